Source: an optimization exercise on an open RTL-to-GDS flow (aim: small area, a short achievable clock period and few clock cycles). Production flows keep margins and buffers that such runs may drop. RTL that was checked went through simulation tests only; none was proved equivalent to the original. The runs stand in the order in which they began. Some may have run side by side, so a run need not build on the results above it, and the first need not be the original design. The series may have gaps, and a smaller design here may also do less where the tests do not look. For runs 2 to 5, 8 and 9, only the layout was checked, not whether the RTL still works. Power and IR drop assume default switching activity.

===== run.sh =====
#!/bin/bash
# synth_recipe.tcl (not shown) runs the flow's synth.tcl, then flattens the netlist and writes it again
# the make line also repeats each setting of config.mk as NAME=value (left out here)
make -C /OpenROAD-flow-scripts/flow DESIGN_CONFIG=/design/flow/config.mk WORK_HOME=/design/flow/orfs CLKGATE_MAP_FILE= SYNTH_SCRIPT=/design/flow/synth_recipe.tcl finish

===== config.mk =====
export PLATFORM = sky130hd
export DESIGN_NAME = wbext_framer
export DESIGN_NICKNAME = wbext_framer
export VERILOG_FILES = /design/flow/design.v
export SDC_FILE = /design/flow/constraint.sdc
export NUM_CORES = 4
export LEC_CHECK = 0
export CAP_MARGIN = 20
export CORE_MARGIN = 2
export CORE_UTILIZATION = 40
export SLEW_MARGIN = 20

===== constraint.sdc =====
create_clock -name core_clock -period 12.0 [get_ports {clk}]
set_input_delay 2.4000 -clock core_clock [delete_from_list [all_inputs] [get_ports {clk}]]
set_output_delay 2.4000 -clock core_clock [all_outputs]
set_load 0.01 [all_outputs]

===== design.v =====
module wbext_framer (
    input  wire        clk,
    input  wire        rst,         
    input  wire        cmd_valid,
    output wire        cmd_ready,
    input  wire [31:0] cmd,
    output reg         resp_valid,
    output reg  [31:0] resp
);
    localparam integer CAP = 266;
    localparam integer NT  = 48;    
    localparam [2:0] E_START = 3'd0;   
    localparam [2:0] E_SEEK  = 3'd1;   
    localparam [2:0] E_CMD   = 3'd2;   
    localparam [2:0] E_RLY   = 3'd3;   
    localparam [2:0] E_PRE   = 3'd4;   
    localparam [2:0] E_BODY  = 3'd5;   
    function [15:0] crc_step;
        input [15:0] c;
        input [7:0]  b;
        integer n;
        reg [15:0] t;
        begin
            t = c ^ {8'h00, b};
            for (n = 0; n < 8; n = n + 1)
                t = t[0] ? ((t >> 1) ^ 16'hA001) : (t >> 1);
            crc_step = t;
        end
    endfunction
    wire [15:0] k46 = crc_step(16'hFFFF, 8'h46);
    wire [15:0] k60 = crc_step(16'hFFFF, 8'h60);
    wire [15:0] k09 = crc_step(16'hFFFF, 8'h09);
    function [8:0] bclass;
        input [7:0] b;
        begin
            bclass[8] = (b == 8'h46) || (b == 8'h60);
            bclass[7] = (b == 8'h60);
            bclass[6] = (b == 8'h09);
            bclass[5] = (b == 8'h03);
            bclass[4] = (b == 8'h04) || (b == 8'h12);
            bclass[3] = (b == 8'h11);
            bclass[2] = (b == 8'h18);
            bclass[1] = (b == 8'h01) || (b == 8'h02) || (b == 8'h03) || (b == 8'h04);
            bclass[0] = (b == 8'h05) || (b == 8'h06) || (b == 8'h0F) || (b == 8'h10);
        end
    endfunction
    function [16:0] lookup;
        input [7:0] c;
        input       x;
        begin
            lookup = 17'd0;
            if (x) begin
                case (c)
                    8'h03:   lookup = {1'b1, 8'd0, 8'd10};
                    8'h04:   lookup = {1'b1, 8'd0, 8'd5};
                    8'h11:   lookup = {1'b1, 8'd5, 8'd8};
                    8'h12:   lookup = {1'b1, 8'd0, 8'd5};
                    8'h18:   lookup = {1'b1, 8'd3, 8'd6};
                    default: lookup = 17'd0;
                endcase
            end else begin
                case (c)
                    8'h01, 8'h02, 8'h03, 8'h04: lookup = {1'b1, 8'd2, 8'd5};
                    8'h05, 8'h06, 8'h0F, 8'h10: lookup = {1'b1, 8'd0, 8'd8};
                    default:                    lookup = 17'd0;
                endcase
            end
        end
    endfunction
    reg [8*CAP-1:0] ring;
    reg [8:0]  rx_len;
    reg        len0;        
    reg        full;        
    reg [1:0]  outcome;
    reg        late;
    reg        cmd_err;
    reg [2:0]  last_err;
    reg [15:0] crc;
    reg [8:0]  rel;         
    reg [8:0]  diff;        
    reg        al;          
    reg [2:0]  est;
    reg [15:0] ccrc;
    reg [2:0]  cnt;
    reg [8:0]  rem;
    reg [8:0]  total;
    reg [8:0]  c_off;
    reg [7:0]  rcmd;
    reg        relay;
    reg        mk60;
    reg [7:0]  rx_lo;
    reg [7:0]  rx_hi;
    reg        rbusy;
    reg [2:0]  rcnt;
    wire dec = outcome[0] ^ outcome[1];
    reg        rdy_r;
    reg        fv0, fv1;
    reg [31:0] f0, f1;
    reg        dv;
    reg [31:0] dc;
    reg        xv;
    reg        xpush, xcrcb, xrdreg, xrdrx, xclr, xcrci, xerr;
    reg [16:0] xpre;
    reg [8:0]  xa;
    reg        xkhi;
    reg [8:0]  xd;
    reg        xinr;
    reg [8:0]  xbc;
    assign cmd_ready = rdy_r;
    wire acc = cmd_valid & rdy_r;
    wire can_write = (outcome == 2'd0) & ~full;
    wire pstall    = ~len0 & ~al & can_write;
    wire stall     = xv & (rbusy | (xpush & pstall) | (xrdrx & ~xinr));
    wire go        = xv & ~stall;
    wire wrote     = go & xpush & can_write;
    wire first_go  = xv & xpush & len0;
    always @(posedge clk) begin
        if (rst) begin
            rdy_r <= 1'b1;
            fv0   <= 1'b0;
            fv1   <= 1'b0;
        end else begin
            if (!stall) begin
                if (fv1) begin
                    f0  <= f1;
                    fv0 <= 1'b1;
                    f1  <= cmd;
                    fv1 <= acc;
                    rdy_r <= ~acc;
                end else begin
                    f0  <= cmd;
                    fv0 <= acc;
                    rdy_r <= 1'b1;
                end
            end else begin
                if (acc) begin
                    if (!fv0) begin
                        f0  <= cmd;
                        fv0 <= 1'b1;
                        rdy_r <= 1'b1;
                    end else begin
                        f1  <= cmd;
                        fv1 <= 1'b1;
                        rdy_r <= 1'b0;
                    end
                end else begin
                    rdy_r <= ~fv1;
                end
            end
        end
    end
    wire [7:0]  d_op  = dc[31:24];
    wire        d_rok = (dc[23:17] == 7'd0);
    wire        d_x   = dc[16];
    wire [15:0] d_arg = dc[15:0];
    wire d_nop   = (dc == 32'h0000_0000);
    wire d_clr   = (dc == 32'h0100_0000);
    wire d_push  = (d_op == 8'h02) && d_rok && !d_x && (d_arg[15:8] == 8'h00);
    wire d_crci  = (dc == 32'h0300_0000);
    wire d_crcb  = (d_op == 8'h04) && d_rok && !d_x && (d_arg[15:8] == 8'h00);
    wire d_lkup  = (d_op == 8'h05) && d_rok && (d_arg[15:8] == 8'h00);
    wire d_rdreg = (d_op == 8'h06) && d_rok && !d_x;
    wire d_rdrx  = (d_op == 8'h07) && d_rok && !d_x;
    wire d_regbad = d_rdreg && (d_arg > 16'd9);
    wire d_ill   = !(d_nop | d_clr | d_push | d_crci | d_crcb | d_lkup | d_rdreg | d_rdrx);
    wire [16:0] d_lk = lookup(d_arg[7:0], d_x);
    wire [16:0] d_pre = d_ill    ? 17'd1 :
                        d_regbad ? 17'd3 :
                        d_crci   ? 17'h0FFFF :
                        d_lkup   ? d_lk : 17'd0;
    wire        d_kbig = (d_arg >= CAP);
    wire [8:0]  relsel = first_go ? 9'd0 : rel;
    wire [9:0]  d_t    = {1'b0, relsel} - {1'b0, d_arg[8:0]};
    wire [9:0]  d_t2   = d_t + 10'd266;
    wire [8:0]  d_d    = d_t[9] ? d_t2[8:0] : d_t[8:0];
    wire        d_inr  = d_kbig | (d_d < NT);
    always @(posedge clk) begin
        if (rst) begin
            dv <= 1'b0;
        end else if (!stall) begin
            dv <= fv0;
            dc <= f0;
        end
    end
    always @(posedge clk) begin
        if (rst) begin
            xv <= 1'b0;
        end else if (!stall) begin
            xv     <= dv;
            xpush  <= dv & d_push;
            xcrcb  <= dv & d_crcb;
            xrdreg <= dv & d_rdreg & !d_regbad;
            xrdrx  <= dv & d_rdrx;
            xclr   <= dv & d_clr;
            xcrci  <= dv & d_crci;
            xerr   <= dv & (d_ill | d_regbad);
            xpre   <= d_pre;
            xa     <= d_arg[8:0];
            xkhi   <= (d_arg[15:9] != 7'd0);
            xd     <= d_d;
            xinr   <= d_inr;
            xbc    <= bclass(d_arg[7:0]);
        end else if (xrdrx) begin
            xd   <= (xd == CAP - 1) ? 9'd0 : xd + 9'd1;
            xinr <= (xd == CAP - 1) | (xd < NT - 1);
        end
    end
    wire [7:0]  tap4 = ring[4*8 +: 8];
    wire [7:0]  eb   = rbusy ? tap4 : xa[7:0];
    wire [8:0]  ebc  = rbusy ? bclass(tap4) : xbc;
    wire        b_mk  = ebc[8];
    wire        b_60  = ebc[7];
    wire        b_09  = ebc[6];
    wire        b_e03 = ebc[5];
    wire        b_e5  = ebc[4];
    wire        b_e11 = ebc[3];
    wire        b_e18 = ebc[2];
    wire        b_r14 = ebc[1];
    wire        b_r58 = ebc[0];
    wire        b_eh  = b_e03 | b_e5 | b_e11 | b_e18;
    wire        b_rh  = b_r14 | b_r58;
    wire eng_en = (wrote | rbusy) & (outcome == 2'd0);
    reg [15:0] cx;
    always @(*) begin
        cx = ccrc;
        case (est)
            E_START: cx = 16'hFFFF;
            E_SEEK:  cx = b_mk ? ccrc : 16'hFFFF;
            E_CMD:   if (!b_09 && !b_eh) cx = b_mk ? (mk60 ? k60 : k46) : 16'hFFFF;
            default: cx = ccrc;
        endcase
    end
    wire [15:0] cnext = crc_step(cx, eb);
    wire [8:0]  epos   = rx_len - {6'd0, rcnt} - 9'd1;    
    wire [8:0]  var_bs = relay ? 9'd11 : (rcmd == 8'h11 ? 9'd8 : 9'd6);
    wire        rmiss  = (est == E_RLY) && (cnt == 3'd0) && !b_rh;
    wire        decide = (est == E_BODY) && (rem == 9'd1);
    wire        crc_ok = (ccrc == {eb, rx_lo});
    wire [1:0] outcome_n =
        (go & xclr) ? 2'd0 :
        (go & xpush & (outcome == 2'd0) & full) ? 2'd3 :
        (eng_en & decide) ? (crc_ok ? 2'd1 : 2'd2) : outcome;
    wire late_n = (go & xclr) ? 1'b0 :
                  (go & xpush & (outcome != 2'd0)) ? 1'b1 : late;
    wire [15:0] status_n = {cmd_err, last_err, 8'h00, late_n,
                            (outcome_n == 2'd1 || outcome_n == 2'd2) & ~relay, outcome_n};
    always @(posedge clk) begin
        if (rst || (go && xclr)) begin
            est   <= E_START;
            rbusy <= 1'b0;
            rcnt  <= 3'd0;
            relay <= 1'b0;
        end else begin
            if (rbusy) begin
                rcnt  <= rcnt - 3'd1;
                rbusy <= (rcnt != 3'd1);
            end
            if (eng_en) case (est)
            E_START: begin
                ccrc <= cnext;
                est  <= E_SEEK;
            end
            E_SEEK: begin
                ccrc <= cnext;
                if (b_mk) begin
                    c_off <= epos;
                    mk60  <= b_60;
                    est   <= E_CMD;
                end
            end
            E_CMD: begin
                ccrc <= cnext;
                if (b_09) begin
                    relay <= 1'b1;
                    cnt   <= 3'd4;
                    est   <= E_RLY;
                end else if (b_eh) begin
                    relay <= 1'b0;
                    rcmd  <= eb;
                    if (b_e03) begin
                        total <= 9'd10; rem <= 9'd7; est <= E_BODY;
                    end else if (b_e5) begin
                        total <= 9'd5;  rem <= 9'd2; est <= E_BODY;
                    end else if (b_e11) begin
                        cnt <= 3'd2; est <= E_PRE;
                    end else begin
                        cnt <= 3'd0; est <= E_PRE;
                    end
                end else if (b_mk) begin
                    c_off <= epos;
                    mk60  <= b_60;
                end else begin
                    est <= E_SEEK;
                end
            end
            E_RLY: begin
                if (cnt != 3'd0) begin
                    ccrc <= cnext;
                    cnt  <= cnt - 3'd1;
                end else if (b_r14) begin
                    ccrc <= cnext;
                    rcmd <= eb;
                    cnt  <= 3'd0;
                    est  <= E_PRE;
                end else if (b_r58) begin
                    ccrc  <= cnext;
                    rcmd  <= eb;
                    total <= 9'd14;
                    rem   <= 9'd6;
                    est   <= E_BODY;
                end else begin
                    ccrc  <= k09;
                    est   <= E_SEEK;
                    rbusy <= 1'b1;
                    rcnt  <= 3'd5;
                end
            end
            E_PRE: begin
                ccrc <= cnext;
                if (cnt != 3'd0) begin
                    cnt <= cnt - 3'd1;
                end else begin
                    rem   <= {1'b0, eb} + 9'd2;
                    total <= {1'b0, eb} + var_bs;
                    est   <= E_BODY;
                end
            end
            E_BODY: begin
                if (rem > 9'd2)
                    ccrc <= cnext;
                if (rem == 9'd2)
                    rx_lo <= eb;
                if (rem == 9'd1)
                    rx_hi <= eb;
                rem <= rem - 9'd1;
            end
            default: est <= E_START;
            endcase
        end
    end
    wire [15:0] crc_next = crc_step(crc, xa[7:0]);
    wire [8:0]  consumed = c_off + total;
    reg [15:0] reg_val;
    always @(*) begin
        case (xa[3:0])
            4'd0:    reg_val = {cmd_err, last_err, 8'h00, late, dec & ~relay, outcome};
            4'd1:    reg_val = {7'd0, rx_len};
            4'd2:    reg_val = dec ? {7'd0, c_off} : 16'd0;
            4'd3:    reg_val = dec ? {7'd0, total} : 16'd0;
            4'd4:    reg_val = (outcome == 2'd1) ? {7'd0, consumed} : 16'd0;
            4'd5:    reg_val = dec ? {8'd0, rcmd} : 16'd0;
            4'd6:    reg_val = dec ? ccrc : 16'd0;
            4'd7:    reg_val = dec ? {rx_hi, rx_lo} : 16'd0;
            4'd8:    reg_val = crc;
            default: reg_val = CAP;
        endcase
    end
    wire [5:0] tsel = {xd[5], xd[4] & ~xd[5], xd[3:0]};
    wire [7:0] tapx = ring[tsel*8 +: 8];
    wire       rx_err = xkhi | (xa >= rx_len);
    always @(posedge clk) begin
        if (rst) begin
            resp_valid <= 1'b0;
            resp       <= 32'd0;
            rx_len     <= 9'd0;
            len0       <= 1'b1;
            full       <= 1'b0;
            outcome    <= 2'd0;
            late       <= 1'b0;
            cmd_err    <= 1'b0;
            last_err   <= 3'd0;
            crc        <= 16'hFFFF;
            rel        <= 9'd0;
            diff       <= 9'd0;
            al         <= 1'b0;
        end else begin
            outcome <= outcome_n;
            late    <= late_n;
            rel  <= first_go ? 9'd1 : ((rel == CAP - 1) ? 9'd0 : rel + 9'd1);
            diff <= wrote ? 9'd0 : ((diff == CAP - 1) ? 9'd0 : diff + 9'd1);
            al   <= wrote | (diff == CAP - 1);
            resp_valid <= 1'b0;
            if (rbusy && rcnt == 3'd1) begin
                resp_valid <= 1'b1;
                resp       <= {16'd0, status_n};
            end
            if (go) begin
                resp_valid <= 1'b1;
                resp       <= {15'd0, xpre};
                if (xerr) begin
                    cmd_err  <= 1'b1;
                    last_err <= xpre[2:0];
                    resp     <= {29'h1000_0000, xpre[2:0]};
                end
                if (xclr) begin
                    rx_len <= 9'd0;
                    len0   <= 1'b1;
                    full   <= 1'b0;
                end
                if (xcrci)
                    crc <= 16'hFFFF;
                if (xcrcb) begin
                    crc  <= crc_next;
                    resp <= {16'd0, crc_next};
                end
                if (xrdreg)
                    resp <= {16'd0, reg_val};
                if (xrdrx) begin
                    if (rx_err) begin
                        cmd_err  <= 1'b1;
                        last_err <= 3'd2;
                        resp     <= 32'h8000_0002;
                    end else begin
                        resp <= {24'd0, tapx};
                    end
                end
                if (xpush) begin
                    resp <= {16'd0, status_n};
                    if (eng_en & rmiss)
                        resp_valid <= 1'b0;
                    if (can_write) begin
                        rx_len <= rx_len + 9'd1;
                        len0   <= 1'b0;
                        full   <= (rx_len == CAP - 1);
                    end
                end
            end
        end
    end
    always @(posedge clk)
        ring <= {ring[8*CAP-9:0], wrote ? xa[7:0] : ring[8*CAP-1 -: 8]};
endmodule

==> results.json, run 1 <==
{
  "antenna_found_initial": 1,
  "grt_pass1_wl_um": 161700,
  "finalInstanceArea_sq_mm": 0.07262,
  "top_layer": "met4",
  "rsz0062_at_grt": "no",
  "p_per_area_mw_per_mm2": 214.5,
  "cts_hold_buf": 0,
  "clk_latency_ns": 0.83,
  "post-cts-setup-buffers": 0,
  "crit_path_start_kind": "flip-flop",
  "crit_chain": "clkdlybuf4s50_1",
  "cts_buffer_depth": 3,
  "path_clk_slew_ns": 0.06,
  "synth_area_sq_mm": 0.06221,
  "cts_made_buffers": 212,
  "design.portCount": 69,
  "dr.pass1.iters": 6,
  "clock_skew_ns": 0.06660,
  "die_w_um": 398.4,
  "drc_errors": 0,
  "grt_pass1_vias": 28640,
  "slew_headroom_pct": 23.74,
  "synth_edf_count": 212,
  "dp_cells": 5974,
  "hpwl_um": 59700,
  "dr.first_iter.drc_count": 2170,
  "dpl_cell_area_sq_mm": 0.06502,
  "ys.flop_type": "dfxtp_1",
  "setup_tns_ns": 0,
  "cap_viol_max_count": 0,
  "grt_max_degree": 74,
  "finalNonFillerCells": 6375,
  "final_nets": 4240,
  "critical_path.max_fanout": 2,
  "tightest_slew_ns": 1.140,
  "synth_warnings": 1,
  "synth_seq_cells": 2428,
  "antennaDiodeCount": 0,
  "setup_viol": 0,
  "die_y_um": 398.4,
  "dr_wl_met3_um": 5368,
  "synth_top_cell_by_area": "dfxtp_1",
  "synth_cell_types": 88,
  "num_rows": 144,
  "max_freq_ghz": 0.2297,
  "yosysMostFrequentCell": "dfxtp_1",
  "cpMaxStageDelayCell": "clkdlybuf4s50_1",
  "synthToLayoutAreaGrowth_pct": 16.73,
  "cts_resized": 0,
  "arrival_ns": 1.95,
  "htree_levels": 4,
  "grt_usage_pct": 12.74,
  "netlist_top_cells_count": "2,216 x dfxtp_1, 212 x edfxtp_1, 175 x nand2_1",
  "die-area_sq_mm": 0.1587,
  "wl_per_cell_um": 15.67,
  "min_path_type": "reg2reg",
  "port_buffers": 54,
  "cts.sinks": 2428,
  "m1WireLength_um": 51130,
  "worst_setup_path_end_kind": "output pin",
  "synthArstFlopShare_pct": 0,
  "crit_family": "buffers and inverters",
  "run_status": "finished clean",
  "cpPeakStageDelay_ns": 0.62,
  "root_buffer": "clkbuf_16",
  "synth_top_area_share_pct": 71.31,
  "path_class": "reg2out",
  "wl_um": 99910,
  "postSynthCellCount": 3963,
  "irDropWorstVdd_v": 0.0001437,
  "period_minus_slack_ns": 4.354,
  "fin_crit_sh_pct": 36.29,
  "synth_area_leaders": "dfxtp_1 71%, edfxtp_1 10%, mux4_2 4.3%",
  "cts_tree": "built",
  "yosysSeqAreaShare_pct": 81.54,
  "finalHoldViolCount": 0,
  "total_leakage_power_uw": 0.02775,
  "grt-ovfl-total": 0,
  "path_buf_inv": 1,
  "met2_length_um": 40980,
  "ant_nets": 0,
  "fillers": 13275,
  "viasPerCell": 4.480,
  "syn_area_per_cell_sq_um": 15.70,
  "start_util_pct": 40.34,
  "core_area_sq_mm": 0.1542,
  "total_power_uw": 15570,
  "drive_above_1_share_pct": 13.21,
  "place.gp.congestion": 0.8752,
  "vias": 28560,
  "worstPathRequired_ns": 9.60,
  "slew_viol_final": 0
}
[state kept, by name, summed over array words and instances (netlist names), 9 cells and up, named ones only]
| name | flops |
|---|---|
| c_off | 9 |
| ccrc | 16 |
| crc | 16 |
| dc | 32 |
| diff | 9 |
| f0 | 32 |
| f1 | 32 |
| rel | 9 |
| rem | 9 |
| resp | 18 |
| ring | 2128 |
| rx_len | 9 |
| total | 9 |
| xa | 9 |
| xbc | 9 |
| xd | 9 |
| xpre | 9 |
[cell type report]
| class | count | area (sq um) | share of cell area (%) |
|---|---|---|---|
| tap | 2044 | 2557 | 3.522 |
| inverter | 75 | 281.5 | 0.3877 |
| multi-input combinational | 1349 | 10740 | 14.78 |
| sequential | 2428 | 50730 | 69.86 |
| timing repair buffer | 80 | 774.5 | 1.067 |
| clock inverter | 80 | 1097 | 1.511 |
| clock buffer | 319 | 6445 | 8.875 |
[power breakdown]
| group | switching (uW) | internal (uW) | leakage [uW] |
|---|---|---|---|
| sequential | 38.2 | 8210 | 0.0198 |
| combinational | 197 | 144 | 0.00422 |
| clock | 2940 | 4040 | 0.00370 |
[stage by stage]
step                setup slack (ns)  utilization (%)  hold slack, ns
floorplan                      4.968                -          0.3096
detailed placement             6.962            42.16          0.3121
finish                         7.646            47.09          0.2635
global route                   7.586            47.09          0.2583
CTS                            7.603            47.05          0.2571
global placement               6.925            42.15          0.3097
[placed cells by master (no fill, tap or decap), types with 33 or more instances in the layout]
master,synthesis,final
a21oi_1,101,99
clkbuf_1,77,43
clkbuf_16,0,222
clkbuf_8,0,52
clkdlybuf4s50_1,0,53
clkinv_2,0,35
dfxtp_1,2216,2216
edfxtp_1,212,212
ha_1,55,55
inv_1,74,74
mux2_2,36,36
mux4_2,120,120
nand2_1,175,175
nand3_1,54,54
nor2_1,152,151
nor3_1,46,45
o21ai_0,72,72
o22ai_1,33,33
xnor2_1,94,94
xor2_1,40,40
[worst paths after layout]
path | from | end | slack [ns] | depth (start not counted)
worst max-delay path | resp[4]$_SDFFE_PP0P_ | resp[4] | 7.65 | 1
worst min-delay path | ring[1919]$_DFF_P_ | ring[1927]$_DFF_P_ | 0.26 | 0
worst max register to register | rbusy$_SDFF_PP0_ | ccrc[0]$_DFFE_PP_ | 7.99 | 9
worst min register to register | ring[1919]$_DFF_P_ | ring[1927]$_DFF_P_ | 0.26 | 0
[logic make-up (layout without fill, tap and decap cells)]
group / after synthesis / after routing / synth area share, %
flops: 2428 / 2428 / 81.54
simple gates: 578 / 578 / 4.449
compound gates: 379 / 379 / 4.021
buf+inv: 199 / 554 / 1.352
mux: 184 / 184 / 5.471
xor+xnor: 135 / 135 / 1.923
fa+ha+maj: 59 / 59 / 1.235
other cells: 1 / 14 / 0.006028
[layer usage]
metal | global-route usage (%) | vias up
met5 | 0 | -
met4 | 4.387 | 0
met3 | 2.882 | 198
met2 | 17.88 | 674
met1 | 19.22 | 13794
li1 | - | 13894
Testbench counts, summed over its fixed seeds: cycles 16,330.
==> inputs of run 2 (changes only) <==
--- a/design.v
+++ b/design.v
@@ -94,12 +94,12 @@
     reg [2:0]  rcnt;
     wire dec = outcome[0] ^ outcome[1];
+    reg        rst_r;       
     reg        rdy_r;
     reg        fv0, fv1;
     reg [31:0] f0, f1;
-    reg        dv;
-    reg [31:0] dc;
     reg        xv;
-    reg        xpush, xcrcb, xrdreg, xrdrx, xclr, xcrci, xerr;
-    reg [16:0] xpre;
+    reg        xpush, xcrcb, xrdreg, xrdrx, xclr, xcrci, xerr, xlkup;
+    reg        xecode;      
+    reg        xx;
     reg [8:0]  xa;
     reg        xkhi;
@@ -115,47 +115,35 @@
     wire wrote     = go & xpush & can_write;
     wire first_go  = xv & xpush & len0;
+    always @(posedge clk)
+        rst_r <= rst;
     always @(posedge clk) begin
-        if (rst) begin
-            rdy_r <= 1'b1;
+        if (fv1) begin
+            if (!stall)
+                f0 <= f1;
+        end else if (!(fv0 && stall)) begin
+            f0 <= cmd;
+        end
+        if (!fv1)
+            f1 <= cmd;
+    end
+    always @(posedge clk) begin
+        if (rst_r) begin
             fv0   <= 1'b0;
             fv1   <= 1'b0;
+            rdy_r <= !rst;
         end else begin
-            if (!stall) begin
-                if (fv1) begin
-                    f0  <= f1;
-                    fv0 <= 1'b1;
-                    f1  <= cmd;
-                    fv1 <= acc;
-                    rdy_r <= ~acc;
-                end else begin
-                    f0  <= cmd;
-                    fv0 <= acc;
-                    rdy_r <= 1'b1;
-                end
-            end else begin
-                if (acc) begin
-                    if (!fv0) begin
-                        f0  <= cmd;
-                        fv0 <= 1'b1;
-                        rdy_r <= 1'b1;
-                    end else begin
-                        f1  <= cmd;
-                        fv1 <= 1'b1;
-                        rdy_r <= 1'b0;
-                    end
-                end else begin
-                    rdy_r <= ~fv1;
-                end
-            end
+            fv0   <= fv1 | (fv0 & stall) | acc;
+            fv1   <= fv1 ? stall : (fv0 & stall & acc);
+            rdy_r <= !rst & (fv1 ? !stall : !(fv0 & stall & acc));
         end
     end
-    wire [7:0]  d_op  = dc[31:24];
-    wire        d_rok = (dc[23:17] == 7'd0);
-    wire        d_x   = dc[16];
-    wire [15:0] d_arg = dc[15:0];
-    wire d_nop   = (dc == 32'h0000_0000);
-    wire d_clr   = (dc == 32'h0100_0000);
+    wire [7:0]  d_op  = f0[31:24];
+    wire        d_rok = (f0[23:17] == 7'd0);
+    wire        d_x   = f0[16];
+    wire [15:0] d_arg = f0[15:0];
+    wire d_nop   = (f0 == 32'h0000_0000);
+    wire d_clr   = (f0 == 32'h0100_0000);
     wire d_push  = (d_op == 8'h02) && d_rok && !d_x && (d_arg[15:8] == 8'h00);
-    wire d_crci  = (dc == 32'h0300_0000);
+    wire d_crci  = (f0 == 32'h0300_0000);
     wire d_crcb  = (d_op == 8'h04) && d_rok && !d_x && (d_arg[15:8] == 8'h00);
     wire d_lkup  = (d_op == 8'h05) && d_rok && (d_arg[15:8] == 8'h00);
@@ -164,9 +152,4 @@
     wire d_regbad = d_rdreg && (d_arg > 16'd9);
     wire d_ill   = !(d_nop | d_clr | d_push | d_crci | d_crcb | d_lkup | d_rdreg | d_rdrx);
-    wire [16:0] d_lk = lookup(d_arg[7:0], d_x);
-    wire [16:0] d_pre = d_ill    ? 17'd1 :
-                        d_regbad ? 17'd3 :
-                        d_crci   ? 17'h0FFFF :
-                        d_lkup   ? d_lk : 17'd0;
     wire        d_kbig = (d_arg >= CAP);
     wire [8:0]  relsel = first_go ? 9'd0 : rel;
@@ -176,24 +159,22 @@
     wire        d_inr  = d_kbig | (d_d < NT);
     always @(posedge clk) begin
-        if (rst) begin
-            dv <= 1'b0;
+        if (rst_r) begin
+            xv <= 1'b0;
         end else if (!stall) begin
-            dv <= fv0;
-            dc <= f0;
+            xv <= fv0;
         end
     end
     always @(posedge clk) begin
-        if (rst) begin
-            xv <= 1'b0;
-        end else if (!stall) begin
-            xv     <= dv;
-            xpush  <= dv & d_push;
-            xcrcb  <= dv & d_crcb;
-            xrdreg <= dv & d_rdreg & !d_regbad;
-            xrdrx  <= dv & d_rdrx;
-            xclr   <= dv & d_clr;
-            xcrci  <= dv & d_crci;
-            xerr   <= dv & (d_ill | d_regbad);
-            xpre   <= d_pre;
+        if (!stall) begin
+            xpush  <= fv0 & d_push;
+            xcrcb  <= fv0 & d_crcb;
+            xrdreg <= fv0 & d_rdreg & !d_regbad;
+            xrdrx  <= fv0 & d_rdrx;
+            xclr   <= fv0 & d_clr;
+            xcrci  <= fv0 & d_crci;
+            xlkup  <= fv0 & d_lkup;
+            xerr   <= fv0 & (d_ill | d_regbad);
+            xecode <= d_regbad;
+            xx     <= d_x;
             xa     <= d_arg[8:0];
             xkhi   <= (d_arg[15:9] != 7'd0);
@@ -246,5 +227,5 @@
                             (outcome_n == 2'd1 || outcome_n == 2'd2) & ~relay, outcome_n};
     always @(posedge clk) begin
-        if (rst || (go && xclr)) begin
+        if (rst_r || (go && xclr)) begin
             est   <= E_START;
             rbusy <= 1'b0;
@@ -360,5 +341,5 @@
     wire       rx_err = xkhi | (xa >= rx_len);
     always @(posedge clk) begin
-        if (rst) begin
+        if (rst_r) begin
             resp_valid <= 1'b0;
             resp       <= 32'd0;
@@ -382,15 +363,19 @@
             resp_valid <= 1'b0;
             if (rbusy && rcnt == 3'd1) begin
-                resp_valid <= 1'b1;
+                resp_valid <= !rst;
                 resp       <= {16'd0, status_n};
             end
             if (go) begin
-                resp_valid <= 1'b1;
-                resp       <= {15'd0, xpre};
+                resp_valid <= !rst;
+                resp       <= 32'd0;
                 if (xerr) begin
                     cmd_err  <= 1'b1;
-                    last_err <= xpre[2:0];
-                    resp     <= {29'h1000_0000, xpre[2:0]};
+                    last_err <= {1'b0, xecode, 1'b1};
+                    resp     <= {29'h1000_0000, 1'b0, xecode, 1'b1};
                 end
+                if (xlkup)
+                    resp <= {15'd0, lookup(xa[7:0], xx)};
+                if (xcrci)
+                    resp <= 32'h0000_FFFF;
                 if (xclr) begin
                     rx_len <= 9'd0;
==> flow/run.sh (new file) <==
#!/bin/bash
set -euo pipefail
bash standard.sh SETUP_SLACK_MARGIN=${MARGIN:-8.3} finish > flow_make.log 2>&1
==> standard.sh (new file) <==
#!/bin/bash
# synth_recipe.tcl (not shown) runs the flow's synth.tcl, then flattens the netlist and writes it again
# the make line also repeats each setting of config.mk as NAME=value (left out here)
make -C /OpenROAD-flow-scripts/flow DESIGN_CONFIG=/design/flow/config.mk WORK_HOME=/design/flow/orfs CLKGATE_MAP_FILE= SYNTH_SCRIPT=/design/flow/synth_recipe.tcl "${@:-finish}"
removed: run.sh
==> results.json, run 2 <==
{
  "clock_skew_ns": 0.06809,
  "fin_crit_sh_pct": 30.82,
  "min_path_cells": 0,
  "postSynthCellCount": 3875,
  "dr.first_iter.drc_count": 1850,
  "cts_buffer_depth": 3,
  "path_clk_slew_ns": 0.06,
  "syn_area_per_cell_sq_um": 15.72,
  "synth_area_leaders": "dfxtp_1 73%, edfxtp_1 8.6%, mux4_2 4.4%",
  "irDropWorstVdd_v": 0.0001595,
  "final_util_pct": 47.15,
  "dr.pass1.iters": 6,
  "r2r_cells": 11,
  "synthArstFlopShare_pct": 0,
  "cap_viol_max_count": 0,
  "hpwl_um": 60060,
  "drc_errors": 0,
  "synthMuxAreaShare_pct": 5.525,
  "setup_viol": 0,
  "crit_path_start_kind": "flip-flop",
  "ys.flop_type": "dfxtp_1",
  "ant_nets": 0,
  "start_util_pct": 40.20,
  "port_buffers": 54,
  "wl_per_cell_um": 15.90,
  "p_per_area_mw_per_mm2": 214.0,
  "rsz0062_at_grt": "yes",
  "yosys.area_share.adder_pct": 1.282,
  "grt_max_degree": 58,
  "dp_cells": 5885,
  "cts.sinks": 2390,
  "rrSetupSlack_ns": 8.41,
  "hold_start": "ring[1956]$_DFF_P_",
  "design.portCount": 69,
  "cpPeakStageDelay_ns": 0.39,
  "worstPathRequired_ns": 9.60,
  "slew_viol_final": 0,
  "mostFrequentLayoutCell": "dfxtp_1",
  "max_freq_ghz": 0.2704,
  "grt_usage_pct": 12.91,
  "slew_headroom_pct": 25.57,
  "grt_pass1_wl_um": 160200,
  "synth_cell_types": 86,
  "synth_edf_count": 174,
  "drive_above_1_share_pct": 14.60,
  "r2r-start": "outcome[1]$_SDFF_PP0_",
  "cts_made_buffers": 213,
  "viasPerCell": 4.443,
  "synth_comb_area_leader": "multiplexers",
  "die-area_sq_mm": 0.1554,
  "crit_chain": "buf_6",
  "grt-ovfl-total": 0,
  "die_y_um": 394.2,
  "crit_family": "flip-flops",
  "largestRegisters": "ring: 2128 flops, f0: 32 flops, f1: 32 flops",
  "final_nets": 4175,
  "synth_top_cell_by_area": "dfxtp_1",
  "reg2reg_to": "total[1]$_DFFE_PP_",
  "cts_hold_buf": 0,
  "total_leakage_power_uw": 0.02752,
  "synth_area_sq_mm": 0.06091,
  "clk_latency_ns": 0.82,
  "whs_ns": 0.2640,
  "min_to": "ring[1964]$_DFF_P_",
  "final_cell_mix": "2,194 x dfxtp_1, 215 x clkbuf_16, 174 x edfxtp_1",
  "path_class": "reg2out",
  "finalNonFillerCells": 6291,
  "netlist_top_cells_count": "2,216 x dfxtp_1, 174 x edfxtp_1, 160 x nor2_1",
  "die_w_um": 394.2,
  "period_minus_slack_ns": 3.698,
  "antennaDiodeCount": 0,
  "wl_um": 100100,
  "grt_pass1_vias": 27829,
  "path_buf_inv": 1,
  "synth_seq_cells": 2390,
  "run_status": "finished clean",
  "arrival_ns": 1.30,
  "largest_register": "ring",
  "htree_levels": 4,
  "synth_top_area_share_pct": 72.83,
  "critical_path.max_fanout": 2,
  "tightest_slew_ns": 1.116,
  "synth_xor_area_share_pct": 2.003,
  "synth_simple_gate_area_share_pct": 4.576,
  "num_rows": 143,
  "place.gp.congestion": 0.8869,
  "root_buffer": "clkbuf_16",
  "largest_reg_flops": 2128,
  "min_path_type": "reg2reg",
  "yosysMostFrequentCell": "dfxtp_1",
  "antenna_found_initial": 1,
  "synthToLayoutAreaGrowth_pct": 17.29,
  "synth_compound_area_share_pct": 3.896,
  "cts_tree": "built",
  "core_area_sq_mm": 0.1515,
  "vias": 27953,
  "finalHoldViolCount": 0,
  "synth_warnings": 1,
  "worst_setup_path_end_kind": "output pin",
  "cpMaxStageDelayCell": "dfxtp_4",
  "setup_tns_ns": 0,
  "yosysSeqAreaShare_pct": 81.40
}
-- run 2: how the worst max path moves through the flow --
stage,start,endpoint,slack (ns),cells past startpoint
global placement,xd[0]$_DFFE_PP_,resp[6]$_SDFFE_PP0P_,7.74,9
finish,resp[3]$_SDFFE_PP0P_,resp[3],8.30,1
CTS,resp[3]$_SDFFE_PP0P_,resp[3],8.23,1
detailed placement,outcome[0]$_SDFF_PP0_,rcmd[6]$_DFFE_PP_,7.63,9
floorplan,outcome[0]$_SDFF_PP0_,ccrc[0]$_DFFE_PP_,8.40,9
global route,resp[3]$_SDFFE_PP0P_,resp[3],8.24,1
-- run 2: stage by stage --
stage / worst slack, ns / power [uW] / instance area [sq um]
finish: 8.302 / 15290 / 71450
global route: 8.236 / 15850 / 71450
CTS: 8.227 / 15510 / 71260
detailed placement: 7.631 / 8627 / 63770
global placement: 7.736 / 8625 / 63770
floorplan: 8.399 / 8515 / 60970
-- run 2: logic make-up (layout without fill, tap and decap cells) --
group | count (synthesis) | after routing
compound gates | 357 | 357
xor+xnor | 136 | 136
fa+ha+maj | 60 | 60
buf+inv | 188 | 561
flops | 2390 | 2390
mux | 180 | 180
other cells | 1 | 14
simple gates | 563 | 563
-- run 2: per-layer routing --
layer  GRT usage, %  part of all wire, %
met5              0                    0
met4          4.906                  2.6
met3          2.969                  5.2
met2          18.19                   42
met1          19.18                   51
-- run 2: power by group --
group | switching (uW) | total [uW] | leakage, uW | internal [uW]
combinational | 206 | 362 | 0.00429 | 156
sequential | 37.0 | 8080 | 0.0197 | 8050
clock | 2890 | 6850 | 0.00358 | 3960
total | 3130 | 15300 | 0.0275 | 12200
-- run 2: area by class of cell --
cell class | instances | area (sq um)
sequential | 2390 | 49650
timing repair buffer | 97 | 964.7
clock buffer | 306 | 6142
inverter | 68 | 256.5
tap | 2030 | 2540
clock inverter | 90 | 1214
fill | 13037 | 80100
multi-input combinational | 1310 | 10690
-- run 2: what timing repair did --
action | 4_1_cts | 5_1_grt
setup endpoints to repair | 88 | 80
gates resized for setup | 154 | 16
pin swaps | 1 | 3
setup buffers | 0 | 10
==> inputs of run 3 (changes only) <==
--- a/config.mk
+++ b/config.mk
@@ -8,4 +8,6 @@
 export CAP_MARGIN = 20
 export CORE_MARGIN = 2
-export CORE_UTILIZATION = 40
+export CORE_UTILIZATION = 65
+export CTS_BUF_LIST = sky130_fd_sc_hd__clkbuf_8
+export CTS_CLUSTER_SIZE = 24
 export SLEW_MARGIN = 20
==> results.json, run 3 <==
{
  "synth_edf_count": 174,
  "wl_um": 115900,
  "fillers": 5046,
  "irDropWorstVdd_v": 0.0002028,
  "critical_path.max_fanout": 2,
  "grt_usage_pct": 24.92,
  "postSynthCellCount": 3875,
  "final_nets": 4308,
  "path_buf_inv": 1,
  "rsz0062_at_grt": "yes",
  "viasPerCell": 5.140,
  "path_class": "reg2out",
  "tightest_slew_ns": 1.013,
  "grt_max_degree": 73,
  "wl_per_cell_um": 20.27,
  "arrival_ns": 1.44,
  "crit_path_start_kind": "flip-flop",
  "grt_pass1_vias": 31752,
  "crit_family": "flip-flops",
  "dpl_cell_area_sq_mm": 0.06280,
  "drive_above_1_share_pct": 17.26,
  "die_w_um": 310.1,
  "min_path_type": "reg2reg",
  "synth_top_cell_by_area": "dfxtp_1",
  "start_util_pct": 65.46,
  "synth_area_sq_mm": 0.06091,
  "port_buffers": 54,
  "path_clk_slew_ns": 0.08,
  "finalInstanceArea_sq_mm": 0.06991,
  "ant_nets": 0,
  "max_freq_ghz": 0.2602,
  "ys.flop_type": "dfxtp_1",
  "place.gp.congestion": 0.9256,
  "total_leakage_power_uw": 0.02787,
  "cts.sinks": 2390,
  "synth_cell_types": 86,
  "cpPeakStageDelay_ns": 0.39,
  "largest_reg_flops": 2128,
  "num_rows": 112,
  "mostFrequentLayoutCell": "dfxtp_1",
  "design.portCount": 69,
  "core_area_sq_mm": 0.09305,
  "drc_errors": 0,
  "cts_tree": "built",
  "yosysSeqAreaShare_pct": 81.40,
  "synthToLayoutAreaGrowth_pct": 14.76,
  "worstPathRequired_ns": 9.60,
  "p_per_area_mw_per_mm2": 210.4,
  "finalNonFillerCells": 5716,
  "fin_crit_sh_pct": 32.02,
  "setup_viol": 0,
  "dr.first_iter.drc_count": 2025,
  "finalHoldViolCount": 0,
  "dr.pass1.iters": 6,
  "antenna_found_initial": 1,
  "final_cell_mix": "2,193 x dfxtp_1, 438 x clkbuf_8, 174 x edfxtp_1",
  "crit_chain": "buf_6",
  "vias": 29379,
  "die_y_um": 310.1,
  "netlist_top_cells_count": "2,216 x dfxtp_1, 174 x edfxtp_1, 160 x nor2_1",
  "synthArstFlopShare_pct": 0,
  "yosysMostFrequentCell": "dfxtp_1",
  "final_util_pct": 75.13,
  "largestRegisters": "ring: 2128 flops, f0: 32 flops, f1: 32 flops",
  "grt-ovfl-total": 0,
  "clk_latency_ns": 0.96,
  "synth_area_leaders": "dfxtp_1 73%, edfxtp_1 8.6%, mux4_2 4.4%",
  "dp_cells": 5107,
  "syn_area_per_cell_sq_um": 15.72,
  "run_status": "finished clean",
  "cap_viol_max_count": 0,
  "synth_warnings": 1,
  "slew_viol_final": 0,
  "cts_buffer_depth": 4,
  "total_power_uw": 14710,
  "cpMaxStageDelayCell": "dfxtp_4",
  "root_buffer": "clkbuf_8",
  "hpwl_um": 65920,
  "cts_made_buffers": 345,
  "period_minus_slack_ns": 3.843,
  "largest_register": "ring",
  "worst_setup_path_end_kind": "output pin",
  "setup_tns_ns": 0,
  "clock_skew_ns": 0.05856,
  "synth_top_area_share_pct": 72.83,
  "htree_levels": 5,
  "grt_pass1_wl_um": 183500,
  "slew_headroom_pct": 32.46,
  "synth_seq_cells": 2390,
  "die-area_sq_mm": 0.09618
}
==> run 3: path summary, 6_finish.rpt <==
| kind | from | end | slack (ns) | cells past startpoint |
|---|---|---|---|---|
| setup reg to reg | outcome[0]$_SDFF_PP0_ | rcmd[3]$_DFFE_PP_ | 8.44 | 10 |
| hold / removal | ring[2017]$_DFF_P_ | ring[2025]$_DFF_P_ | 0.30 | 0 |
| hold reg to reg | ring[2017]$_DFF_P_ | ring[2025]$_DFF_P_ | 0.30 | 0 |
| setup / recovery | resp[7]$_SDFFE_PP0P_ | resp[7] | 8.16 | 1 |
==> run 3: report_power, final <==
group	internal, uW	switching (uW)
combinational	156	198
clock	3340	2920
sequential	8050	46.1
==> run 3: cells by family after synthesis <==
kind of cell | after synthesis | synth area share [%]
AOI/OAI and AO/OA | 357 | 3.896
xor gates and xnor gates | 136 | 2.003
adders and majority gates | 60 | 1.282
buffers and inverters | 188 | 1.306
DFF | 2390 | 81.40
muxes | 180 | 5.525
other | 1 | 0.006156
and+or+nand+nor | 563 | 4.576
==> run 3: layer usage <==
metal / track usage, % / vias to the layer above / wire length, um
met5: 0 / - / 0
met4: 9.673 / 0 / 3279
met3: 4.597 / 221 / 5206
met2: 40.60 / 806 / 56490
met1: 33.46 / 14431 / 50910
li1: - / 13921 / -
==> run 3: area by class of cell <==
type,instances,area [sq um],share of cell area [%]
Antenna cell,1,2.502,0.003580
Multi-Input combinational cell,1310,10700,15.30
Tap cell,1254,1569,2.244
Sequential cell,2390,49640,71.01
Timing Repair Buffer,98,947.2,1.355
Inverter,68,256.5,0.3669
Clock inverter,157,765.7,1.095
Clock buffer,438,6028,8.623
==> run 3: timing repair <==
| item | CTS | global route |
|---|---|---|
| setup buffers | 3 | 9 |
| cloned | 0 | 0 |
| endpoints found under the setup margin | 80 | 76 |
| hold buffers | 0 | 0 |
| resized for setup | 152 | 15 |
| pin swaps | 0 | 2 |
==> run 3: through the flow <==
| stage | setup WS (ns) | hold WS, ns |
|---|---|---|
| finish | 8.157 | 0.2957 |
| global route | 8.101 | 0.3013 |
| CTS | 8.077 | 0.2886 |
| detailed placement | 7.259 | 0.3121 |
| global placement | 7.395 | 0.3098 |
| floorplan | 8.399 | 0.3096 |
==> inputs of run 4 (changes only) <==
--- a/design.v
+++ b/design.v
@@ -96,6 +96,7 @@
     reg        rst_r;       
     reg        rdy_r;
-    reg        fv0, fv1;
-    reg [31:0] f0, f1;
+    reg        stall_r;     
+    reg        fv0;
+    reg [31:0] f0;
     reg        xv;
     reg        xpush, xcrcb, xrdreg, xrdrx, xclr, xcrci, xerr, xlkup;
@@ -103,5 +104,5 @@
     reg        xx;
     reg [8:0]  xa;
-    reg        xkhi;
+    reg        xkbig;       
     reg [8:0]  xd;
     reg        xinr;
@@ -109,32 +110,20 @@
     assign cmd_ready = rdy_r;
     wire acc = cmd_valid & rdy_r;
+    wire stall     = stall_r;
     wire can_write = (outcome == 2'd0) & ~full;
-    wire pstall    = ~len0 & ~al & can_write;
-    wire stall     = xv & (rbusy | (xpush & pstall) | (xrdrx & ~xinr));
     wire go        = xv & ~stall;
-    wire wrote     = go & xpush & can_write;
-    wire first_go  = xv & xpush & len0;
+    wire pushgo    = go & xpush;
+    wire wrote     = pushgo & can_write;
+    wire first_go  = pushgo & len0;
     always @(posedge clk)
         rst_r <= rst;
-    always @(posedge clk) begin
-        if (fv1) begin
-            if (!stall)
-                f0 <= f1;
-        end else if (!(fv0 && stall)) begin
+    always @(posedge clk)
+        if (!stall)
             f0 <= cmd;
-        end
-        if (!fv1)
-            f1 <= cmd;
-    end
     always @(posedge clk) begin
-        if (rst_r) begin
-            fv0   <= 1'b0;
-            fv1   <= 1'b0;
-            rdy_r <= !rst;
-        end else begin
-            fv0   <= fv1 | (fv0 & stall) | acc;
-            fv1   <= fv1 ? stall : (fv0 & stall & acc);
-            rdy_r <= !rst & (fv1 ? !stall : !(fv0 & stall & acc));
-        end
+        if (rst_r)
+            fv0 <= 1'b0;
+        else if (!stall)
+            fv0 <= acc;
     end
     wire [7:0]  d_op  = f0[31:24];
@@ -158,4 +147,24 @@
     wire [8:0]  d_d    = d_t[9] ? d_t2[8:0] : d_t[8:0];
     wire        d_inr  = d_kbig | (d_d < NT);
+    wire inr_hold  = xkbig | (xd == CAP - 1) | (xd < NT - 1);
+    wire xv_n      = stall ? xv    : fv0;
+    wire xpush_n   = stall ? xpush : (fv0 & d_push);
+    wire xrdrx_n   = stall ? xrdrx : (fv0 & d_rdrx);
+    wire xinr_n    = stall ? inr_hold : d_inr;
+    wire len0_n    = (go & xclr) | (len0 & ~wrote);
+    wire al_n      = pushgo | (diff == CAP - 1);
+    wire rbusy_set;
+    wire rbusy_n   = rbusy_set | (rbusy & (rcnt != 3'd1));
+    wire stall_n   = xv_n & (rbusy_n | (xpush_n & ~len0_n & ~al_n & can_write) |
+                             (xrdrx_n & ~xinr_n));
+    always @(posedge clk) begin
+        if (rst_r) begin
+            stall_r <= 1'b0;
+            rdy_r   <= !rst;
+        end else begin
+            stall_r <= stall_n;
+            rdy_r   <= !rst & !stall_n;
+        end
+    end
     always @(posedge clk) begin
         if (rst_r) begin
@@ -178,5 +187,5 @@
             xx     <= d_x;
             xa     <= d_arg[8:0];
-            xkhi   <= (d_arg[15:9] != 7'd0);
+            xkbig  <= d_kbig;
             xd     <= d_d;
             xinr   <= d_inr;
@@ -184,5 +193,5 @@
         end else if (xrdrx) begin
             xd   <= (xd == CAP - 1) ? 9'd0 : xd + 9'd1;
-            xinr <= (xd == CAP - 1) | (xd < NT - 1);
+            xinr <= inr_hold;
         end
     end
@@ -216,4 +225,5 @@
     wire [8:0]  var_bs = relay ? 9'd11 : (rcmd == 8'h11 ? 9'd8 : 9'd6);
     wire        rmiss  = (est == E_RLY) && (cnt == 3'd0) && !b_rh;
+    assign rbusy_set   = wrote && (outcome == 2'd0) && (est == E_RLY) && (cnt == 3'd0) && !(xbc[1] | xbc[0]);
     wire        decide = (est == E_BODY) && (rem == 9'd1);
     wire        crc_ok = (ccrc == {eb, rx_lo});
@@ -339,5 +349,5 @@
     wire [5:0] tsel = {xd[5], xd[4] & ~xd[5], xd[3:0]};
     wire [7:0] tapx = ring[tsel*8 +: 8];
-    wire       rx_err = xkhi | (xa >= rx_len);
+    wire       rx_err = xkbig | (xa >= rx_len);
     always @(posedge clk) begin
         if (rst_r) begin
@@ -359,6 +369,6 @@
             late    <= late_n;
             rel  <= first_go ? 9'd1 : ((rel == CAP - 1) ? 9'd0 : rel + 9'd1);
-            diff <= wrote ? 9'd0 : ((diff == CAP - 1) ? 9'd0 : diff + 9'd1);
-            al   <= wrote | (diff == CAP - 1);
+            diff <= pushgo ? 9'd0 : ((diff == CAP - 1) ? 9'd0 : diff + 9'd1);
+            al   <= al_n;
             resp_valid <= 1'b0;
             if (rbusy && rcnt == 3'd1) begin
==> flow/run.sh (replaced) <==
#!/bin/bash
# Standard ORFS layout (standard.sh, standard synthesis unchanged) with:
#  - CTS without dummy loads.
# The full make output goes to flow_make.log; ORFS keeps per-step logs in orfs/logs.
set -euo pipefail
MARGIN=$(cat flow/margin.txt)
CTS="$(cat flow/cts_args.txt)"
bash standard.sh "SETUP_SLACK_MARGIN=$MARGIN" "CTS_ARGS=$CTS" finish > flow_make.log 2>&1
==> flow/cts_args.txt (new file) <==
-sink_clustering_enable -repair_clock_nets -dont_use_dummy_load
==> flow/margin.txt (new file) <==
8.5
--- a/config.mk
+++ b/config.mk
@@ -8,6 +8,4 @@
 export CAP_MARGIN = 20
 export CORE_MARGIN = 2
-export CORE_UTILIZATION = 65
-export CTS_BUF_LIST = sky130_fd_sc_hd__clkbuf_8
-export CTS_CLUSTER_SIZE = 24
+export CORE_UTILIZATION = 40
 export SLEW_MARGIN = 20
==> results.json, run 4 <==
{
  "yosys.area_share.adder_pct": 1.314,
  "syn_area_per_cell_sq_um": 15.60,
  "max_freq_ghz": 0.2731,
  "root_buffer": "clkbuf_16",
  "wl_um": 96320,
  "die_y_um": 389.4,
  "synth_compound_area_share_pct": 3.917,
  "r2r_cells": 13,
  "worstPathRequired_ns": 9.60,
  "p_clk_share_pct": 40.1,
  "hold_start": "ring[577]$_DFF_P_",
  "setup_viol": 0,
  "htree_levels": 4,
  "hpwl_um": 57870,
  "setup_slack_ns": 8.339,
  "yosysSeqAreaShare_pct": 81.72,
  "p_int_uw": 11170,
  "period_minus_slack_ns": 3.661,
  "p_per_area_mw_per_mm2": 203.6,
  "path_buf_inv": 1,
  "final_util_pct": 46.30,
  "start_util_pct": 40.24,
  "drive_above_1_share_pct": 13.37,
  "path_clk_slew_ns": 0.06,
  "total_leakage_power_uw": 0.02624,
  "synth_area_sq_mm": 0.05942,
  "r2r-start": "ring[37]$_DFF_P_",
  "critical_path.max_fanout": 2,
  "drc_errors": 0,
  "dr.first_iter.drc_count": 1772,
  "crit_chain": "buf_6",
  "finalNonFillerCells": 5977,
  "ant_nets": 0,
  "reg2reg_to": "ccrc[0]$_DFFE_PP_",
  "synth_seq_cells": 2356,
  "clock_skew_ns": 0.07708,
  "cts_tree": "built",
  "synth_xor_area_share_pct": 2.121,
  "cts.sinks": 2356,
  "final_cell_mix": "2,188 x dfxtp_1, 213 x clkbuf_16, 179 x nor2_1",
  "grt_usage_pct": 12.86,
  "core_area_sq_mm": 0.1477,
  "cap_viol_max_count": 0,
  "dp_worst_setup_slack_ns": 7.755,
  "netlist_top_cells_count": "2,217 x dfxtp_1, 182 x nor2_1, 139 x edfxtp_1, 139 x nand2_1, 120 x mux4_2",
  "synthMuxAreaShare_pct": 5.136,
  "synth_comb_area_leader": "multiplexers",
  "slew_headroom_pct": 32.73,
  "cts_made_buffers": 213,
  "seqPwrFrac_pct": 57.1,
  "grt-ovfl-total": 0,
  "crit_family": "flip-flops",
  "vias": 27334,
  "min_to": "ring[585]$_DFF_P_",
  "worst_setup_path_end_kind": "output pin",
  "min_path_type": "reg2reg",
  "p_sw_share_pct": 19.74,
  "cpPeakStageDelay_ns": 0.38,
  "dp_cells": 5716,
  "largestRegisters": "ring: 2128 flops, f0: 32 flops, resp: 18 flops",
  "final_nets": 4143,
  "min_path_cells": 0,
  "grt_pass1_vias": 27608,
  "slew_viol_final": 0,
  "design.portCount": 69,
  "crit_path_start_kind": "flip-flop",
  "synth_simple_gate_area_share_pct": 4.534,
  "rrSetupSlack_ns": 8.48,
  "postSynthCellCount": 3810,
  "yosysMostFrequentCell": "dfxtp_1",
  "synth_cell_types": 84,
  "largest_register": "ring",
  "clk_latency_ns": 0.82,
  "setup_tns_ns": 0,
  "synth_warnings": 1,
  "fillers": 12664,
  "antenna_found_initial": 2,
  "arrival_ns": 1.26,
  "grt_max_degree": 74,
  "synthToLayoutAreaGrowth_pct": 15.07,
  "die_w_um": 389.4,
  "cts_buffer_depth": 3,
  "path_class": "reg2out",
  "synth_top_area_share_pct": 74.70,
  "rsz0062_at_grt": "yes",
  "irDropWorstVdd_v": 0.0001524,
  "switching_power_uw": 2748,
  "place.gp.congestion": 0.8938,
  "port_buffers": 54,
  "cpMaxStageDelayCell": "dfxtp_4",
  "tightest_slew_ns": 1.001,
  "fin_crit_sh_pct": 30.51,
  "viasPerCell": 4.573,
  "total_power_uw": 13920,
  "wl_per_cell_um": 16.12,
  "ys.flop_type": "dfxtp_1",
  "synth_top_cell_by_area": "dfxtp_1",
  "synthArstFlopShare_pct": 0,
  "num_rows": 141,
  "power_frac_comb_pct": 2.9,
  "largest_reg_flops": 2128,
  "synth_area_leaders": "dfxtp_1 75%, edfxtp_1 7.0%, mux4_2 4.5%",
  "grt_pass1_wl_um": 154700,
  "mostFrequentLayoutCell": "dfxtp_1",
  "run_status": "finished clean",
  "die-area_sq_mm": 0.1516,
  "finalHoldViolCount": 0,
  "cts_hold_buf": 0,
  "synth_edf_count": 139,
  "dr.pass1.iters": 7
}
-- run 4: cell types whose count changed after synthesis, sizes merged, moves of 7 or more --
cell,before,now
nand2b,28,18
mux2,34,7
edfxtp,174,139
nor3,47,35
nor2,160,182
a21oi,88,104
a211o,6,16
o22ai,23,16
nand3,41,50
-- run 4: worst max-delay path by stage --
stage	startpoint	end	slack, ns	cells after the start
global placement	xd[0]$_DFFE_PP_	resp[0]$_SDFFE_PP0P_	7.82	10
CTS	resp[6]$_SDFFE_PP0P_	resp[6]	8.26	1
detailed placement	xd[0]$_DFFE_PP_	resp[0]$_SDFFE_PP0P_	7.76	10
finish	resp[6]$_SDFFE_PP0P_	resp[6]	8.34	1
floorplan	stall_r$_SDFF_PP0_	rdy_r$_DFF_P_	8.42	21
global route	resp[6]$_SDFFE_PP0P_	resp[6]	8.27	1
-- run 4: power groups by stage --
stage	Sequential, uW	Combinational, uW	Clock [uW]
final	7950	397	5580
after global routing	7940	430	6080
after CTS	7950	384	5780
after detailed placement	8120	368	0
after global placement	8120	365	0
after floorplan	8100	271	0
-- run 4: cell families after synthesis --
group,after synthesis
fa+ha+maj,60
mux,154
flops,2356
buf+inv,178
simple gates,560
compound gates,358
other cells,1
xor+xnor,143
-- run 4: what timing repair did --
item,4_1_cts,5_1_grt
setup buffers,24,22
pin swaps,21,33
gates cloned,1,0
gates resized for setup,171,50
endpoints found under the setup margin,43,32
-- run 4: final cells by class --
cell class	count	area, sq um	area share [%]
antenna	1	2.502	0.003660
clock buffer	213	5330	7.796
inverter	60	225.2	0.3294
multi-input combinational	1289	10560	15.45
sequential	2356	48610	71.10
tap	1930	2415	3.532
timing repair buffer	128	1226	1.793
-- run 4: routing by layer --
| layer | track usage, % | up-vias | wire length [um] |
|---|---|---|---|
| met1 | 18.93 | 13140 | 48790 |
| met2 | 18.07 | 725 | 38740 |
| li1 | - | 13220 | - |
| met4 | 5.469 | 0 | 3501 |
| met5 | 0 | - | 0 |
| met3 | 2.935 | 249 | 5284 |
-- run 4: metrics by stage --
stage          cell area (sq um)  hold slack [ns]
2_1_floorplan              59520           0.3096
3_3_place_gp               62160           0.3111
3_5_place_dp               62160           0.3121
4_1_cts                    67930           0.2574
5_1_grt                    68370           0.2588
6_report                   68370           0.2685
==> inputs of run 5 (changes only) <==
--- a/design.v
+++ b/design.v
@@ -98,5 +98,5 @@
     reg        stall_r;     
     reg        fv0;
-    reg [31:0] f0;
+    reg [19:0] f0;          
     reg        xv;
     reg        xpush, xcrcb, xrdreg, xrdrx, xclr, xcrci, xerr, xlkup;
@@ -120,5 +120,5 @@
     always @(posedge clk)
         if (!stall)
-            f0 <= cmd;
+            f0 <= {cmd[31:24], cmd[23:17] == 7'd0, cmd[16], cmd[15:9] == 7'd0, cmd[8:0]};
     always @(posedge clk) begin
         if (rst_r)
@@ -127,21 +127,25 @@
             fv0 <= acc;
     end
-    wire [7:0]  d_op  = f0[31:24];
-    wire        d_rok = (f0[23:17] == 7'd0);
-    wire        d_x   = f0[16];
-    wire [15:0] d_arg = f0[15:0];
-    wire d_nop   = (f0 == 32'h0000_0000);
-    wire d_clr   = (f0 == 32'h0100_0000);
-    wire d_push  = (d_op == 8'h02) && d_rok && !d_x && (d_arg[15:8] == 8'h00);
-    wire d_crci  = (f0 == 32'h0300_0000);
-    wire d_crcb  = (d_op == 8'h04) && d_rok && !d_x && (d_arg[15:8] == 8'h00);
-    wire d_lkup  = (d_op == 8'h05) && d_rok && (d_arg[15:8] == 8'h00);
+    wire [7:0]  d_op  = f0[19:12];
+    wire        d_rok = f0[11];
+    wire        d_x   = f0[10];
+    wire        d_ahz = f0[9];
+    wire [8:0]  d_a9  = f0[8:0];
+    wire        d_b8  = d_rok & d_ahz & !d_a9[8];      
+    wire        d_w   = d_b8 & !d_x & (d_a9[7:0] == 8'h00);
+    wire d_nop   = (d_op == 8'h00) && d_w;
+    wire d_clr   = (d_op == 8'h01) && d_w;
+    wire d_push  = (d_op == 8'h02) && d_b8 && !d_x;
+    wire d_crci  = (d_op == 8'h03) && d_w;
+    wire d_crcb  = (d_op == 8'h04) && d_b8 && !d_x;
+    wire d_lkup  = (d_op == 8'h05) && d_b8;
     wire d_rdreg = (d_op == 8'h06) && d_rok && !d_x;
     wire d_rdrx  = (d_op == 8'h07) && d_rok && !d_x;
-    wire d_regbad = d_rdreg && (d_arg > 16'd9);
+    wire d_regbad = d_rdreg && (!d_ahz || d_a9 > 9'd9);
     wire d_ill   = !(d_nop | d_clr | d_push | d_crci | d_crcb | d_lkup | d_rdreg | d_rdrx);
-    wire        d_kbig = (d_arg >= CAP);
+    wire        d_kbig = !d_ahz || (d_a9 >= CAP);
+    wire [8:0]  d_arg  = d_a9;
     wire [8:0]  relsel = first_go ? 9'd0 : rel;
-    wire [9:0]  d_t    = {1'b0, relsel} - {1'b0, d_arg[8:0]};
+    wire [9:0]  d_t    = {1'b0, relsel} - {1'b0, d_arg};
     wire [9:0]  d_t2   = d_t + 10'd266;
     wire [8:0]  d_d    = d_t[9] ? d_t2[8:0] : d_t[8:0];
@@ -221,5 +225,5 @@
         endcase
     end
-    wire [15:0] cnext = crc_step(cx, eb);
+    wire [15:0] cnext = crc_step((go & xcrcb) ? crc : cx, eb);
     wire [8:0]  epos   = rx_len - {6'd0, rcnt} - 9'd1;    
     wire [8:0]  var_bs = relay ? 9'd11 : (rcmd == 8'h11 ? 9'd8 : 9'd6);
@@ -330,5 +334,5 @@
         end
     end
-    wire [15:0] crc_next = crc_step(crc, xa[7:0]);
+    wire [15:0] crc_next = cnext;
     wire [8:0]  consumed = c_off + total;
     reg [15:0] reg_val;
==> flow/cts_args.txt (replaced) <==
-sink_clustering_enable -repair_clock_nets -dont_use_dummy_load -sink_clustering_size 24 -sink_clustering_max_diameter 100
==> results.json, run 5 <==
{
  "path_clk_slew_ns": 0.11,
  "drive_above_1_share_pct": 12.53,
  "syn_area_per_cell_sq_um": 15.56,
  "grt_max_degree": 68,
  "cts_made_buffers": 108,
  "total_power_uw": 12030,
  "vias": 26877,
  "hpwl_um": 61310,
  "clk_latency_ns": 0.73,
  "final_nets": 4072,
  "dr.pass1.iters": 7,
  "cpPeakStageDelay_ns": 0.37,
  "max_freq_ghz": 0.2754,
  "r2r-start": "stall_r$_SDFF_PP0_",
  "grt_usage_pct": 12.96,
  "p_sw_share_pct": 20.03,
  "whs_ns": 0.2947,
  "run_status": "finished clean",
  "critPathLaunch": "resp_valid$_SDFF_PP0_",
  "largest_register": "ring",
  "postSynthCellCount": 3806,
  "setup_slack_ns": 8.369,
  "synth_warnings": 1,
  "final_cell_mix": "2,185 x dfxtp_1, 172 x nand2_1, 141 x nor2_1",
  "synth_area_leaders": "dfxtp_1 75%, edfxtp_1 6.4%, mux4_2 4.5%",
  "ant_nets": 0,
  "ys.flop_type": "dfxtp_1",
  "hold_start": "ring[888]$_DFF_P_",
  "ff_latch_area_sq_mm": 0.04828,
  "place.gp.congestion": 0.9044,
  "num_rows": 141,
  "critical_path.max_fanout": 1,
  "synth_edf_count": 127,
  "wl_per_cell_um": 16.73,
  "netlist_top_cells_count": "2,217 x dfxtp_1, 175 x nand2_1, 145 x nor2_1",
  "crit_chain": "buf_6",
  "cap_viol_max_count": 0,
  "drc_errors": 0,
  "design.portCount": 69,
  "largest_reg_flops": 2128,
  "synthArstFlopShare_pct": 0,
  "viasPerCell": 4.551,
  "synth_top_cell_by_area": "dfxtp_1",
  "grt_pass1_vias": 26341,
  "cpMaxStageDelayCell": "dfxtp_4",
  "grt-ovfl-total": 0,
  "antennaDiodeCount": 0,
  "fin_crit_sh_pct": 30.26,
  "dr.first_iter.drc_count": 1627,
  "port_buffers": 54,
  "synth_seq_cells": 2344,
  "start_util_pct": 40.20,
  "synthToLayoutAreaGrowth_pct": 11.52,
  "mostFrequentLayoutCell": "dfxtp_1",
  "synth_top_area_share_pct": 74.94,
  "worstPathRequired_ns": 9.60,
  "core_area_sq_mm": 0.1473,
  "die_y_um": 388.8,
  "arrival_ns": 1.23,
  "path_class": "reg2out",
  "p_clk_share_pct": 31.3,
  "p_int_uw": 9620,
  "seqPwrFrac_pct": 65.4,
  "irDropWorstVdd_v": 0.0001295,
  "cts_tree": "built",
  "cts.sinks": 2344,
  "grt_pass1_wl_um": 155000,
  "multiInputGateArea_sq_mm": 0.01085,
  "synth_area_sq_mm": 0.05922,
  "total_leakage_power_uw": 0.02526,
  "die-area_sq_mm": 0.1512,
  "root_buffer": "clkbuf_16",
  "switching_power_uw": 2409,
  "clock_skew_ns": 0.06851,
  "min_path_type": "reg2reg",
  "cts_buffer_depth": 3,
  "power_frac_comb_pct": 3.3,
  "slew_viol_final": 0,
  "finalHoldViolCount": 0,
  "wl_um": 98820,
  "dp_worst_setup_slack_ns": 7.480,
  "antenna_found_initial": 5,
  "path_buf_inv": 1,
  "slew_headroom_pct": 32.60,
  "fillers": 12896,
  "die_w_um": 388.8,
  "setup_tns_ns": 0,
  "largestRegisters": "ring: 2128 flops, f0: 20 flops, resp: 18 flops",
  "yosysSeqAreaShare_pct": 81.38,
  "period_minus_slack_ns": 3.631,
  "setup_viol": 0,
  "synth_cell_types": 94,
  "yosysMostFrequentCell": "dfxtp_1",
  "worst_setup_path_end_kind": "output pin",
  "htree_levels": 3,
  "tightest_slew_ns": 1.000,
  "rsz0062_at_grt": "yes",
  "crit_family": "flip-flops",
  "crit_path_start_kind": "flip-flop",
  "p_per_area_mw_per_mm2": 182.1
}
run 5: cell types whose count changed after synthesis, sizes merged, moves of 10 or more:
| cell | delta |
|---|---|
| xnor2 | -38 |
| o211ai | +12 |
| a211o | -11 |
| nor2 | -37 |
| nor3b | +10 |
| a21oi | -10 |
| nand2 | +37 |
| edfxtp | -12 |
run 5: area by class of cell:
class                      count  area share, %
sequential                  2344          73.10
multi-input combinational   1293          16.43
clock buffer                 108          4.092
tap                         1930          3.656
timing repair buffer         163          2.332
inverter                      68         0.3865
run 5: power groups by stage:
stage          Sequential [uW]  Clock (uW)  Combinational, uW
2_1_floorplan             8050           0                259
3_3_place_gp              8060           0                364
3_5_place_dp              8060           0                363
4_1_cts                   7870        3910                383
5_1_grt                   7880        4180                426
6_report                  7870        3760                395
run 5: kinds of logic after synthesis:
| kind of cell | Yosys count | synth area share [%] |
|---|---|---|
| flops | 2344 | 81.38 |
| simple gates | 575 | 4.747 |
| compound gates | 383 | 4.352 |
| buf+inv | 182 | 1.306 |
| mux | 153 | 5.134 |
| xor+xnor | 109 | 1.777 |
| fa+ha+maj | 59 | 1.297 |
| other cells | 1 | 0.006332 |
run 5: layer usage:
layer	global-route usage, %	vias to the layer above	routed length [um]
li1	-	13111	-
met1	19.79	13027	50500
met2	18.43	564	40460
met3	2.756	169	5225
met4	3.580	6	2582
met5	0	-	41
run 5: final timing paths:
check / slack, ns / cells after the start / endpoint
setup / recovery: 8.37 / 1 / resp_valid
hold / removal: 0.29 / 0 / ring[896]$_DFF_P_
setup reg to reg: 8.51 / 20 / stall_r$_SDFF_PP0_
hold reg to reg: 0.29 / 0 / ring[896]$_DFF_P_
run 5: per-stage QoR:
step / utilization, % / instance area (sq um) / instances
after floorplan: - / 59280 / 3819
after global placement: 42.09 / 62000 / 5723
after detailed placement: 42.09 / 62000 / 5723
after CTS: 44.40 / 65400 / 5859
after global routing: 44.84 / 66050 / 5906
final: 44.84 / 66050 / 5906
run 5: repair_timing:
action	4_1_cts	5_1_grt
resized for setup	220	57
endpoints found under the setup margin	57	50
setup buffers	25	45
cloned	3	2
pin swaps	20	38
hold buffers	0	0
==> inputs of run 6 (changes only) <==
--- a/design.v
+++ b/design.v
@@ -78,5 +78,4 @@
     reg [15:0] crc;
     reg [8:0]  rel;         
-    reg [8:0]  diff;        
     reg        al;          
     reg [2:0]  est;
@@ -107,5 +106,4 @@
     reg [8:0]  xd;
     reg        xinr;
-    reg [8:0]  xbc;
     assign cmd_ready = rdy_r;
     wire acc = cmd_valid & rdy_r;
@@ -157,5 +155,7 @@
     wire xinr_n    = stall ? inr_hold : d_inr;
     wire len0_n    = (go & xclr) | (len0 & ~wrote);
-    wire al_n      = pushgo | (diff == CAP - 1);
+    wire [8:0] rel_n    = first_go ? 9'd1 : ((rel == CAP - 1) ? 9'd0 : rel + 9'd1);
+    wire [8:0] rx_len_n = (go & xclr) ? 9'd0 : rx_len + {8'd0, wrote};
+    wire al_n      = (rel_n == rx_len_n);
     wire rbusy_set;
     wire rbusy_n   = rbusy_set | (rbusy & (rcnt != 3'd1));
@@ -194,5 +194,4 @@
             xd     <= d_d;
             xinr   <= d_inr;
-            xbc    <= bclass(d_arg[7:0]);
         end else if (xrdrx) begin
             xd   <= (xd == CAP - 1) ? 9'd0 : xd + 9'd1;
@@ -202,5 +201,5 @@
     wire [7:0]  tap4 = ring[4*8 +: 8];
     wire [7:0]  eb   = rbusy ? tap4 : xa[7:0];
-    wire [8:0]  ebc  = rbusy ? bclass(tap4) : xbc;
+    wire [8:0]  ebc  = bclass(eb);
     wire        b_mk  = ebc[8];
     wire        b_60  = ebc[7];
@@ -229,5 +228,5 @@
     wire [8:0]  var_bs = relay ? 9'd11 : (rcmd == 8'h11 ? 9'd8 : 9'd6);
     wire        rmiss  = (est == E_RLY) && (cnt == 3'd0) && !b_rh;
-    assign rbusy_set   = wrote && (outcome == 2'd0) && (est == E_RLY) && (cnt == 3'd0) && !(xbc[1] | xbc[0]);
+    assign rbusy_set   = wrote && (outcome == 2'd0) && (est == E_RLY) && (cnt == 3'd0) && !(ebc[1] | ebc[0]);
     wire        decide = (est == E_BODY) && (rem == 9'd1);
     wire        crc_ok = (ccrc == {eb, rx_lo});
@@ -354,8 +353,27 @@
     wire [7:0] tapx = ring[tsel*8 +: 8];
     wire       rx_err = xkbig | (xa >= rx_len);
+    reg [31:0] resp_d;
+    always @(*) begin
+        resp_d = 32'd0;
+        if (rbusy || xpush)
+            resp_d = {16'd0, status_n};
+        else if (xerr)
+            resp_d = {29'h1000_0000, 1'b0, xecode, 1'b1};
+        else if (xlkup)
+            resp_d = {15'd0, lookup(xa[7:0], xx)};
+        else if (xcrci)
+            resp_d = 32'h0000_FFFF;
+        else if (xcrcb)
+            resp_d = {16'd0, crc_next};
+        else if (xrdreg)
+            resp_d = {16'd0, reg_val};
+        else if (xrdrx)
+            resp_d = rx_err ? 32'h8000_0002 : {24'd0, tapx};
+    end
+    always @(posedge clk)
+        resp <= resp_d;
     always @(posedge clk) begin
         if (rst_r) begin
             resp_valid <= 1'b0;
-            resp       <= 32'd0;
             rx_len     <= 9'd0;
             len0       <= 1'b1;
@@ -367,29 +385,20 @@
             crc        <= 16'hFFFF;
             rel        <= 9'd0;
-            diff       <= 9'd0;
             al         <= 1'b0;
         end else begin
             outcome <= outcome_n;
             late    <= late_n;
-            rel  <= first_go ? 9'd1 : ((rel == CAP - 1) ? 9'd0 : rel + 9'd1);
-            diff <= pushgo ? 9'd0 : ((diff == CAP - 1) ? 9'd0 : diff + 9'd1);
+            rel  <= rel_n;
             al   <= al_n;
             resp_valid <= 1'b0;
             if (rbusy && rcnt == 3'd1) begin
                 resp_valid <= !rst;
-                resp       <= {16'd0, status_n};
             end
             if (go) begin
                 resp_valid <= !rst;
-                resp       <= 32'd0;
                 if (xerr) begin
                     cmd_err  <= 1'b1;
                     last_err <= {1'b0, xecode, 1'b1};
-                    resp     <= {29'h1000_0000, 1'b0, xecode, 1'b1};
                 end
-                if (xlkup)
-                    resp <= {15'd0, lookup(xa[7:0], xx)};
-                if (xcrci)
-                    resp <= 32'h0000_FFFF;
                 if (xclr) begin
                     rx_len <= 9'd0;
@@ -399,21 +408,11 @@
                 if (xcrci)
                     crc <= 16'hFFFF;
-                if (xcrcb) begin
-                    crc  <= crc_next;
-                    resp <= {16'd0, crc_next};
-                end
-                if (xrdreg)
-                    resp <= {16'd0, reg_val};
-                if (xrdrx) begin
-                    if (rx_err) begin
-                        cmd_err  <= 1'b1;
-                        last_err <= 3'd2;
-                        resp     <= 32'h8000_0002;
-                    end else begin
-                        resp <= {24'd0, tapx};
-                    end
+                if (xcrcb)
+                    crc <= crc_next;
+                if (xrdrx && rx_err) begin
+                    cmd_err  <= 1'b1;
+                    last_err <= 3'd2;
                 end
                 if (xpush) begin
-                    resp <= {16'd0, status_n};
                     if (eng_en & rmiss)
                         resp_valid <= 1'b0;
==> results.json, run 6 <==
{
  "run_status": "finished clean",
  "p_per_area_mw_per_mm2": 182.8,
  "synth_cell_types": 93,
  "synth_area_sq_mm": 0.05847,
  "cts_made_buffers": 108,
  "drc_errors": 0,
  "critPathLaunch": "ring[35]$_DFF_P_",
  "setup_tns_ns": 0,
  "cpMaxStageDelayCell": "dfxtp_1",
  "dp_cells": 5640,
  "cts.sinks": 2325,
  "multiInputGateArea_sq_mm": 0.01075,
  "yosysSeqAreaShare_pct": 81.62,
  "final_cell_mix": "2,182 x dfxtp_1, 151 x nor2_1, 144 x nand2_1",
  "max_freq_ghz": 0.2658,
  "viasPerCell": 4.567,
  "dp_worst_setup_slack_ns": 6.967,
  "p_int_uw": 9559,
  "setup_viol": 0,
  "rrSetupSlack_ns": 8.24,
  "fillers": 12686,
  "cts_tree": "built",
  "grt-ovfl-total": 0,
  "slew_headroom_pct": 31.19,
  "setup_slack_ns": 8.238,
  "grt_pass1_vias": 26308,
  "grt_usage_pct": 13.19,
  "clock_skew_ns": 0.09712,
  "period_minus_slack_ns": 3.762,
  "clk_latency_ns": 0.76,
  "syn_area_per_cell_sq_um": 15.63,
  "crit_path_start_kind": "flip-flop",
  "htree_levels": 3,
  "min_path_type": "reg2reg",
  "critical_path.max_fanout": 6,
  "drive_above_1_share_pct": 13.03,
  "arrival_ns": 4.42,
  "largest_reg_flops": 2128,
  "wl_per_cell_um": 16.67,
  "switching_power_uw": 2402,
  "synth_area_leaders": "dfxtp_1 76%, edfxtp_1 6.1%, mux4_2 4.6%",
  "synth_top_cell_by_area": "dfxtp_1",
  "r2r_cells": 13,
  "path_class": "reg2reg",
  "path_buf_inv": 2,
  "irDropWorstVdd_v": 0.0001023,
  "die_y_um": 386.3,
  "p_clk_share_pct": 31.3,
  "crit_chain": "and3b_1 > o22ai_2 > a21oi_2 > or4_4 > o211ai_4 > buf_4 > o22ai_2 > xnor2_2 > buf_4 > xor2_4 > xor3_2 > xnor2_4 > a2111oi_2",
  "largest_register": "ring",
  "worstPathRequired_ns": 12.66,
  "finalHoldViolCount": 0,
  "path_clk_slew_ns": 0.10,
  "synth_edf_count": 118,
  "postSynthCellCount": 3740,
  "largestRegisters": "ring: 2128 flops, f0: 20 flops, resp: 18 flops",
  "tightest_slew_ns": 1.032,
  "synth_warnings": 1,
  "ant_nets": 0,
  "seqPwrFrac_pct": 65.3,
  "power_frac_comb_pct": 3.4,
  "design.portCount": 69,
  "yosysMostFrequentCell": "dfxtp_1",
  "synth_top_area_share_pct": 75.56,
  "dr.pass1.iters": 6,
  "cp.depth": 13,
  "r2r-start": "ring[35]$_DFF_P_",
  "num_rows": 140,
  "port_buffers": 54,
  "final_util_pct": 45.00,
  "cts_buffer_depth": 3,
  "cpPeakStageDelay_ns": 0.67,
  "antenna_found_initial": 1,
  "die-area_sq_mm": 0.1493,
  "slew_viol_final": 0,
  "die_w_um": 386.3,
  "start_util_pct": 40.22,
  "total_leakage_power_uw": 0.02490,
  "synthToLayoutAreaGrowth_pct": 11.90,
  "hpwl_um": 59890,
  "worst_setup_path_end_kind": "flip-flop",
  "vias": 26633,
  "crit_family": "compound AO/OA/AOI/OAI gates",
  "grt_pass1_wl_um": 153700,
  "synth_seq_cells": 2325,
  "reg2reg_to": "resp[0]$_DFF_P_",
  "ff_latch_area_sq_mm": 0.04780,
  "ys.flop_type": "dfxtp_1",
  "netlist_top_cells_count": "2,207 x dfxtp_1, 153 x nor2_1, 149 x nand2_1",
  "crit_end": "resp[0]$_DFF_P_",
  "root_buffer": "clkbuf_16",
  "cap_viol_max_count": 0,
  "place.gp.congestion": 0.8776,
  "fin_crit_sh_pct": 31.35,
  "finalNonFillerCells": 5832,
  "dr.first_iter.drc_count": 1981,
  "wl_um": 97230,
  "synthArstFlopShare_pct": 0,
  "grt_max_degree": 57,
  "core_area_sq_mm": 0.1454,
  "p_sw_share_pct": 20.08,
  "rsz0062_at_grt": "yes",
  "final_nets": 4010,
  "whs_ns": 0.2719,
  "mostFrequentLayoutCell": "dfxtp_1"
}
==> run 6: kinds of logic (layout without fill, tap and decap cells) <==
group,count (synthesis),in the layout,synth area share [%]
compound gates,380,380,4.314
buf+inv,176,337,1.290
simple gates,536,536,4.472
flops,2325,2325,81.62
other cells,1,15,0.006413
xor+xnor,115,115,1.849
mux,148,148,5.135
fa+ha+maj,59,59,1.314
==> run 6: cell type report <==
type / instances / share of cell area [%]
Sequential cell: 2325 / 73.06
Multi-Input combinational cell: 1252 / 16.42
Inverter: 68 / 0.4264
Timing Repair Buffer: 159 / 2.274
Antenna cell: 1 / 0.003825
Tap cell: 1917 / 3.666
Timing Repair inverter: 2 / 0.01912
Clock buffer: 108 / 4.130
==> run 6: worst reg2reg max path: stages, from the launching register on <==
cell,delay [ns]
dfxtp_1,0.67
and3b_1,0.29
o22ai_2,0.14
a21oi_2,0.12
or4_4,0.58
o211ai_4,0.26
buf_4,0.17
o22ai_2,0.07
xnor2_2,0.16
buf_4,0.16
xor2_4,0.19
xor3_2,0.42
xnor2_4,0.17
a2111oi_2,0.35
==> run 6: what timing repair did <==
action                                  CTS  global route
pin swaps                                30            20
endpoints found under the setup margin  119            66
setup buffers                            64            17
resized for setup                       239            41
cloned                                    2             0
hold buffers                              0             0
==> run 6: stage by stage <==
| stage | power, uW | area [sq um] |
|---|---|---|
| 2_1_floorplan | 8249 | 58590 |
| 3_3_place_gp | 8357 | 61210 |
| 3_5_place_dp | 8357 | 61210 |
| 4_1_cts | 12120 | 65060 |
| 5_1_grt | 12440 | 65430 |
| 6_report | 11960 | 65430 |
==> run 6: worst min path at each step <==
stage / from / to / slack [ns] / cells after the start
5_1_grt: ring[1929]$_DFF_P_ / ring[1937]$_DFF_P_ / 0.27 / 0
6_report: ring[1929]$_DFF_P_ / ring[1937]$_DFF_P_ / 0.27 / 0
2_1_floorplan: ring[992]$_DFF_P_ / ring[1000]$_DFF_P_ / 0.31 / 0
4_1_cts: ring[1725]$_DFF_P_ / ring[1733]$_DFF_P_ / 0.26 / 0
3_5_place_dp: ring[1377]$_DFF_P_ / ring[1385]$_DFF_P_ / 0.31 / 0
3_3_place_gp: ring[411]$_DFF_P_ / ring[419]$_DFF_P_ / 0.31 / 0
==> run 6: power by group through the flow <==
stage	Clock [uW]	Sequential, uW	Combinational, uW
floorplan	0	7980	272
global placement	0	8000	358
detailed placement	0	8000	358
CTS	3920	7810	392
global route	4190	7810	434
finish	3750	7810	403
==> run 6: routing by layer <==
layer  vias up  GRT usage [%]  routed length [um]
met4         2          4.220                3134
met3       208          2.395                5001
met1     12952          19.88               48810
met5         -              0                  13
met2       587          19.11               40270
li1      12884              -                   -
Testbench counts for the RTL of run 6, summed over its fixed seeds: cycles 16,322.
==> inputs of run 7 (changes only) <==
==> flow/cts_args.txt (replaced) <==
-sink_clustering_enable -repair_clock_nets -dont_use_dummy_load -sink_clustering_size 28 -sink_clustering_max_diameter 70
==> results.json, run 7 <==
{
  "wl_um": 97440,
  "synthArstFlopShare_pct": 0,
  "irDropWorstVdd_v": 0.00009561,
  "run_status": "finished clean",
  "cp.depth": 14,
  "ant_nets": 0,
  "synth_warnings": 1,
  "ys.flop_type": "dfxtp_1",
  "start_util_pct": 40.22,
  "die-area_sq_mm": 0.1493,
  "critical_path.max_fanout": 7,
  "grt_usage_pct": 13.14,
  "multiInputGateArea_sq_mm": 0.01088,
  "yosysSeqAreaShare_pct": 81.62,
  "design.portCount": 69,
  "rsz0062_at_grt": "yes",
  "cpMaxStageDelayCell": "or4_4",
  "netlist_top_cells_count": "2,207 x dfxtp_1, 153 x nor2_1, 149 x nand2_1",
  "period_minus_slack_ns": 3.711,
  "cts_hold_buf": 0,
  "final_nets": 4021,
  "grt_pass1_wl_um": 153000,
  "clock_skew_ns": 0.1067,
  "dr.first_iter.drc_count": 1936,
  "clk_latency_ns": 0.77,
  "r2r_cells": 14,
  "fillers": 12656,
  "synth_area_leaders": "dfxtp_1 76%, edfxtp_1 6.1%, mux4_2 4.6%",
  "worstPathRequired_ns": 12.66,
  "root_buffer": "clkbuf_16",
  "wl_per_cell_um": 16.68,
  "cap_viol_max_count": 0,
  "use_met1_pct": 19.90,
  "path_clk_slew_ns": 0.10,
  "grt_max_degree": 57,
  "cts_made_buffers": 109,
  "fin_crit_sh_pct": 30.92,
  "synthToLayoutAreaGrowth_pct": 12.33,
  "final_cell_mix": "2,180 x dfxtp_1, 151 x nor2_1, 144 x nand2_1",
  "slew_headroom_pct": 31.21,
  "largestRegisters": "ring: 2128 flops, f0: 20 flops, resp: 18 flops",
  "total_leakage_power_uw": 0.02497,
  "grt_use_met2_pct": 18.97,
  "finalHoldViolCount": 0,
  "p_per_area_mw_per_mm2": 182.7,
  "path_buf_inv": 4,
  "synth_edf_count": 118,
  "grt.met3_usage_pct": 2.460,
  "setup_tns_ns": 0,
  "drc_errors": 0,
  "path_class": "reg2reg",
  "worst_setup_path_end_kind": "flip-flop",
  "setup_viol": 0,
  "postSynthCellCount": 3740,
  "port_buffers": 54,
  "antennaDiodeCount": 0,
  "min_path_type": "reg2reg",
  "htree_levels": 3,
  "cts.sinks": 2325,
  "cts_buffer_depth": 3,
  "synth_top_cell_by_area": "dfxtp_1",
  "cts_tree": "built",
  "largest_reg_flops": 2128,
  "arrival_ns": 4.37,
  "r2r-start": "rbusy$_SDFF_PP0_",
  "synth_cell_types": 93,
  "largest_register": "ring",
  "min_path_cells": 0,
  "grt-ovfl-total": 0,
  "cpPeakStageDelay_ns": 0.60,
  "core_area_sq_mm": 0.1454,
  "antenna_found_initial": 1,
  "hpwl_um": 59890,
  "drive_above_1_share_pct": 13.58,
  "max_freq_ghz": 0.2695,
  "crit_family": "compound AO/OA/AOI/OAI gates",
  "synth_area_sq_mm": 0.05847,
  "mostFrequentLayoutCell": "dfxtp_1",
  "tightest_slew_ns": 1.032,
  "path_common_cell": "buf_6",
  "die_y_um": 386.3,
  "critPathLaunch": "rbusy$_SDFF_PP0_",
  "synth_seq_cells": 2325,
  "die_w_um": 386.3,
  "place.gp.congestion": 0.8776,
  "hold_start": "ring[534]$_DFF_P_",
  "final_util_pct": 45.18,
  "syn_area_per_cell_sq_um": 15.63,
  "viasPerCell": 4.566,
  "crit_path_start_kind": "flip-flop",
  "yosysMostFrequentCell": "dfxtp_1",
  "synth_top_area_share_pct": 75.56,
  "grt_busiest_layer": "met1",
  "ff_latch_area_sq_mm": 0.04780,
  "crit_chain": "buf_6 > mux2i_4 > buf_6 > buf_6 > nor4_4 > or4_4 > o211ai_4 > buf_6 > nor2_4 > a221oi_4 > xnor3_1 > xor3_2 > xnor2_4 > a2111oi_2",
  "dr.pass1.iters": 5,
  "vias": 26673,
  "grt_pass1_vias": 26134,
  "slew_viol_final": 0,
  "num_rows": 140
}
==> run 7: cell counts after synthesis <==
No cell type changed its count.
==> run 7: path summary, 6_finish.rpt <==
path | to | slack, ns
max | resp[0]$_DFF_P_ | 8.29
min | ring[542]$_DFF_P_ | 0.25
max reg2reg | resp[0]$_DFF_P_ | 8.29
min reg2reg | ring[542]$_DFF_P_ | 0.25
==> run 7: per-layer routing <==
layer | routed length, um | share of wire [%]
met1 | 49080 | 50
met5 | 13 | 0.013
met3 | 5274 | 5.4
met4 | 2839 | 2.9
met2 | 40220 | 41
==> run 7: worst register-to-register path, stage by stage (launching register included) <==
cell and delay (ns):
dfxtp_4 0.48, buf_6 0.14, mux2i_4 0.26, buf_6 0.13
buf_6 0.10, nor4_4 0.05, or4_4 0.60, o211ai_4 0.26
buf_6 0.16, nor2_4 0.05, a221oi_4 0.28, xnor3_1 0.29
xor3_2 0.30, xnor2_4 0.17, a2111oi_2 0.36
==> run 7: cell type report <==
cell class / count / share of cell area [%]
Tap cell: 1917 / 3.652
Multi-Input combinational cell: 1253 / 16.56
Timing Repair Buffer: 168 / 2.421
Clock buffer: 109 / 4.153
Timing Repair inverter: 2 / 0.01905
Inverter: 68 / 0.4210
Sequential cell: 2325 / 72.77
==> run 7: cells by family after synthesis <==
kind of cell | synth area share (%)
AOI/OAI and AO/OA | 4.314
xor gates and xnor gates | 1.849
adders and majority gates | 1.314
buffers and inverters | 1.290
DFF | 81.62
muxes | 5.135
other | 0.006413
and+or+nand+nor | 4.472
==> run 7: report_power, final <==
group          switching [uW]  total, uW  internal (uW)
clock network            2160       3780           1610
logic                     229        410            181
registers                26.7       7810           7780
==> run 7: timing repair <==
item / in CTS / in global routing
setup endpoints to repair: 126 / 74
cloned: 3 / 1
setup buffers: 65 / 24
pin swaps: 30 / 34
hold endpoints to repair: 0 / 0
resized for setup: 246 / 64
==> run 7: stage by stage <==
step,total power [uW],hold WS (ns),cell area (sq um),std cells,worst slack [ns]
floorplan,8249,0.3096,58590,3753,8.452
global placement,8357,0.3101,61210,5640,7.080
detailed placement,8357,0.3121,61210,5640,6.967
CTS,12140,0.2431,65140,5817,8.231
global route,12470,0.2431,65690,5842,8.154
finish,12000,0.2475,65690,5842,8.289
==> inputs of run 8 (changes only) <==
--- a/design.v
+++ b/design.v
@@ -28,6 +28,4 @@
         end
     endfunction
-    wire [15:0] k46 = crc_step(16'hFFFF, 8'h46);
-    wire [15:0] k60 = crc_step(16'hFFFF, 8'h60);
     wire [15:0] k09 = crc_step(16'hFFFF, 8'h09);
     function [8:0] bclass;
@@ -214,15 +212,20 @@
     wire        b_rh  = b_r14 | b_r58;
     wire eng_en = (wrote | rbusy) & (outcome == 2'd0);
-    reg [15:0] cx;
+    wire [15:0] a_ccrc = crc_step(ccrc, 8'h00);
+    wire [15:0] a_ffff = crc_step(16'hFFFF, 8'h00);
+    wire [15:0] a_k46  = crc_step(crc_step(16'hFFFF, 8'h46), 8'h00);
+    wire [15:0] a_k60  = crc_step(crc_step(16'hFFFF, 8'h60), 8'h00);
+    wire [15:0] b_eb   = crc_step(16'h0000, eb);
+    reg  [15:0] a_sel;
     always @(*) begin
-        cx = ccrc;
+        a_sel = a_ccrc;
         case (est)
-            E_START: cx = 16'hFFFF;
-            E_SEEK:  cx = b_mk ? ccrc : 16'hFFFF;
-            E_CMD:   if (!b_09 && !b_eh) cx = b_mk ? (mk60 ? k60 : k46) : 16'hFFFF;
-            default: cx = ccrc;
+            E_START: a_sel = a_ffff;
+            E_SEEK:  a_sel = b_mk ? a_ccrc : a_ffff;
+            E_CMD:   if (!b_09 && !b_eh) a_sel = b_mk ? (mk60 ? a_k60 : a_k46) : a_ffff;
+            default: a_sel = a_ccrc;
         endcase
     end
-    wire [15:0] cnext = crc_step((go & xcrcb) ? crc : cx, eb);
+    wire [15:0] cnext = a_sel ^ b_eb;
     wire [8:0]  epos   = rx_len - {6'd0, rcnt} - 9'd1;    
     wire [8:0]  var_bs = relay ? 9'd11 : (rcmd == 8'h11 ? 9'd8 : 9'd6);
@@ -333,5 +336,5 @@
         end
     end
-    wire [15:0] crc_next = cnext;
+    wire [15:0] crc_next = crc_step(crc, 8'h00) ^ b_eb;
     wire [8:0]  consumed = c_off + total;
     reg [15:0] reg_val;
==> flow/cts_args.txt (replaced) <==
-sink_clustering_enable -repair_clock_nets -dont_use_dummy_load -sink_clustering_size 24 -sink_clustering_max_diameter 100
--- a/config.mk
+++ b/config.mk
@@ -8,4 +8,4 @@
 export CAP_MARGIN = 20
 export CORE_MARGIN = 2
-export CORE_UTILIZATION = 40
+export CORE_UTILIZATION = 55
 export SLEW_MARGIN = 20
==> results.json, run 8 <==
{
  "hpwl_um": 65070,
  "p_int_uw": 9560,
  "cpPeakStageDelay_ns": 0.39,
  "tightest_slew_ns": 1.080,
  "synth_top_area_share_pct": 75.32,
  "irDropWorstVdd_v": 0.0001725,
  "synth_seq_cells": 2325,
  "final_nets": 3978,
  "antenna_found_initial": 4,
  "clk_latency_ns": 0.71,
  "grt_max_degree": 61,
  "synth_area_leaders": "dfxtp_1 75%, edfxtp_1 6.0%, mux4_2 4.6%",
  "cp.depth": 1,
  "place.gp.congestion": 0.8696,
  "slew_viol_final": 0,
  "p_clk_share_pct": 31.2,
  "design.portCount": 69,
  "core_area_sq_mm": 0.1056,
  "ant_nets": 0,
  "ff_latch_area_sq_mm": 0.04778,
  "grt_pass1_vias": 27101,
  "die_y_um": 330.6,
  "period_minus_slack_ns": 3.625,
  "path_buf_inv": 1,
  "antennaDiodeCount": 0,
  "syn_area_per_cell_sq_um": 15.72,
  "postSynthCellCount": 3731,
  "wl_per_cell_um": 19.22,
  "crit_path_start_kind": "flip-flop",
  "synthArstFlopShare_pct": 0,
  "drc_errors": 0,
  "dp_cells": 5107,
  "crit_chain": "buf_6",
  "cts_hold_buf": 0,
  "max_freq_ghz": 0.2758,
  "multiInputGateArea_sq_mm": 0.01059,
  "p_sw_share_pct": 20.04,
  "cpMaxStageDelayCell": "dfxtp_4",
  "wl_um": 101000,
  "yosysMostFrequentCell": "dfxtp_1",
  "path_class": "reg2out",
  "hold_start": "ring[1939]$_DFF_P_",
  "cts_made_buffers": 108,
  "grt-ovfl-total": 0,
  "fin_crit_sh_pct": 30.21,
  "synth_warnings": 1,
  "dr.first_iter.drc_count": 1507,
  "crit_family": "flip-flops",
  "finalHoldViolCount": 0,
  "cap_viol_max_count": 0,
  "run_status": "finished clean",
  "drive_above_1_share_pct": 10.61,
  "synth_cell_types": 88,
  "rsz0062_at_grt": "yes",
  "largest_reg_flops": 2128,
  "ys.flop_type": "dfxtp_1",
  "synth_area_sq_mm": 0.05866,
  "min_path_type": "reg2reg",
  "total_power_uw": 11960,
  "grt_usage_pct": 18.54,
  "port_buffers": 54,
  "vias": 26415,
  "r2r_cells": 7,
  "setup_tns_ns": 0,
  "mostFrequentLayoutCell": "dfxtp_1",
  "synthToLayoutAreaGrowth_pct": 9.415,
  "grt_pass1_wl_um": 156700,
  "dr.pass1.iters": 5,
  "min_path_cells": 0,
  "rrSetupSlack_ns": 8.57,
  "r2r-start": "stall_r$_SDFF_PP0_",
  "num_rows": 119,
  "htree_levels": 3,
  "synth_top_cell_by_area": "dfxtp_1",
  "p_per_area_mw_per_mm2": 186.3,
  "start_util_pct": 55.57,
  "root_buffer": "clkbuf_16",
  "worst_setup_path_end_kind": "output pin",
  "cts.sinks": 2325,
  "cts_tree": "built",
  "seqPwrFrac_pct": 65.2,
  "largestRegisters": "ring: 2128 flops, f0: 20 flops, resp: 18 flops",
  "die_w_um": 330.6,
  "finalNonFillerCells": 5255,
  "final_cell_mix": "2,184 x dfxtp_1, 147 x nand2_1, 124 x nor2_1",
  "path_clk_slew_ns": 0.10,
  "arrival_ns": 1.23,
  "fillers": 7809,
  "whs_ns": 0.3027,
  "clock_skew_ns": 0.08015,
  "dp_worst_setup_slack_ns": 7.162,
  "critical_path.max_fanout": 2,
  "cts_buffer_depth": 3,
  "synth_edf_count": 118,
  "worstPathRequired_ns": 9.60,
  "switching_power_uw": 2397,
  "setup_viol": 0,
  "die-area_sq_mm": 0.1093,
  "netlist_top_cells_count": "2,207 x dfxtp_1, 147 x nand2_1, 126 x nor2_1",
  "power_frac_comb_pct": 3.5,
  "total_leakage_power_uw": 0.02458,
  "viasPerCell": 5.027,
  "slew_headroom_pct": 27.02,
  "setup_slack_ns": 8.375,
  "critPathLaunch": "rdy_r$_DFF_P_",
  "yosysSeqAreaShare_pct": 81.36,
  "largest_register": "ring"
}
==> run 8: routing by layer <==
metal	GRT usage [%]	part of all wire (%)
met1	27.47	50
met5	0	0.027
met4	6.551	3.4
met3	3.557	4.5
met2	27.32	42
==> run 8: worst paths after layout <==
check                                          end
worst max-delay path                     cmd_ready
worst min-delay path            ring[1947]$_DFF_P_
worst max register to register     resp[2]$_DFF_P_
worst min register to register  ring[1947]$_DFF_P_
==> run 8: kinds of logic after synthesis <==
kind of cell	synth area share (%)
compound gates	3.987
buf+inv	1.290
mux	5.194
fa+ha+maj	1.711
flops	81.36
xor+xnor	2.186
simple gates	4.268
other cells	0.006393
==> run 8: layout make-up <==
| class | instances | share of cell area, % |
|---|---|---|
| timing repair buffer | 121 | 1.753 |
| inverter | 63 | 0.3860 |
| clock buffer | 108 | 4.211 |
| sequential | 2325 | 74.44 |
| multi-input combinational | 1247 | 16.50 |
| tap | 1391 | 2.712 |
==> run 8: what timing repair did <==
action / in CTS / in global routing
resized for setup: 175 / 34
endpoints found under the setup margin: 128 / 68
pin swaps: 3 / 10
setup buffers: 22 / 17
==> run 8: through the flow <==
| step | utilization [%] | instance area, sq um |
|---|---|---|
| floorplan | - | 58720 |
| global placement | 57.49 | 60690 |
| detailed placement | 57.49 | 60690 |
| CTS | 60.49 | 63850 |
| global route | 60.80 | 64180 |
| finish | 60.80 | 64180 |
==> run 8: power by group through the flow <==
stage	Clock, uW	Combinational, uW	Sequential, uW
detailed placement	0	399	7990
floorplan	0	289	7980
finish	3730	423	7800
global placement	0	394	7990
CTS	3860	416	7800
global route	4130	457	7810
==> inputs of run 9 (changes only) <==
--- a/design.v
+++ b/design.v
@@ -223,4 +223,5 @@
             E_START: a_sel = a_ffff;
             E_SEEK:  a_sel = b_mk ? a_ccrc : a_ffff;
+            E_RLY:   if (cnt == 3'd0 && !b_rh) a_sel = a_ffff;
             E_CMD:   if (!b_09 && !b_eh) a_sel = b_mk ? (mk60 ? a_k60 : a_k46) : a_ffff;
             default: a_sel = a_ccrc;
@@ -230,6 +231,12 @@
     wire [8:0]  epos   = rx_len - {6'd0, rcnt} - 9'd1;    
     wire [8:0]  var_bs = relay ? 9'd11 : (rcmd == 8'h11 ? 9'd8 : 9'd6);
-    wire        rmiss  = (est == E_RLY) && (cnt == 3'd0) && !b_rh;
-    assign rbusy_set   = wrote && (outcome == 2'd0) && (est == E_RLY) && (cnt == 3'd0) && !(ebc[1] | ebc[0]);
+    function mkb;
+        input [7:0] b;
+        mkb = (b == 8'h46) || (b == 8'h60);
+    endfunction
+    wire        rquiet = !(mkb(ring[0 +: 8]) | mkb(ring[8 +: 8]) | mkb(ring[16 +: 8]) | mkb(ring[24 +: 8]));
+    wire        rmiss  = (est == E_RLY) && (cnt == 3'd0) && !b_rh && !(rquiet && !b_mk);
+    assign rbusy_set   = wrote && (outcome == 2'd0) && (est == E_RLY) && (cnt == 3'd0) &&
+                         !(ebc[1] | ebc[0]) && !(rquiet && !ebc[8]);
     wire        decide = (est == E_BODY) && (rem == 9'd1);
     wire        crc_ok = (ccrc == {eb, rx_lo});
@@ -306,4 +313,7 @@
                     rem   <= 9'd6;
                     est   <= E_BODY;
+                end else if (rquiet && !b_mk) begin
+                    ccrc  <= cnext;
+                    est   <= E_SEEK;
                 end else begin
                     ccrc  <= k09;
--- a/config.mk
+++ b/config.mk
@@ -8,4 +8,4 @@
 export CAP_MARGIN = 20
 export CORE_MARGIN = 2
-export CORE_UTILIZATION = 55
+export CORE_UTILIZATION = 65
 export SLEW_MARGIN = 20
==> results.json, run 9 <==
{
  "synth_area_leaders": "dfxtp_1 75%, edfxtp_1 6.0%, mux4_2 4.6%",
  "cts_made_buffers": 108,
  "port_buffers": 54,
  "grt_pass1_vias": 28612,
  "whs_ns": 0.2731,
  "fin_crit_sh_pct": 30.82,
  "htree_levels": 3,
  "grt_max_degree": 55,
  "crit_chain": "buf_12 > nand4b_1 > buf_4 > and2_4 > fa_2 > a21o_1 > a21oi_2 > or4b_4 > and3_4 > o41ai_4 > xnor2_2 > a31oi_2 > or2_1",
  "finalInstanceArea_sq_mm": 0.06443,
  "cts_hold_buf": 0,
  "die-area_sq_mm": 0.09287,
  "wl_um": 115600,
  "num_rows": 110,
  "design.portCount": 69,
  "ys.flop_type": "dfxtp_1",
  "total_power_uw": 12050,
  "cap_viol_max_count": 0,
  "fillers": 5355,
  "final_nets": 4000,
  "synth_warnings": 1,
  "run_status": "finished clean",
  "cp.depth": 13,
  "synth_area_sq_mm": 0.05879,
  "viasPerCell": 5.387,
  "cts_tree": "built",
  "p_per_area_mw_per_mm2": 187.0,
  "tightest_slew_ns": 1.012,
  "dpl_cell_area_sq_mm": 0.06057,
  "mostFrequentLayoutCell": "dfxtp_1",
  "slew_headroom_pct": 30.76,
  "synth_seq_cells": 2325,
  "period_minus_slack_ns": 3.698,
  "grt_usage_pct": 25.04,
  "final_cell_mix": "2,184 x dfxtp_1, 127 x nand2_1, 120 x mux4_2",
  "yosysSeqAreaShare_pct": 81.18,
  "crit_family": "simple AND/OR/NAND/NOR gates",
  "synth_cell_types": 85,
  "min_path_cells": 0,
  "dr.first_iter.drc_count": 2184,
  "root_buffer": "clkbuf_16",
  "drive_above_1_share_pct": 11.71,
  "finalHoldViolCount": 0,
  "yosysMostFrequentCell": "dfxtp_1",
  "cpPeakStageDelay_ns": 0.48,
  "critical_path.max_fanout": 5,
  "clk_latency_ns": 0.72,
  "synthArstFlopShare_pct": 0,
  "cpMaxStageDelayCell": "or4b_4",
  "arrival_ns": 4.29,
  "largest_reg_flops": 2128,
  "wl_per_cell_um": 22.83,
  "crit_path_start_kind": "flip-flop",
  "final_util_pct": 71.69,
  "worstPathRequired_ns": 12.59,
  "rsz0062_at_grt": "yes",
  "worst_setup_path_end_kind": "flip-flop",
  "synth_top_area_share_pct": 75.15,
  "max_freq_ghz": 0.2704,
  "grt-ovfl-total": 0,
  "irDropWorstVdd_v": 0.0001667,
  "die_w_um": 304.7,
  "syn_area_per_cell_sq_um": 15.77,
  "ant_nets": 0,
  "largest_register": "ring",
  "dr.pass1.iters": 5,
  "cts.sinks": 2325,
  "start_util_pct": 65.42,
  "core_area_sq_mm": 0.08987,
  "r2r_cells": 13,
  "min_path_type": "reg2reg",
  "slew_viol_final": 0,
  "grt_pass1_wl_um": 176600,
  "cts_buffer_depth": 3,
  "path_clk_slew_ns": 0.09,
  "place.gp.congestion": 0.9503,
  "synthToLayoutAreaGrowth_pct": 9.585,
  "vias": 27269,
  "clock_skew_ns": 0.06563,
  "setup_viol": 0,
  "synth_edf_count": 118,
  "setup_tns_ns": 0,
  "antennaDiodeCount": 0,
  "hpwl_um": 68690,
  "netlist_top_cells_count": "2,207 x dfxtp_1, 128 x nand2_1, 120 x mux4_2",
  "path_class": "reg2reg",
  "synth_top_cell_by_area": "dfxtp_1",
  "drc_errors": 0,
  "postSynthCellCount": 3729,
  "antenna_found_initial": 3,
  "path_buf_inv": 2,
  "largestRegisters": "ring: 2128 flops, f0: 20 flops, resp: 18 flops",
  "total_leakage_power_uw": 0.02481,
  "die_y_um": 304.7
}
-- run 9: cell count changes after synthesis, moves of 6 or more --
cell,change
o22ai_1,+21
xor2_1,-21
nand2_1,-19
nor2_1,-16
xnor2_1,+15
mux2i_1,+12
a22o_1,-11
o21ai_0,-11
or3_1,+10
nand2b_1,+7
nor3_1,+7
nand3_1,-6
-- run 9: cell families after synthesis --
| logic type | Yosys count | share of synthesized area, % |
|---|---|---|
| buffers and inverters | 173 | 1.268 |
| XOR/XNOR | 138 | 2.139 |
| flip-flops | 2325 | 81.18 |
| multiplexers | 158 | 5.335 |
| AND/OR/NAND/NOR | 507 | 4.412 |
| adder cells (fa/ha/maj) | 77 | 1.690 |
| AO/OA/AOI/OAI | 350 | 3.971 |
| other | 1 | 0.006378 |
-- run 9: power by group --
part           internal, uW  leakage, uW  switching [uW]  total (uW)
sequential             7790       0.0189            29.3        7810
combinational           189      0.00457             243         432
clock                  1600      0.00133            2200        3800
-- run 9: what timing repair did --
| item | CTS | global route |
|---|---|---|
| pin swaps | 9 | 19 |
| gates cloned | 1 | 3 |
| setup buffers | 39 | 21 |
| gates resized for setup | 193 | 59 |
| setup endpoints to repair | 105 | 98 |
-- run 9: path summary, 6_finish.rpt --
kind | from | end | slack, ns
worst min register to register | ring[478]$_DFF_P_ | ring[486]$_DFF_P_ | 0.27
worst max register to register | stall_r$_SDFF_PP0_ | stall_r$_SDFF_PP0_ | 8.30
worst max-delay path | stall_r$_SDFF_PP0_ | stall_r$_SDFF_PP0_ | 8.30
worst min-delay path | ring[478]$_DFF_P_ | ring[486]$_DFF_P_ | 0.27
-- run 9: layer usage --
layer | GRT usage (%) | routed length, um | vias to the layer above
met4 | 8.519 | 3933 | 0
met2 | 41.68 | 56060 | 714
met1 | 33.81 | 50330 | 13479
met5 | 0 | 0 | -
li1 | - | - | 12858
met3 | 3.922 | 5240 | 218
-- run 9: cell type report --
type / count / area [sq um] / area share [%]
clock buffers: 108 / 2703 / 4.195
inverters: 65 / 260.3 / 0.4039
repair buffers: 144 / 1383 / 2.146
flip-flops and latches: 2325 / 47780 / 74.16
well taps: 1176 / 1471 / 2.284
multi-input cells: 1244 / 10830 / 16.81
-- run 9: worst register-to-register path: stages (launching register included) --
cell	delay [ns]
dfxtp_4	0.36
buf_12	0.13
nand4b_1	0.34
buf_4	0.27
and2_4	0.16
fa_2	0.36
a21o_1	0.22
a21oi_2	0.16
or4b_4	0.48
and3_4	0.19
o41ai_4	0.41
xnor2_2	0.17
a31oi_2	0.12
or2_1	0.21
-- run 9: per-stage QoR --
stage	std cells	worst slack, ns
floorplan	3742	8.507
global placement	4890	7.705
detailed placement	4890	7.587
CTS	5038	8.331
global route	5062	8.203
finish	5062	8.302
==> inputs of run 10 (changes only) <==
--- a/design.v
+++ b/design.v
@@ -142,9 +142,9 @@
     wire        d_kbig = !d_ahz || (d_a9 >= CAP);
     wire [8:0]  d_arg  = d_a9;
-    wire [8:0]  relsel = first_go ? 9'd0 : rel;
-    wire [9:0]  d_t    = {1'b0, relsel} - {1'b0, d_arg};
+    wire [9:0]  d_t    = {1'b0, rel} - {1'b0, d_arg};
     wire [9:0]  d_t2   = d_t + 10'd266;
-    wire [8:0]  d_d    = d_t[9] ? d_t2[8:0] : d_t[8:0];
-    wire        d_inr  = d_kbig | (d_d < NT);
+    wire [8:0]  d_d1   = d_t[9] ? d_t2[8:0] : d_t[8:0];
+    wire [8:0]  d_d    = first_go ? 9'd0 : d_d1;
+    wire        d_inr  = first_go | d_kbig | (d_d1 < NT);
     wire inr_hold  = xkbig | (xd == CAP - 1) | (xd < NT - 1);
     wire xv_n      = stall ? xv    : fv0;
@@ -153,7 +153,7 @@
     wire xinr_n    = stall ? inr_hold : d_inr;
     wire len0_n    = (go & xclr) | (len0 & ~wrote);
-    wire [8:0] rel_n    = first_go ? 9'd1 : ((rel == CAP - 1) ? 9'd0 : rel + 9'd1);
-    wire [8:0] rx_len_n = (go & xclr) ? 9'd0 : rx_len + {8'd0, wrote};
-    wire al_n      = (rel_n == rx_len_n);
+    wire [8:0] rel_p1   = (rel == CAP - 1) ? 9'd0 : rel + 9'd1;
+    wire [8:0] rel_n    = first_go ? 9'd1 : rel_p1;
+    wire al_n      = wrote | (rel_p1 == rx_len);
     wire rbusy_set;
     wire rbusy_n   = rbusy_set | (rbusy & (rcnt != 3'd1));
@@ -237,6 +237,7 @@
     wire        rquiet = !(mkb(ring[0 +: 8]) | mkb(ring[8 +: 8]) | mkb(ring[16 +: 8]) | mkb(ring[24 +: 8]));
     wire        rmiss  = (est == E_RLY) && (cnt == 3'd0) && !b_rh && !(rquiet && !b_mk);
+    wire [8:0]  xbcl   = bclass(xa[7:0]);
     assign rbusy_set   = wrote && (outcome == 2'd0) && (est == E_RLY) && (cnt == 3'd0) &&
-                         !(ebc[1] | ebc[0]) && !(rquiet && !ebc[8]);
+                         !(xbcl[1] | xbcl[0]) && !(rquiet && !xbcl[8]);
     wire        decide = (est == E_BODY) && (rem == 9'd1);
     wire        crc_ok = (ccrc == {eb, rx_lo});
--- a/config.mk
+++ b/config.mk
@@ -8,4 +8,4 @@
 export CAP_MARGIN = 20
 export CORE_MARGIN = 2
-export CORE_UTILIZATION = 65
+export CORE_UTILIZATION = 55
 export SLEW_MARGIN = 20
==> results.json, run 10 <==
{
  "run_status": "finished clean",
  "worstPathRequired_ns": 9.60,
  "die_w_um": 330.8,
  "drive_above_1_share_pct": 9.887,
  "cap_viol_max_count": 0,
  "top_layer": "met4",
  "r2r-start": "xd[0]$_DFFE_PP_",
  "num_rows": 119,
  "reg2reg_to": "resp[2]$_DFF_P_",
  "hold_start": "ring[1956]$_DFF_P_",
  "hpwl_um": 65610,
  "grt-ovfl-total": 0,
  "finalHoldViolCount": 0,
  "ant_nets": 0,
  "drc_errors": 0,
  "grt_max_degree": 104,
  "final_nets": 4019,
  "path_class": "reg2out",
  "die-area_sq_mm": 0.1094,
  "synth_edf_count": 118,
  "cpMaxStageDelayCell": "dfxtp_4",
  "whs_ns": 0.2940,
  "yosysSeqAreaShare_pct": 81.27,
  "critical_path.max_fanout": 1,
  "setup_viol": 0,
  "met2_length_um": 44320,
  "worst_setup_path_end_kind": "output pin",
  "crit_family": "flip-flops",
  "mostFrequentLayoutCell": "dfxtp_1",
  "vias": 26948,
  "design.portCount": 69,
  "rrSetupSlack_ns": 8.57,
  "arrival_ns": 1.26,
  "ys.flop_type": "dfxtp_1",
  "synth_cell_types": 79,
  "period_minus_slack_ns": 3.658,
  "min_path_type": "reg2reg",
  "dr.pass1.iters": 8,
  "max_freq_ghz": 0.2734,
  "wl_um": 102900,
  "min_to": "ring[1964]$_DFF_P_",
  "path_clk_slew_ns": 0.09,
  "tightest_slew_ns": 1.123,
  "grt_usage_pct": 18.87,
  "slew_viol_final": 0,
  "clock_skew_ns": 0.07746,
  "largest_register": "ring",
  "core_area_sq_mm": 0.1056,
  "netlist_top_cells_count": "2,207 x dfxtp_1, 154 x nor2_1, 127 x nand2_1",
  "wl_per_cell_um": 19.43,
  "synthToLayoutAreaGrowth_pct": 9.168,
  "yosysMostFrequentCell": "dfxtp_1",
  "root_buffer": "clkbuf_16",
  "postSynthCellCount": 3777,
  "min_path_cells": 0,
  "synth_area_sq_mm": 0.05873,
  "synthArstFlopShare_pct": 0,
  "crit_chain": "buf_6",
  "largest_reg_flops": 2128,
  "largestRegisters": "ring: 2128 flops, f0: 20 flops, resp: 18 flops",
  "place.gp.congestion": 0.9292,
  "synth_area_leaders": "dfxtp_1 75%, edfxtp_1 6.0%, mux4_2 4.4%",
  "slew_headroom_pct": 24.88,
  "synth_seq_cells": 2325,
  "grt_pass1_vias": 26936,
  "path_buf_inv": 1,
  "dr_wl_met3_um": 4906,
  "total_leakage_power_uw": 0.02452,
  "cts.sinks": 2325,
  "cts_made_buffers": 108,
  "die_y_um": 330.8,
  "final_cell_mix": "2,188 x dfxtp_1, 153 x nor2_1, 127 x nand2_1",
  "irDropWorstVdd_v": 0.0001566,
  "synth_warnings": 1,
  "viasPerCell": 5.089,
  "cts_hold_buf": 0,
  "p_per_area_mw_per_mm2": 186.7,
  "syn_area_per_cell_sq_um": 15.55,
  "htree_levels": 3,
  "rsz0062_at_grt": "yes",
  "m1WireLength_um": 50030,
  "start_util_pct": 55.63,
  "cpPeakStageDelay_ns": 0.43,
  "fin_crit_sh_pct": 30.49,
  "antenna_found_initial": 0,
  "cts_buffer_depth": 3,
  "cts_tree": "built",
  "r2r_cells": 7,
  "synth_top_cell_by_area": "dfxtp_1",
  "dr.first_iter.drc_count": 2177,
  "crit_path_start_kind": "flip-flop",
  "clk_latency_ns": 0.71,
  "grt_pass1_wl_um": 159600,
  "cp.depth": 1,
  "antennaDiodeCount": 0,
  "setup_tns_ns": 0,
  "port_buffers": 54,
  "synth_top_area_share_pct": 75.23
}
run 10: cell count changes after synthesis, moves of 9 or more:
cell and change:
o22ai_1 -11, o21ai_0 +30, or3_1 -9, nor2_1 +44, xor2_1 +29, xnor2_1 -25
run 10: per-stage QoR:
step	util (%)	area (sq um)	std cells	power (uW)	setup WS, ns
6_report	60.73	64110	5295	11970	8.342
5_1_grt	60.73	64110	5295	12400	8.320
4_1_cts	60.49	63860	5277	12080	8.312
3_5_place_dp	57.63	60840	5157	8393	7.554
3_3_place_gp	57.63	60840	5157	8390	7.693
2_1_floorplan	-	58780	3790	8273	8.507
run 10: final cells by class:
type                       count  area, sq um
clock buffer                 108         2703
inverter                      69        274.0
sequential                  2325        47770
multi-input combinational   1290        10600
timing repair buffer         112         1017
fill                        7815        41450
tap                         1391         1740
run 10: worst max-delay path by stage:
stage,to,start,slack [ns]
after floorplan,total[0]$_DFFE_PP_,rbusy$_SDFF_PP0_,8.51
after global placement,ccrc[13]$_DFFE_PP_,rbusy$_SDFF_PP0_,7.69
after detailed placement,ccrc[8]$_DFFE_PP_,rbusy$_SDFF_PP0_,7.55
after CTS,resp[5],resp[5]$_SDFF_PP0_,8.31
after global routing,resp[0],resp[0]$_DFF_P_,8.32
final,resp[1],resp[1]$_DFF_P_,8.34
run 10: kinds of logic (layout without fill, tap and decap cells):
family                   after synthesis  count (layout)  synth area share, %
XOR/XNOR                             139             139                2.096
AND/OR/NAND/NOR                      541             541                4.525
flip-flops                          2325            2325                81.27
other                                  1              14             0.006386
multiplexers                         157             157                5.139
adder cells (fa/ha/maj)               78              78                1.713
buffers and inverters                175             289                1.231
AO/OA/AOI/OAI                        361             361                4.020
run 10: routing by layer:
layer / vias to the layer above / GRT usage (%)
li1: 12912 / -
met2: 677 / 28.02
met5: - / 0
met4: 0 / 7.014
met3: 199 / 2.713
met1: 13160 / 28.22
run 10: what timing repair did:
action	CTS	global route
gates cloned	0	1
hold endpoints to repair	0	0
pin swaps	2	2
endpoints found under the setup margin	99	84
resized for setup	155	29
setup buffers	12	17
run 10: power by group:
part | switching (uW) | leakage [uW] | internal [uW]
Sequential | 27.4 | 0.0189 | 7780
Combinational | 244 | 0.00425 | 168
Clock | 2150 | 0.00133 | 1600
Testbench counts for the RTL of run 10, summed over its fixed seeds: cycles 16,056.
==> inputs of run 11 (changes only) <==
==> flow/margin.txt (replaced) <==
8.8
==> results.json, run 11 <==
{
  "path_buf_inv": 1,
  "min_path_type": "reg2reg",
  "synthToLayoutAreaGrowth_pct": 9.984,
  "slew_headroom_pct": 30.22,
  "yosysSeqAreaShare_pct": 81.27,
  "cp.depth": 1,
  "synth_edf_count": 118,
  "crit_family": "flip-flops",
  "run_status": "finished clean",
  "synth_seq_cells": 2325,
  "synth_top_area_share_pct": 75.23,
  "antennaDiodeCount": 0,
  "die_y_um": 330.8,
  "start_util_pct": 55.63,
  "synth_area_leaders": "dfxtp_1 75%, edfxtp_1 6.0%, mux4_2 4.4%",
  "final_nets": 4039,
  "rrSetupSlack_ns": 8.79,
  "arrival_ns": 1.25,
  "period_minus_slack_ns": 3.655,
  "slew_viol_final": 0,
  "grt_pass1_vias": 27580,
  "drive_above_1_share_pct": 11.14,
  "setup_slack_ns": 8.345,
  "irDropWorstVdd_v": 0.0001445,
  "path_clk_slew_ns": 0.09,
  "worstPathRequired_ns": 9.60,
  "htree_levels": 3,
  "fillers": 7851,
  "ys.flop_type": "dfxtp_1",
  "viasPerCell": 5.107,
  "clk_latency_ns": 0.72,
  "largestRegisters": "ring: 2128 flops, f0: 20 flops, resp: 18 flops",
  "postSynthCellCount": 3777,
  "clock_skew_ns": 0.09987,
  "grt_max_degree": 52,
  "critical_path.max_fanout": 1,
  "crit_end": "resp[0]",
  "wl_um": 101700,
  "cts_tree": "built",
  "p_per_area_mw_per_mm2": 185.8,
  "place.gp.congestion": 0.8987,
  "cap_viol_max_count": 0,
  "synth_xor_area_share_pct": 2.096,
  "grt_usage_pct": 18.58,
  "dp_worst_setup_slack_ns": 7.722,
  "num_rows": 119,
  "drc_errors": 0,
  "setup_viol": 0,
  "port_buffers": 54,
  "netlist_top_cells_count": "2,207 x dfxtp_1, 154 x nor2_1, 127 x nand2_1",
  "synth_comb_area_leader": "multiplexers",
  "cts.sinks": 2325,
  "synth_warnings": 1,
  "wl_per_cell_um": 19.14,
  "cpPeakStageDelay_ns": 0.41,
  "vias": 27143,
  "syn_area_per_cell_sq_um": 15.55,
  "cts_made_buffers": 108,
  "largest_reg_flops": 2128,
  "yosys.area_share.adder_pct": 1.713,
  "dr.first_iter.drc_count": 1996,
  "root_buffer": "clkbuf_16",
  "worst_setup_path_end_kind": "output pin",
  "r2r_cells": 8,
  "total_leakage_power_uw": 0.02470,
  "crit_path_start_kind": "flip-flop",
  "cpMaxStageDelayCell": "dfxtp_4",
  "synth_compound_area_share_pct": 4.020,
  "synthArstFlopShare_pct": 0,
  "hpwl_um": 64240,
  "largest_register": "ring",
  "max_freq_ghz": 0.2736,
  "r2r-start": "rem[2]$_DFFE_PP_",
  "tightest_slew_ns": 1.043,
  "grt-ovfl-total": 0,
  "crit_chain": "buf_6",
  "die_w_um": 330.8,
  "final_cell_mix": "2,183 x dfxtp_1, 148 x nor2_1, 127 x nand2_1",
  "yosysMostFrequentCell": "dfxtp_1",
  "dr.pass1.iters": 6,
  "antenna_found_initial": 3,
  "synth_simple_gate_area_share_pct": 4.525,
  "die-area_sq_mm": 0.1094,
  "min_path_cells": 0,
  "path_class": "reg2out",
  "critPathLaunch": "resp[0]$_DFF_P_",
  "finalHoldViolCount": 0,
  "rsz0062_at_grt": "yes",
  "synth_cell_types": 79,
  "design.portCount": 69,
  "synth_top_cell_by_area": "dfxtp_1",
  "fin_crit_sh_pct": 30.46,
  "setup_tns_ns": 0,
  "reg2reg_to": "resp[0]$_DFF_P_",
  "final_util_pct": 61.18,
  "core_area_sq_mm": 0.1056,
  "mostFrequentLayoutCell": "dfxtp_1",
  "grt_pass1_wl_um": 158200,
  "cts_buffer_depth": 3,
  "ant_nets": 0,
  "synth_area_sq_mm": 0.05873,
  "synthMuxAreaShare_pct": 5.139
}
## run 11: cell counts after synthesis
Identical to the previous run, type by type.
## run 11: kinds of logic (layout without fill, tap and decap cells)
group           count (synthesis)  count (layout)
compound gates                361             361
xor+xnor                      139             139
fa+ha+maj                      78              78
buf+inv                       175             309
flops                        2325            2325
mux                           157             157
other cells                     1              14
simple gates                  541             541
## run 11: cell type report
class	instances	area, sq um	share of cell area [%]
inverter	69	272.8	0.4223
multi-input combinational	1290	10790	16.70
tap	1391	1740	2.695
sequential	2325	47770	73.96
clock buffer	108	2703	4.184
timing repair buffer	132	1316	2.038
## run 11: where the power goes
part,switching (uW),leakage (uW),internal (uW)
registers,18.6,0.0189,7790
clock network,2140,0.00133,1600
logic,268,0.00443,189
total,2430,0.0247,9580
## run 11: worst min-delay path by stage
stage	endpoint	start
5_1_grt	ring[2080]$_DFF_P_	ring[2072]$_DFF_P_
3_3_place_gp	ring[1243]$_DFF_P_	ring[1235]$_DFF_P_
3_5_place_dp	ring[1702]$_DFF_P_	ring[1694]$_DFF_P_
2_1_floorplan	ring[1000]$_DFF_P_	ring[992]$_DFF_P_
6_report	ring[2080]$_DFF_P_	ring[2072]$_DFF_P_
4_1_cts	ring[2080]$_DFF_P_	ring[2072]$_DFF_P_
## run 11: through the flow
| step | area (sq um) | hold WS [ns] | power [uW] | cells |
|---|---|---|---|---|
| after floorplan | 58780 | 0.3096 | 8273 | 3790 |
| after global placement | 60860 | 0.3102 | 8391 | 5161 |
| after detailed placement | 60860 | 0.3121 | 8394 | 5161 |
| after CTS | 64170 | 0.2732 | 12120 | 5295 |
| after global routing | 64590 | 0.2762 | 12440 | 5315 |
| final | 64590 | 0.2757 | 12000 | 5315 |
## run 11: repair_timing
| action | CTS | global route |
|---|---|---|
| setup endpoints to repair | 110 | 81 |
| hold buffers | 0 | 0 |
| gates resized for setup | 183 | 58 |
| setup buffers | 23 | 18 |
| pin swaps | 9 | 15 |
| cloned | 3 | 2 |
## run 11: metal layers
metal / GRT usage (%) / wire (um) / vias to the layer above
met5: 0 / 12 / -
met4: 6.905 / 3173 / 2
met3: 3.252 / 5230 / 207
met2: 27.86 / 43960 / 710
met1: 27.13 / 49360 / 13267
li1: - / - / 12957
==> inputs of run 12 (changes only) <==
==> flow/run.sh (replaced) <==
#!/bin/bash
# Standard ORFS layout (standard.sh, standard synthesis unchanged) with:
#  - CTS arguments from flow/cts_args.txt (no dummy loads, sink clustering);
#  - port buffers of the smallest buffer cell (repair resizes them as needed).
# The full make output goes to flow_make.log; ORFS keeps per-step logs in orfs/logs.
set -euo pipefail
MARGIN=$(cat flow/margin.txt)
CTS="$(cat flow/cts_args.txt)"
bash standard.sh "SETUP_SLACK_MARGIN=$MARGIN" "CTS_ARGS=$CTS" \
  "BUFFER_PORTS_ARGS=-buffer_cell sky130_fd_sc_hd__buf_1" finish > flow_make.log 2>&1
==> flow/margin.txt (replaced) <==
8.5
==> results.json, run 12 <==
{
  "run_status": "finished clean",
  "rrSetupSlack_ns": 8.62,
  "cpMaxStageDelayCell": "dfxtp_4",
  "wl_per_cell_um": 19.32,
  "clk_latency_ns": 0.71,
  "path_buf_inv": 1,
  "slew_headroom_pct": 21.44,
  "ys.flop_type": "dfxtp_1",
  "fin_crit_sh_pct": 30.22,
  "start_util_pct": 55.63,
  "final_cell_mix": "2,189 x dfxtp_1, 153 x nor2_1, 127 x nand2_1",
  "setup_viol": 0,
  "synth_top_area_share_pct": 75.23,
  "port_buffers": 54,
  "worst_setup_path_end_kind": "output pin",
  "vias": 26747,
  "syn_area_per_cell_sq_um": 15.55,
  "path_class": "reg2out",
  "yosysSeqAreaShare_pct": 81.27,
  "hold_start": "ring[1058]$_DFF_P_",
  "rsz0062_at_grt": "yes",
  "crit_path_start_kind": "flip-flop",
  "synth_top_cell_by_area": "dfxtp_1",
  "largest_reg_flops": 2128,
  "synth_cell_types": 79,
  "grt_pass1_vias": 27330,
  "drive_above_1_share_pct": 9.203,
  "total_power_uw": 11970,
  "dp_worst_setup_slack_ns": 7.902,
  "cts_buffer_depth": 3,
  "die-area_sq_mm": 0.1094,
  "drc_errors": 0,
  "postSynthCellCount": 3777,
  "antennaDiodeCount": 0,
  "finalHoldViolCount": 0,
  "antenna_found_initial": 3,
  "place.gp.congestion": 0.9204,
  "min_path_cells": 0,
  "grt_pass1_wl_um": 159500,
  "synth_seq_cells": 2325,
  "yosysMostFrequentCell": "dfxtp_1",
  "mostFrequentLayoutCell": "dfxtp_1",
  "tightest_slew_ns": 1.178,
  "core_area_sq_mm": 0.1056,
  "synthArstFlopShare_pct": 0,
  "synth_area_sq_mm": 0.05873,
  "largestRegisters": "ring: 2128 flops, f0: 20 flops, resp: 18 flops",
  "critPathLaunch": "resp[4]$_SDFF_PP0_",
  "die_w_um": 330.8,
  "synth_area_leaders": "dfxtp_1 75%, edfxtp_1 6.0%, mux4_2 4.4%",
  "reg2reg_to": "resp[0]$_DFF_P_",
  "clock_skew_ns": 0.05101,
  "root_buffer": "clkbuf_16",
  "die_y_um": 330.8,
  "setup_slack_ns": 8.374,
  "grt_usage_pct": 18.76,
  "cpPeakStageDelay_ns": 0.43,
  "max_freq_ghz": 0.2758,
  "htree_levels": 3,
  "period_minus_slack_ns": 3.626,
  "p_per_area_mw_per_mm2": 187.8,
  "hpwl_um": 66090,
  "synthToLayoutAreaGrowth_pct": 8.514,
  "cts_tree": "built",
  "cts.sinks": 2325,
  "critical_path.max_fanout": 1,
  "slew_viol_final": 0,
  "num_rows": 119,
  "dr.first_iter.drc_count": 1738,
  "synth_edf_count": 118,
  "final_nets": 4005,
  "min_to": "ring[1066]$_DFF_P_",
  "cap_viol_max_count": 0,
  "largest_register": "ring",
  "worstPathRequired_ns": 9.60,
  "wl_um": 102100,
  "crit_family": "flip-flops",
  "total_leakage_power_uw": 0.02437,
  "synth_warnings": 1,
  "min_path_type": "reg2reg",
  "design.portCount": 69,
  "cts_made_buffers": 108,
  "arrival_ns": 1.23,
  "grt_max_degree": 104,
  "cp.depth": 1,
  "crit_chain": "buf_6",
  "ant_nets": 0,
  "path_clk_slew_ns": 0.09,
  "dr.pass1.iters": 6,
  "r2r_cells": 11,
  "viasPerCell": 5.065,
  "netlist_top_cells_count": "2,207 x dfxtp_1, 154 x nor2_1, 127 x nand2_1",
  "r2r-start": "xa[0]$_DFFE_PN_",
  "irDropWorstVdd_v": 0.0001657,
  "grt-ovfl-total": 0,
  "setup_tns_ns": 0
}
-- run 12: cell counts after synthesis --
No cell type changed its count.
-- run 12: worst max-delay path by stage --
stage	endpoint
finish	resp[4]
global route	resp[8]
CTS	resp[8]
detailed placement	ccrc[12]$_DFFE_PP_
global placement	ccrc[15]$_DFFE_PP_
floorplan	total[0]$_DFFE_PP_
-- run 12: final cells by class --
class                      count  area [sq um]
inverter                      69         266.5
sequential                  2325         47770
multi-input combinational   1290         10540
timing repair buffer          98         700.7
tap                         1391          1740
clock buffer                 108          2703
fill                        7863         41840
-- run 12: logic make-up (layout without fill, tap and decap cells) --
logic type,Yosys count,count (layout),share of synthesized area [%]
AOI/OAI and AO/OA,361,361,4.020
and+or+nand+nor,541,541,4.525
buffers and inverters,175,275,1.231
muxes,157,157,5.139
xor gates and xnor gates,139,139,2.096
adders and majority gates,78,78,1.713
other,1,14,0.006386
DFF,2325,2325,81.27
-- run 12: power by group --
part	switching (uW)	internal, uW	leakage, uW
Sequential	22.8	7780	0.0189
Combinational	254	164	0.00410
Clock	2140	1600	0.00133
Total	2420	9550	0.0244
-- run 12: through the flow --
step | util, % | cells | hold slack [ns] | instance area [sq um]
after floorplan | - | 3790 | 0.3096 | 58780
after global placement | 57.28 | 5153 | 0.3099 | 60470
after detailed placement | 57.29 | 5153 | 0.3121 | 60470
after CTS | 60.12 | 5262 | 0.2873 | 63470
after global routing | 60.37 | 5281 | 0.2867 | 63730
final | 60.37 | 5281 | 0.2967 | 63730
-- run 12: what timing repair did --
action                                  in CTS  in global routing
hold buffers                                 0                  0
resized for setup                           85                 22
setup buffers                                1                 18
pin swaps                                    0                  2
cloned                                       0                  1
endpoints found under the setup margin      96                 60
-- run 12: routing by layer --
| layer | vias to the layer above | share of wire (%) | GRT usage, % | routed length [um] |
|---|---|---|---|---|
| met5 | - | 0.011 | 0 | 11 |
| met3 | 172 | 4.7 | 3.258 | 4763 |
| met1 | 13097 | 48 | 27.37 | 49470 |
| met4 | 2 | 2.7 | 5.528 | 2757 |
| li1 | 12871 | - | - | - |
| met2 | 605 | 44 | 28.85 | 45050 |
==> inputs of run 13 (changes only) <==
==> flow/margin.txt (replaced) <==
8.8
--- a/config.mk
+++ b/config.mk
@@ -6,4 +6,5 @@
 export NUM_CORES = 4
 export LEC_CHECK = 0
+export ABC_AREA = 1
 export CAP_MARGIN = 20
 export CORE_MARGIN = 2
==> results.json, run 13 <==
{
  "slew_headroom_pct": 28.60,
  "netlist_top_cells_count": "2,207 x dfxtp_1, 728 x nand2_1, 238 x inv_1",
  "cts.sinks": 2325,
  "synth_xor_area_share_pct": 0.9288,
  "multiInputGateArea_sq_mm": 0.01044,
  "run_status": "finished clean",
  "wl_um": 106000,
  "hold_start": "ring[1502]$_DFF_P_",
  "worstPathRequired_ns": 9.60,
  "final_nets": 4924,
  "setup_slack_ns": 8.377,
  "synth_area_sq_mm": 0.05954,
  "synth_top_area_share_pct": 74.21,
  "synth_cell_types": 67,
  "reg2reg_to": "resp[12]$_DFF_P_",
  "ff_latch_area_sq_mm": 0.04778,
  "path_class": "reg2out",
  "synth_comb_area_leader": "simple AND/OR/NAND/NOR gates",
  "setup_viol": 0,
  "largest_register": "ring",
  "r2r_cells": 8,
  "dr.first_iter.drc_count": 2305,
  "cts_tree": "built",
  "synth_warnings": 1,
  "core_area_sq_mm": 0.1072,
  "design.portCount": 69,
  "p_per_area_mw_per_mm2": 188.7,
  "synth_area_leaders": "dfxtp_1 74%, edfxtp_1 6.0%, nand2_1 4.6%",
  "fin_crit_sh_pct": 30.19,
  "ant_nets": 0,
  "drive_above_1_share_pct": 6.010,
  "tightest_slew_ns": 1.067,
  "r2r-start": "rbusy$_SDFF_PP0_",
  "irDropWorstVdd_v": 0.0001346,
  "crit_path_start_kind": "flip-flop",
  "synth_simple_gate_area_share_pct": 9.211,
  "root_buffer": "clkbuf_16",
  "yosys.area_share.adder_pct": 1.690,
  "synth_seq_cells": 2325,
  "fillers": 8652,
  "final_cell_mix": "2,184 x dfxtp_1, 726 x nand2_1, 236 x nand3_1",
  "min_path_type": "reg2reg",
  "drc_errors": 0,
  "synth_compound_area_share_pct": 5.352,
  "worst_setup_path_end_kind": "output pin",
  "cts_made_buffers": 107,
  "port_buffers": 54,
  "grt_usage_pct": 18.95,
  "critical_path.max_fanout": 1,
  "postSynthCellCount": 4701,
  "clock_skew_ns": 0.05930,
  "start_util_pct": 55.54,
  "grt-ovfl-total": 0,
  "hpwl_um": 67790,
  "cts_hold_buf": 0,
  "rrSetupSlack_ns": 8.79,
  "crit_chain": "buf_6",
  "setup_tns_ns": 0,
  "crit_family": "flip-flops",
  "dpl_cell_area_sq_mm": 0.06118,
  "path_buf_inv": 1,
  "antennaDiodeCount": 0,
  "arrival_ns": 1.22,
  "cap_viol_max_count": 0,
  "place.gp.congestion": 0.9563,
  "cts_buffer_depth": 3,
  "synth_edf_count": 118,
  "dr.pass1.iters": 6,
  "slew_viol_final": 0,
  "wl_per_cell_um": 17.06,
  "cpPeakStageDelay_ns": 0.42,
  "yosysSeqAreaShare_pct": 80.16,
  "num_rows": 120,
  "clk_latency_ns": 0.72,
  "finalHoldViolCount": 0,
  "synthToLayoutAreaGrowth_pct": 8.423,
  "min_path_cells": 0,
  "vias": 30855,
  "yosysMostFrequentCell": "dfxtp_1",
  "die_y_um": 333.0,
  "ys.flop_type": "dfxtp_1",
  "die_w_um": 333.0,
  "htree_levels": 3,
  "synthArstFlopShare_pct": 0,
  "viasPerCell": 4.967,
  "syn_area_per_cell_sq_um": 12.67,
  "period_minus_slack_ns": 3.623,
  "cpMaxStageDelayCell": "dfxtp_4",
  "largest_reg_flops": 2128,
  "mostFrequentLayoutCell": "dfxtp_1",
  "largestRegisters": "ring: 2128 flops, f0: 20 flops, resp: 18 flops",
  "synthMuxAreaShare_pct": 0.01681,
  "total_leakage_power_uw": 0.02587,
  "rsz0062_at_grt": "yes",
  "max_freq_ghz": 0.2760,
  "die-area_sq_mm": 0.1109,
  "grt_max_degree": 82,
  "antenna_found_initial": 2,
  "path_clk_slew_ns": 0.09,
  "min_to": "ring[1510]$_DFF_P_",
  "dp_worst_setup_slack_ns": 7.893,
  "finalInstanceArea_sq_mm": 0.06455,
  "grt_pass1_vias": 29288,
  "grt_pass1_wl_um": 165700,
  "synth_top_cell_by_area": "dfxtp_1"
}
==> run 13: cell count changes after synthesis, moves of 23 or more <==
cell	before	now
nand3_1	41	237
mux2i_1	36	1
mux4_2	115	0
inv_2	1	28
xor2_1	58	35
xnor2_1	80	20
nand2b_1	31	0
nand2_1	127	728
o21ai_1	3	48
inv_1	65	238
nor2_1	154	224
a21oi_1	75	206
==> run 13: worst max-delay path by stage <==
stage                               start            endpoint  slack (ns)  depth (start not counted)
floorplan                         cmd[18]    f0[11]$_DFFE_PN_        8.78                          2
global placement         rbusy$_SDFF_PP0_  ccrc[15]$_DFFE_PP_        7.92                         15
detailed placement       rbusy$_SDFF_PP0_  ccrc[15]$_DFFE_PP_        7.89                         15
CTS                 resp_valid$_SDFF_PP0_          resp_valid        8.34                          1
global route           resp[5]$_SDFF_PP0_             resp[5]        8.34                          1
finish                resp[14]$_SDFF_PP0_            resp[14]        8.38                          1
==> run 13: stage by stage <==
step	power (uW)	hold WS (ns)	std cells	util, %
after global routing	12660	0.2860	6212	60.22
after CTS	12320	0.2848	6185	59.90
final	12180	0.2828	6212	60.22
after floorplan	8424	0.3096	4714	-
after global placement	8614	0.3098	6067	57.07
after detailed placement	8617	0.3121	6067	57.07
==> run 13: routing by layer <==
layer,part of all wire [%],vias up,wire [um],global-route usage [%]
li1,-,15328,-,-
met5,0,-,0,0
met2,40,784,42730,26.84
met4,3.8,0,4013,7.394
met3,5.8,224,6108,2.989
met1,50,14519,53120,29.04
==> run 13: where the power goes <==
part / leakage [uW] / switching (uW) / total [uW] / internal, uW
clock network: 0.00132 / 2150 / 3740 / 1590
registers: 0.0189 / 19.5 / 7800 / 7780
logic: 0.00569 / 446 / 645 / 199
==> run 13: cell type report <==
cell class | count | area share [%]
Clock buffer | 107 | 4.148
Multi-Input combinational cell | 1995 | 16.17
Timing Repair Buffer | 116 | 1.353
Inverter | 266 | 1.584
Tap cell | 1403 | 2.719
Sequential cell | 2325 | 74.02
==> run 13: timing repair <==
action                                  in CTS  in global routing
setup buffers                               11                 27
endpoints found under the setup margin     101                 75
resized for setup                           85                 42
pin swaps                                    6                  5
==> run 13: logic make-up after synthesis <==
group | Yosys count
buffers and inverters | 394
adders and majority gates | 78
DFF | 2325
other | 1
xor gates and xnor gates | 59
muxes | 1
AOI/OAI and AO/OA | 537
and+or+nand+nor | 1306
==> inputs of run 14 (changes only) <==
==> flow/cts_args.txt (replaced) <==
-sink_clustering_enable -repair_clock_nets -dont_use_dummy_load -sink_clustering_size 28 -sink_clustering_max_diameter 80
--- a/config.mk
+++ b/config.mk
@@ -6,5 +6,4 @@
 export NUM_CORES = 4
 export LEC_CHECK = 0
-export ABC_AREA = 1
 export CAP_MARGIN = 20
 export CORE_MARGIN = 2
==> results.json, run 14 <==
{
  "grt_pass1_wl_um": 160200,
  "min_path_type": "reg2reg",
  "fin_crit_sh_pct": 30.15,
  "core_area_sq_mm": 0.1056,
  "final_util_pct": 60.70,
  "worst_setup_path_end_kind": "output pin",
  "syn_area_per_cell_sq_um": 15.55,
  "synth_edf_count": 118,
  "yosys.area_share.adder_pct": 1.713,
  "cts_tree": "built",
  "whs_ns": 0.2821,
  "cts.sinks": 2325,
  "grt_usage_pct": 18.97,
  "crit_path_start_kind": "flip-flop",
  "antenna_found_initial": 4,
  "run_status": "finished clean",
  "rsz0062_at_grt": "yes",
  "dr.pass1.iters": 7,
  "p_per_area_mw_per_mm2": 184.4,
  "mostFrequentLayoutCell": "dfxtp_1",
  "grt_pass1_vias": 27427,
  "grt-ovfl-total": 0,
  "synth_top_cell_by_area": "dfxtp_1",
  "path_class": "reg2out",
  "r2r_cells": 7,
  "htree_levels": 3,
  "synthToLayoutAreaGrowth_pct": 9.121,
  "worstPathRequired_ns": 9.60,
  "tightest_slew_ns": 1.033,
  "wl_per_cell_um": 19.57,
  "postSynthCellCount": 3777,
  "min_path_cells": 0,
  "cpPeakStageDelay_ns": 0.42,
  "slew_viol_final": 0,
  "slew_headroom_pct": 30.56,
  "period_minus_slack_ns": 3.618,
  "clk_latency_ns": 0.70,
  "viasPerCell": 5.078,
  "wl_um": 103800,
  "largestRegisters": "ring: 2128 flops, f0: 20 flops, resp: 18 flops",
  "total_leakage_power_uw": 0.02447,
  "die-area_sq_mm": 0.1094,
  "cp.depth": 1,
  "path_clk_slew_ns": 0.11,
  "largest_register": "ring",
  "crit_chain": "buf_6",
  "arrival_ns": 1.22,
  "netlist_top_cells_count": "2,207 x dfxtp_1, 154 x nor2_1, 127 x nand2_1",
  "path_buf_inv": 1,
  "cts_hold_buf": 0,
  "synth_xor_area_share_pct": 2.096,
  "critical_path.max_fanout": 1,
  "crit_family": "flip-flops",
  "num_rows": 119,
  "synth_area_sq_mm": 0.05873,
  "synth_simple_gate_area_share_pct": 4.525,
  "synth_top_area_share_pct": 75.23,
  "synth_seq_cells": 2325,
  "design.portCount": 69,
  "irDropWorstVdd_v": 0.0001663,
  "die_y_um": 330.8,
  "final_cell_mix": "2,182 x dfxtp_1, 151 x nor2_1, 127 x nand2_1",
  "root_buffer": "clkbuf_16",
  "finalHoldViolCount": 0,
  "synth_comb_area_leader": "multiplexers",
  "hpwl_um": 66650,
  "synth_compound_area_share_pct": 4.020,
  "setup_tns_ns": 0,
  "cap_viol_max_count": 0,
  "final_nets": 4030,
  "cpMaxStageDelayCell": "dfxtp_4",
  "die_w_um": 330.8,
  "synthArstFlopShare_pct": 0,
  "setup_viol": 0,
  "synth_area_leaders": "dfxtp_1 75%, edfxtp_1 6.0%, mux4_2 4.4%",
  "yosysMostFrequentCell": "dfxtp_1",
  "max_freq_ghz": 0.2764,
  "clock_skew_ns": 0.06178,
  "cts_buffer_depth": 3,
  "ys.flop_type": "dfxtp_1",
  "place.gp.congestion": 0.9118,
  "drive_above_1_share_pct": 11.09,
  "largest_reg_flops": 2128,
  "drc_errors": 0,
  "start_util_pct": 55.63,
  "ant_nets": 0,
  "synth_warnings": 1,
  "grt_max_degree": 76,
  "dr.first_iter.drc_count": 1757,
  "antennaDiodeCount": 0,
  "vias": 26945,
  "port_buffers": 54,
  "synthMuxAreaShare_pct": 5.139,
  "yosysSeqAreaShare_pct": 81.27,
  "cts_made_buffers": 98,
  "synth_cell_types": 79
}
-- run 14: changes by cell type after synthesis, sizes merged, moves of 21 or more --
| cell | previous run | this run |
|---|---|---|
| nor2 | 227 | 154 |
| o21ai | 155 | 97 |
| buf | 62 | 36 |
| mux4 | 0 | 115 |
| o211ai | 28 | 7 |
| nand4 | 38 | 17 |
| inv | 266 | 66 |
| xnor2 | 20 | 80 |
| nand2 | 731 | 127 |
| nand2b | 0 | 31 |
| mux2i | 1 | 36 |
| a21oi | 206 | 76 |
| nand3 | 237 | 41 |
-- run 14: layout make-up --
type                       instances  area, sq um
timing repair buffer             133         1036
sequential                      2325        47790
inverter                          69        271.5
multi-input combinational       1290        10800
clock buffer                      98         2452
tap                             1391         1740
fill                            7899        41480
-- run 14: repair_timing --
item | CTS | global route
gates cloned | 2 | 0
resized for setup | 128 | 49
setup buffers | 32 | 19
endpoints found under the setup margin | 111 | 74
pin swaps | 7 | 11
-- run 14: where the power goes --
group / internal [uW] / switching, uW
combinational: 173 / 256
clock: 1460 / 2110
sequential: 7790 / 32.2
total: 9420 / 2400
-- run 14: worst register-to-register path: cells and delay by family (launching register included) --
kind | cells | cell delay (ns)
AO/OA/AOI/OAI | 2 | 0.51
buffers and inverters | 2 | 0.50
AND/OR/NAND/NOR | 3 | 1.42
flip-flops | 1 | 0.45
-- run 14: per-layer routing --
| metal | global-route usage (%) | part of all wire (%) | vias to the layer above | routed length (um) |
|---|---|---|---|---|
| li1 | - | - | 12922 | - |
| met1 | 27.66 | 48 | 13245 | 50140 |
| met2 | 28.73 | 43 | 588 | 44990 |
| met3 | 2.875 | 4.4 | 190 | 4568 |
| met4 | 7.348 | 4.0 | 0 | 4159 |
| met5 | 0 | 0 | - | 0 |
-- run 14: worst paths after layout --
path	startpoint	endpoint	slack, ns
min	ring[581]$_DFF_P_	ring[589]$_DFF_P_	0.28
max	resp[5]$_SDFF_PP0_	resp[5]	8.38
max reg2reg	xv$_SDFF_PP0_	total[0]$_DFFE_PP_	8.81
min reg2reg	ring[581]$_DFF_P_	ring[589]$_DFF_P_	0.28
-- run 14: stage by stage --
stage | cells | power (uW) | area (sq um) | worst slack, ns
3_5_place_dp | 5155 | 8389 | 60480 | 7.617
3_3_place_gp | 5155 | 8386 | 60480 | 7.754
4_1_cts | 5287 | 11930 | 63720 | 8.321
5_1_grt | 5306 | 12230 | 64080 | 8.340
6_report | 5306 | 11820 | 64080 | 8.382
2_1_floorplan | 3790 | 8273 | 58780 | 8.507
-- run 14: kinds of logic after synthesis --
kind of cell,count (synthesis)
AOI/OAI and AO/OA,361
xor gates and xnor gates,139
adders and majority gates,78
buffers and inverters,175
DFF,2325
muxes,157
other,1
and+or+nand+nor,541
==> inputs of run 15 (changes only) <==
==> flow/run.sh (replaced) <==
#!/bin/bash
# Standard ORFS layout (standard.sh, standard synthesis unchanged) with:
#  - CTS arguments from flow/cts_args.txt (no dummy loads, sink clustering);
#  - port buffers of the smallest buffer cell (repair resizes them as needed);
#  - before detailed placement, output flip-flops moved next to their port
#    buffers (flow/pre_dpl.tcl).
# The full make output goes to flow_make.log; ORFS keeps per-step logs in orfs/logs.
set -euo pipefail
MARGIN=$(cat flow/margin.txt)
CTS="$(cat flow/cts_args.txt)"
bash standard.sh "SETUP_SLACK_MARGIN=$MARGIN" "CTS_ARGS=$CTS" \
  "BUFFER_PORTS_ARGS=-buffer_cell sky130_fd_sc_hd__buf_1" \
  "PRE_DETAIL_PLACE_TCL=$PWD/flow/pre_dpl.tcl" finish > flow_make.log 2>&1
==> flow/cts_args.txt (replaced) <==
-sink_clustering_enable -repair_clock_nets -dont_use_dummy_load -sink_clustering_size 24 -sink_clustering_max_diameter 100
==> flow/margin.txt (replaced) <==
8.5
==> flow/pre_dpl.tcl (new file) <==
# Before detailed placement: put the flip-flop that drives each output port's
# buffer next to that buffer, so the flop's output wire is short (detailed
# placement then legalizes).  Only flip-flops whose output feeds nothing but
# the port buffer are moved.
set block [ord::get_db_block]
set moved 0
foreach bterm [$block getBTerms] {
  if {[$bterm getIoType] != "OUTPUT"} { continue }
  set net [$bterm getNet]
  if {$net == "NULL"} { continue }
  set buf ""
  foreach it [$net getITerms] {
    if {[$it isOutputSignal]} { set buf [$it getInst] }
  }
  if {$buf == ""} { continue }
  set ff ""
  set nload 0
  foreach it [$buf getITerms] {
    if {![$it isInputSignal]} { continue }
    set n2 [$it getNet]
    if {$n2 == "NULL"} { continue }
    foreach it2 [$n2 getITerms] {
      if {[$it2 isOutputSignal]} { set ff [$it2 getInst] } elseif {[$it2 isInputSignal]} { incr nload }
    }
  }
  if {$ff == "" || $nload != 1} { continue }
  if {![string match "*dfxtp*" [[$ff getMaster] getName]]} { continue }
  lassign [$buf getLocation] x y
  $ff setLocation $x $y
  incr moved
}
puts "pre_dpl: moved $moved output flip-flops next to their port buffers"
==> results.json, run 15 <==
{
  "grt_use_met2_pct": 28.99,
  "setup_viol": 0,
  "p_per_area_mw_per_mm2": 188.0,
  "final_nets": 4009,
  "slew_headroom_pct": 24.36,
  "cts_buffer_depth": 3,
  "worstPathRequired_ns": 12.53,
  "cap_viol_max_count": 0,
  "viasPerCell": 5.068,
  "die-area_sq_mm": 0.1094,
  "num_rows": 119,
  "finalNonFillerCells": 5288,
  "fillers": 7823,
  "finalHoldViolCount": 0,
  "core_area_sq_mm": 0.1056,
  "period_minus_slack_ns": 3.615,
  "finalInstanceArea_sq_mm": 0.06377,
  "ant_nets": 0,
  "die_w_um": 330.8,
  "root_buffer": "clkbuf_16",
  "crit_chain": "or4_4 > or4_4 > or3_4 > or4_4 > a21oi_2 > nor2_1 > nor4_4",
  "path_clk_slew_ns": 0.09,
  "dpl_cell_area_sq_mm": 0.06047,
  "largest_reg_flops": 2128,
  "drive_above_1_share_pct": 9.450,
  "synth_edf_count": 118,
  "postSynthCellCount": 3777,
  "synth_seq_cells": 2325,
  "die_y_um": 330.8,
  "yosysSeqAreaShare_pct": 81.27,
  "critical_path.max_fanout": 5,
  "dr.first_iter.drc_count": 1597,
  "dr.pass1.iters": 6,
  "grt_busiest_layer": "met2",
  "start_util_pct": 55.63,
  "antenna_found_initial": 6,
  "grt-ovfl-total": 0,
  "cts.sinks": 2325,
  "drc_errors": 0,
  "largest_register": "ring",
  "synthArstFlopShare_pct": 0,
  "cpPeakStageDelay_ns": 0.63,
  "clock_skew_ns": 0.07335,
  "grt.met3_usage_pct": 2.881,
  "min_path_type": "reg2reg",
  "grt_max_degree": 104,
  "dp_cells": 5153,
  "synth_top_cell_by_area": "dfxtp_1",
  "synth_cell_types": 79,
  "path_buf_inv": 0,
  "fin_crit_sh_pct": 30.13,
  "arrival_ns": 4.15,
  "syn_area_per_cell_sq_um": 15.55,
  "worst_setup_path_end_kind": "flip-flop",
  "slew_viol_final": 0,
  "use_met1_pct": 27.57,
  "yosysMostFrequentCell": "dfxtp_1",
  "largestRegisters": "ring: 2128 flops, f0: 20 flops, resp: 18 flops",
  "whs_ns": 0.2686,
  "hpwl_um": 66090,
  "crit_family": "simple AND/OR/NAND/NOR gates",
  "synthToLayoutAreaGrowth_pct": 8.584,
  "vias": 26797,
  "wl_um": 102400,
  "irDropWorstVdd_v": 0.0001447,
  "wl_per_cell_um": 19.37,
  "setup_tns_ns": 0,
  "port_buffers": 54,
  "crit_path_start_kind": "flip-flop",
  "grt_pass1_wl_um": 159300,
  "max_freq_ghz": 0.2766,
  "synth_area_sq_mm": 0.05873,
  "grt_pass1_vias": 27259,
  "clk_latency_ns": 0.72,
  "synth_top_area_share_pct": 75.23,
  "total_leakage_power_uw": 0.02440,
  "cts_tree": "built",
  "htree_levels": 3,
  "cts_made_buffers": 109,
  "ys.flop_type": "dfxtp_1",
  "rsz0062_at_grt": "yes",
  "place.gp.congestion": 0.9204,
  "synth_area_leaders": "dfxtp_1 75%, edfxtp_1 6.0%, mux4_2 4.4%",
  "synth_warnings": 1,
  "path_class": "reg2reg",
  "path_common_cell": "or4_4",
  "run_status": "finished clean",
  "final_cell_mix": "2,192 x dfxtp_1, 152 x nor2_1, 127 x nand2_1",
  "grt_usage_pct": 18.82,
  "design.portCount": 69,
  "cpMaxStageDelayCell": "or4_4",
  "netlist_top_cells_count": "2,207 x dfxtp_1, 154 x nor2_1, 127 x nand2_1",
  "tightest_slew_ns": 1.135,
  "mostFrequentLayoutCell": "dfxtp_1"
}
[run 15: final timing paths]
check | start | end | slack, ns | cells past startpoint
setup / recovery | rem[2]$_DFFE_PP_ | resp[0]$_DFF_P_ | 8.38 | 7
hold / removal | ring[1718]$_DFF_P_ | ring[1726]$_DFF_P_ | 0.27 | 0
setup reg to reg | rem[2]$_DFFE_PP_ | resp[0]$_DFF_P_ | 8.38 | 7
hold reg to reg | ring[1718]$_DFF_P_ | ring[1726]$_DFF_P_ | 0.27 | 0
[run 15: kinds of logic (layout without fill, tap and decap cells)]
| family | count (synthesis) | after routing | synth area share (%) |
|---|---|---|---|
| AOI/OAI and AO/OA | 361 | 361 | 4.020 |
| xor gates and xnor gates | 139 | 139 | 2.096 |
| adders and majority gates | 78 | 78 | 1.713 |
| buffers and inverters | 175 | 279 | 1.231 |
| DFF | 2325 | 2325 | 81.27 |
| muxes | 157 | 157 | 5.139 |
| other | 1 | 17 | 0.006386 |
| and+or+nand+nor | 541 | 541 | 4.525 |
[run 15: through the flow]
stage               utilization, %  power (uW)  setup WS, ns
floorplan                        -        8273         8.507
global placement             57.28        8386         7.958
detailed placement           57.29        8389         7.521
CTS                          60.15       12100         8.366
global route                 60.40       12410         8.365
finish                       60.41       11990         8.385
[run 15: final cells by class]
| cell class | instances | area, sq um | area share (%) |
|---|---|---|---|
| flip-flops and latches | 2325 | 47750 | 74.88 |
| repair buffers | 101 | 686.9 | 1.077 |
| inverters | 69 | 264.0 | 0.4140 |
| clock buffers | 109 | 2728 | 4.277 |
| multi-input cells | 1290 | 10590 | 16.61 |
| well taps | 1391 | 1740 | 2.729 |
| diodes | 3 | 7.507 | 0.01177 |
[run 15: what timing repair did]
item / CTS / global route
setup endpoints to repair: 97 / 54
setup buffers: 3 / 19
gates resized for setup: 71 / 31
hold buffers: 0 / 0
pin swaps: 3 / 4
cloned: 0 / 1
[run 15: layer usage]
metal | vias up | wire [um]
li1 | 12890 | -
met1 | 13136 | 49730
met2 | 592 | 45230
met3 | 177 | 4578
met4 | 2 | 2860
met5 | - | 11
[run 15: where the power goes]
| group | internal (uW) | switching (uW) | total (uW) |
|---|---|---|---|
| sequential | 7790 | 22.3 | 7810 |
| clock | 1620 | 2140 | 3760 |
| combinational | 165 | 256 | 422 |
==> inputs of run 16 (changes only) <==
==> flow/margin.txt (replaced) <==
8.8
==> results.json, run 16 <==
{
  "antenna_found_initial": 4,
  "hpwl_um": 66770,
  "path_buf_inv": 1,
  "grt_max_degree": 76,
  "dp_cells": 5155,
  "cts_made_buffers": 108,
  "min_path_type": "reg2reg",
  "worst_setup_path_end_kind": "output pin",
  "antennaDiodeCount": 0,
  "start_util_pct": 55.63,
  "htree_levels": 3,
  "die-area_sq_mm": 0.1094,
  "max_freq_ghz": 0.2804,
  "arrival_ns": 1.17,
  "path_clk_slew_ns": 0.10,
  "die_w_um": 330.8,
  "grt_usage_pct": 19.02,
  "wl_um": 103700,
  "dp_worst_setup_slack_ns": 7.310,
  "synth_compound_area_share_pct": 4.020,
  "final_nets": 4036,
  "total_leakage_power_uw": 0.02457,
  "grt-ovfl-total": 0,
  "synth_cell_types": 79,
  "synth_edf_count": 118,
  "power_frac_comb_pct": 3.6,
  "final_cell_mix": "2,186 x dfxtp_1, 149 x nor2_1, 127 x nand2_1",
  "core_area_sq_mm": 0.1056,
  "synth_simple_gate_area_share_pct": 4.525,
  "irDropWorstVdd_v": 0.0001529,
  "viasPerCell": 5.053,
  "root_buffer": "clkbuf_16",
  "drive_above_1_share_pct": 11.35,
  "synth_warnings": 1,
  "postSynthCellCount": 3777,
  "yosysMostFrequentCell": "dfxtp_1",
  "fillers": 7894,
  "design.portCount": 69,
  "synth_top_area_share_pct": 75.23,
  "setup_tns_ns": 0,
  "synth_top_cell_by_area": "dfxtp_1",
  "cap_viol_max_count": 0,
  "p_sw_share_pct": 20.22,
  "synth_area_leaders": "dfxtp_1 75%, edfxtp_1 6.0%, mux4_2 4.4%",
  "slew_viol_final": 0,
  "largest_reg_flops": 2128,
  "seqPwrFrac_pct": 65.2,
  "port_buffers": 54,
  "rrSetupSlack_ns": 8.53,
  "setup_viol": 0,
  "slew_headroom_pct": 31.88,
  "synth_seq_cells": 2325,
  "cts_tree": "built",
  "wl_per_cell_um": 19.53,
  "p_int_uw": 9561,
  "synth_xor_area_share_pct": 2.096,
  "tightest_slew_ns": 1.014,
  "p_per_area_mw_per_mm2": 186.3,
  "rsz0062_at_grt": "yes",
  "period_minus_slack_ns": 3.566,
  "drc_errors": 0,
  "clk_latency_ns": 0.72,
  "fin_crit_sh_pct": 29.72,
  "crit_path_start_kind": "flip-flop",
  "largestRegisters": "ring: 2128 flops, f0: 20 flops, resp: 18 flops",
  "ant_nets": 0,
  "path_class": "reg2out",
  "finalHoldViolCount": 0,
  "cts_buffer_depth": 3,
  "yosysSeqAreaShare_pct": 81.27,
  "die_y_um": 330.8,
  "finalNonFillerCells": 5312,
  "grt_pass1_wl_um": 161000,
  "dr.pass1.iters": 6,
  "cpPeakStageDelay_ns": 0.33,
  "cpMaxStageDelayCell": "dfxtp_2",
  "mostFrequentLayoutCell": "dfxtp_1",
  "yosys.area_share.adder_pct": 1.713,
  "clock_skew_ns": 0.07984,
  "cts_hold_buf": 0,
  "dr.first_iter.drc_count": 1661,
  "synthArstFlopShare_pct": 0,
  "grt_pass1_vias": 27651,
  "worstPathRequired_ns": 9.60,
  "p_clk_share_pct": 31.2,
  "crit_family": "flip-flops",
  "ys.flop_type": "dfxtp_1",
  "cts.sinks": 2325,
  "synth_comb_area_leader": "multiplexers",
  "run_status": "finished clean",
  "netlist_top_cells_count": "2,207 x dfxtp_1, 154 x nor2_1, 127 x nand2_1",
  "crit_chain": "buf_6",
  "synthToLayoutAreaGrowth_pct": 9.509,
  "synth_area_sq_mm": 0.05873,
  "num_rows": 119,
  "critical_path.max_fanout": 1,
  "syn_area_per_cell_sq_um": 15.55,
  "largest_register": "ring",
  "place.gp.congestion": 0.9118,
  "vias": 26844,
  "synthMuxAreaShare_pct": 5.139,
  "switching_power_uw": 2423,
  "setup_slack_ns": 8.434
}
==> run 16: cell types whose count changed in the layout (fill, tap and decap cells not counted), moves of 4 or more <==
cell     previous run  this run
buf_4              43        65
dfxtp_1          2192      2186
dfxtp_2            14        19
ha_1               74        67
ha_2                0         6
inv_1              64        59
o21ai_0            90        85
o21ai_2             2         6
==> run 16: metal layers <==
| layer | part of all wire, % | GRT usage [%] | routed length [um] |
|---|---|---|---|
| met5 | 0 | 0 | 0 |
| met4 | 3.7 | 6.728 | 3848 |
| met3 | 3.9 | 2.587 | 4033 |
| met2 | 43 | 29.14 | 45100 |
| met1 | 49 | 27.88 | 50760 |
==> run 16: what timing repair did <==
item	4_1_cts	5_1_grt
pin swaps	11	9
endpoints found under the setup margin	111	84
gates cloned	1	2
gates resized for setup	112	69
setup buffers	30	16
==> run 16: cell type report <==
| class | instances | area, sq um | area share, % |
|---|---|---|---|
| tap | 1391 | 1740 | 2.706 |
| inverter | 69 | 270.3 | 0.4202 |
| clock buffer | 108 | 2703 | 4.202 |
| sequential | 2325 | 47760 | 74.26 |
| multi-input combinational | 1290 | 10870 | 16.91 |
| timing repair buffer | 129 | 965.9 | 1.502 |
==> run 16: final timing paths <==
| check | start | end | depth (start not counted) |
|---|---|---|---|
| hold reg to reg | ring[539]$_DFF_P_ | ring[547]$_DFF_P_ | 0 |
| setup / recovery | resp[0]$_DFF_P_ | resp[0] | 1 |
| hold / removal | ring[539]$_DFF_P_ | ring[547]$_DFF_P_ | 0 |
| setup reg to reg | rem[2]$_DFFE_PP_ | resp[0]$_DFF_P_ | 7 |
==> run 16: kinds of logic after synthesis <==
group | count (synthesis)
other | 1
DFF | 2325
xor gates and xnor gates | 139
and+or+nand+nor | 541
muxes | 157
adders and majority gates | 78
buffers and inverters | 175
AOI/OAI and AO/OA | 361
==> run 16: per-stage QoR <==
step / area (sq um) / hold slack (ns) / util, % / total power, uW
after global routing: 64310 / 0.2574 / 60.92 / 12410
after CTS: 63890 / 0.2612 / 60.52 / 12100
final: 64310 / 0.2649 / 60.92 / 11980
after detailed placement: 60480 / 0.3121 / 57.30 / 8389
after floorplan: 58780 / 0.3096 / - / 8273
after global placement: 60480 / 0.3100 / 57.30 / 8386
==> run 16: power groups by stage <==
stage | clock [uW] | sequential (uW) | combinational, uW
5_1_grt | 4120 | 7820 | 463
3_3_place_gp | 0 | 8010 | 380
3_5_place_dp | 0 | 8010 | 383
6_report | 3740 | 7820 | 431
4_1_cts | 3860 | 7820 | 419
2_1_floorplan | 0 | 7980 | 296
==> inputs of run 17 (changes only) <==
--- a/config.mk
+++ b/config.mk
@@ -8,4 +8,4 @@
 export CAP_MARGIN = 20
 export CORE_MARGIN = 2
-export CORE_UTILIZATION = 55
+export CORE_UTILIZATION = 62
 export SLEW_MARGIN = 20
==> results.json, run 17 <==
{
  "largest_reg_flops": 2128,
  "cap_viol_max_count": 0,
  "final_cell_mix": "2,185 x dfxtp_1, 151 x nor2_1, 127 x nand2_1",
  "netlist_top_cells_count": "2,207 x dfxtp_1, 154 x nor2_1, 127 x nand2_1",
  "largest_register": "ring",
  "clk_latency_ns": 0.74,
  "rsz0062_at_grt": "yes",
  "min_path_cells": 0,
  "worst_setup_path_end_kind": "output pin",
  "period_minus_slack_ns": 3.594,
  "grt_pass1_vias": 28891,
  "dp_worst_setup_slack_ns": 7.690,
  "dr.pass1.iters": 5,
  "vias": 27387,
  "antennaDiodeCount": 0,
  "finalHoldViolCount": 0,
  "max_freq_ghz": 0.2782,
  "viasPerCell": 5.283,
  "synthArstFlopShare_pct": 0,
  "postSynthCellCount": 3777,
  "total_leakage_power_uw": 0.02462,
  "synth_warnings": 1,
  "die-area_sq_mm": 0.09720,
  "setup_tns_ns": 0,
  "cts_hold_buf": 0,
  "ys.flop_type": "dfxtp_1",
  "core_area_sq_mm": 0.09361,
  "hold_start": "ring[553]$_DFF_P_",
  "grt_pass1_wl_um": 177000,
  "num_rows": 112,
  "antenna_found_initial": 1,
  "setup_viol": 0,
  "synth_area_sq_mm": 0.05873,
  "grt-ovfl-total": 0,
  "wl_um": 114300,
  "syn_area_per_cell_sq_um": 15.55,
  "fillers": 6031,
  "rrSetupSlack_ns": 8.80,
  "dr.first_iter.drc_count": 2261,
  "yosysMostFrequentCell": "dfxtp_1",
  "hpwl_um": 67030,
  "arrival_ns": 1.19,
  "final_nets": 4045,
  "largestRegisters": "ring: 2128 flops, f0: 20 flops, resp: 18 flops",
  "cts_buffer_depth": 3,
  "r2r_cells": 5,
  "worstPathRequired_ns": 9.60,
  "critical_path.max_fanout": 1,
  "tightest_slew_ns": 1.120,
  "setup_slack_ns": 8.406,
  "grt_max_degree": 84,
  "port_buffers": 54,
  "synth_seq_cells": 2325,
  "cts_made_buffers": 108,
  "p_per_area_mw_per_mm2": 188.0,
  "r2r-start": "xv$_SDFF_PP0_",
  "wl_per_cell_um": 22.04,
  "min_to": "ring[561]$_DFF_P_",
  "drive_above_1_share_pct": 11.32,
  "root_buffer": "clkbuf_16",
  "start_util_pct": 62.74,
  "cts_tree": "built",
  "htree_levels": 3,
  "cpPeakStageDelay_ns": 0.34,
  "synth_top_cell_by_area": "dfxtp_1",
  "synth_cell_types": 79,
  "clock_skew_ns": 0.07517,
  "path_clk_slew_ns": 0.09,
  "slew_viol_final": 0,
  "grt_usage_pct": 23.58,
  "ant_nets": 0,
  "reg2reg_to": "rdy_r$_DFF_P_",
  "path_buf_inv": 1,
  "die_y_um": 311.8,
  "cpMaxStageDelayCell": "dfxtp_2",
  "place.gp.congestion": 0.9289,
  "total_power_uw": 12080,
  "crit_chain": "buf_6",
  "synth_top_area_share_pct": 75.23,
  "die_w_um": 311.8,
  "irDropWorstVdd_v": 0.0001594,
  "fin_crit_sh_pct": 29.95,
  "slew_headroom_pct": 25.04,
  "drc_errors": 0,
  "synth_edf_count": 118,
  "crit_family": "flip-flops",
  "cts.sinks": 2325,
  "crit_path_start_kind": "flip-flop",
  "yosysSeqAreaShare_pct": 81.27,
  "synthToLayoutAreaGrowth_pct": 9.415,
  "mostFrequentLayoutCell": "dfxtp_1",
  "run_status": "finished clean",
  "path_class": "reg2out",
  "design.portCount": 69,
  "synth_area_leaders": "dfxtp_1 75%, edfxtp_1 6.0%, mux4_2 4.4%",
  "min_path_type": "reg2reg"
}
[run 17: cell count changes in the layout (fill, tap and decap cells not counted), moves of 3 or more]
| cell | previous run | this run |
|---|---|---|
| ha_4 | 1 | 4 |
| nor2_2 | 4 | 0 |
| nor4_4 | 3 | 0 |
| buf_2 | 7 | 4 |
| o21ai_0 | 85 | 88 |
| buf_4 | 65 | 69 |
| buf_6 | 16 | 23 |
[run 17: kinds of logic after synthesis]
family / share of synthesized area (%)
adder cells (fa/ha/maj): 1.713
buffers and inverters: 1.231
multiplexers: 5.139
AO/OA/AOI/OAI: 4.020
AND/OR/NAND/NOR: 4.525
flip-flops: 81.27
other: 0.006386
XOR/XNOR: 2.096
[run 17: per-layer routing]
metal	vias up	global-route usage, %	wire (um)
li1	12983	-	-
met1	13533	33.51	52040
met2	696	38.13	54110
met3	173	3.734	5410
met4	2	6.086	2679
met5	-	0	13
[run 17: timing repair]
| item | CTS | global route |
|---|---|---|
| pin swaps | 7 | 19 |
| resized for setup | 106 | 79 |
| setup endpoints to repair | 107 | 86 |
| setup buffers | 23 | 26 |
| gates cloned | 1 | 3 |
[run 17: how the worst max path moves through the flow]
stage                    endpoint                start  cells past startpoint
2_1_floorplan  total[0]$_DFFE_PP_     rbusy$_SDFF_PP0_                      8
3_3_place_gp      resp[0]$_DFF_P_      xd[0]$_DFFE_PP_                      8
3_5_place_dp   ccrc[13]$_DFFE_PP_     rbusy$_SDFF_PP0_                     10
4_1_cts                  resp[31]  resp[31]$_SDFF_PP0_                      1
5_1_grt                   resp[1]      resp[1]$_DFF_P_                      1
6_report                  resp[1]      resp[1]$_DFF_P_                      1
[run 17: cell type report]
class                           instances  area, sq um  area share, %
Clock buffer                          108         2703          4.206
Timing Repair Buffer                  138         1105          1.719
Sequential cell                      2325        47760          74.33
Tap cell                             1254         1569          2.442
Multi-Input combinational cell       1290        10840          16.88
Inverter                               69        274.0         0.4264
[run 17: metrics by stage]
step	cells	hold WS [ns]	instance area (sq um)	util, %
after floorplan	3790	0.3096	58780	-
after global placement	5023	0.3102	60330	64.44
after detailed placement	5023	0.3121	60330	64.44
after CTS	5155	0.2585	63630	67.98
after global routing	5184	0.2708	64260	68.64
final	5184	0.2747	64260	68.64
[run 17: report_power, final]
part	internal [uW]	switching, uW
registers	7790	26.8
logic	176	250
clock network	1600	2240
total	9570	2510
==> inputs of run 18 (changes only) <==
==> flow/cts_args.txt (replaced) <==
-sink_clustering_enable -repair_clock_nets -dont_use_dummy_load -sink_clustering_size 24 -sink_clustering_max_diameter 100 -sink_clustering_levels 2
--- a/config.mk
+++ b/config.mk
@@ -8,4 +8,4 @@
 export CAP_MARGIN = 20
 export CORE_MARGIN = 2
-export CORE_UTILIZATION = 62
+export CORE_UTILIZATION = 55
 export SLEW_MARGIN = 20
==> results.json, run 18 <==
{
  "run_status": "finished clean",
  "max_freq_ghz": 0.2804,
  "synth_area_sq_mm": 0.05873,
  "num_rows": 119,
  "total_leakage_power_uw": 0.02457,
  "fin_crit_sh_pct": 29.72,
  "finalInstanceArea_sq_mm": 0.06431,
  "cts_made_buffers": 108,
  "rsz0062_at_grt": "yes",
  "core_area_sq_mm": 0.1056,
  "largest_register": "ring",
  "die_y_um": 330.8,
  "grt_pass1_vias": 27651,
  "antennaDiodeCount": 0,
  "start_util_pct": 55.63,
  "cts.sinks": 2325,
  "largestRegisters": "ring: 2128 flops, f0: 20 flops, resp: 18 flops",
  "dp_worst_setup_slack_ns": 7.310,
  "htree_levels": 3,
  "arrival_ns": 1.17,
  "whs_ns": 0.2649,
  "synth_area_leaders": "dfxtp_1 75%, edfxtp_1 6.0%, mux4_2 4.4%",
  "die-area_sq_mm": 0.1094,
  "worstPathRequired_ns": 9.60,
  "netlist_top_cells_count": "2,207 x dfxtp_1, 154 x nor2_1, 127 x nand2_1",
  "cap_viol_max_count": 0,
  "critical_path.max_fanout": 1,
  "dr.first_iter.drc_count": 1661,
  "ant_nets": 0,
  "slew_viol_final": 0,
  "crit_chain": "buf_6",
  "setup_slack_ns": 8.434,
  "r2r_cells": 7,
  "cp.depth": 1,
  "yosysSeqAreaShare_pct": 81.27,
  "tightest_slew_ns": 1.014,
  "die_w_um": 330.8,
  "wl_um": 103700,
  "postSynthCellCount": 3777,
  "port_buffers": 54,
  "hpwl_um": 66770,
  "final_nets": 4036,
  "path_class": "reg2out",
  "clk_latency_ns": 0.72,
  "syn_area_per_cell_sq_um": 15.55,
  "crit_family": "flip-flops",
  "vias": 26844,
  "irDropWorstVdd_v": 0.0001529,
  "synth_top_cell_by_area": "dfxtp_1",
  "total_power_uw": 11980,
  "antenna_found_initial": 4,
  "cpPeakStageDelay_ns": 0.33,
  "cts_tree": "built",
  "dpl_cell_area_sq_mm": 0.06048,
  "worst_setup_path_end_kind": "output pin",
  "crit_path_start_kind": "flip-flop",
  "grt-ovfl-total": 0,
  "setup_viol": 0,
  "min_path_type": "reg2reg",
  "synth_edf_count": 118,
  "path_buf_inv": 1,
  "cpMaxStageDelayCell": "dfxtp_2",
  "synth_cell_types": 79,
  "grt_max_degree": 76,
  "path_clk_slew_ns": 0.10,
  "drive_above_1_share_pct": 11.35,
  "synth_top_area_share_pct": 75.23,
  "setup_tns_ns": 0,
  "period_minus_slack_ns": 3.566,
  "yosysMostFrequentCell": "dfxtp_1",
  "final_cell_mix": "2,186 x dfxtp_1, 149 x nor2_1, 127 x nand2_1",
  "drc_errors": 0,
  "slew_headroom_pct": 31.88,
  "synthToLayoutAreaGrowth_pct": 9.509,
  "design.portCount": 69,
  "dr.pass1.iters": 6,
  "viasPerCell": 5.053,
  "mostFrequentLayoutCell": "dfxtp_1",
  "synthArstFlopShare_pct": 0,
  "cts_buffer_depth": 3,
  "p_per_area_mw_per_mm2": 186.3,
  "clock_skew_ns": 0.07984,
  "largest_reg_flops": 2128,
  "synth_seq_cells": 2325,
  "root_buffer": "clkbuf_16",
  "place.gp.congestion": 0.9118,
  "min_path_cells": 0,
  "finalHoldViolCount": 0,
  "wl_per_cell_um": 19.53,
  "grt_usage_pct": 19.02,
  "ys.flop_type": "dfxtp_1",
  "grt_pass1_wl_um": 161000,
  "synth_warnings": 1
}
==> run 18: cell counts after synthesis <==
Identical to the previous run, type by type.
==> run 18: metrics by stage <==
stage / util (%) / std cells
after floorplan: - / 3790
after global placement: 57.30 / 5155
after detailed placement: 57.30 / 5155
after CTS: 60.52 / 5294
after global routing: 60.92 / 5312
final: 60.92 / 5312
==> run 18: path summary, 6_finish.rpt <==
kind / from / endpoint / slack [ns]
max: resp[0]$_DFF_P_ / resp[0] / 8.43
min: ring[539]$_DFF_P_ / ring[547]$_DFF_P_ / 0.26
max reg2reg: rem[2]$_DFFE_PP_ / resp[0]$_DFF_P_ / 8.53
min reg2reg: ring[539]$_DFF_P_ / ring[547]$_DFF_P_ / 0.26
==> run 18: timing repair <==
item,in CTS,in global routing
pin swaps,11,9
setup buffers,30,16
endpoints found under the hold margin,0,0
gates cloned,1,2
resized for setup,112,69
setup endpoints to repair,111,84
hold buffers,0,0
==> run 18: layout make-up <==
type | count | area [sq um]
clock buffers | 108 | 2703
fillers | 7894 | 41250
inverters | 69 | 270.3
multi-input cells | 1290 | 10870
flip-flops and latches | 2325 | 47760
well taps | 1391 | 1740
repair buffers | 129 | 965.9
==> run 18: power breakdown <==
part	internal [uW]	total [uW]	leakage, uW	switching [uW]
logic	173	431	0.00431	258
registers	7790	7820	0.0189	30.5
clock network	1600	3740	0.00133	2130
total	9560	12000	0.0246	2420
==> run 18: per-layer routing <==
| layer | part of all wire [%] | up-vias | wire, um | global-route usage (%) |
|---|---|---|---|---|
| li1 | - | 12950 | - | - |
| met1 | 49 | 13153 | 50760 | 27.88 |
| met2 | 43 | 552 | 45100 | 29.14 |
| met3 | 3.9 | 189 | 4033 | 2.587 |
| met4 | 3.7 | 0 | 3848 | 6.728 |
| met5 | 0 | - | 0 | 0 |
==> run 18: logic make-up (layout without fill, tap and decap cells) <==
kind of cell	Yosys count	in the layout	share of synthesized area, %
flip-flops	2325	2325	81.27
XOR/XNOR	139	139	2.096
AO/OA/AOI/OAI	361	361	4.020
AND/OR/NAND/NOR	541	541	4.525
buffers and inverters	175	306	1.231
other	1	14	0.006386
adder cells (fa/ha/maj)	78	78	1.713
multiplexers	157	157	5.139
==> inputs of run 19 (changes only) <==
==> flow/cts_args.txt (replaced) <==
-sink_clustering_enable -repair_clock_nets -dont_use_dummy_load -sink_clustering_size 24 -sink_clustering_max_diameter 100
--- a/config.mk
+++ b/config.mk
@@ -9,3 +9,4 @@
 export CORE_MARGIN = 2
 export CORE_UTILIZATION = 55
+export PLACE_DENSITY = 0.75
 export SLEW_MARGIN = 20
==> results.json, run 19 <==
{
  "run_status": "finished clean",
  "cpPeakStageDelay_ns": 0.33,
  "path_class": "reg2out",
  "root_buffer": "clkbuf_16",
  "min_to": "ring[1719]$_DFF_P_",
  "largest_reg_flops": 2128,
  "finalNonFillerCells": 5323,
  "slew_headroom_pct": 27.63,
  "arrival_ns": 1.18,
  "synth_top_area_share_pct": 75.23,
  "path_buf_inv": 1,
  "cts_tree": "built",
  "wl_per_cell_um": 18.17,
  "hpwl_um": 60050,
  "setup_slack_ns": 8.420,
  "worstPathRequired_ns": 9.60,
  "grt_max_degree": 53,
  "setup_tns_ns": 0,
  "synth_area_leaders": "dfxtp_1 75%, edfxtp_1 6.0%, mux4_2 4.4%",
  "drc_errors": 0,
  "cp.depth": 1,
  "min_path_cells": 0,
  "vias": 26825,
  "synthToLayoutAreaGrowth_pct": 9.741,
  "largest_register": "ring",
  "die-area_sq_mm": 0.1094,
  "largestRegisters": "ring: 2128 flops, f0: 20 flops, resp: 18 flops",
  "cap_viol_max_count": 0,
  "cts_hold_buf": 0,
  "ff_latch_area_sq_mm": 0.04776,
  "critical_path.max_fanout": 1,
  "yosysMostFrequentCell": "dfxtp_1",
  "cts_made_buffers": 107,
  "grt_pass1_wl_um": 151600,
  "num_rows": 119,
  "htree_levels": 3,
  "ys.flop_type": "dfxtp_1",
  "fillers": 7754,
  "synthArstFlopShare_pct": 0,
  "clk_latency_ns": 0.72,
  "synth_warnings": 1,
  "syn_area_per_cell_sq_um": 15.55,
  "setup_viol": 0,
  "ant_nets": 0,
  "start_util_pct": 55.63,
  "dr.first_iter.drc_count": 2039,
  "place.gp.congestion": 0.9275,
  "antenna_found_initial": 6,
  "multiInputGateArea_sq_mm": 0.01083,
  "final_nets": 4047,
  "die_w_um": 330.8,
  "drive_above_1_share_pct": 11.50,
  "hold_start": "ring[1711]$_DFF_P_",
  "reg2reg_to": "resp[12]$_DFF_P_",
  "viasPerCell": 5.039,
  "grt-ovfl-total": 0,
  "min_path_type": "reg2reg",
  "wl_um": 96740,
  "dp_cells": 5162,
  "crit_path_start_kind": "flip-flop",
  "fin_crit_sh_pct": 29.84,
  "netlist_top_cells_count": "2,207 x dfxtp_1, 154 x nor2_1, 127 x nand2_1",
  "rsz0062_at_grt": "yes",
  "finalHoldViolCount": 0,
  "clock_skew_ns": 0.06657,
  "synth_top_cell_by_area": "dfxtp_1",
  "slew_viol_final": 0,
  "period_minus_slack_ns": 3.580,
  "total_power_uw": 11980,
  "final_cell_mix": "2,182 x dfxtp_1, 152 x nor2_1, 127 x nand2_1",
  "yosysSeqAreaShare_pct": 81.27,
  "cts.sinks": 2325,
  "total_leakage_power_uw": 0.02469,
  "port_buffers": 54,
  "cts_buffer_depth": 3,
  "irDropWorstVdd_v": 0.0001407,
  "synth_area_sq_mm": 0.05873,
  "worst_setup_path_end_kind": "output pin",
  "mostFrequentLayoutCell": "dfxtp_1",
  "synth_cell_types": 79,
  "path_clk_slew_ns": 0.09,
  "core_area_sq_mm": 0.1056,
  "dr.pass1.iters": 8,
  "synth_seq_cells": 2325,
  "antennaDiodeCount": 0,
  "grt_pass1_vias": 26576,
  "crit_chain": "buf_6",
  "crit_family": "flip-flops",
  "p_per_area_mw_per_mm2": 185.8,
  "dp_worst_setup_slack_ns": 7.490,
  "max_freq_ghz": 0.2793,
  "die_y_um": 330.8,
  "synth_edf_count": 118,
  "design.portCount": 69,
  "postSynthCellCount": 3777,
  "r2r_cells": 7,
  "rrSetupSlack_ns": 8.75,
  "tightest_slew_ns": 1.074,
  "final_util_pct": 61.05,
  "grt_usage_pct": 17.74,
  "r2r-start": "xa[0]$_DFFE_PN_",
  "cpMaxStageDelayCell": "dfxtp_2"
}
==> run 19: changes by cell type in the layout (fill, tap and decap cells not counted), sizes merged <==
cell and change:
buf +9, bufbuf +4, clkbuf -2
==> run 19: how the worst max path moves through the flow <==
stage,start,endpoint,slack [ns]
2_1_floorplan,rbusy$_SDFF_PP0_,total[0]$_DFFE_PP_,8.51
3_3_place_gp,xd[0]$_DFFE_PP_,resp[0]$_DFF_P_,7.76
3_5_place_dp,xd[0]$_DFFE_PP_,resp[2]$_DFF_P_,7.49
4_1_cts,resp[6]$_SDFF_PP0_,resp[6],8.36
5_1_grt,resp[4]$_SDFF_PP0_,resp[4],8.36
6_report,resp[4]$_SDFF_PP0_,resp[4],8.42
==> run 19: timing repair <==
| action | CTS | global route |
|---|---|---|
| setup endpoints to repair | 100 | 56 |
| gates resized for setup | 112 | 70 |
| gates cloned | 4 | 1 |
| setup buffers | 14 | 35 |
| pin swaps | 6 | 11 |
==> run 19: layer usage <==
metal	routed length, um	track usage [%]
met5	39	0
met1	47650	26.72
met3	5839	3.611
met4	2895	5.479
met2	40320	25.82
==> run 19: report_power, final <==
part	total, uW	internal, uW	switching, uW
combinational	439	182	257
sequential	7800	7790	17.0
clock	3730	1590	2150
==> run 19: layout make-up <==
cell class | instances | share of cell area (%)
Clock buffer | 107 | 4.155
Timing Repair Buffer | 141 | 1.819
Tap cell | 1391 | 2.701
Sequential cell | 2325 | 74.11
Multi-Input combinational cell | 1290 | 16.80
Inverter | 69 | 0.4213
==> run 19: kinds of logic (layout without fill, tap and decap cells) <==
logic type,count (synthesis),after routing,synth area share (%)
AOI/OAI and AO/OA,361,361,4.020
xor gates and xnor gates,139,139,2.096
adders and majority gates,78,78,1.713
buffers and inverters,175,317,1.231
DFF,2325,2325,81.27
muxes,157,157,5.139
other,1,14,0.006386
and+or+nand+nor,541,541,4.525
==> run 19: per-stage QoR <==
stage | hold WS [ns] | instance area [sq um]
floorplan | 0.3096 | 58780
global route | 0.2712 | 64450
detailed placement | 0.3121 | 60520
CTS | 0.2653 | 63860
finish | 0.2647 | 64450
global placement | 0.3110 | 60520
==> inputs of run 20 (changes only) <==
--- a/design.v
+++ b/design.v
@@ -146,6 +146,6 @@
     wire [8:0]  d_d1   = d_t[9] ? d_t2[8:0] : d_t[8:0];
     wire [8:0]  d_d    = first_go ? 9'd0 : d_d1;
-    wire        d_inr  = first_go | d_kbig | (d_d1 < NT);
-    wire inr_hold  = xkbig | (xd == CAP - 1) | (xd < NT - 1);
+    wire        d_inr  = first_go | d_kbig | ((d_d1 < NT) & !d_d1[0]);
+    wire inr_hold  = xkbig | (xd == CAP - 1) | ((xd < NT - 1) & xd[0]);    
     wire xv_n      = stall ? xv    : fv0;
     wire xpush_n   = stall ? xpush : (fv0 & d_push);
@@ -364,6 +364,13 @@
         endcase
     end
-    wire [5:0] tsel = {xd[5], xd[4] & ~xd[5], xd[3:0]};
-    wire [7:0] tapx = ring[tsel*8 +: 8];
+    wire [8*(NT/2)-1:0] evens;
+    genvar gi;
+    generate
+        for (gi = 0; gi < NT / 2; gi = gi + 1) begin : g_even
+            assign evens[8*gi +: 8] = ring[16*gi +: 8];
+        end
+    endgenerate
+    wire [4:0] tsel = {xd[5], xd[4] & ~xd[5], xd[3:1]};
+    wire [7:0] tapx = evens[tsel*8 +: 8];
     wire       rx_err = xkbig | (xa >= rx_len);
     reg [31:0] resp_d;
--- a/config.mk
+++ b/config.mk
@@ -9,4 +9,3 @@
 export CORE_MARGIN = 2
 export CORE_UTILIZATION = 55
-export PLACE_DENSITY = 0.75
 export SLEW_MARGIN = 20
==> results.json, run 20 <==
{
  "num_rows": 118,
  "arrival_ns": 1.19,
  "synth_top_area_share_pct": 77.24,
  "root_buffer": "clkbuf_16",
  "p_per_area_mw_per_mm2": 191.1,
  "final_cell_mix": "2,187 x dfxtp_1, 140 x nand2_1, 135 x nor2_1",
  "slew_viol_final": 0,
  "htree_levels": 3,
  "crit_path_start_kind": "flip-flop",
  "grt_use_met2_pct": 29.09,
  "clock_skew_ns": 0.1323,
  "die_y_um": 326.5,
  "netlist_top_cells_count": "2,207 x dfxtp_1, 143 x nor2_1, 142 x nand2_1",
  "syn_area_per_cell_sq_um": 15.62,
  "min_path_type": "reg2reg",
  "worstPathRequired_ns": 9.60,
  "cts_made_buffers": 108,
  "cpPeakStageDelay_ns": 0.34,
  "cts.sinks": 2325,
  "viasPerCell": 4.950,
  "antenna_found_initial": 4,
  "place.gp.congestion": 0.8994,
  "synth_edf_count": 118,
  "cts_tree": "built",
  "drc_errors": 0,
  "core_area_sq_mm": 0.1033,
  "final_util_pct": 60.54,
  "grt_busiest_layer": "met2",
  "seqPwrFrac_pct": 65.4,
  "synthArstFlopShare_pct": 0,
  "dr.first_iter.drc_count": 1767,
  "cap_viol_max_count": 0,
  "period_minus_slack_ns": 3.590,
  "whs_ns": 0.2746,
  "cpMaxStageDelayCell": "dfxtp_2",
  "cts_buffer_depth": 3,
  "die_w_um": 326.5,
  "wl_um": 101800,
  "hpwl_um": 66820,
  "critical_path.max_fanout": 1,
  "grt-ovfl-total": 0,
  "synth_cell_types": 90,
  "synth_top_cell_by_area": "dfxtp_1",
  "postSynthCellCount": 3661,
  "synth_area_leaders": "dfxtp_1 77%, edfxtp_1 6.2%, mux4_2 2.1%",
  "p_clk_share_pct": 31.3,
  "use_met1_pct": 28.24,
  "irDropWorstVdd_v": 0.0001798,
  "grt_usage_pct": 19.20,
  "worst_setup_path_end_kind": "output pin",
  "final_nets": 3928,
  "wl_per_cell_um": 19.59,
  "power_frac_comb_pct": 3.4,
  "ys.flop_type": "dfxtp_1",
  "yosysSeqAreaShare_pct": 83.43,
  "synth_seq_cells": 2325,
  "run_status": "finished clean",
  "crit_chain": "buf_6",
  "grt_max_degree": 53,
  "grt_pass1_vias": 26307,
  "drive_above_1_share_pct": 9.494,
  "dr.pass1.iters": 5,
  "clk_latency_ns": 0.73,
  "largest_reg_flops": 2128,
  "synthToLayoutAreaGrowth_pct": 9.381,
  "fin_crit_sh_pct": 29.92,
  "crit_family": "flip-flops",
  "mostFrequentLayoutCell": "dfxtp_1",
  "synth_area_sq_mm": 0.05720,
  "total_leakage_power_uw": 0.02420,
  "die-area_sq_mm": 0.1066,
  "design.portCount": 69,
  "largest_register": "ring",
  "grt.met3_usage_pct": 3.212,
  "port_buffers": 54,
  "rsz0062_at_grt": "yes",
  "yosysMostFrequentCell": "dfxtp_1",
  "path_clk_slew_ns": 0.09,
  "finalHoldViolCount": 0,
  "switching_power_uw": 2408,
  "grt_pass1_wl_um": 157600,
  "slew_headroom_pct": 34.70,
  "ant_nets": 0,
  "path_buf_inv": 1,
  "path_class": "reg2out",
  "setup_viol": 0,
  "tightest_slew_ns": 0.9758,
  "largestRegisters": "ring: 2128 flops, f0: 20 flops, resp: 18 flops",
  "vias": 25717,
  "synth_warnings": 1,
  "setup_tns_ns": 0,
  "max_freq_ghz": 0.2785,
  "p_sw_share_pct": 20.14,
  "start_util_pct": 55.35,
  "p_int_uw": 9549
}
## run 20: cell types whose count changed after synthesis, sizes merged, moves of 6 or more
cell and change:
o21ai -28, mux4 -61, nor2 -11, nand4 -8, a22o +8, nand2 +16, nor3 -9, nor4 -8
clkbuf -16, a211oi +6, nand3 -8, nand2b -7
## run 20: cell type report
cell class              instances  area [sq um]
well taps                    1380          1727
flip-flops and latches       2325         47750
repair buffers                121         867.1
diodes                          2         5.005
multi-input cells            1191          9249
fillers                      7659         40780
inverters                      68         265.3
clock buffers                 108          2703
## run 20: logic make-up after synthesis
kind of cell | Yosys count | share of synthesized area, %
muxes | 87 | 2.719
xor gates and xnor gates | 137 | 2.174
AOI/OAI and AO/OA | 353 | 4.145
other | 1 | 0.006556
buffers and inverters | 158 | 1.221
and+or+nand+nor | 522 | 4.543
adders and majority gates | 78 | 1.759
DFF | 2325 | 83.43
## run 20: repair_timing
action | CTS | global route
pin swaps | 9 | 10
resized for setup | 97 | 46
hold buffers | 0 | 0
setup endpoints to repair | 116 | 83
setup buffers | 25 | 23
hold endpoints to repair | 0 | 0
## run 20: worst paths after layout
check                     start                  to  slack [ns]  cells past startpoint
max          resp[4]$_SDFF_PP0_             resp[4]        8.41                      1
min          ring[1656]$_DFF_P_  ring[1664]$_DFF_P_        0.27                      0
max reg2reg    rbusy$_SDFF_PP0_  ccrc[14]$_DFFE_PP_        8.84                     14
min reg2reg  ring[1656]$_DFF_P_  ring[1664]$_DFF_P_        0.27                      0
## run 20: per-stage QoR
| step | std cells | cell area (sq um) | setup WS (ns) | power, uW |
|---|---|---|---|---|
| floorplan | 3674 | 57310 | 8.781 | 8256 |
| global placement | 5036 | 58940 | 6.947 | 8377 |
| detailed placement | 5037 | 58960 | 7.243 | 8379 |
| CTS | 5170 | 62190 | 8.346 | 12080 |
| global route | 5193 | 62560 | 8.330 | 12380 |
| finish | 5195 | 62570 | 8.410 | 11960 |
## run 20: per-layer routing
metal	wire (um)	vias up
met5	0	-
li1	-	12413
met4	3345	0
met3	4854	184
met1	49440	12488
met2	44130	632
## run 20: power groups by stage
stage | Combinational [uW] | Clock (uW) | Sequential, uW
after global routing | 430 | 4130 | 7820
after global placement | 377 | 0 | 8000
after detailed placement | 377 | 0 | 8000
after CTS | 396 | 3860 | 7820
after floorplan | 272 | 0 | 7980
final | 401 | 3740 | 7820
Testbench counts for the RTL of run 20, summed over its fixed seeds: cycles 16,237.

==> re-timing with driven ports <==
The results above use ideal ports. As a check the final layouts listed here were re-extracted and re-timed, cells and wires unchanged.
Step 1 assumes that a clkbuf_16 drives the clock port and a buf_2 every other input.
Step 2 adds t to the input delays and takes it off the output delays; t is the mean of the earliest and latest rising clock arrival at the registers after step 1. Input paths then give back, and output paths get back, about the clock's delay inside the block.
Slacks: ideal ports / drivers / drivers and shift; pairs: ideal ports / drivers.
| run | t, ns | slack for setup (ns) | hold slack, ns | latest minus earliest clock arrival (ns) |
|---|---|---|---|---|
| run 1 | 0.873 | 7.646 / 7.571 / 6.915 | 0.263 / 0.263 / 0.263 | 0.088 / 0.089 |
| run 2 | 0.865 | 8.302 / 8.222 / 8.231 | 0.264 / 0.264 / 0.264 | 0.083 / 0.083 |
| run 3 | 0.980 | 8.157 / 8.093 / 8.441 | 0.296 / 0.296 / 0.296 | 0.088 / 0.087 |
| run 4 | 0.839 | 8.339 / 8.269 / 8.482 | 0.268 / 0.268 / 0.268 | 0.110 / 0.109 |
| run 5 | 0.768 | 8.369 / 8.301 / 8.279 | 0.295 / 0.295 / 0.295 | 0.071 / 0.072 |
| run 6 | 0.786 | 8.238 / 8.238 / 8.203 | 0.272 / 0.272 / 0.272 | 0.101 / 0.100 |
| run 7 | 0.795 | 8.289 / 8.234 / 8.210 | 0.248 / 0.248 / 0.248 | 0.108 / 0.108 |
| run 8 | 0.742 | 8.375 / 8.308 / 8.071 | 0.303 / 0.303 / 0.303 | 0.091 / 0.091 |
| run 9 | 0.755 | 8.302 / 8.302 / 8.267 | 0.273 / 0.273 / 0.273 | 0.069 / 0.070 |
| run 10 | 0.742 | 8.342 / 8.273 / 8.276 | 0.294 / 0.294 / 0.294 | 0.079 / 0.079 |
| run 11 | 0.743 | 8.345 / 8.275 / 8.245 | 0.276 / 0.276 / 0.276 | 0.100 / 0.100 |
| run 12 | 0.753 | 8.374 / 8.305 / 8.557 | 0.297 / 0.297 / 0.297 | 0.057 / 0.058 |
| run 13 | 0.763 | 8.377 / 8.303 / 8.420 | 0.283 / 0.283 / 0.283 | 0.072 / 0.072 |
| run 14 | 0.737 | 8.382 / 8.310 / 8.449 | 0.282 / 0.282 / 0.282 | 0.086 / 0.086 |
| run 15 | 0.757 | 8.385 / 8.355 / 8.385 | 0.269 / 0.269 / 0.269 | 0.079 / 0.078 |
| run 16 | 0.759 | 8.434 / 8.361 / 8.461 | 0.265 / 0.265 / 0.265 | 0.090 / 0.090 |
| run 17 | 0.771 | 8.406 / 8.337 / 8.477 | 0.275 / 0.275 / 0.275 | 0.086 / 0.087 |
| run 18 | 0.759 | 8.434 / 8.361 / 8.461 | 0.265 / 0.265 / 0.265 | 0.090 / 0.090 |
| run 19 | 0.768 | 8.420 / 8.345 / 8.637 | 0.265 / 0.265 / 0.265 | 0.088 / 0.089 |
| run 20 | 0.735 | 8.410 / 8.340 / 8.667 | 0.275 / 0.275 / 0.275 | 0.133 / 0.133 |
After both steps every run listed still meets setup and hold. For run 1, which loses most, drivers alone change the setup slack by -0.075 ns; drivers and shift together by -0.731 ns.
